This design comes from an exercise in tuning for a short achievable clock period and few clock cycles on the open sky130 flow, not from production work.
Where RTL was checked, it was by simulation tests only, not by an equivalence proof against the original.
Runs are listed by start time; runs that overlapped did not see each other's results, and the first one shown may already differ from the original design.
Some runs may be left out. An edit can pass the tests and still lose a function that they never use.
Function not checked in runs 2 and 4: the RTL went through the layout flow alone.
Power is estimated from default activity; no workload was simulated.

## flow/design.v

```verilog
module tcpu_core (
    input  wire       clk,
    input  wire       rst,
    input  wire       start,
    input  wire [15:0] budget,
    output wire       mem_req,
    output wire       mem_we,
    output wire [7:0] mem_addr,
    output wire [7:0] mem_wdata,
    input  wire       mem_ready,
    input  wire [7:0] mem_rdata,
    output reg        tty_valid,
    output reg  [7:0] tty_data,
    output reg  [2:0] status,
    output reg  [7:0] acc,
    output reg  [7:0] pc,
    output reg  [7:0] ir,
    output reg        cf,
    output reg        zf
);
    localparam [2:0] ST_READY   = 3'd0,
                     ST_RUNNING = 3'd1,
                     ST_HALTED  = 3'd2,
                     ST_BUDGET  = 3'd3,
                     ST_DECODE  = 3'd4,
                     ST_UNIMPL  = 3'd5;
    localparam [2:0] S_IDLE    = 3'd0,
                     S_FETCH   = 3'd1,
                     S_FETCH_D = 3'd2,
                     S_EXEC    = 3'd3,
                     S_MEM     = 3'd4,
                     S_MEM_D   = 3'd5;
    localparam [7:0] OP_LDI  = 8'h00, OP_LDR  = 8'h01, OP_LDRI = 8'h02,
                     OP_ADDI = 8'h03, OP_ADDR = 8'h04, OP_SUBI = 8'h05,
                     OP_SUBR = 8'h06, OP_STR  = 8'h07, OP_STRI = 8'h08,
                     OP_JMP  = 8'h09, OP_JEQ  = 8'h0A, OP_JCS  = 8'h0B,
                     OP_JMPI = 8'h0C, OP_JEQI = 8'h0D, OP_TTYI = 8'h0E,
                     OP_TTYO = 8'h0F, OP_HALT = 8'h10, OP_ROL  = 8'h11,
                     OP_INXR = 8'h12, OP_DEXR = 8'h13, OP_ASL  = 8'h14,
                     OP_NANDI= 8'h15, OP_NANDR= 8'h16, OP_NOP  = 8'h17,
                     OP_AINC = 8'h18, OP_ADEC = 8'h19, OP_RINC = 8'h1A,
                     OP_RDEC = 8'h1B, OP_RSP  = 8'h1C, OP_PHA  = 8'h1D,
                     OP_PLA  = 8'h1E, OP_JSR  = 8'h1F, OP_RTS  = 8'h20,
                     OP_LDSA = 8'h21, OP_STSA = 8'h22, OP_SINC = 8'h23,
                     OP_PHI  = 8'h24;
    reg [2:0]  state;
    reg [2:0]  step;        
    reg [7:0]  b1;          
    reg [7:0]  b2;          
    reg [7:0]  sp;          
    reg [7:0]  t;           
    reg [7:0]  t2;          
    reg        bud_en;      
    reg [14:0] bud_cnt;     
    wire sp_first = (ir == OP_PHA) || (ir == OP_PLA) || (ir == OP_RTS) ||
                    (ir == OP_LDSA) || (ir == OP_STSA) || (ir == OP_SINC);
    reg        m_we;
    reg [7:0]  m_addr;
    reg [7:0]  m_wdata;
    assign mem_req   = (state == S_FETCH) || (state == S_MEM);
    assign mem_we    = (state == S_MEM) && m_we;
    assign mem_addr  = (state == S_FETCH) ? pc : m_addr;
    assign mem_wdata = m_wdata;
    wire [7:0] alu_b   = (ir == OP_SUBI || ir == OP_SUBR) ? ~t : t;
    wire       alu_cin = (ir == OP_SUBI || ir == OP_SUBR);
    wire [8:0] alu_sum = {1'b0, acc} + {1'b0, alu_b} + {8'd0, alu_cin};
    reg        x_mem;       
    reg        x_we;
    reg [7:0]  x_addr;
    reg [7:0]  x_wdata;
    reg        x_done;      
    reg [7:0]  x_pc;        
    reg        x_wa;        
    reg [7:0]  x_a;
    reg        x_wc;        
    reg        x_c;
    reg        x_tty;       
    reg        x_halt;
    reg        x_fault;
    reg [2:0]  x_fault_kind;
    always @* begin
        x_mem = 1'b0; x_we = 1'b0; x_addr = 8'h00; x_wdata = 8'h00;
        x_done = 1'b0; x_pc = pc;
        x_wa = 1'b0; x_a = acc; x_wc = 1'b0; x_c = cf;
        x_tty = 1'b0; x_halt = 1'b0; x_fault = 1'b0; x_fault_kind = ST_DECODE;
        case (ir)
            OP_LDI, OP_ADDI, OP_SUBI, OP_NANDI: begin
                if (step == 3'd0) begin
                    x_mem = 1'b1; x_addr = pc;
                end else begin
                    x_done = 1'b1; x_pc = pc + 8'd1; x_wa = 1'b1;
                    case (ir)
                        OP_LDI:   x_a = t;
                        OP_NANDI: x_a = ~(acc & t);
                        default: begin x_a = alu_sum[7:0]; x_wc = 1'b1; x_c = alu_sum[8]; end
                    endcase
                end
            end
            OP_LDR, OP_ADDR, OP_SUBR, OP_NANDR: begin
                case (step)
                    3'd0: begin x_mem = 1'b1; x_addr = pc; end
                    3'd1: begin x_mem = 1'b1; x_addr = t; end
                    default: begin
                        x_done = 1'b1; x_pc = pc + 8'd1; x_wa = 1'b1;
                        case (ir)
                            OP_LDR:   x_a = t;
                            OP_NANDR: x_a = ~(acc & t);
                            default: begin x_a = alu_sum[7:0]; x_wc = 1'b1; x_c = alu_sum[8]; end
                        endcase
                    end
                endcase
            end
            OP_LDRI: begin
                case (step)
                    3'd0: begin x_mem = 1'b1; x_addr = pc; end
                    3'd1: begin x_mem = 1'b1; x_addr = t; end
                    3'd2: begin x_mem = 1'b1; x_addr = t; end
                    default: begin x_done = 1'b1; x_pc = pc + 8'd1; x_wa = 1'b1; x_a = t; end
                endcase
            end
            OP_STR: begin
                case (step)
                    3'd0: begin x_mem = 1'b1; x_addr = pc; end
                    3'd1: begin x_mem = 1'b1; x_we = 1'b1; x_addr = t; x_wdata = acc; end
                    default: begin x_done = 1'b1; x_pc = pc + 8'd1; end
                endcase
            end
            OP_STRI: begin
                case (step)
                    3'd0: begin x_mem = 1'b1; x_addr = pc; end
                    3'd1: begin x_mem = 1'b1; x_addr = t; end
                    3'd2: begin x_mem = 1'b1; x_we = 1'b1; x_addr = t; x_wdata = acc; end
                    default: begin x_done = 1'b1; x_pc = pc + 8'd2; end
                endcase
            end
            OP_JMP, OP_JEQ, OP_JCS: begin
                if (step == 3'd0) begin
                    x_mem = 1'b1; x_addr = pc;
                end else begin
                    x_done = 1'b1;
                    if (ir == OP_JMP || (ir == OP_JEQ && zf) || (ir == OP_JCS && cf))
                        x_pc = t;
                    else
                        x_pc = pc + 8'd1;
                end
            end
            OP_JMPI: begin
                case (step)
                    3'd0: begin x_mem = 1'b1; x_addr = pc; end
                    3'd1: begin x_mem = 1'b1; x_addr = t; end
                    default: begin x_done = 1'b1; x_pc = t; end
                endcase
            end
            OP_JEQI: begin
                if (!zf) begin
                    x_done = 1'b1; x_pc = pc + 8'd2;
                end else begin
                    case (step)
                        3'd0: begin x_mem = 1'b1; x_addr = pc; end
                        3'd1: begin x_mem = 1'b1; x_addr = t; end
                        default: begin x_done = 1'b1; x_pc = t; end
                    endcase
                end
            end
            OP_TTYI: begin
                x_fault = 1'b1; x_fault_kind = ST_UNIMPL;
            end
            OP_TTYO: begin x_done = 1'b1; x_tty = 1'b1; end
            OP_HALT: begin x_halt = 1'b1; end
            OP_ROL:  begin x_done = 1'b1; x_wa = 1'b1; x_a = {acc[6:0], 1'b0}; end
            OP_ASL:  begin x_done = 1'b1; x_pc = pc + 8'd1; x_wa = 1'b1; x_a = {acc[6:0], acc[7]}; end
            OP_NOP:  begin x_done = 1'b1; end
            OP_AINC: begin x_done = 1'b1; x_wa = 1'b1; x_a = acc + 8'd1; end
            OP_ADEC: begin x_done = 1'b1; x_wa = 1'b1; x_a = acc - 8'd1; end
            OP_INXR, OP_DEXR: begin
                case (step)
                    3'd0: begin x_mem = 1'b1; x_addr = pc; end            
                    3'd1: begin x_mem = 1'b1; x_addr = pc + 8'd1; end     
                    3'd2: begin x_mem = 1'b1; x_addr = b1; end            
                    3'd3: begin
                        x_mem = 1'b1; x_we = 1'b1; x_addr = b1;
                        x_wdata = (ir == OP_INXR) ? t + b2 : t - b2;
                    end
                    default: begin x_done = 1'b1; x_pc = pc + 8'd2; end
                endcase
            end
            OP_RINC, OP_RDEC: begin
                case (step)
                    3'd0: begin x_mem = 1'b1; x_addr = pc; end
                    3'd1: begin x_mem = 1'b1; x_addr = t; end
                    3'd2: begin
                        x_mem = 1'b1; x_we = 1'b1; x_addr = b1;
                        x_wdata = (ir == OP_RINC) ? t + 8'd1 : t - 8'd1;
                    end
                    default: begin x_done = 1'b1; x_pc = pc + 8'd1; x_wa = 1'b1; x_a = t2; end
                endcase
            end
            OP_RSP: begin
                if (step == 3'd0) begin
                    x_mem = 1'b1; x_we = 1'b1; x_addr = 8'hFF; x_wdata = 8'hFE;
                end else begin
                    x_done = 1'b1;
                end
            end
            OP_PHA, OP_PHI, OP_JSR: begin
                case (step)
                    3'd0: begin
                        if (ir == OP_PHA) begin x_mem = 1'b1; x_addr = 8'hFF; end
                        else begin x_mem = 1'b1; x_addr = pc; end
                    end
                    3'd1: begin
                        if (ir == OP_JSR) begin x_mem = 1'b1; x_addr = pc + 8'd1; end
                        else if (ir == OP_PHI) begin x_mem = 1'b1; x_addr = 8'hFF; end
                        else begin x_mem = 1'b1; x_we = 1'b1; x_addr = sp; x_wdata = acc; end
                    end
                    3'd2: begin
                        if (ir == OP_JSR) begin x_mem = 1'b1; x_addr = 8'hFF; end
                        else if (ir == OP_PHI) begin x_mem = 1'b1; x_we = 1'b1; x_addr = sp; x_wdata = b1; end
                        else begin x_mem = 1'b1; x_we = 1'b1; x_addr = 8'hFF; x_wdata = sp - 8'd1; end
                    end
                    3'd3: begin
                        if (ir == OP_JSR) begin x_mem = 1'b1; x_we = 1'b1; x_addr = sp; x_wdata = b1; end
                        else if (ir == OP_PHI) begin x_mem = 1'b1; x_we = 1'b1; x_addr = 8'hFF; x_wdata = sp - 8'd1; end
                        else begin x_done = 1'b1; x_pc = pc + 8'd1; end
                    end
                    3'd4: begin
                        if (ir == OP_JSR) begin x_mem = 1'b1; x_we = 1'b1; x_addr = 8'hFF; x_wdata = sp - 8'd1; end
                        else begin x_done = 1'b1; x_pc = pc + 8'd1; end
                    end
                    default: begin x_done = 1'b1; x_pc = b2; end
                endcase
            end
            OP_PLA, OP_RTS: begin
                case (step)
                    3'd0: begin x_mem = 1'b1; x_addr = 8'hFF; end
                    3'd1: begin x_mem = 1'b1; x_we = 1'b1; x_addr = 8'hFF; x_wdata = sp + 8'd1; end
                    3'd2: begin x_mem = 1'b1; x_addr = sp + 8'd1; end
                    default: begin
                        x_done = 1'b1;
                        if (ir == OP_RTS) x_pc = t;
                        else begin x_wa = 1'b1; x_a = t; end
                    end
                endcase
            end
            OP_LDSA: begin
                case (step)
                    3'd0: begin x_mem = 1'b1; x_addr = 8'hFF; end
                    3'd1: begin x_mem = 1'b1; x_addr = sp + 8'd2; end
                    default: begin x_done = 1'b1; x_wa = 1'b1; x_a = t; end
                endcase
            end
            OP_STSA: begin
                case (step)
                    3'd0: begin x_mem = 1'b1; x_addr = 8'hFF; end
                    3'd1: begin x_mem = 1'b1; x_we = 1'b1; x_addr = sp + 8'd2; x_wdata = acc; end
                    default: begin x_done = 1'b1; x_pc = pc + 8'd1; end
                endcase
            end
            OP_SINC: begin
                case (step)
                    3'd0: begin x_mem = 1'b1; x_addr = 8'hFF; end
                    3'd1: begin x_mem = 1'b1; x_we = 1'b1; x_addr = 8'hFF; x_wdata = sp + 8'd1; end
                    default: begin x_done = 1'b1; x_pc = pc + 8'd1; end
                endcase
            end
            default: begin
                x_fault = 1'b1; x_fault_kind = ST_DECODE;
            end
        endcase
    end
    always @(posedge clk) begin
        if (rst) begin
            state     <= S_IDLE;
            status    <= ST_READY;
            step      <= 3'd0;
            acc       <= 8'h00;
            pc        <= 8'h00;
            ir        <= 8'h00;
            cf        <= 1'b0;
            zf        <= 1'b1;
            b1        <= 8'h00;
            b2        <= 8'h00;
            sp        <= 8'h00;
            t         <= 8'h00;
            t2        <= 8'h00;
            bud_en    <= 1'b0;
            bud_cnt   <= 15'd0;
            m_we      <= 1'b0;
            m_addr    <= 8'h00;
            m_wdata   <= 8'h00;
            tty_valid <= 1'b0;
            tty_data  <= 8'h00;
        end else begin
            tty_valid <= 1'b0;
            case (state)
                S_IDLE: begin
                    if (start && status == ST_READY) begin
                        status  <= ST_RUNNING;
                        state   <= S_FETCH;
                        bud_en  <= (budget != 16'd0) && !budget[15];
                        bud_cnt <= budget[14:0];
                    end
                end
                S_FETCH: begin
                    if (mem_ready) state <= S_FETCH_D;
                end
                S_FETCH_D: begin
                    ir    <= mem_rdata;
                    pc    <= pc + 8'd1;
                    step  <= 3'd0;
                    state <= S_EXEC;
                end
                S_EXEC: begin
                    if (x_fault) begin
                        status <= x_fault_kind;
                        state  <= S_IDLE;
                    end else if (x_halt) begin
                        status <= ST_HALTED;
                        state  <= S_IDLE;
                    end else if (x_mem) begin
                        m_we    <= x_we;
                        m_addr  <= x_addr;
                        m_wdata <= x_wdata;
                        state   <= S_MEM;
                    end else if (x_done) begin
                        pc <= x_pc;
                        if (x_wa) begin
                            acc <= x_a;
                            zf  <= (x_a == 8'h00);
                        end
                        if (x_wc) cf <= x_c;
                        if (x_tty) begin
                            tty_valid <= 1'b1;
                            tty_data  <= acc;
                        end
                        if (bud_en && bud_cnt == 15'd0) begin
                            status <= ST_BUDGET;
                            state  <= S_IDLE;
                        end else begin
                            if (bud_en) bud_cnt <= bud_cnt - 15'd1;
                            state <= S_FETCH;
                        end
                    end
                end
                S_MEM: begin
                    if (mem_ready) begin
                        if (m_we) begin
                            if (ir == OP_RINC || ir == OP_RDEC) t2 <= m_wdata;
                            step  <= step + 3'd1;
                            state <= S_EXEC;
                        end else begin
                            state <= S_MEM_D;
                        end
                    end
                end
                S_MEM_D: begin
                    t <= mem_rdata;
                    if (step == 3'd0 && !sp_first) b1 <= mem_rdata;
                    if ((ir == OP_INXR || ir == OP_DEXR || ir == OP_JSR) && step == 3'd1)
                        b2 <= mem_rdata;
                    if ((sp_first && step == 3'd0) || (ir == OP_PHI && step == 3'd1) ||
                        (ir == OP_JSR && step == 3'd2))
                        sp <= mem_rdata;
                    step  <= step + 3'd1;
                    state <= S_EXEC;
                end
                default: state <= S_IDLE;
            endcase
        end
    end
endmodule
```

## flow/run.sh

```bash
#!/bin/bash
# synth_recipe.tcl (not shown) runs the flow's synth.tcl, then flattens the netlist and writes it again
# the make line also repeats each setting of config.mk as NAME=value (left out here)
make -C /OpenROAD-flow-scripts/flow DESIGN_CONFIG=/design/flow/config.mk WORK_HOME=/design/flow/orfs CLKGATE_MAP_FILE= SYNTH_SCRIPT=/design/flow/synth_recipe.tcl finish
```

## flow/config.mk

```make
export PLATFORM = sky130hd
export DESIGN_NAME = tcpu_core
export DESIGN_NICKNAME = tcpu_core
export VERILOG_FILES = /design/flow/design.v
export SDC_FILE = /design/flow/constraint.sdc
export NUM_CORES = 4
export LEC_CHECK = 0
export CAP_MARGIN = 20
export CORE_MARGIN = 2
export CORE_UTILIZATION = 40
export SLEW_MARGIN = 20
```

## flow/constraint.sdc

```tcl
create_clock -name core_clock -period 6.0 [get_ports {clk}]
set_input_delay 1.2000 -clock core_clock [delete_from_list [all_inputs] [get_ports {clk}]]
set_output_delay 1.2000 -clock core_clock [all_outputs]
set_load 0.01 [all_outputs]
```

==> results.cfg, run 1 <==
[timing]
timing.max_slew.rel_slack_pct = 22.8
layout_min_cycle_time_ns = 4.67
drv_slew = 0
timing.final.crit_share_pct = 77.8
final-setup-viol-count = 0
hold_violations = 0
worst_hold_slack_ns = 0.484
clock-skew-final_ns = 0.0155
post_route_setup_tns_ns = 0
rsz0062_at_grt = no
worst_pin_slew_ns = 1.15
fmax_mhz = 214

[logic_synthesis]
synthFlopType = sky130_fd_sc_hd__dfxtp_1
post_synth_edffs = 0
synth_top_area_cell = sky130_fd_sc_hd__dfxtp_1
synth.ff_latch_count = 117
netlist_top_cells_area = sky130_fd_sc_hd__dfxtp_1 (21%), sky130_fd_sc_hd__a21oi_1 (6.2%), sky130_fd_sc_hd__nor2_1 (6.2%)
syn_nets = 1612
mean_area_per_synthesized_cell_um2 = 7.24
synth_seq_area_share_pct = 21.0
synth_common_cells = sky130_fd_sc_hd__nor2_1 (185), sky130_fd_sc_hd__nand2_1 (166), sky130_fd_sc_hd__a21oi_1 (139)
netlist_area_mm2 = 0.0111
synthesis.yosys.warnings = 1
yosysTopAreaCellShare_pct = 21.0
post_synth_inst_count = 1539
yosysMostFrequentCell = sky130_fd_sc_hd__nor2_1
library_cells_used_by_synthesis = 94
synth_async_sr_flop_share_pct = 0

[power_and_ir_drop]
internal-power_w = 0.00216
vdd_drop_max_v = 0.000213
power.static_leakage_nw = 4.76
reported_net_switching_power_w = 0.00182
p_seq_share_pct = 27.2
power.share.clock_pct = 27.3
comb_power_share_pct = 45.5
power.share.switching_pct = 45.7
power_density_mw_per_mm2 = 311

[grt]
grt_start_max_net_pins = 87
grt.overflow.total = 0
first_global_vias = 11532
grt_pass1_wl_um = 71500
antenna_found_initial = 1
global_route.usage.total_pct = 32.2

[setup_path]
end_kind = flop
reg2reg_depth = 14
critical_path.startpoint_type = flop
worstPathRequired_ns = 6.28
timing.critical_path.arrival_ns = 4.95
kind_of_critical_path = flop to flop
largest_fanout_on_the_critical_path = 17

[drt]
drc = 0
drt_iter0_drc = 1711
detail-route-antenna-nets = 0
detail_route.first_pass.iterations = 6
routedWlPerCell_um = 24.6
postRouteWirelength_um = 47800
vias = 12811
vias_per_cell = 6.59

[cts]
post_cts_hold_buffer_count = 0
cts.clk_slew.worst_paths_ns = 0.07
clock_sinks = 117
cts_made_buffers = 17
post-cts-setup-buffer-count = 0
htreeDepth = 4
post_cts_sizing = 0
cts_tree = built
clock_insertion_delay_worst_skew_ns = 0.43
buffer_cell_driving_the_clock_tree_root = sky130_fd_sc_hd__clkbuf_16
max_clock_buf_depth = 2

[place]
dp.final_hpwl_um = 34200
port_buffers = 83
gp_routability_congestion = 1.06
placedCellCount = 1912
postPlaceCellArea_mm2 = 0.0122

[floorplan]
die_width_um = 171
dieArea_mm2 = 0.0292
die-height_um = 171
placement_rows = 61
floorplan.initialDensity_pct = 40.3
ios = 84
fp.coreArea_mm2 = 0.0276

[job]
timing.max_cap.violations = 0

[hold_path]
worst_hold_path.num_cells = 2
hold_crit_path_type = flop to flop

[layout]
multiInputGateArea_mm2 = 0.00814
largest_register_ff_count = 15
final_net_count = 1626
final_layout_size_suffix_gt1_share_pct = 7.92
post_layout_nonfiller_instances = 1945
layout.cell_area.non_filler_mm2 = 0.0128
fillers = 2870
finish.utilization_pct = 46.3
syn_to_final_growth_pct = 14.9
layout.area.seq_mm2 = 0.00234

[run_status]
run_status = complete, no violations
-- power groups by stage --
stage	combinational [W]	sequential [W]	clock [W]
finish	0.00181	0.00108	0.00109
global route	0.00195	0.00110	0.00113
CTS	0.00176	0.00107	0.00109
detailed placement	0.00174	0.00109	0
global placement	0.00175	0.00108	0
floorplan	0.00128	0.000970	0
-- worst paths after layout --
| kind | from | to | slack, ns |
|---|---|---|---|
| worst max-delay path | ir[4]$_SDFFE_PP0P_ | m_wdata[7]$_SDFFE_PP0P_ | 1.33 |
| worst min-delay path | bud_cnt[14]$_SDFFE_PP0P_ | bud_cnt[14]$_SDFFE_PP0P_ | 0.48 |
| worst min register to register | bud_cnt[14]$_SDFFE_PP0P_ | bud_cnt[14]$_SDFFE_PP0P_ | 0.48 |
| worst max register to register | ir[4]$_SDFFE_PP0P_ | m_wdata[7]$_SDFFE_PP0P_ | 1.33 |
-- area by class of cell --
class,instances,share of cell area [%]
inverter,37,1.09
clock inverter,14,1.28
sequential,117,18.3
multi-input combinational,1261,63.6
antenna,1,0.0196
tap,378,3.70
timing repair buffer,119,8.58
clock buffer,18,3.43
-- cell families (layout without fill, tap and decap cells) --
family          after synthesis  count (layout)  share of synthesized area, %
mux                          69              69                          6.36
simple gates                576             576                          25.3
fa+ha+maj                    45              45                          5.32
flops                       117             117                          21.0
compound gates              502             502                          30.6
buf+inv                     161             188                          6.01
other cells                   0               1                             0
xor+xnor                     69              69                          5.42
-- metrics by stage --
stage | worst slack (ns) | total power, W
CTS | 1.44 | 0.00392
global route | 1.02 | 0.00417
floorplan | 2.12 | 0.00225
finish | 1.33 | 0.00398
detailed placement | 1.52 | 0.00283
global placement | 1.64 | 0.00283
-- layer usage --
metal	up-vias	routed length (um)	track usage [%]
met5	-	0	0
met4	0	2680	17.1
met3	181	5380	8.74
met2	854	20000	47.2
met1	6005	19800	43.0
li1	5771	-	-
-- critical path, stage by stage (launching register included) --
cell                      delay (ns)
sky130_fd_sc_hd__dfxtp_1        0.65
sky130_fd_sc_hd__or4b_1         0.75
sky130_fd_sc_hd__or3_1          0.58
sky130_fd_sc_hd__nor2_1         0.41
sky130_fd_sc_hd__mux2_2         0.41
sky130_fd_sc_hd__ha_1           0.28
sky130_fd_sc_hd__a21o_1         0.18
sky130_fd_sc_hd__a21oi_1        0.21
sky130_fd_sc_hd__o21ai_0        0.10
sky130_fd_sc_hd__a21oi_1        0.24
sky130_fd_sc_hd__o21ai_0        0.16
sky130_fd_sc_hd__xnor2_1        0.20
sky130_fd_sc_hd__o22ai_1        0.10
sky130_fd_sc_hd__nor3_1         0.17
sky130_fd_sc_hd__nor3_1         0.07
-- cells in the final DEF (no fill, tap or decap), types with 17 or more instances in the layout --
| cell | count |
|---|---|
| sky130_fd_sc_hd__a31oi_1 | 19 |
| sky130_fd_sc_hd__o22ai_1 | 23 |
| sky130_fd_sc_hd__a22oi_1 | 24 |
| sky130_fd_sc_hd__clkdlybuf4s50_1 | 82 |
| sky130_fd_sc_hd__xnor2_1 | 35 |
| sky130_fd_sc_hd__o21ai_0 | 82 |
| sky130_fd_sc_hd__nand3_1 | 34 |
| sky130_fd_sc_hd__inv_1 | 35 |
| sky130_fd_sc_hd__dfxtp_1 | 116 |
| sky130_fd_sc_hd__clkbuf_16 | 17 |
| sky130_fd_sc_hd__nand2_1 | 166 |
| sky130_fd_sc_hd__a21oi_1 | 139 |
| sky130_fd_sc_hd__a221oi_1 | 19 |
| sky130_fd_sc_hd__o211ai_1 | 23 |
| sky130_fd_sc_hd__nor2b_1 | 17 |
| sky130_fd_sc_hd__nor2_1 | 185 |
| sky130_fd_sc_hd__nor4_1 | 22 |
| sky130_fd_sc_hd__xor2_1 | 34 |
| sky130_fd_sc_hd__nor3_1 | 54 |
| sky130_fd_sc_hd__a211oi_1 | 29 |
| sky130_fd_sc_hd__mux2i_1 | 55 |
| sky130_fd_sc_hd__buf_4 | 37 |
| sky130_fd_sc_hd__ha_1 | 41 |
Testbench counts, summed over its fixed seeds: cycles 616,356.
==> run 2: changes to the inputs <==
==> flow/design.v (replaced) <==
module tcpu_core (
    input  wire       clk,
    input  wire       rst,
    input  wire       start,
    input  wire [15:0] budget,
    output reg        mem_req,
    output reg        mem_we,
    output reg  [7:0] mem_addr,
    output reg  [7:0] mem_wdata,
    input  wire       mem_ready,
    input  wire [7:0] mem_rdata,
    output reg        tty_valid,
    output reg  [7:0] tty_data,
    output reg  [2:0] status,
    output reg  [7:0] acc,
    output reg  [7:0] pc,
    output reg  [7:0] ir,
    output reg        cf,
    output reg        zf
);
    localparam [2:0] ST_READY   = 3'd0,
                     ST_RUNNING = 3'd1,
                     ST_HALTED  = 3'd2,
                     ST_BUDGET  = 3'd3,
                     ST_DECODE  = 3'd4,
                     ST_UNIMPL  = 3'd5;
    localparam [3:0] S_IDLE   = 4'd0,
                     S_FETCH  = 4'd1,    
                     S_REFILL = 4'd2,    
                     S_DEC    = 4'd3,    
                     S_X1     = 4'd4,
                     S_X2     = 4'd5,
                     S_X3     = 4'd6,
                     S_SPR1   = 4'd7,    
                     S_SPR2   = 4'd8;    
    localparam [7:0] OP_LDI  = 8'h00, OP_LDR  = 8'h01, OP_LDRI = 8'h02,
                     OP_ADDI = 8'h03, OP_ADDR = 8'h04, OP_SUBI = 8'h05,
                     OP_SUBR = 8'h06, OP_STR  = 8'h07, OP_STRI = 8'h08,
                     OP_JMP  = 8'h09, OP_JEQ  = 8'h0A, OP_JCS  = 8'h0B,
                     OP_JMPI = 8'h0C, OP_JEQI = 8'h0D, OP_TTYI = 8'h0E,
                     OP_TTYO = 8'h0F, OP_HALT = 8'h10, OP_ROL  = 8'h11,
                     OP_INXR = 8'h12, OP_DEXR = 8'h13, OP_ASL  = 8'h14,
                     OP_NANDI= 8'h15, OP_NANDR= 8'h16, OP_NOP  = 8'h17,
                     OP_AINC = 8'h18, OP_ADEC = 8'h19, OP_RINC = 8'h1A,
                     OP_RDEC = 8'h1B, OP_RSP  = 8'h1C, OP_PHA  = 8'h1D,
                     OP_PLA  = 8'h1E, OP_JSR  = 8'h1F, OP_RTS  = 8'h20,
                     OP_LDSA = 8'h21, OP_STSA = 8'h22, OP_SINC = 8'h23,
                     OP_PHI  = 8'h24;
    reg [3:0]  state;
    reg        keep_ir;     
    reg [7:0]  b1;          
    reg [7:0]  b2;          
    reg [7:0]  w;           
    reg [7:0]  nxt;         
    reg [7:0]  spc;         
    reg        spv;         
    reg        bud_en;      
    reg [14:0] bud_cnt;     
    reg [7:0]  hold;        
    reg        use_hold;
    wire [7:0] rd = use_hold ? hold : mem_rdata;
    wire       en = mem_ready | ~mem_req;
    wire       bud_zero = bud_en && (bud_cnt == 15'd0);
    wire       is_sub  = (ir == OP_SUBI) || (ir == OP_SUBR);
    wire [8:0] alu_sum = {1'b0, acc} + {1'b0, is_sub ? ~rd : rd} + {8'd0, is_sub};
    wire [7:0] rd_inc  = rd + 8'd1;
    wire [7:0] rd_dec  = rd - 8'd1;
    wire [7:0] spc_inc = spc + 8'd1;
    wire [7:0] spc_dec = spc - 8'd1;
    wire [7:0] spc_2   = spc + 8'd2;
    wire [7:0] pc_inc  = pc + 8'd1;
    wire [7:0] pc_2    = pc + 8'd2;
    reg [3:0]  n_state;
    reg        n_keep;
    reg [2:0]  n_status;
    reg [7:0]  n_acc, n_pc, n_ir, n_b1, n_b2, n_w, n_nxt;
    reg        n_cf, n_zf, n_wa;
    reg [7:0]  n_a;
    reg        n_tty;
    reg        n_spv_clr;
    reg        n_bud_step;
    reg        done;
    reg [7:0]  end_pc;      
    reg [3:0]  cont_state;
    reg [7:0]  cont_pc;
    reg        cont_ir_w;
    reg [7:0]  cont_ir;
    reg        cont_keep;
    always @* begin
        mem_req   = 1'b0;
        mem_we    = 1'b0;
        mem_addr  = pc;
        mem_wdata = acc;
        n_state   = state;
        n_keep    = keep_ir;
        n_status  = status;
        n_pc      = pc;
        n_ir      = ir;
        n_b1      = b1;
        n_b2      = b2;
        n_w       = w;
        n_nxt     = nxt;
        n_wa      = 1'b0;
        n_a       = rd;
        n_cf      = cf;
        n_tty     = 1'b0;
        n_spv_clr = 1'b0;
        done      = 1'b0;
        end_pc    = pc;
        cont_state = S_REFILL;
        cont_pc   = pc;
        cont_ir_w = 1'b0;
        cont_ir   = rd;
        cont_keep = 1'b0;
        case (state)
            S_IDLE: begin
                if (status == ST_READY && start) begin
                    n_status  = ST_RUNNING;
                    n_state   = S_FETCH;
                    n_pc      = 8'h00;
                    n_spv_clr = 1'b1;
                end
            end
            S_FETCH: begin
                mem_req = 1'b1; mem_addr = pc;
                n_state = S_REFILL; n_keep = 1'b0;
            end
            S_REFILL: begin
                mem_req = 1'b1; mem_addr = pc_inc;
                if (!keep_ir) n_ir = rd;
                n_pc = pc_inc;
                n_state = S_DEC;
            end
            S_SPR1: begin
                mem_req = 1'b1; mem_addr = 8'hFF;
                n_state = S_SPR2;
            end
            S_SPR2: begin
                mem_req = 1'b1; mem_addr = pc;
                n_state = S_DEC;
            end
            default: begin
                case (ir)
                    OP_LDI, OP_ADDI, OP_SUBI, OP_NANDI, OP_ASL: begin
                        mem_req = 1'b1; mem_addr = pc_inc;
                        n_wa = 1'b1;
                        case (ir)
                            OP_LDI:   n_a = rd;
                            OP_NANDI: n_a = ~(acc & rd);
                            OP_ASL:   n_a = {acc[6:0], acc[7]};
                            default:  begin n_a = alu_sum[7:0]; n_cf = alu_sum[8]; end
                        endcase
                        done = 1'b1; end_pc = pc_inc; cont_pc = pc_inc;
                    end
                    OP_LDR, OP_ADDR, OP_SUBR, OP_NANDR: begin
                        mem_req = 1'b1;
                        if (state == S_DEC) begin
                            mem_addr = rd; n_state = S_X1;
                        end else begin
                            mem_addr = pc_inc;
                            n_wa = 1'b1;
                            case (ir)
                                OP_LDR:   n_a = rd;
                                OP_NANDR: n_a = ~(acc & rd);
                                default:  begin n_a = alu_sum[7:0]; n_cf = alu_sum[8]; end
                            endcase
                            done = 1'b1; end_pc = pc_inc; cont_pc = pc_inc;
                        end
                    end
                    OP_LDRI: begin
                        mem_req = 1'b1;
                        if (state == S_DEC) begin
                            mem_addr = rd; n_state = S_X1;
                        end else if (state == S_X1) begin
                            mem_addr = rd; n_state = S_X2;
                        end else begin
                            mem_addr = pc_inc;
                            n_wa = 1'b1; n_a = rd;
                            done = 1'b1; end_pc = pc_inc; cont_pc = pc_inc;
                        end
                    end
                    OP_STR: begin
                        mem_req = 1'b1; mem_we = 1'b1; mem_addr = rd; mem_wdata = acc;
                        done = 1'b1; end_pc = pc_inc; cont_pc = pc_inc; cont_state = S_FETCH;
                    end
                    OP_STRI: begin
                        mem_req = 1'b1;
                        if (state == S_DEC) begin
                            mem_addr = rd; n_state = S_X1;
                        end else begin
                            mem_we = 1'b1; mem_addr = rd; mem_wdata = acc;
                            done = 1'b1; end_pc = pc_2; cont_pc = pc_2; cont_state = S_FETCH;
                        end
                    end
                    OP_JMP, OP_JEQ, OP_JCS: begin
                        mem_req = 1'b1;
                        if (ir == OP_JMP || (ir == OP_JEQ && zf) || (ir == OP_JCS && cf)) begin
                            mem_addr = rd; end_pc = rd; cont_pc = rd;
                        end else begin
                            mem_addr = pc_inc; end_pc = pc_inc; cont_pc = pc_inc;
                        end
                        done = 1'b1;
                    end
                    OP_JMPI, OP_JEQI: begin
                        mem_req = 1'b1;
                        if (ir == OP_JEQI && !zf) begin
                            mem_addr = pc_2; end_pc = pc_2; cont_pc = pc_2;
                            done = 1'b1;
                        end else if (state == S_DEC) begin
                            mem_addr = rd; n_state = S_X1;
                        end else begin
                            mem_addr = rd; end_pc = rd; cont_pc = rd;
                            done = 1'b1;
                        end
                    end
                    OP_TTYO, OP_ROL, OP_NOP, OP_AINC, OP_ADEC: begin
                        mem_req = 1'b1; mem_addr = pc_inc;
                        case (ir)
                            OP_TTYO: n_tty = 1'b1;
                            OP_ROL:  begin n_wa = 1'b1; n_a = {acc[6:0], 1'b0}; end
                            OP_AINC: begin n_wa = 1'b1; n_a = acc + 8'd1; end
                            OP_ADEC: begin n_wa = 1'b1; n_a = acc - 8'd1; end
                            default: ;
                        endcase
                        done = 1'b1; end_pc = pc;
                        cont_state = S_DEC; cont_pc = pc_inc; cont_ir_w = 1'b1; cont_ir = rd;
                    end
                    OP_INXR, OP_DEXR: begin
                        mem_req = 1'b1;
                        case (state)
                            S_DEC: begin
                                mem_addr = rd; n_b1 = rd; n_state = S_X1;
                            end
                            S_X1: begin
                                mem_addr = pc_inc; n_w = rd; n_state = S_X2;
                            end
                            S_X2: begin
                                mem_addr = pc_2;
                                n_w = (ir == OP_INXR) ? w + rd : w - rd;
                                n_state = S_X3;
                            end
                            default: begin
                                mem_we = 1'b1; mem_addr = b1; mem_wdata = w;
                                done = 1'b1; end_pc = pc_2; cont_pc = pc_2;
                                cont_ir_w = 1'b1; cont_ir = (b1 == pc_2) ? w : rd;
                                cont_keep = 1'b1;
                            end
                        endcase
                    end
                    OP_RINC, OP_RDEC: begin
                        mem_req = 1'b1;
                        case (state)
                            S_DEC: begin
                                mem_addr = rd; n_b1 = rd; n_state = S_X1;
                            end
                            S_X1: begin
                                mem_addr = pc_inc;
                                n_wa = 1'b1; n_a = (ir == OP_RINC) ? rd_inc : rd_dec;
                                n_w = n_a;
                                n_state = S_X2;
                            end
                            default: begin
                                mem_we = 1'b1; mem_addr = b1; mem_wdata = w;
                                done = 1'b1; end_pc = pc_inc; cont_pc = pc_inc;
                                cont_ir_w = 1'b1; cont_ir = (b1 == pc_inc) ? w : rd;
                                cont_keep = 1'b1;
                            end
                        endcase
                    end
                    OP_RSP: begin
                        mem_req = 1'b1; mem_we = 1'b1; mem_addr = 8'hFF; mem_wdata = 8'hFE;
                        done = 1'b1; end_pc = pc; cont_pc = pc;
                        cont_ir_w = 1'b1; cont_ir = (pc == 8'hFF) ? 8'hFE : rd;
                        cont_keep = 1'b1;
                    end
                    OP_PHA, OP_PHI: begin
                        if (state == S_DEC && !spv) begin
                            n_state = S_SPR1;
                        end else if (state == S_DEC) begin
                            mem_req = 1'b1; mem_we = 1'b1; mem_addr = spc;
                            mem_wdata = (ir == OP_PHA) ? acc : rd;
                            n_w = spc_dec; n_state = S_X1;
                        end else begin
                            mem_req = 1'b1; mem_we = 1'b1; mem_addr = 8'hFF; mem_wdata = w;
                            done = 1'b1; end_pc = pc_inc; cont_pc = pc_inc; cont_state = S_FETCH;
                        end
                    end
                    OP_JSR: begin
                        if (state == S_DEC && !spv) begin
                            n_state = S_SPR1;
                        end else begin
                            mem_req = 1'b1;
                            case (state)
                                S_DEC: begin
                                    mem_addr = pc_inc; n_b1 = rd; n_w = spc_dec; n_state = S_X1;
                                end
                                S_X1: begin
                                    mem_we = 1'b1; mem_addr = spc; mem_wdata = b1;
                                    n_b2 = rd; n_state = S_X2;
                                end
                                S_X2: begin
                                    mem_we = 1'b1; mem_addr = 8'hFF; mem_wdata = w;
                                    n_state = S_X3;
                                end
                                default: begin
                                    mem_addr = b2;
                                    done = 1'b1; end_pc = b2; cont_pc = b2;
                                end
                            endcase
                        end
                    end
                    OP_RTS: begin
                        if (state == S_DEC && !spv) begin
                            n_state = S_SPR1;
                        end else begin
                            mem_req = 1'b1;
                            case (state)
                                S_DEC: begin
                                    mem_we = 1'b1; mem_addr = 8'hFF; mem_wdata = spc_inc;
                                    n_state = S_X1;
                                end
                                S_X1: begin
                                    mem_addr = spc; n_state = S_X2;
                                end
                                default: begin
                                    mem_addr = rd;
                                    done = 1'b1; end_pc = rd; cont_pc = rd;
                                end
                            endcase
                        end
                    end
                    OP_PLA: begin
                        if (state == S_DEC && !spv) begin
                            n_state = S_SPR1;
                        end else begin
                            mem_req = 1'b1;
                            case (state)
                                S_DEC: begin
                                    mem_we = 1'b1; mem_addr = 8'hFF; mem_wdata = spc_inc;
                                    n_nxt = (pc == 8'hFF) ? spc_inc : rd;
                                    n_state = S_X1;
                                end
                                S_X1: begin
                                    mem_addr = spc; n_state = S_X2;
                                end
                                default: begin
                                    mem_addr = pc_inc;
                                    n_wa = 1'b1; n_a = rd;
                                    done = 1'b1; end_pc = pc;
                                    cont_state = S_DEC; cont_pc = pc_inc;
                                    cont_ir_w = 1'b1; cont_ir = nxt;
                                end
                            endcase
                        end
                    end
                    OP_LDSA: begin
                        if (state == S_DEC && !spv) begin
                            n_state = S_SPR1;
                        end else begin
                            mem_req = 1'b1;
                            if (state == S_DEC) begin
                                mem_addr = spc_2; n_nxt = rd; n_state = S_X1;
                            end else begin
                                mem_addr = pc_inc;
                                n_wa = 1'b1; n_a = rd;
                                done = 1'b1; end_pc = pc;
                                cont_state = S_DEC; cont_pc = pc_inc;
                                cont_ir_w = 1'b1; cont_ir = nxt;
                            end
                        end
                    end
                    OP_STSA: begin
                        if (!spv) begin
                            n_state = S_SPR1;
                        end else begin
                            mem_req = 1'b1; mem_we = 1'b1; mem_addr = spc_2; mem_wdata = acc;
                            done = 1'b1; end_pc = pc_inc; cont_pc = pc_inc; cont_state = S_FETCH;
                        end
                    end
                    OP_SINC: begin
                        if (!spv) begin
                            n_state = S_SPR1;
                        end else begin
                            mem_req = 1'b1; mem_we = 1'b1; mem_addr = 8'hFF; mem_wdata = spc_inc;
                            done = 1'b1; end_pc = pc_inc; cont_pc = pc_inc; cont_state = S_FETCH;
                        end
                    end
                    OP_HALT: begin
                        n_status = ST_HALTED; n_state = S_IDLE;
                    end
                    OP_TTYI: begin
                        n_status = ST_UNIMPL; n_state = S_IDLE;
                    end
                    default: begin
                        n_status = ST_DECODE; n_state = S_IDLE;
                    end
                endcase
                if (done) begin
                    if (bud_zero) begin
                        n_status = ST_BUDGET;
                        n_state  = S_IDLE;
                        n_pc     = end_pc;
                    end else begin
                        n_state  = cont_state;
                        n_pc     = cont_pc;
                        n_keep   = cont_keep;
                        if (cont_ir_w) n_ir = cont_ir;
                    end
                end
            end
        endcase
    end
    always @(posedge clk) begin
        tty_valid <= 1'b0;
        if (rst) begin
            state     <= S_IDLE;
            status    <= ST_READY;
            acc       <= 8'h00;
            pc        <= 8'h00;
            ir        <= 8'h00;
            cf        <= 1'b0;
            zf        <= 1'b1;
            use_hold  <= 1'b0;
            spv       <= 1'b0;
            keep_ir   <= 1'b0;
            bud_en    <= 1'b0;
            bud_cnt   <= 15'd0;
        end else if (!en) begin
            if (!use_hold) begin
                hold     <= mem_rdata;
                use_hold <= 1'b1;
            end
        end else begin
            use_hold <= 1'b0;
            state    <= n_state;
            keep_ir  <= n_keep;
            status   <= n_status;
            pc       <= n_pc;
            ir       <= n_ir;
            b1       <= n_b1;
            b2       <= n_b2;
            w        <= n_w;
            nxt      <= n_nxt;
            cf       <= n_cf;
            if (n_wa) begin
                acc <= n_a;
                zf  <= (n_a == 8'h00);
            end
            if (n_tty) begin
                tty_valid <= 1'b1;
                tty_data  <= acc;
            end
            if (n_spv_clr) spv <= 1'b0;
            if (state == S_SPR2) begin
                spc <= rd;
                spv <= 1'b1;
            end
            if (mem_req && mem_we && mem_addr == 8'hFF) begin
                spc <= mem_wdata;
                spv <= 1'b1;
            end
            if (state == S_IDLE && n_status == ST_RUNNING) begin
                bud_en  <= (budget != 16'd0) && !budget[15];
                bud_cnt <= budget[14:0];
            end else if (done && !bud_zero && bud_en) begin
                bud_cnt <= bud_cnt - 15'd1;
            end
        end
    end
endmodule
==> run 2 against run 1 <==
Still clean. First-iteration DRC count up 110%. Setup slack worse by 1.2 ns. Sequential share of layout area down 1.9 points. Synthesized area up 31%. Hold slack worse by 0.0039 ns. Via count up 53%. Synthesized cell count up 34%. Final cell count up 33%. Fmax down 20%. Register-to-register slack worse by 0.80 ns. Die area up 30%. Clock power down 42%. Critical endpoint is now mem_addr[1]. Largest power group unchanged.
==> results.cfg, run 2 <==
[run_status]
run_status = complete, no violations

[grt]
grt_pass1_wl_um = 132000
global_route.usage.total_pct = 47.8
first_global_vias = 18117
grt_start_max_net_pins = 57
grt.overflow.total = 0
antenna_found_initial = 4

[floorplan]
floorplan.initialDensity_pct = 40.8
die_width_um = 195
placement_rows = 69
ios = 84
die-height_um = 195
dieArea_mm2 = 0.0380
fp.coreArea_mm2 = 0.0357

[cts]
buffer_cell_driving_the_clock_tree_root = sky130_fd_sc_hd__clkbuf_16
post_cts_hold_buffer_count = 0
cts.clk_slew.worst_paths_ns = 0.09
post-cts-setup-buffer-count = 0
clock_insertion_delay_worst_skew_ns = 0.41
cts_tree = built
cts_made_buffers = 9
max_clock_buf_depth = 2
post_cts_sizing = 0
clock_sinks = 109
htreeDepth = 3

[timing]
hold_violations = 0
post_route_setup_tns_ns = 0
timing.final.crit_share_pct = 97.4
timing.max_slew.rel_slack_pct = 18.0
rsz0062_at_grt = no
layout_min_cycle_time_ns = 5.84
worst_pin_slew_ns = 1.22
clock-skew-final_ns = 0.0164
fmax_mhz = 171
drv_slew = 0
final-setup-viol-count = 0

[power_and_ir_drop]
power_density_mw_per_mm2 = 268
vdd_drop_max_v = 0.000234
power.static_leakage_nw = 5.82

[place]
gp_routability_congestion = 1.12
port_buffers = 83
dp.final_hpwl_um = 68800

[drt]
routedWlPerCell_um = 35.7
drc = 0
detail-route-antenna-nets = 0
detail_route.first_pass.iterations = 8
vias_per_cell = 7.55
vias = 19600
postRouteWirelength_um = 92600
drt_iter0_drc = 3519

[setup_path]
timing.critical_path.arrival_ns = 4.64
critical_path.startpoint_type = flop
worstPathRequired_ns = 4.80
end_kind = output pin
kind_of_critical_path = flop to output pin
largest_fanout_on_the_critical_path = 12

[layout]
largest_register_ff_count = 15
syn_to_final_growth_pct = 14.9
multiInputGateArea_mm2 = 0.0109
final_net_count = 2197
most-common-layout-cells = sky130_fd_sc_hd__nor2_1 (222), sky130_fd_sc_hd__nand2_1 (200), sky130_fd_sc_hd__o21ai_0 (184)
final_layout_size_suffix_gt1_share_pct = 12.2
layout.area.seq_mm2 = 0.00275
layout_commonest_cell = sky130_fd_sc_hd__nor2_1
fillers = 3675
finish.utilization_pct = 46.9

[logic_synthesis]
post_synth_inst_count = 2056
netlist_top_cells_area = sky130_fd_sc_hd__edfxtp_1 (12%), sky130_fd_sc_hd__dfxtp_1 (7.3%), sky130_fd_sc_hd__o21ai_0 (6.3%)
post_synth_edffs = 56
synthesis.yosys.warnings = 1
synth_seq_area_share_pct = 18.8
synth_common_cells = sky130_fd_sc_hd__nor2_1 (224), sky130_fd_sc_hd__nand2_1 (200), sky130_fd_sc_hd__o21ai_0 (184)
synthFlopType = sky130_fd_sc_hd__edfxtp_1
synth_async_sr_flop_share_pct = 0
synth.ff_latch_count = 109
library_cells_used_by_synthesis = 109
mean_area_per_synthesized_cell_um2 = 7.10
synth_top_area_cell = sky130_fd_sc_hd__edfxtp_1
netlist_area_mm2 = 0.0146
yosysTopAreaCellShare_pct = 11.5
syn_nets = 2127
yosysMostFrequentCell = sky130_fd_sc_hd__nor2_1

[job]
timing.max_cap.violations = 0

[hold_path]
hold_crit_path_type = flop to flop
[run 2: changes by cell type in the layout (fill, tap and decap cells not counted), sizes merged, moves of 40 or more]
| cell | before | now |
|---|---|---|
| buf | 37 | 161 |
| o21ai | 86 | 193 |
| dfxtp | 117 | 53 |
| edfxtp | 0 | 56 |
| nor2 | 185 | 226 |
| a21oi | 139 | 179 |
[run 2: worst paths after layout]
kind / start / depth (start not counted) / slack, ns / endpoint
setup / recovery: ir[4]$_SDFFE_PP0P_ / 12 / 0.16 / mem_addr[1]
hold / removal: bud_cnt[14]$_SDFFE_PP0P_ / 2 / 0.48 / bud_cnt[14]$_SDFFE_PP0P_
setup reg to reg: ir[4]$_SDFFE_PP0P_ / 16 / 0.53 / zf$_SDFFE_PP1P_
hold reg to reg: bud_cnt[14]$_SDFFE_PP0P_ / 2 / 0.48 / bud_cnt[14]$_SDFFE_PP0P_
[run 2: cell type report]
cell class                 count  share of cell area [%]
timing repair buffer         244                    12.2
multi-input combinational   1710                    65.1
clock buffer                  10                    1.37
sequential                   109                    16.4
inverter                      52                    1.16
clock inverter                 6                   0.269
antenna                        3                  0.0448
tap                          461                    3.44
[run 2: critical path: stages (launching register included)]
cell                              delay (ns)
sky130_fd_sc_hd__dfxtp_1                0.41
sky130_fd_sc_hd__buf_4                  0.21
sky130_fd_sc_hd__or4_1                  0.70
sky130_fd_sc_hd__buf_4                  0.28
sky130_fd_sc_hd__nor3_2                 0.16
sky130_fd_sc_hd__buf_4                  0.24
sky130_fd_sc_hd__a21oi_1                0.19
sky130_fd_sc_hd__nand4b_1               0.24
sky130_fd_sc_hd__a211oi_2               0.06
sky130_fd_sc_hd__buf_4                  0.19
sky130_fd_sc_hd__a2111oi_0              0.69
sky130_fd_sc_hd__a31oi_1                0.30
sky130_fd_sc_hd__clkdlybuf4s50_1        0.56
[run 2: cell families (layout without fill, tap and decap cells)]
logic type | count (synthesis) | in the layout | share of synthesized area (%)
AO/OA/AOI/OAI | 827 | 827 | 38.3
AND/OR/NAND/NOR | 720 | 720 | 24.2
buffers and inverters | 237 | 312 | 6.93
flip-flops | 109 | 109 | 18.8
XOR/XNOR | 91 | 91 | 5.74
adder cells (fa/ha/maj) | 43 | 43 | 3.89
multiplexers | 29 | 29 | 2.07
other | 0 | 3 | 0
[run 2: stage by stage]
stage	total power [W]	worst slack (ns)	hold WS [ns]	cells	area (um2)
final	0.00450	0.159	0.481	2595	16800
after global routing	0.00463	0.117	0.504	2592	16800
after CTS	0.00433	0.322	0.480	2591	16700
after detailed placement	0.00370	0.754	0.468	2575	16500
after global placement	0.00367	0.792	0.456	2575	16400
after floorplan	0.00259	1.44	0.450	2056	14600
[run 2: metal layers]
metal / share of wire (%) / global-route usage, % / up-vias
met5: 0.029 / 0 / -
met4: 7.6 / 29.9 / 4
met3: 16 / 17.2 / 434
met2: 40 / 67.9 / 1829
met1: 37 / 61.2 / 9318
li1: - / - / 8015
[run 2: report_power, final]
| group | leakage (nW) | internal (W) | switching [W] |
|---|---|---|---|
| clock network | 0.134 | 0.000287 | 0.000348 |
| registers | 0.939 | 0.000872 | 0.000121 |
| logic | 4.75 | 0.000907 | 0.00197 |
| total | 5.82 | 0.00207 | 0.00243 |
==> run 3: changes to the inputs <==
==> flow/design.v (replaced) <==
module tcpu_core (
    input  wire       clk,
    input  wire       rst,
    input  wire       start,
    input  wire [15:0] budget,
    output reg        mem_req,
    output reg        mem_we,
    output reg  [7:0] mem_addr,
    output reg  [7:0] mem_wdata,
    input  wire       mem_ready,
    input  wire [7:0] mem_rdata,
    output reg        tty_valid,
    output reg  [7:0] tty_data,
    output reg  [2:0] status,
    output reg  [7:0] acc,
    output reg  [7:0] pc,
    output reg  [7:0] ir,
    output reg        cf,
    output wire       zf
);
    localparam [2:0] ST_READY   = 3'd0,
                     ST_RUNNING = 3'd1,
                     ST_HALTED  = 3'd2,
                     ST_BUDGET  = 3'd3,
                     ST_DECODE  = 3'd4,
                     ST_UNIMPL  = 3'd5;
    localparam [3:0] S_IDLE  = 4'd0,
                     S_FT    = 4'd1,    
                     S_RF    = 4'd2,    
                     S_RFN   = 4'd3,    
                     S_DEC   = 4'd4,    
                     S_X1    = 4'd5,
                     S_X2    = 4'd6,
                     S_X3    = 4'd7,
                     S_X4    = 4'd8,
                     S_SPR   = 4'd9,    
                     S_SPR2  = 4'd10,   
                     S_FLUSH1= 4'd11,   
                     S_FLUSH = 4'd12;   
    localparam [7:0] OP_LDI  = 8'h00, OP_LDR  = 8'h01, OP_LDRI = 8'h02,
                     OP_ADDI = 8'h03, OP_ADDR = 8'h04, OP_SUBI = 8'h05,
                     OP_SUBR = 8'h06, OP_STR  = 8'h07, OP_STRI = 8'h08,
                     OP_JMP  = 8'h09, OP_JEQ  = 8'h0A, OP_JCS  = 8'h0B,
                     OP_JMPI = 8'h0C, OP_JEQI = 8'h0D, OP_TTYI = 8'h0E,
                     OP_TTYO = 8'h0F, OP_HALT = 8'h10, OP_ROL  = 8'h11,
                     OP_INXR = 8'h12, OP_DEXR = 8'h13, OP_ASL  = 8'h14,
                     OP_NANDI= 8'h15, OP_NANDR= 8'h16, OP_NOP  = 8'h17,
                     OP_AINC = 8'h18, OP_ADEC = 8'h19, OP_RINC = 8'h1A,
                     OP_RDEC = 8'h1B, OP_RSP  = 8'h1C, OP_PHA  = 8'h1D,
                     OP_PLA  = 8'h1E, OP_JSR  = 8'h1F, OP_RTS  = 8'h20,
                     OP_LDSA = 8'h21, OP_STSA = 8'h22, OP_SINC = 8'h23,
                     OP_PHI  = 8'h24;
    reg [3:0]  state;
    reg [2:0]  pst;         
    reg [7:0]  b1;          
    reg [7:0]  b2;          
    reg [7:0]  w;           
    reg [7:0]  nxt;         
    reg [7:0]  hb1;         
    reg        b1h;         
    reg        fN, fN1, fFF;  
    reg [7:0]  spc;         
    reg        spv;         
    reg        spd;         
    reg        bud_en;      
    reg [14:0] bud_cnt;     
    reg [7:0]  alt;         
    reg        use_alt;
    assign zf = (acc == 8'h00);
    wire [7:0] rd  = use_alt ? alt : mem_rdata;
    wire [7:0] b1v = b1h ? hb1 : rd;
    wire       en  = mem_ready | ~mem_req;
    wire       bud_zero = bud_en && (bud_cnt == 15'd0);
    wire       is_sub  = (ir == OP_SUBI) || (ir == OP_SUBR);
    wire       fast    = !b1h && !use_alt;           
    wire [7:0] slow    = b1h ? hb1 : alt;
    wire [7:0] accx    = is_sub ? ~acc : acc;
    wire [8:0] sum_f   = {1'b0, accx} + {1'b0, mem_rdata};
    wire [8:0] sum_s   = {1'b0, accx} + {1'b0, slow};
    wire [8:0] sum_r   = fast ? sum_f : sum_s;
    wire       alu_c   = is_sub ? ~sum_r[8] : sum_r[8];
    localparam [2:0] K_LOAD = 3'd0, K_NAND = 3'd1, K_SUM = 3'd2, K_INC = 3'd3,
                     K_DEC = 3'd4, K_WSUM = 3'd5;
    function [7:0] late_val(input [7:0] x, input [8:0] sum, input [2:0] k,
                            input [7:0] a, input sub, input [7:0] b);
        case (k)
            K_LOAD:  late_val = x;
            K_NAND:  late_val = ~(a & x);
            K_SUM:   late_val = sub ? ~sum[7:0] : sum[7:0];
            K_INC:   late_val = x + 8'd1;
            K_DEC:   late_val = x - 8'd1;
            default: late_val = x + b;    
        endcase
    endfunction
    wire [7:0] spc_inc = spc + 8'd1;
    wire [7:0] spc_dec = spc - 8'd1;
    wire [7:0] spc_2   = spc + 8'd2;
    wire [7:0] pc_inc  = pc + 8'd1;
    wire [7:0] pc_2    = pc + 8'd2;
    wire [7:0] pc_3    = pc + 8'd3;
    function needs_sp(input [7:0] op);
        needs_sp = (op == OP_PHA) || (op == OP_PHI) || (op == OP_JSR) || (op == OP_RTS) ||
                   (op == OP_PLA) || (op == OP_LDSA) || (op == OP_STSA) || (op == OP_SINC);
    endfunction
    reg [3:0]  n_state;
    reg [2:0]  n_status, n_pst;
    reg [7:0]  n_pc, n_ir, n_b1, n_b2, n_w, n_nxt, n_hb1;
    reg        n_b1h, n_fN, n_fN1, n_fFF;
    reg        n_cf, n_wa;
    reg [7:0]  n_a;
    reg        n_tty;
    reg [7:0]  n_spc;
    reg        n_spv, n_spd;
    reg        su;          
    reg [7:0]  su_val;
    reg        b_req, b_we;
    reg [7:0]  b_addr, b_wdata;
    reg        a_late;      
    reg        w_late;      
    reg [2:0]  w_kind;
    reg        n_late;      
    reg [2:0]  a_kind;
    reg        done;
    reg [7:0]  end_pc;
    reg        hand;        
    reg [7:0]  hop;
    reg        hb1_new;     
    reg        stop;
    reg [2:0]  stop_status;
    always @* begin
        n_state   = state;
        n_status  = status;
        n_pst     = pst;
        n_pc      = pc;
        n_ir      = ir;
        n_b1      = b1;
        n_b2      = b2;
        n_w       = w;
        n_nxt     = nxt;
        n_hb1     = hb1;
        n_b1h     = 1'b0;
        n_fN      = fN;
        n_fN1     = fN1;
        n_fFF     = fFF;
        n_wa      = 1'b0;
        n_a       = b1v;
        n_cf      = cf;
        n_tty     = 1'b0;
        su        = 1'b0;
        su_val    = spc;
        b_req     = 1'b0;
        b_we      = 1'b0;
        a_late    = 1'b0;
        w_late    = 1'b0;
        w_kind    = K_LOAD;
        n_late    = 1'b0;
        a_kind    = K_LOAD;
        b_addr    = pc_inc;
        b_wdata   = acc;
        done      = 1'b0;
        end_pc    = pc;
        hand      = 1'b0;
        hop       = rd;
        hb1_new   = 1'b0;
        stop      = 1'b0;
        stop_status = ST_DECODE;
        case (state)
            S_IDLE: begin
                if (status == ST_READY) begin
                    b_req = 1'b1; b_addr = 8'h00;
                    if (start) begin
                        n_status = ST_RUNNING;
                        n_pc     = 8'h00;
                        if (mem_req && mem_ready) begin
                            b_addr = 8'h01; n_state = S_RF;
                        end else begin
                            n_state = S_FT;
                        end
                    end
                end
            end
            S_FT: begin
                b_req = 1'b1; b_addr = pc_inc;
                n_state = S_RF;
            end
            S_RF: begin
                hand = 1'b1; hop = rd;
            end
            S_RFN: begin
                hand = 1'b1; hop = nxt;
            end
            S_SPR: begin         
                n_b1h = 1'b1;
                n_state = S_SPR2;
            end
            S_SPR2: begin        
                n_b1h = 1'b1;
                b_req = 1'b1; b_addr = pc_inc;
                n_state = S_DEC;
            end
            S_FLUSH1: begin
                b_req = 1'b1; b_we = 1'b1; b_addr = 8'hFF; b_wdata = spc;
                n_state = S_FLUSH;
            end
            S_FLUSH: begin
                n_status = pst; n_state = S_IDLE;
            end
            default: begin
                if (state == S_DEC && needs_sp(ir) && !spv) begin
                    n_hb1 = b1v; n_b1h = 1'b1;
                    b_req = 1'b1; b_addr = 8'hFF;
                    n_state = S_SPR;
                end else
                case (ir)
                    OP_LDI, OP_ADDI, OP_SUBI, OP_NANDI, OP_ASL: begin
                        n_wa = 1'b1;
                        case (ir)
                            OP_LDI:   begin n_late = 1'b1; a_kind = K_LOAD; end
                            OP_NANDI: begin n_late = 1'b1; a_kind = K_NAND; end
                            OP_ASL:   n_a = {acc[6:0], acc[7]};
                            default:  begin n_late = 1'b1; a_kind = K_SUM; n_cf = alu_c; end
                        endcase
                        done = 1'b1; end_pc = pc_inc;
                        n_pc = pc_inc; b_req = 1'b1; b_addr = pc_2; n_state = S_RF;
                    end
                    OP_TTYO, OP_ROL, OP_NOP, OP_AINC, OP_ADEC, OP_RSP: begin
                        case (ir)
                            OP_TTYO: n_tty = 1'b1;
                            OP_ROL:  begin n_wa = 1'b1; n_a = {acc[6:0], 1'b0}; end
                            OP_AINC: begin n_wa = 1'b1; n_a = acc + 8'd1; end
                            OP_ADEC: begin n_wa = 1'b1; n_a = acc - 8'd1; end
                            OP_RSP:  begin su = 1'b1; su_val = 8'hFE; end
                            default: ;
                        endcase
                        done = 1'b1; end_pc = pc;
                        hand = 1'b1;
                        hop = (ir == OP_RSP && pc == 8'hFF) ? 8'hFE : b1v;
                    end
                    OP_LDR, OP_ADDR, OP_SUBR, OP_NANDR: begin
                        case (state)
                            S_DEC: begin     
                                b_req = 1'b1; a_late = 1'b1;
                                n_pc = pc_inc; n_state = S_X1;
                            end
                            S_X1: begin      
                                n_nxt = rd;
                                b_req = 1'b1; b_addr = pc_inc;
                                n_state = S_X2;
                            end
                            default: begin   
                                n_wa = 1'b1;
                                case (ir)
                                    OP_LDR:   begin n_late = 1'b1; a_kind = K_LOAD; end
                                    OP_NANDR: begin n_late = 1'b1; a_kind = K_NAND; end
                                    default:  begin n_late = 1'b1; a_kind = K_SUM; n_cf = alu_c; end
                                endcase
                                done = 1'b1; end_pc = pc;
                                hand = 1'b1; hop = nxt;
                            end
                        endcase
                    end
                    OP_LDRI: begin
                        case (state)
                            S_DEC: begin     
                                b_req = 1'b1; a_late = 1'b1;
                                n_pc = pc_inc; n_state = S_X1;
                            end
                            S_X1: begin      
                                n_nxt = rd; n_state = S_X2;
                            end
                            S_X2: begin      
                                b_req = 1'b1; a_late = 1'b1; n_state = S_X3;
                            end
                            S_X3: begin      
                                b_req = 1'b1; b_addr = pc_inc; n_state = S_X4;
                            end
                            default: begin   
                                n_wa = 1'b1; n_late = 1'b1; a_kind = K_LOAD;
                                done = 1'b1; end_pc = pc;
                                hand = 1'b1; hop = nxt;
                            end
                        endcase
                    end
                    OP_STR: begin
                        if (state == S_DEC) begin    
                            n_b1 = b1v;
                            b_req = 1'b1; b_we = 1'b1; a_late = 1'b1; b_wdata = acc;
                            n_pc = pc_inc; n_state = S_X1;
                        end else begin               
                            n_nxt = (b1 == pc) ? acc : rd;
                            done = 1'b1; end_pc = pc;
                            b_req = 1'b1; b_addr = pc_inc; n_state = S_RFN;
                        end
                    end
                    OP_STRI: begin
                        case (state)
                            S_DEC: begin     
                                b_req = 1'b1; a_late = 1'b1;
                                n_pc = pc_2; n_state = S_X1;
                            end
                            S_X1: begin      
                                b_req = 1'b1; b_addr = pc; n_state = S_X2;
                            end
                            S_X2: begin      
                                n_fN = (rd == pc);
                                b_req = 1'b1; b_we = 1'b1; a_late = 1'b1; b_wdata = acc;
                                n_state = S_X3;
                            end
                            default: begin   
                                n_nxt = fN ? acc : rd;
                                done = 1'b1; end_pc = pc;
                                b_req = 1'b1; b_addr = pc_inc; n_state = S_RFN;
                            end
                        endcase
                    end
                    OP_JMP, OP_JEQ, OP_JCS: begin
                        done = 1'b1;
                        if (ir == OP_JMP || (ir == OP_JEQ && zf) || (ir == OP_JCS && cf)) begin
                            end_pc = b1v; n_pc = b1v;
                            b_req = 1'b1; a_late = 1'b1; n_state = S_FT;
                        end else begin
                            end_pc = pc_inc; n_pc = pc_inc;
                            b_req = 1'b1; b_addr = pc_2; n_state = S_RF;
                        end
                    end
                    OP_JMPI, OP_JEQI: begin
                        case (state)
                            S_DEC: begin     
                                if (ir == OP_JEQI && !zf) begin
                                    done = 1'b1; end_pc = pc_2; n_pc = pc_2;
                                    b_req = 1'b1; b_addr = pc_2; n_state = S_FT;
                                end else begin
                                    b_req = 1'b1; a_late = 1'b1; n_state = S_X1;
                                end
                            end
                            S_X1: begin      
                                n_state = S_X2;
                            end
                            default: begin   
                                done = 1'b1; end_pc = rd; n_pc = rd;
                                b_req = 1'b1; a_late = 1'b1; n_state = S_FT;
                            end
                        endcase
                    end
                    OP_INXR, OP_DEXR: begin
                        case (state)
                            S_DEC: begin     
                                n_b1 = b1v;
                                b_req = 1'b1; a_late = 1'b1; n_state = S_X1;
                            end
                            S_X1: begin      
                                n_b2 = (ir == OP_DEXR) ? 8'd0 - rd : rd;
                                b_req = 1'b1; b_addr = pc_2;
                                n_pc = pc_2; n_state = S_X2;
                            end
                            S_X2: begin      
                                n_fN = (b1 == pc);
                                w_late = 1'b1; w_kind = K_WSUM;
                                b_req = 1'b1; b_we = 1'b1; b_addr = b1;
                                n_state = S_X3;
                            end
                            default: begin   
                                n_nxt = fN ? w : rd;
                                done = 1'b1; end_pc = pc;
                                b_req = 1'b1; b_addr = pc_inc; n_state = S_RFN;
                            end
                        endcase
                    end
                    OP_RINC, OP_RDEC: begin
                        case (state)
                            S_DEC: begin     
                                n_b1 = b1v;
                                b_req = 1'b1; a_late = 1'b1;
                                n_pc = pc_inc; n_state = S_X1;
                            end
                            S_X1: begin      
                                n_nxt = rd;
                                n_fN = (b1 == pc); n_fN1 = (b1 == pc_inc);
                                b_req = 1'b1; b_addr = pc_inc; n_state = S_X2;
                            end
                            S_X2: begin      
                                n_wa = 1'b1; n_late = 1'b1; a_kind = (ir == OP_RINC) ? K_INC : K_DEC;
                                w_late = 1'b1; w_kind = a_kind;
                                b_req = 1'b1; b_we = 1'b1; b_addr = b1;
                                n_state = S_X3;
                            end
                            default: begin   
                                done = 1'b1; end_pc = pc;
                                hand = 1'b1; hop = fN ? w : nxt;
                                n_hb1 = fN1 ? w : rd; hb1_new = 1'b1;
                            end
                        endcase
                    end
                    OP_PHA, OP_PHI, OP_STSA: begin
                        if (state == S_DEC) begin    
                            b_req = 1'b1; b_we = 1'b1;
                            b_addr  = (ir == OP_STSA) ? spc_2 : spc;
                            w_late = (ir == OP_PHI); w_kind = K_LOAD;
                            n_fN  = ((ir == OP_STSA) ? spc_2 : spc) == pc_inc;
                            n_fFF = (ir != OP_STSA) && (pc_inc == 8'hFF);
                            n_pc = pc_inc; n_state = S_X1;
                        end else begin               
                            if (ir != OP_STSA) begin su = 1'b1; su_val = spc_dec; end
                            n_nxt = fFF ? spc_dec : (fN ? mem_wdata : rd);
                            done = 1'b1; end_pc = pc;
                            b_req = 1'b1; b_addr = pc_inc; n_state = S_RFN;
                        end
                    end
                    OP_JSR: begin
                        if (state == S_DEC) begin    
                            b_req = 1'b1; b_we = 1'b1; b_addr = spc; w_late = 1'b1; w_kind = K_LOAD;
                            n_state = S_X1;
                        end else begin               
                            su = 1'b1; su_val = spc_dec;
                            done = 1'b1; end_pc = rd; n_pc = rd;
                            b_req = 1'b1; a_late = 1'b1; n_state = S_FT;
                        end
                    end
                    OP_RTS: begin
                        if (state == S_DEC) begin    
                            su = 1'b1; su_val = spc_inc;
                            b_req = 1'b1; b_addr = spc_inc;
                            n_state = S_X1;
                        end else if (state == S_X1) begin    
                            n_state = S_X2;
                        end else begin               
                            done = 1'b1; end_pc = rd; n_pc = rd;
                            b_req = 1'b1; a_late = 1'b1; n_state = S_FT;
                        end
                    end
                    OP_PLA, OP_LDSA: begin
                        if (state == S_DEC) begin    
                            if (ir == OP_PLA) begin
                                su = 1'b1; su_val = spc_inc;
                                n_nxt = (pc == 8'hFF) ? spc_inc : b1v;
                                b_addr = spc_inc;
                            end else begin
                                n_nxt = b1v;
                                b_addr = spc_2;
                            end
                            b_req = 1'b1; n_state = S_X1;
                        end else if (state == S_X1) begin    
                            n_hb1 = rd;
                            n_state = S_X2;
                        end else begin               
                            n_wa = 1'b1; n_late = 1'b1; a_kind = K_LOAD;
                            done = 1'b1; end_pc = pc;
                            hand = 1'b1; hop = nxt; hb1_new = 1'b1;
                        end
                    end
                    OP_SINC: begin
                        su = 1'b1; su_val = spc_inc;
                        done = 1'b1; end_pc = pc_inc;
                        n_pc = pc_inc; b_req = 1'b1; b_addr = pc_2; n_state = S_RF;
                    end
                    OP_HALT: begin
                        stop = 1'b1; stop_status = ST_HALTED;
                    end
                    OP_TTYI: begin
                        stop = 1'b1; stop_status = ST_UNIMPL;
                    end
                    default: begin
                        stop = 1'b1; stop_status = ST_DECODE;
                    end
                endcase
                if (stop && spd) begin
                    b_req = 1'b1; b_we = 1'b1; b_addr = 8'hFF; b_wdata = spc;
                end
            end
        endcase
        if (state == S_SPR2) begin
            n_spc = rd; n_spv = 1'b1; n_spd = 1'b0;
        end else if (su) begin
            n_spc = su_val; n_spv = 1'b1; n_spd = 1'b1;
        end else if (mem_req && mem_we && mem_addr == 8'hFF) begin
            n_spc = mem_wdata; n_spv = 1'b1; n_spd = 1'b0;
        end else begin
            n_spc = spc; n_spv = spv; n_spd = spd;
        end
        if (hand) begin
            b_req = 1'b1; b_addr = pc_2;
            if (!(done && bud_zero)) begin
                n_ir  = hop;
                n_pc  = pc_inc;
                n_b1h = hb1_new;
                n_state = S_DEC;
            end
        end
        if (stop) begin
            if (spd) begin
                n_pst = stop_status; n_state = S_FLUSH;
            end else begin
                n_status = stop_status; n_state = S_IDLE;
            end
        end else if (done && bud_zero) begin
            n_pc = end_pc;
            n_b1h = 1'b0;
            if (n_spd) begin
                n_pst = ST_BUDGET; n_state = S_FLUSH1;
            end else begin
                n_status = ST_BUDGET; n_state = S_IDLE;
            end
        end
    end
    wire [7:0] lv_f_a = late_val(mem_rdata, sum_f, a_kind, acc, is_sub, b2);
    wire [7:0] lv_s_a = late_val(slow,      sum_s, a_kind, acc, is_sub, b2);
    wire [7:0] lv_f_w = late_val(mem_rdata, sum_f, w_kind, acc, is_sub, b2);
    wire [7:0] lv_s_w = late_val(slow,      sum_s, w_kind, acc, is_sub, b2);
    wire [7:0] f_a     = (n_late && fast) ? lv_f_a : (n_late ? lv_s_a : n_a);
    wire [7:0] f_wdata = (w_late && fast) ? lv_f_w : (w_late ? lv_s_w : b_wdata);
    wire [7:0] f_addr  = (a_late && fast) ? mem_rdata : (a_late ? slow : b_addr);
    always @(posedge clk) begin
        tty_valid <= 1'b0;
        if (rst) begin
            state     <= S_IDLE;
            status    <= ST_READY;
            acc       <= 8'h00;
            pc        <= 8'h00;
            ir        <= 8'h00;
            cf        <= 1'b0;
            use_alt   <= 1'b0;
            spv       <= 1'b0;
            spd       <= 1'b0;
            b1h       <= 1'b0;
            bud_en    <= 1'b0;
            bud_cnt   <= 15'd0;
            mem_req   <= 1'b0;
        end else if (!en && state != S_IDLE) begin
            if (!use_alt) begin
                alt     <= mem_rdata;
                use_alt <= 1'b1;
            end
        end else begin
            use_alt   <= mem_req && !mem_we && (mem_addr == 8'hFF) && n_spv && (state != S_SPR) &&
                         (state != S_IDLE);
            alt       <= n_spc;
            state     <= n_state;
            status    <= n_status;
            pst       <= n_pst;
            pc        <= n_pc;
            ir        <= n_ir;
            b1        <= n_b1;
            b2        <= n_b2;
            nxt       <= n_nxt;
            hb1       <= n_hb1;
            b1h       <= n_b1h;
            fN        <= n_fN;
            fN1       <= n_fN1;
            fFF       <= n_fFF;
            cf        <= n_cf;
            spc       <= n_spc;
            spv       <= n_spv;
            spd       <= n_spd;
            mem_req   <= b_req;
            mem_we    <= b_we;
            mem_addr  <= f_addr;
            mem_wdata <= f_wdata;
            if (n_wa) acc <= f_a;
            if (w_late) w <= f_wdata;
            if (n_tty) begin
                tty_valid <= 1'b1;
                tty_data  <= acc;
            end
            if (state == S_IDLE && n_status == ST_RUNNING) begin
                bud_en  <= (budget != 16'd0) && !budget[15];
                bud_cnt <= budget[14:0];
            end else if (done && !bud_zero && bud_en) begin
                bud_cnt <= bud_cnt - 15'd1;
            end
        end
    end
endmodule
--- a/flow/config.mk
+++ b/flow/config.mk
@@ -9,3 +9,4 @@
 export CORE_MARGIN = 2
-export CORE_UTILIZATION = 40
+export CORE_UTILIZATION = 25
+export SETUP_SLACK_MARGIN = 3.5
 export SLEW_MARGIN = 20
==> run 3 against run 2 <==
Still clean. Synthesized cell count is 12% higher. Register-to-register slack improved by 1.9 ns. Setup slack improved by 2.3 ns. Flip-flop and latch count rose by 32. Final cell count is 42% higher. First-iteration DRC count up 6.1%. Count of clock-buffer cells in the layout increased by 8. Combinational power grew to 3.3 times the previous value. Synthesized area grew 17%. Wire length rose by 21%. Fmax increased by 65%. Largest cell class unchanged. Highest routed layer unchanged.
==> results.cfg, run 3 <==
[cts]
clock_sinks = 141
htreeDepth = 4
cts_tree = built
max_clock_buf_depth = 2
cts_made_buffers = 17
clock_insertion_delay_worst_skew_ns = 0.51
buffer_cell_driving_the_clock_tree_root = sky130_fd_sc_hd__clkbuf_16
cts.clk_slew.worst_paths_ns = 0.08

[place]
postPlaceCellArea_mm2 = 0.0196
port_buffers = 83
dp.final_hpwl_um = 71700
gp_routability_congestion = 1.06

[timing]
layout_min_cycle_time_ns = 3.54
clock-skew-final_ns = 0.0189
worst_pin_slew_ns = 1.06
drv_slew = 0
fmax_mhz = 282
hold_violations = 0
rsz0062_at_grt = yes
final-setup-viol-count = 0
timing.max_slew.rel_slack_pct = 28.6
timing.final.crit_share_pct = 59.0
post_route_setup_tns_ns = 0

[setup_path]
largest_fanout_on_the_critical_path = 5
critical_path.startpoint_type = flop
worstPathRequired_ns = 6.36
crit_path_frequent_cell = sky130_fd_sc_hd__buf_6
kind_of_critical_path = flop to flop
timing.critical_path.arrival_ns = 3.90
worst_path_largest_cell_delay_ns = 0.57
rrSetupSlack_ns = 2.46
worst_path_max_delay_cell = sky130_fd_sc_hd__or4_4
reg2reg_depth = 13
timing.rr.end = ir[6]$_SDFFE_PP0P_
critical_path.cell_chain = buf_12, or4_4, o2111a_2, o22ai_4, o2111ai_4, buf_6, o211a_4, buf_6, buf_6, nor2_4, nand2_4, nor3_4, nor3_1
end_kind = flop
crit-reg2reg-launch = acc[0]$_SDFFE_PP0P_

[drt]
routedWlPerCell_um = 30.5
drc = 0
vias_per_cell = 6.54
detail-route-antenna-nets = 0
postRouteWirelength_um = 112000
vias = 24056
drt_iter0_drc = 3733
detail_route.first_pass.iterations = 8

[grt]
grt_pass1_wl_um = 156000
global_route.usage.total_pct = 30.3
grt.overflow.total = 0
first_global_vias = 21883
grt_start_max_net_pins = 37
antenna_found_initial = 3

[hold_path]
holdCritStartpoint = bud_cnt[12]$_SDFFE_PP0P_
hold_crit_path_type = flop to flop
worst_hold_path.num_cells = 2
holdPathEnd = bud_cnt[12]$_SDFFE_PP0P_

[layout]
largest_register_ff_count = 15
final_layout_size_suffix_gt1_share_pct = 42.5
layout.cell_area.non_filler_mm2 = 0.0278
layout_commonest_cell = sky130_fd_sc_hd__buf_4
syn_to_final_growth_pct = 63.3
most-common-layout-cells = sky130_fd_sc_hd__buf_4 (386), sky130_fd_sc_hd__nand2_1 (202), sky130_fd_sc_hd__a21oi_1 (150)
final_net_count = 2877

[logic_synthesis]
synth_top_area_cell = sky130_fd_sc_hd__edfxtp_1
post_synth_edffs = 87
synthFlopType = sky130_fd_sc_hd__edfxtp_1
mean_area_per_synthesized_cell_um2 = 7.38
netlist_top_cells_area = sky130_fd_sc_hd__edfxtp_1 (15%), sky130_fd_sc_hd__dfxtp_1 (6.3%), sky130_fd_sc_hd__a21oi_1 (5.9%)
library_cells_used_by_synthesis = 95
syn_nets = 2397
netlist_area_mm2 = 0.0170
synth_async_sr_flop_share_pct = 0
yosysTopAreaCellShare_pct = 15.3
post_synth_inst_count = 2310
synth_seq_area_share_pct = 21.7
synthesis.yosys.warnings = 1
synth.ff_latch_count = 141
synth_common_cells = sky130_fd_sc_hd__nand2_1 (237), sky130_fd_sc_hd__a21oi_1 (201), sky130_fd_sc_hd__nor2_1 (190)
yosysMostFrequentCell = sky130_fd_sc_hd__nand2_1

[power_and_ir_drop]
power_density_mw_per_mm2 = 437
vdd_drop_max_v = 0.000271
power.static_leakage_nw = 10.5

[floorplan]
die-height_um = 265
ios = 84
dieArea_mm2 = 0.0703
die_width_um = 265
placement_rows = 95
floorplan.initialDensity_pct = 25.3
fp.coreArea_mm2 = 0.0673

[run_status]
run_status = complete, no violations

[job]
timing.max_cap.violations = 0
==> run 3: through the flow <==
stage	cells	util (%)	power (W)	worst slack, ns	hold WS, ns
2_1_floorplan	2310	-	0.00534	2.55	0.455
3_3_place_gp	3159	29.1	0.00741	1.27	0.472
3_5_place_dp	3159	29.1	0.00734	1.55	0.481
4_1_cts	3537	38.0	0.0106	2.47	0.490
5_1_grt	3676	41.4	0.0124	2.42	0.514
6_report	3677	41.4	0.0122	2.46	0.485
==> run 3: how the worst max path moves through the flow <==
stage                                       start                    end  slack, ns  depth (start not counted)
after global placement         ir[1]$_SDFFE_PP0P_  mem_addr[3]$_DFFE_PP_       1.27                         10
after detailed placement       ir[0]$_SDFFE_PP0P_         w[7]$_DFFE_PP_       1.55                         10
after floorplan                ir[5]$_SDFFE_PP0P_        cf$_SDFFE_PP0P_       2.55                         19
final                         acc[0]$_SDFFE_PP0P_     ir[6]$_SDFFE_PP0P_       2.46                         13
after CTS                 bud_cnt[5]$_SDFFE_PP0P_  state[2]$_SDFFE_PP0P_       2.47                         10
after global routing           ir[6]$_SDFFE_PP0P_    acc[7]$_SDFFE_PP0P_       2.42                         14
==> run 3: metal layers <==
metal,GRT usage (%),share of wire [%],vias up
li1,-,-,9798
met4,21.4,9.6,8
met2,44.5,41,2205
met5,0.554,0.090,-
met3,11.3,15,739
met1,36.4,35,11306
==> run 3: power breakdown <==
group / switching [W] / internal (W)
registers: 0.000268 / 0.00129
logic: 0.00552 / 0.00392
clock network: 0.000566 / 0.000590
total: 0.00636 / 0.00579
==> run 3: timing repair <==
action / in CTS / in global routing
endpoints found under the setup margin: 259 / 208
cloned: 10 / 0
setup buffers: 336 / 139
pin swaps: 160 / 173
hold buffers: 0 / 0
gates resized for setup: 781 / 293
==> run 3: kinds of logic after synthesis <==
kind of cell    synth area share, %
compound gates                 32.1
simple gates                   23.2
buf+inv                        6.01
xor+xnor                       7.60
flops                          21.7
mux                            4.90
fa+ha+maj                      4.55
==> run 3: critical path, delay by kind of cell, from the launching register on <==
family | cells | cell delay, ns
simple gates | 5 | 1.54
compound gates | 4 | 0.94
flops | 1 | 0.36
buf+inv | 4 | 0.53
==> run 3: final cells by class <==
type,count,area [um2]
diodes,1,2.50
clock buffers,18,429
clock inverters,14,154
fillers,6514,39400
inverters,63,282
multi-input cells,1916,15700
flip-flops and latches,141,3790
well taps,873,1090
repair buffers,651,6370
Testbench counts for the RTL of run 3, summed over its fixed seeds: cycles 213,210.
==> run 4: changes to the inputs <==
==> flow/design.v (replaced) <==
module tcpu_core (
    input  wire       clk,
    input  wire       rst,
    input  wire       start,
    input  wire [15:0] budget,
    output reg        mem_req,
    output reg        mem_we,
    output reg  [7:0] mem_addr,
    output reg  [7:0] mem_wdata,
    input  wire       mem_ready,
    input  wire [7:0] mem_rdata,
    output reg        tty_valid,
    output reg  [7:0] tty_data,
    output reg  [2:0] status,
    output reg  [7:0] acc,
    output reg  [7:0] pc,
    output reg  [7:0] ir,
    output reg        cf,
    output wire       zf
);
    localparam [2:0] ST_READY   = 3'd0,
                     ST_RUNNING = 3'd1,
                     ST_HALTED  = 3'd2,
                     ST_BUDGET  = 3'd3,
                     ST_DECODE  = 3'd4,
                     ST_UNIMPL  = 3'd5;
    localparam I_IDLE = 0,    
               I_FT   = 1,    
               I_RF   = 2,    
               I_RFN  = 3,    
               I_DEC  = 4,    
               I_X1   = 5,
               I_X2   = 6,
               I_X3   = 7,
               I_X4   = 8,
               I_SPR  = 9,    
               I_SPR2 = 10,   
               I_FL1  = 11,   
               I_FL2  = 12,   
               I_RFH  = 13;   
    localparam NS = 14;
    localparam [7:0] OP_LDI  = 8'h00, OP_LDR  = 8'h01, OP_LDRI = 8'h02,
                     OP_ADDI = 8'h03, OP_ADDR = 8'h04, OP_SUBI = 8'h05,
                     OP_SUBR = 8'h06, OP_STR  = 8'h07, OP_STRI = 8'h08,
                     OP_JMP  = 8'h09, OP_JEQ  = 8'h0A, OP_JCS  = 8'h0B,
                     OP_JMPI = 8'h0C, OP_JEQI = 8'h0D, OP_TTYI = 8'h0E,
                     OP_TTYO = 8'h0F, OP_HALT = 8'h10, OP_ROL  = 8'h11,
                     OP_INXR = 8'h12, OP_DEXR = 8'h13, OP_ASL  = 8'h14,
                     OP_NANDI= 8'h15, OP_NANDR= 8'h16, OP_NOP  = 8'h17,
                     OP_AINC = 8'h18, OP_ADEC = 8'h19, OP_RINC = 8'h1A,
                     OP_RDEC = 8'h1B, OP_RSP  = 8'h1C, OP_PHA  = 8'h1D,
                     OP_PLA  = 8'h1E, OP_JSR  = 8'h1F, OP_RTS  = 8'h20,
                     OP_LDSA = 8'h21, OP_STSA = 8'h22, OP_SINC = 8'h23,
                     OP_PHI  = 8'h24;
    localparam C_ALU1 = 0,    
               C_ONE  = 1,    
               C_LDR  = 2,    
               C_LDRI = 3,
               C_STR  = 4,
               C_STRI = 5,
               C_JMP  = 6,    
               C_JMPI = 7,    
               C_INXR = 8,    
               C_RINC = 9,    
               C_PUSH = 10,   
               C_JSR  = 11,
               C_RTS  = 12,
               C_PLA  = 13,   
               C_SINC = 14,
               C_STOP = 15,   
               C_SPR  = 16;   
    localparam NC = 17;
    localparam F_SUB  = 0,    
               F_NAND = 1,    
               F_ASL  = 2,
               F_TTYO = 3,
               F_ROL  = 4,
               F_AINC = 5,
               F_ADEC = 6,
               F_RSP  = 7,
               F_JEQ  = 8,    
               F_JCS  = 9,
               F_DEC  = 10,   
               F_PHI  = 11,
               F_STSA = 12,
               F_LDSA = 13,
               F_HALT = 14,
               F_TTYI = 15,
               F_SP   = 16,   
               F_ADS  = 17;   
    localparam NF = 18;
    function [NC+NF-1:0] classify(input [7:0] op);
        reg [NC-1:0] c;
        reg [NF-1:0] f;
        begin
            c = {NC{1'b0}};
            f = {NF{1'b0}};
            case (op)
                OP_LDI, OP_ADDI, OP_SUBI, OP_NANDI, OP_ASL: c[C_ALU1] = 1'b1;
                OP_TTYO, OP_ROL, OP_NOP, OP_AINC, OP_ADEC, OP_RSP: c[C_ONE] = 1'b1;
                OP_LDR, OP_ADDR, OP_SUBR, OP_NANDR: c[C_LDR] = 1'b1;
                OP_LDRI: c[C_LDRI] = 1'b1;
                OP_STR:  c[C_STR]  = 1'b1;
                OP_STRI: c[C_STRI] = 1'b1;
                OP_JMP, OP_JEQ, OP_JCS: c[C_JMP] = 1'b1;
                OP_JMPI, OP_JEQI: c[C_JMPI] = 1'b1;
                OP_INXR, OP_DEXR: c[C_INXR] = 1'b1;
                OP_RINC, OP_RDEC: c[C_RINC] = 1'b1;
                OP_PHA, OP_PHI, OP_STSA: c[C_PUSH] = 1'b1;
                OP_JSR:  c[C_JSR]  = 1'b1;
                OP_RTS:  c[C_RTS]  = 1'b1;
                OP_PLA, OP_LDSA: c[C_PLA] = 1'b1;
                OP_SINC: c[C_SINC] = 1'b1;
                default: c[C_STOP] = 1'b1;
            endcase
            f[F_SUB]  = (op == OP_SUBI) || (op == OP_SUBR);
            f[F_NAND] = (op == OP_NANDI) || (op == OP_NANDR);
            f[F_ASL]  = (op == OP_ASL);
            f[F_TTYO] = (op == OP_TTYO);
            f[F_ROL]  = (op == OP_ROL);
            f[F_AINC] = (op == OP_AINC);
            f[F_ADEC] = (op == OP_ADEC);
            f[F_RSP]  = (op == OP_RSP);
            f[F_JEQ]  = (op == OP_JEQ) || (op == OP_JEQI);
            f[F_JCS]  = (op == OP_JCS);
            f[F_DEC]  = (op == OP_DEXR) || (op == OP_RDEC);
            f[F_PHI]  = (op == OP_PHI);
            f[F_STSA] = (op == OP_STSA);
            f[F_LDSA] = (op == OP_LDSA);
            f[F_HALT] = (op == OP_HALT);
            f[F_TTYI] = (op == OP_TTYI);
            f[F_SP]   = (op == OP_PHA) || (op == OP_PHI) || (op == OP_JSR) || (op == OP_RTS) ||
                        (op == OP_PLA) || (op == OP_LDSA) || (op == OP_STSA) || (op == OP_SINC);
            f[F_ADS]  = (op == OP_ADDI) || (op == OP_ADDR) || (op == OP_SUBI) || (op == OP_SUBR);
            classify = {f, c};
        end
    endfunction
    reg [NS-1:0] st;        
    reg        s_ex;        
    reg [NC-1:0] cl;        
    reg [NF-1:0] fl;        
    reg [2:0]  pst;         
    reg [7:0]  b1;          
    reg [7:0]  b2;          
    reg [7:0]  w;           
    reg [7:0]  nxt;         
    reg [7:0]  hb1;         
    reg        b1h;         
    reg        fN, fFF;     
    reg [7:0]  spc;         
    reg        spv;         
    reg        spd;         
    reg        bud_en;      
    reg [14:0] bud_cnt;     
    reg [7:0]  alt;         
    reg        hold;        
    reg        fwd_sp;      
    wire       use_alt = hold | fwd_sp;
    assign zf = (acc == 8'h00);
    wire [7:0] altv = fwd_sp ? spc : alt;
    wire [7:0] rd   = use_alt ? altv : mem_rdata;
    wire       fast = !b1h && !use_alt;           
    wire [7:0] slow = b1h ? hb1 : altv;
    wire [7:0] b1v  = fast ? mem_rdata : slow;    
    wire       en   = mem_ready | ~mem_req;
    reg        bud_zero;    
    wire s_idle = st[I_IDLE], s_ft = st[I_FT], s_rf = st[I_RF], s_rfn = st[I_RFN],
         s_dec = st[I_DEC], s_x1 = st[I_X1], s_x2 = st[I_X2], s_x3 = st[I_X3],
         s_x4 = st[I_X4], s_spr = st[I_SPR], s_spr2 = st[I_SPR2], s_fl1 = st[I_FL1],
         s_fl2 = st[I_FL2], s_rfh = st[I_RFH];
    wire       is_sub = fl[F_SUB];
    wire [7:0] accx   = is_sub ? ~acc : acc;
    wire [8:0] sum_f  = {1'b0, accx} + {1'b0, mem_rdata};
    wire [8:0] sum_s  = {1'b0, accx} + {1'b0, slow};
    wire [8:0] sum_r  = fast ? sum_f : sum_s;
    wire       alu_c  = is_sub ? ~sum_r[8] : sum_r[8];
    localparam [2:0] K_LOAD = 3'd0, K_NAND = 3'd1, K_SUM = 3'd2, K_INC = 3'd3,
                     K_DEC = 3'd4, K_WSUM = 3'd5;
    function [7:0] late_val(input [7:0] x, input [8:0] sum, input [2:0] k,
                            input [7:0] a, input sub, input [7:0] b, input bc);
        case (k)
            K_LOAD:  late_val = x;
            K_NAND:  late_val = ~(a & x);
            K_SUM:   late_val = sub ? ~sum[7:0] : sum[7:0];
            K_INC:   late_val = x + 8'd1;
            K_DEC:   late_val = x - 8'd1;
            default: late_val = x + b + {7'd0, bc};    
        endcase
    endfunction
    wire [7:0] b2x     = fl[F_DEC] ? ~b2 : b2;     
    wire [7:0] spc_inc = spc + 8'd1;
    wire [7:0] spc_dec = spc - 8'd1;
    wire [7:0] spc_2   = spc + 8'd2;
    wire [7:0] pc_inc  = pc + 8'd1;
    wire [7:0] pc_2    = pc + 8'd2;
    wire       taken   = !(fl[F_JEQ] || fl[F_JCS]) || (fl[F_JEQ] && zf) || (fl[F_JCS] && cf);
    reg [NS-1:0] n_st;
    reg [2:0]  n_status, n_pst;
    reg [7:0]  n_pc, n_ir, n_b1, n_b2, n_nxt, n_hb1;
    reg        n_b1h, n_fN, n_fFF;
    reg        n_cf, n_wa;
    reg [7:0]  n_a;         
    reg        n_tty;
    reg [7:0]  n_spc;
    reg        n_spv, n_spd;
    reg        su;          
    reg [7:0]  su_val;
    reg        b_req, b_we;
    reg [7:0]  b_addr, b_wdata;    
    reg        a_late;      
    reg        w_late;      
    reg [2:0]  w_kind;
    reg        n_late;      
    reg [2:0]  a_kind;
    reg        done;
    reg [7:0]  end_pc;
    reg        hand;        
    reg [7:0]  hop;
    reg        hop_late;    
    reg        hop_fe;      
    reg        ir_late;     
    reg        upd_ir;      
    reg        hb1_new;     
    reg        stop;
    reg [2:0]  stop_status;
    function [NS-1:0] S(input integer i);
        S = {{(NS-1){1'b0}}, 1'b1} << i;
    endfunction
    always @* begin
        n_st      = st;
        n_status  = status;
        n_pst     = pst;
        n_pc      = pc;
        n_ir      = ir;
        n_b1      = b1;
        n_b2      = b2;
        n_nxt     = nxt;
        n_hb1     = hb1;
        n_b1h     = 1'b0;
        n_fN      = fN;
        n_fFF     = fFF;
        n_wa      = 1'b0;
        n_a       = acc;
        n_cf      = cf;
        n_tty     = 1'b0;
        su        = 1'b0;
        su_val    = spc;
        b_req     = 1'b0;
        b_we      = 1'b0;
        b_addr    = pc_inc;
        b_wdata   = acc;
        a_late    = 1'b0;
        w_late    = 1'b0;
        w_kind    = K_LOAD;
        n_late    = 1'b0;
        a_kind    = K_LOAD;
        done      = 1'b0;
        end_pc    = pc;
        hand      = 1'b0;
        hop       = nxt;
        hop_late  = 1'b0;
        hop_fe    = 1'b0;
        ir_late   = 1'b0;
        upd_ir    = 1'b0;
        hb1_new   = 1'b0;
        stop      = 1'b0;
        stop_status = fl[F_HALT] ? ST_HALTED : fl[F_TTYI] ? ST_UNIMPL : ST_DECODE;
        if (!s_ex) case (1'b1)
            s_idle: begin
                b_addr = 8'h00;
                if (status == ST_READY) begin
                    b_req = 1'b1;
                    if (start) begin
                        n_status = ST_RUNNING;
                        n_pc     = 8'h00;
                        if (mem_req && mem_ready && mem_addr == 8'h00) begin
                            b_addr = 8'h01; n_st = S(I_RF);
                        end else begin
                            n_st = S(I_FT);
                        end
                    end
                end
            end
            s_ft: begin
                b_req = 1'b1;
                n_st = S(I_RF);
            end
            s_rf: begin
                hand = 1'b1; hop_late = 1'b1;
            end
            s_rfh: begin
                hand = 1'b1; hop = nxt; hb1_new = 1'b1;
            end
            s_rfn: begin
                hand = 1'b1; hop = nxt;
            end
            s_spr: begin         
                n_b1h = 1'b1;
                n_st = S(I_SPR2);
            end
            s_spr2: begin        
                n_b1h = 1'b1;
                b_req = 1'b1;
                n_st = S(I_DEC);
            end
            s_fl1: begin
                if (spv) begin
                    b_req = 1'b1; b_we = 1'b1; b_addr = 8'hFF; b_wdata = spc;
                    n_st = S(I_FL2);
                end else begin
                    n_status = pst; n_st = S(I_IDLE);
                end
            end
            s_fl2: begin
                n_status = pst; n_st = S(I_IDLE);
            end
            default: ;
        endcase else begin
                case (1'b1)
                    cl[C_SPR]: begin
                        n_hb1 = b1v; n_b1h = 1'b1;
                        b_req = 1'b1; b_addr = 8'hFF;
                        n_st = S(I_SPR);
                    end
                    cl[C_ALU1]: begin
                        n_wa = 1'b1;
                        if (fl[F_ASL]) n_a = {acc[6:0], acc[7]};
                        else begin
                            n_late = 1'b1;
                            a_kind = fl[F_NAND] ? K_NAND : fl[F_ADS] ? K_SUM : K_LOAD;
                            if (a_kind == K_SUM) n_cf = alu_c;
                        end
                        done = 1'b1; end_pc = pc_inc;
                        n_pc = pc_inc; b_req = 1'b1; b_addr = pc_2; n_st = S(I_RF);
                    end
                    cl[C_ONE]: begin
                        if (fl[F_TTYO]) n_tty = 1'b1;
                        if (fl[F_ROL])  begin n_wa = 1'b1; n_a = {acc[6:0], 1'b0}; end
                        if (fl[F_AINC]) begin n_wa = 1'b1; n_a = acc + 8'd1; end
                        if (fl[F_ADEC]) begin n_wa = 1'b1; n_a = acc - 8'd1; end
                        if (fl[F_RSP])  begin su = 1'b1; su_val = 8'hFE; end
                        done = 1'b1; end_pc = pc;
                        hand = 1'b1;
                        hop = 8'hFE; hop_late = !(fl[F_RSP] && pc == 8'hFF); hop_fe = !hop_late;
                    end
                    cl[C_LDR]: begin
                        case (1'b1)
                            s_dec: begin     
                                b_req = 1'b1; a_late = 1'b1;
                                n_pc = pc_inc; n_st = S(I_X1);
                            end
                            s_x1: begin      
                                n_nxt = rd;
                                b_req = 1'b1;
                                n_st = S(I_X2);
                            end
                            default: begin   
                                n_wa = 1'b1; n_late = 1'b1;
                                a_kind = fl[F_NAND] ? K_NAND : fl[F_ADS] ? K_SUM : K_LOAD;
                                if (a_kind == K_SUM) n_cf = alu_c;
                                done = 1'b1; end_pc = pc;
                                hand = 1'b1; hop = nxt;
                            end
                        endcase
                    end
                    cl[C_LDRI]: begin
                        case (1'b1)
                            s_dec: begin     
                                b_req = 1'b1; a_late = 1'b1;
                                n_pc = pc_inc; n_st = S(I_X1);
                            end
                            s_x1: begin      
                                n_nxt = rd; n_st = S(I_X2);
                            end
                            s_x2: begin      
                                b_req = 1'b1; a_late = 1'b1; n_st = S(I_X3);
                            end
                            s_x3: begin      
                                b_req = 1'b1; n_st = S(I_X4);
                            end
                            default: begin   
                                n_wa = 1'b1; n_late = 1'b1; a_kind = K_LOAD;
                                done = 1'b1; end_pc = pc;
                                hand = 1'b1; hop = nxt;
                            end
                        endcase
                    end
                    cl[C_STR]: begin
                        if (s_dec) begin             
                            n_b1 = b1v;
                            b_req = 1'b1; b_we = 1'b1; a_late = 1'b1;
                            n_pc = pc_inc; n_st = S(I_X1);
                        end else begin               
                            n_nxt = (b1 == pc) ? acc : rd;
                            done = 1'b1; end_pc = pc;
                            b_req = 1'b1; n_st = S(I_RFN);
                        end
                    end
                    cl[C_STRI]: begin
                        case (1'b1)
                            s_dec: begin     
                                b_req = 1'b1; a_late = 1'b1;
                                n_pc = pc_2; n_st = S(I_X1);
                            end
                            s_x1: begin      
                                b_req = 1'b1; b_addr = pc; n_st = S(I_X2);
                            end
                            s_x2: begin      
                                n_fN = (rd == pc);
                                b_req = 1'b1; b_we = 1'b1; a_late = 1'b1;
                                n_st = S(I_X3);
                            end
                            default: begin   
                                n_nxt = fN ? acc : rd;
                                done = 1'b1; end_pc = pc;
                                b_req = 1'b1; n_st = S(I_RFN);
                            end
                        endcase
                    end
                    cl[C_JMP]: begin
                        done = 1'b1; b_req = 1'b1;
                        if (taken) begin
                            end_pc = b1v; n_pc = b1v;
                            a_late = 1'b1; n_st = S(I_FT);
                        end else begin
                            end_pc = pc_inc; n_pc = pc_inc;
                            b_addr = pc_2; n_st = S(I_RF);
                        end
                    end
                    cl[C_JMPI]: begin
                        case (1'b1)
                            s_dec: begin     
                                b_req = 1'b1;
                                if (fl[F_JEQ] && !zf) begin
                                    done = 1'b1; end_pc = pc_2; n_pc = pc_2;
                                    b_addr = pc_2; n_st = S(I_FT);
                                end else begin
                                    a_late = 1'b1; n_st = S(I_X1);
                                end
                            end
                            s_x1: begin      
                                n_st = S(I_X2);
                            end
                            default: begin   
                                done = 1'b1; end_pc = rd; n_pc = rd;
                                b_req = 1'b1; a_late = 1'b1; n_st = S(I_FT);
                            end
                        endcase
                    end
                    cl[C_INXR]: begin
                        case (1'b1)
                            s_dec: begin     
                                n_b1 = b1v;
                                b_req = 1'b1; a_late = 1'b1; n_st = S(I_X1);
                            end
                            s_x1: begin      
                                n_b2 = rd;
                                b_req = 1'b1; b_addr = pc_2;
                                n_pc = pc_2; n_st = S(I_X2);
                            end
                            s_x2: begin      
                                n_fN = (b1 == pc);
                                w_late = 1'b1; w_kind = K_WSUM;
                                b_req = 1'b1; b_we = 1'b1; b_addr = b1;
                                n_st = S(I_X3);
                            end
                            default: begin   
                                n_nxt = fN ? w : rd;
                                done = 1'b1; end_pc = pc;
                                b_req = 1'b1; n_st = S(I_RFN);
                            end
                        endcase
                    end
                    cl[C_RINC]: begin
                        case (1'b1)
                            s_dec: begin     
                                n_b1 = b1v;
                                b_req = 1'b1; a_late = 1'b1;
                                n_pc = pc_inc; n_st = S(I_X1);
                            end
                            s_x1: begin      
                                n_nxt = rd;
                                n_fN = (b1 == pc);
                                n_fFF = (b1 == pc_inc);
                                b_req = 1'b1; n_st = S(I_X2);
                            end
                            s_x2: begin      
                                n_wa = 1'b1; n_late = 1'b1; a_kind = fl[F_DEC] ? K_DEC : K_INC;
                                w_late = 1'b1; w_kind = a_kind;
                                b_req = 1'b1; b_we = 1'b1; b_addr = b1;
                                n_st = S(I_X3);
                            end
                            default: begin   
                                done = 1'b1; end_pc = pc;
                                n_nxt = fN ? w : nxt;
                                n_hb1 = fFF ? w : rd;
                                if (fN || fFF) n_st = S(I_RFH);
                                else begin hand = 1'b1; hop = nxt; hb1_new = 1'b1; end
                            end
                        endcase
                    end
                    cl[C_PUSH]: begin
                        if (s_dec) begin             
                            b_req = 1'b1; b_we = 1'b1;
                            b_addr = fl[F_STSA] ? spc_2 : spc;
                            w_late = fl[F_PHI]; w_kind = K_LOAD;
                            n_fN  = (fl[F_STSA] ? spc_2 : spc) == pc_inc;
                            n_fFF = !fl[F_STSA] && (pc_inc == 8'hFF);
                            n_pc = pc_inc; n_st = S(I_X1);
                        end else begin               
                            if (!fl[F_STSA]) begin su = 1'b1; su_val = spc_dec; end
                            n_nxt = fFF ? spc_dec : (fN ? mem_wdata : rd);
                            done = 1'b1; end_pc = pc;
                            b_req = 1'b1; n_st = S(I_RFN);
                        end
                    end
                    cl[C_JSR]: begin
                        if (s_dec) begin             
                            b_req = 1'b1; b_we = 1'b1; b_addr = spc;
                            w_late = 1'b1; w_kind = K_LOAD;
                            n_st = S(I_X1);
                        end else begin               
                            su = 1'b1; su_val = spc_dec;
                            done = 1'b1; end_pc = rd; n_pc = rd;
                            b_req = 1'b1; a_late = 1'b1; n_st = S(I_FT);
                        end
                    end
                    cl[C_RTS]: begin
                        case (1'b1)
                            s_dec: begin     
                                su = 1'b1; su_val = spc_inc;
                                b_req = 1'b1; b_addr = spc_inc;
                                n_st = S(I_X1);
                            end
                            s_x1: begin      
                                n_st = S(I_X2);
                            end
                            default: begin   
                                done = 1'b1; end_pc = rd; n_pc = rd;
                                b_req = 1'b1; a_late = 1'b1; n_st = S(I_FT);
                            end
                        endcase
                    end
                    cl[C_PLA]: begin
                        case (1'b1)
                            s_dec: begin     
                                if (!fl[F_LDSA]) begin
                                    su = 1'b1; su_val = spc_inc;
                                    n_nxt = (pc == 8'hFF) ? spc_inc : b1v;
                                    b_addr = spc_inc;
                                end else begin
                                    n_nxt = b1v;
                                    b_addr = spc_2;
                                end
                                b_req = 1'b1; n_st = S(I_X1);
                            end
                            s_x1: begin      
                                n_hb1 = rd;
                                n_st = S(I_X2);
                            end
                            default: begin   
                                n_wa = 1'b1; n_late = 1'b1; a_kind = K_LOAD;
                                done = 1'b1; end_pc = pc;
                                hand = 1'b1; hop = nxt; hb1_new = 1'b1;
                            end
                        endcase
                    end
                    cl[C_SINC]: begin
                        su = 1'b1; su_val = spc_inc;
                        done = 1'b1; end_pc = pc_inc;
                        n_pc = pc_inc; b_req = 1'b1; b_addr = pc_2; n_st = S(I_RF);
                    end
                    default: begin
                        stop = 1'b1;
                        if (spd) begin
                            b_req = 1'b1; b_we = 1'b1; b_addr = 8'hFF; b_wdata = spc;
                        end
                    end
                endcase
        end
        if (s_spr2) begin
            n_spc = rd; n_spv = 1'b1; n_spd = 1'b0;
        end else if (su) begin
            n_spc = su_val; n_spv = 1'b1; n_spd = 1'b1;
        end else if (mem_req && mem_we && mem_addr == 8'hFF) begin
            n_spc = mem_wdata; n_spv = 1'b1; n_spd = 1'b0;
        end else begin
            n_spc = spc; n_spv = spv; n_spd = spd;
        end
        if (hand) begin
            b_req = 1'b1; b_addr = pc_2;
            if (s_rf || s_rfn || s_rfh || !bud_zero) begin
                n_ir  = hop;
                ir_late = hop_late;
                upd_ir = 1'b1;
                n_pc  = pc_inc;
                n_b1h = hb1_new;
                n_st  = S(I_DEC);
            end
        end
        if (stop) begin
            if (spd) begin
                n_pst = stop_status; n_st = S(I_FL2);
            end else begin
                n_status = stop_status; n_st = S(I_IDLE);
            end
        end else if (done && bud_zero) begin
            n_pc = end_pc;
            n_b1h = 1'b0;
            n_pst = ST_BUDGET; n_st = S(I_FL1);
        end
    end
    wire [7:0] lv_f_a  = late_val(mem_rdata, sum_f, a_kind, acc, is_sub, b2x, fl[F_DEC]);
    wire [7:0] lv_s_a  = late_val(slow,      sum_s, a_kind, acc, is_sub, b2x, fl[F_DEC]);
    wire [7:0] lv_f_w  = late_val(mem_rdata, sum_f, w_kind, acc, is_sub, b2x, fl[F_DEC]);
    wire [7:0] lv_s_w  = late_val(slow,      sum_s, w_kind, acc, is_sub, b2x, fl[F_DEC]);
    wire [7:0] f_a     = (n_late && fast) ? lv_f_a : (n_late ? lv_s_a : n_a);
    wire [7:0] f_wdata = (w_late && fast) ? lv_f_w : (w_late ? lv_s_w : b_wdata);
    wire [7:0] f_addr  = (a_late && fast) ? mem_rdata : (a_late ? slow : b_addr);
    wire [7:0] f_ir = ir_late ? b1v : n_ir;
    wire [NC+NF-1:0] raw_cls = ir_late ? (fast ? classify(mem_rdata) : classify(slow)) :
                               hop_fe ? classify(8'hFE) : classify(nxt);
    wire             spr_need = raw_cls[NC+F_SP] && !n_spv;
    wire [NC+NF-1:0] n_cls = {raw_cls[NC+NF-1:NC],
                              spr_need ? ({{(NC-1){1'b0}}, 1'b1} << C_SPR) : raw_cls[NC-1:0]};
    always @(posedge clk) begin
        tty_valid <= 1'b0;
        if (rst) begin
            st        <= S(I_IDLE);
            status    <= ST_READY;
            acc       <= 8'h00;
            pc        <= 8'h00;
            ir        <= 8'h00;
            {fl, cl}  <= classify(8'h00);
            s_ex      <= 1'b0;
            cf        <= 1'b0;
            hold      <= 1'b0;
            fwd_sp    <= 1'b0;
            spv       <= 1'b0;
            spd       <= 1'b0;
            b1h       <= 1'b0;
            bud_en    <= 1'b0;
            bud_cnt   <= 15'd0;
            bud_zero  <= 1'b0;
            mem_req   <= 1'b1;
            mem_we    <= 1'b0;
        end else if (!en && !s_idle) begin
            if (!use_alt) begin
                alt     <= mem_rdata;
                hold    <= 1'b1;
            end
        end else begin
            hold      <= 1'b0;
            fwd_sp    <= mem_req && !mem_we && (mem_addr == 8'hFF) && n_spv && !s_spr && !s_idle;
            st        <= n_st;
            status    <= n_status;
            pst       <= n_pst;
            pc        <= n_pc;
            ir        <= f_ir;
            if (upd_ir) {fl, cl} <= n_cls;
            else if (s_spr2) {fl, cl} <= classify(ir);
            s_ex      <= n_st[I_DEC] | n_st[I_X1] | n_st[I_X2] | n_st[I_X3] | n_st[I_X4];
            b1        <= n_b1;
            b2        <= n_b2;
            nxt       <= n_nxt;
            hb1       <= n_hb1;
            b1h       <= n_b1h;
            fN        <= n_fN;
            fFF       <= n_fFF;
            cf        <= n_cf;
            spc       <= n_spc;
            spv       <= n_spv;
            spd       <= n_spd;
            mem_req   <= b_req;
            mem_we    <= b_we;
            mem_addr  <= f_addr;
            mem_wdata <= f_wdata;
            if (n_wa) acc <= f_a;
            if (w_late) w <= f_wdata;
            if (n_tty) begin
                tty_valid <= 1'b1;
                tty_data  <= acc;
            end
            if (s_idle && n_status == ST_RUNNING) begin
                bud_en   <= (budget != 16'd0) && !budget[15];
                bud_cnt  <= budget[14:0];
                bud_zero <= 1'b0;    
            end else if (done && !bud_zero && bud_en) begin
                bud_cnt  <= bud_cnt - 15'd1;
                bud_zero <= (bud_cnt == 15'd1);
            end
        end
    end
endmodule
==> run 4 against run 3 <==
Die area rose by 35%. Synthesized area rose by 35%. Flip-flop and latch count rose by 75. Clock skew grew 0.0088 ns. Highest routed layer unchanged. Critical path depth is 3 higher. Non-clock buffer count grew 253.
==> results.cfg, run 4 <==
[layout]
final_layout_size_suffix_gt1_share_pct = 44.9
layout.area.seq_mm2 = 0.00535
most-common-layout-cells = sky130_fd_sc_hd__buf_4 (522), sky130_fd_sc_hd__nand2_1 (276), sky130_fd_sc_hd__a21oi_1 (227)
final_net_count = 3953
multiInputGateArea_mm2 = 0.0213
finish.utilization_pct = 42.4
layout_commonest_cell = sky130_fd_sc_hd__buf_4
syn_to_final_growth_pct = 68.3
fillers = 8544

[timing]
worst_hold_slack_ns = 0.476
layout_min_cycle_time_ns = 3.36
drv_slew = 0
hold_violations = 0
rsz0062_at_grt = yes
timing.max_slew.rel_slack_pct = 34.4
post_route_setup_tns_ns = 0
clock-skew-final_ns = 0.0277
fmax_mhz = 298
timing.final.ws_setup_ns = 2.64
timing.final.crit_share_pct = 55.9
worst_pin_slew_ns = 0.984
final-setup-viol-count = 0

[floorplan]
dieArea_mm2 = 0.0948
fp.coreArea_mm2 = 0.0915
placement_rows = 111
ios = 84
die_width_um = 308
floorplan.initialDensity_pct = 25.2
die-height_um = 308

[logic_synthesis]
yosysMostFrequentCell = sky130_fd_sc_hd__nand2_1
synth_async_sr_flop_share_pct = 0
synth_compound_area_share_pct = 34.2
synthFlopType = sky130_fd_sc_hd__dfxtp_1
synth.area.mux_share_pct = 3.29
synth_xor_area_share_pct = 6.45
synthesis.yosys.warnings = 1
netlist_area_mm2 = 0.0231
post_synth_inst_count = 3208
library_cells_used_by_synthesis = 110
synth_simple_gate_area_share_pct = 23.3
yosysTopAreaCellShare_pct = 11.4
syn_nets = 3302
mean_area_per_synthesized_cell_um2 = 7.19
synth.ff_latch_count = 216
netlist_top_cells_area = sky130_fd_sc_hd__dfxtp_1 (11%), sky130_fd_sc_hd__edfxtp_1 (11%), sky130_fd_sc_hd__a21oi_1 (6.2%)
post_synth_edffs = 85
synth_top_area_cell = sky130_fd_sc_hd__dfxtp_1
synth-adder-area-share_pct = 3.71
largest_family_of_logic_cells_by_synthesized_area = compound AO/OA/AOI/OAI gates
synth_seq_area_share_pct = 22.4
synth_common_cells = sky130_fd_sc_hd__nand2_1 (317), sky130_fd_sc_hd__a21oi_1 (287), sky130_fd_sc_hd__o21ai_0 (279)

[power_and_ir_drop]
power.static_leakage_nw = 14.1
reported_net_switching_power_w = 0.00588
p_seq_share_pct = 16.9
design_power_total_w = 0.0120
vdd_drop_max_v = 0.000267
comb_power_share_pct = 67.5
internal-power_w = 0.00611
power.share.switching_pct = 49.0
power.share.clock_pct = 15.7
power_density_mw_per_mm2 = 309

[cts]
htreeDepth = 1
cts_tree = built
buffer_cell_driving_the_clock_tree_root = sky130_fd_sc_hd__clkbuf_16
post_cts_hold_buffer_count = 0
cts.clk_slew.worst_paths_ns = 0.07
cts_made_buffers = 29
clock_sinks = 216
max_clock_buf_depth = 3
clock_insertion_delay_worst_skew_ns = 0.64

[place]
dp.final_hpwl_um = 94300
port_buffers = 83
post-place-ws_ns = 1.28
gp_routability_congestion = 1.05

[drt]
postRouteWirelength_um = 156000
routedWlPerCell_um = 30.8
detail-route-antenna-nets = 0
vias_per_cell = 6.58
drc = 0
detail_route.first_pass.iterations = 12
vias = 33375
drt_iter0_drc = 5948

[setup_path]
end_kind = flop
timing.critical_path.arrival_ns = 3.91
largest_fanout_on_the_critical_path = 8
kind_of_critical_path = flop to flop
worstPathRequired_ns = 6.55
critical_path.startpoint_type = flop

[hold_path]
hold_crit_path_type = flop to flop

[grt]
first_global_vias = 30358
grt_pass1_wl_um = 214000
use_met2_pct = 44.4
global_route.usage.total_pct = 30.4
grt.met3_usage_pct = 11.7
grt.overflow.total = 0
antenna_found_initial = 9
top_usage_layer = met2
grt_start_max_net_pins = 56
groute.layer.met1.usage_pct = 37.0

[run_status]
run_status = complete, no violations

[job]
timing.max_cap.violations = 0
-- run 4: changes by cell type after synthesis, moves of 32 or more --
cell                       change
sky130_fd_sc_hd__a21oi_1      +86
sky130_fd_sc_hd__nand2_1      +80
sky130_fd_sc_hd__nand3_1      +32
sky130_fd_sc_hd__nor2_1       +84
sky130_fd_sc_hd__dfxtp_1      +77
sky130_fd_sc_hd__nor3_1       +38
sky130_fd_sc_hd__clkbuf_1     +60
sky130_fd_sc_hd__buf_2        +34
sky130_fd_sc_hd__o21ai_0     +122
-- run 4: area by class of cell --
cell class	count	share of cell area (%)
Tap cell	1186	3.82
Clock buffer	39	2.13
Inverter	90	1.18
Multi-Input combinational cell	2618	54.7
Antenna cell	7	0.0451
Sequential cell	216	13.8
Clock inverter	15	0.415
Timing Repair Buffer	904	23.9
-- run 4: cell families after synthesis --
kind of cell	Yosys count
compound gates	1192
xor+xnor	170
fa+ha+maj	66
buf+inv	380
flops	216
mux	71
simple gates	1113
-- run 4: power by group through the flow --
| stage | clock network (W) | logic [W] | registers, W |
|---|---|---|---|
| finish | 0.00188 | 0.00809 | 0.00203 |
| global route | 0.00193 | 0.00822 | 0.00204 |
| CTS | 0.00187 | 0.00691 | 0.00201 |
| detailed placement | 0 | 0.00492 | 0.00211 |
| global placement | 0 | 0.00492 | 0.00211 |
| floorplan | 0 | 0.00331 | 0.00191 |
-- run 4: per-layer routing --
metal	wire (um)	up-vias
li1	-	13443
met3	24500	1080
met4	14800	10
met1	53700	15673
met5	60	-
met2	63400	3169
-- run 4: path summary, 6_finish.rpt --
| kind | start | end | slack [ns] | cells past startpoint |
|---|---|---|---|---|
| worst max-delay path | spc[0]$_DFFE_PP_ | cl[14]$_SDFFE_PP0P_ | 2.64 | 16 |
| worst min-delay path | fl[17]$_SDFFE_PP0P_ | fl[17]$_SDFFE_PP0P_ | 0.48 | 2 |
| worst max register to register | spc[0]$_DFFE_PP_ | cl[14]$_SDFFE_PP0P_ | 2.64 | 16 |
| worst min register to register | fl[17]$_SDFFE_PP0P_ | fl[17]$_SDFFE_PP0P_ | 0.48 | 2 |
-- run 4: worst max-delay path: stages, from the launching register on --
cell and delay, ns:
sky130_fd_sc_hd__edfxtp_1 0.52, sky130_fd_sc_hd__mux2_4 0.32, sky130_fd_sc_hd__mux2i_4 0.24, sky130_fd_sc_hd__buf_6 0.17, sky130_fd_sc_hd__inv_6 0.04, sky130_fd_sc_hd__buf_6 0.10
sky130_fd_sc_hd__buf_6 0.11, sky130_fd_sc_hd__buf_6 0.12, sky130_fd_sc_hd__ha_4 0.17, sky130_fd_sc_hd__nor3_4 0.23, sky130_fd_sc_hd__o21a_1 0.22, sky130_fd_sc_hd__o31ai_2 0.11
sky130_fd_sc_hd__o22ai_2 0.25, sky130_fd_sc_hd__mux2i_4 0.18, sky130_fd_sc_hd__nand2_4 0.20, sky130_fd_sc_hd__a32oi_1 0.13, sky130_fd_sc_hd__a21oi_1 0.15
-- run 4: through the flow --
| stage | cells | instance area [um2] |
|---|---|---|
| global route | 5070 | 38800 |
| global placement | 4317 | 25900 |
| detailed placement | 4317 | 25900 |
| CTS | 4896 | 35800 |
| floorplan | 3208 | 24100 |
| finish | 5075 | 38800 |
-- run 4: repair_timing --
item | CTS | global route
setup buffers | 501 | 162
setup endpoints to repair | 328 | 235
pin swaps | 355 | 249
gates cloned | 24 | 10
gates resized for setup | 1204 | 353
==> run 5: changes to the inputs <==
--- a/flow/design.v
+++ b/flow/design.v
@@ -7,3 +7,3 @@
     output reg        mem_we,
-    output reg  [7:0] mem_addr,
+    output wire [7:0] mem_addr,
     output reg  [7:0] mem_wdata,
@@ -89,4 +89,5 @@
                F_SP   = 16,   
-               F_ADS  = 17;   
-    localparam NF = 18;
+               F_ADS  = 17,   
+               F_FSD  = 18;   
+    localparam NF = 19;
     function [NC+NF-1:0] classify(input [7:0] op);
@@ -97,20 +98,20 @@
             f = {NF{1'b0}};
-            case (op)
-                OP_LDI, OP_ADDI, OP_SUBI, OP_NANDI, OP_ASL: c[C_ALU1] = 1'b1;
-                OP_TTYO, OP_ROL, OP_NOP, OP_AINC, OP_ADEC, OP_RSP: c[C_ONE] = 1'b1;
-                OP_LDR, OP_ADDR, OP_SUBR, OP_NANDR: c[C_LDR] = 1'b1;
-                OP_LDRI: c[C_LDRI] = 1'b1;
-                OP_STR:  c[C_STR]  = 1'b1;
-                OP_STRI: c[C_STRI] = 1'b1;
-                OP_JMP, OP_JEQ, OP_JCS: c[C_JMP] = 1'b1;
-                OP_JMPI, OP_JEQI: c[C_JMPI] = 1'b1;
-                OP_INXR, OP_DEXR: c[C_INXR] = 1'b1;
-                OP_RINC, OP_RDEC: c[C_RINC] = 1'b1;
-                OP_PHA, OP_PHI, OP_STSA: c[C_PUSH] = 1'b1;
-                OP_JSR:  c[C_JSR]  = 1'b1;
-                OP_RTS:  c[C_RTS]  = 1'b1;
-                OP_PLA, OP_LDSA: c[C_PLA] = 1'b1;
-                OP_SINC: c[C_SINC] = 1'b1;
-                default: c[C_STOP] = 1'b1;
-            endcase
+            c[C_ALU1] = (op == OP_LDI) || (op == OP_ADDI) || (op == OP_SUBI) || (op == OP_NANDI) ||
+                        (op == OP_ASL);
+            c[C_ONE]  = (op == OP_TTYO) || (op == OP_ROL) || (op == OP_NOP) || (op == OP_AINC) ||
+                        (op == OP_ADEC) || (op == OP_RSP);
+            c[C_LDR]  = (op == OP_LDR) || (op == OP_ADDR) || (op == OP_SUBR) || (op == OP_NANDR);
+            c[C_LDRI] = (op == OP_LDRI);
+            c[C_STR]  = (op == OP_STR);
+            c[C_STRI] = (op == OP_STRI);
+            c[C_JMP]  = (op == OP_JMP) || (op == OP_JEQ) || (op == OP_JCS);
+            c[C_JMPI] = (op == OP_JMPI) || (op == OP_JEQI);
+            c[C_INXR] = (op == OP_INXR) || (op == OP_DEXR);
+            c[C_RINC] = (op == OP_RINC) || (op == OP_RDEC);
+            c[C_PUSH] = (op == OP_PHA) || (op == OP_PHI) || (op == OP_STSA);
+            c[C_JSR]  = (op == OP_JSR);
+            c[C_RTS]  = (op == OP_RTS);
+            c[C_PLA]  = (op == OP_PLA) || (op == OP_LDSA);
+            c[C_SINC] = (op == OP_SINC);
+            c[C_STOP] = (op == OP_HALT) || (op == OP_TTYI) || (op > OP_PHI);
             f[F_SUB]  = (op == OP_SUBI) || (op == OP_SUBR);
@@ -134,2 +135,3 @@
             f[F_ADS]  = (op == OP_ADDI) || (op == OP_ADDR) || (op == OP_SUBI) || (op == OP_SUBR);
+            f[F_FSD]  = (op == OP_JMP) || (op == OP_JMPI) || (op == OP_LDRI) || (op == OP_STRI);
             classify = {f, c};
@@ -138,2 +140,5 @@
     reg [NS-1:0] st;        
+    reg        fsel;        
+    reg        fsf;         
+    reg [7:0]  addr_q;      
     reg        s_ex;        
@@ -165,2 +170,3 @@
     wire       en   = mem_ready | ~mem_req;
+    assign mem_addr = fsf ? mem_rdata : (fsel ? slow : addr_q);
     reg        bud_zero;    
@@ -210,2 +216,4 @@
     reg        a_late;      
+    reg        a_inc;       
+    reg        n_fsel;
     reg        w_late;      
@@ -252,2 +260,4 @@
         a_late    = 1'b0;
+        a_inc     = 1'b0;
+        n_fsel    = 1'b0;
         w_late    = 1'b0;
@@ -368,3 +378,3 @@
                             s_dec: begin     
-                                b_req = 1'b1; a_late = 1'b1;
+                                n_fsel = 1'b1; b_req = 1'b1;
                                 n_pc = pc_inc; n_st = S(I_X1);
@@ -372,9 +382,3 @@
                             s_x1: begin      
-                                n_nxt = rd; n_st = S(I_X2);
-                            end
-                            s_x2: begin      
-                                b_req = 1'b1; a_late = 1'b1; n_st = S(I_X3);
-                            end
-                            s_x3: begin      
-                                b_req = 1'b1; n_st = S(I_X4);
+                                b_req = 1'b1; b_addr = pc; n_st = S(I_X2);
                             end
@@ -383,3 +387,3 @@
                                 done = 1'b1; end_pc = pc;
-                                hand = 1'b1; hop = nxt;
+                                b_req = 1'b1; n_st = S(I_RF);
                             end
@@ -401,17 +405,9 @@
                             s_dec: begin     
-                                b_req = 1'b1; a_late = 1'b1;
+                                n_fsel = 1'b1; b_req = 1'b1;
+                                b_req = 1'b1; b_we = 1'b1;
                                 n_pc = pc_2; n_st = S(I_X1);
                             end
-                            s_x1: begin      
-                                b_req = 1'b1; b_addr = pc; n_st = S(I_X2);
-                            end
-                            s_x2: begin      
-                                n_fN = (rd == pc);
-                                b_req = 1'b1; b_we = 1'b1; a_late = 1'b1;
-                                n_st = S(I_X3);
-                            end
                             default: begin   
-                                n_nxt = fN ? acc : rd;
                                 done = 1'b1; end_pc = pc;
-                                b_req = 1'b1; n_st = S(I_RFN);
+                                b_req = 1'b1; b_addr = pc; n_st = S(I_FT);
                             end
@@ -421,3 +417,6 @@
                         done = 1'b1; b_req = 1'b1;
-                        if (taken) begin
+                        if (fsel) begin
+                            end_pc = b1v; n_pc = b1v;
+                            a_late = 1'b1; a_inc = 1'b1; n_st = S(I_RF);
+                        end else if (taken) begin
                             end_pc = b1v; n_pc = b1v;
@@ -432,4 +431,6 @@
                             s_dec: begin     
-                                b_req = 1'b1;
-                                if (fl[F_JEQ] && !zf) begin
+                                if (fsel) begin
+                                    n_fsel = 1'b1; b_req = 1'b1; n_st = S(I_X2);
+                                end else if (fl[F_JEQ] && !zf) begin
+                                    b_req = 1'b1;
                                     done = 1'b1; end_pc = pc_2; n_pc = pc_2;
@@ -437,3 +438,3 @@
                                 end else begin
-                                    a_late = 1'b1; n_st = S(I_X1);
+                                    b_req = 1'b1; a_late = 1'b1; n_st = S(I_X1);
                                 end
@@ -441,3 +442,3 @@
                             s_x1: begin      
-                                n_st = S(I_X2);
+                                n_fsel = 1'b1; b_req = 1'b1; n_st = S(I_X2);
                             end
@@ -445,3 +446,3 @@
                                 done = 1'b1; end_pc = rd; n_pc = rd;
-                                b_req = 1'b1; a_late = 1'b1; n_st = S(I_FT);
+                                b_req = 1'b1; a_late = 1'b1; a_inc = 1'b1; n_st = S(I_RF);
                             end
@@ -535,3 +536,3 @@
                             s_x1: begin      
-                                n_st = S(I_X2);
+                                n_fsel = 1'b1; b_req = 1'b1; n_st = S(I_X2);
                             end
@@ -539,3 +540,3 @@
                                 done = 1'b1; end_pc = rd; n_pc = rd;
-                                b_req = 1'b1; a_late = 1'b1; n_st = S(I_FT);
+                                b_req = 1'b1; a_late = 1'b1; a_inc = 1'b1; n_st = S(I_RF);
                             end
@@ -618,4 +619,6 @@
     wire [7:0] f_wdata = (w_late && fast) ? lv_f_w : (w_late ? lv_s_w : b_wdata);
-    wire [7:0] f_addr  = (a_late && fast) ? mem_rdata : (a_late ? slow : b_addr);
+    wire [7:0] f_addr  = (a_late && fast) ? (a_inc ? mem_rdata + 8'd1 : mem_rdata) :
+                         a_late ? (a_inc ? slow + 8'd1 : slow) : b_addr;
     wire [7:0] f_ir = ir_late ? b1v : n_ir;
+    wire n_fwd = mem_req && !mem_we && (mem_addr == 8'hFF) && n_spv && !s_spr && !s_idle;
     wire [NC+NF-1:0] raw_cls = ir_late ? (fast ? classify(mem_rdata) : classify(slow)) :
@@ -646,2 +649,4 @@
             mem_we    <= 1'b0;
+            fsel      <= 1'b0;
+            fsf       <= 1'b0;
         end else if (!en && !s_idle) begin
@@ -650,2 +655,3 @@
                 hold    <= 1'b1;
+                fsf     <= 1'b0;
             end
@@ -653,3 +659,3 @@
             hold      <= 1'b0;
-            fwd_sp    <= mem_req && !mem_we && (mem_addr == 8'hFF) && n_spv && !s_spr && !s_idle;
+            fwd_sp    <= n_fwd;
             st        <= n_st;
@@ -675,3 +681,5 @@
             mem_we    <= b_we;
-            mem_addr  <= f_addr;
+            addr_q    <= f_addr;
+            fsel      <= upd_ir ? n_cls[NC+F_FSD] : n_fsel;
+            fsf       <= (upd_ir ? n_cls[NC+F_FSD] : n_fsel) && !n_b1h && !n_fwd;
             mem_wdata <= f_wdata;
@@ -683,3 +691,3 @@
             end
-            if (s_idle && n_status == ST_RUNNING) begin
+            if (s_idle && status == ST_READY && start) begin
                 bud_en   <= (budget != 16'd0) && !budget[15];
==> run 5 against run 4 <==
Count of clock-buffer cells in the layout is 19 lower. Core utilization fell by 0.47 points. Total power up 31%. Synthesized cell count down 2.2%. Synthesized area is 2.4% lower. Wire length grew 9.0%. Combinational power grew 53%. Setup slack got worse by 0.028 ns. Flip-flop and latch count fell by 28. Die area shrank 2.4%. Via count increased by 2.2%.
==> results.cfg, run 5 <==
[logic_synthesis]
synth_top_area_cell = sky130_fd_sc_hd__edfxtp_1
post_synth_edffs = 85
yosysTopAreaCellShare_pct = 11.3
post_synth_inst_count = 3136
netlist_top_cells_area = sky130_fd_sc_hd__edfxtp_1 (11%), sky130_fd_sc_hd__dfxtp_1 (9.2%), sky130_fd_sc_hd__a21oi_1 (6.1%)
syn_nets = 3216
mean_area_per_synthesized_cell_um2 = 7.18
synth_common_cells = sky130_fd_sc_hd__nand2_1 (321), sky130_fd_sc_hd__a21oi_1 (274), sky130_fd_sc_hd__nor2_1 (253)
synth.ff_latch_count = 188
synthFlopType = sky130_fd_sc_hd__dfxtp_1
yosysMostFrequentCell = sky130_fd_sc_hd__nand2_1
synth_seq_area_share_pct = 20.5
netlist_area_mm2 = 0.0225
synthesis.yosys.warnings = 1
synth_async_sr_flop_share_pct = 0
library_cells_used_by_synthesis = 117

[cts]
cts_tree = built
buffer_cell_driving_the_clock_tree_root = sky130_fd_sc_hd__clkbuf_16
cts_made_buffers = 17
clock_insertion_delay_worst_skew_ns = 0.53
htreeDepth = 4
post_cts_hold_buffer_count = 0
cts.clk_slew.worst_paths_ns = 0.09
max_clock_buf_depth = 2
clock_sinks = 188

[timing]
fmax_mhz = 296
timing.max_slew.rel_slack_pct = 11.1
rsz0062_at_grt = yes
hold_violations = 0
worst_pin_slew_ns = 1.32
timing.final.crit_share_pct = 56.4
post_route_setup_tns_ns = 0
drv_slew = 0
final-setup-viol-count = 0
layout_min_cycle_time_ns = 3.38
worst_hold_slack_ns = 0.467
clock-skew-final_ns = 0.0216

[floorplan]
die_width_um = 304
placement_rows = 110
die-height_um = 304
dieArea_mm2 = 0.0925
ios = 84
floorplan.initialDensity_pct = 25.1
fp.coreArea_mm2 = 0.0896

[setup_path]
timing.rr.end = mem_wdata[6]$_DFFE_PP_
worstPathRequired_ns = 6.25
critical_path.startpoint_type = flop
largest_fanout_on_the_critical_path = 6
end_kind = flop
crit-reg2reg-launch = fwd_sp$_SDFFE_PP0N_
timing.critical_path.arrival_ns = 3.63
rrSetupSlack_ns = 2.62
reg2reg_depth = 13
kind_of_critical_path = flop to flop

[place]
gp_routability_congestion = 1.09
placedCellCount = 4224
port_buffers = 83
postPlaceCellArea_mm2 = 0.0254
dp.final_hpwl_um = 97200

[layout]
most-common-layout-cells = sky130_fd_sc_hd__buf_4 (486), sky130_fd_sc_hd__nand2_1 (264), sky130_fd_sc_hd__a21oi_1 (209)
post_layout_nonfiller_instances = 4929
layout_commonest_cell = sky130_fd_sc_hd__buf_4
syn_to_final_growth_pct = 67.0
final_net_count = 3808
largest_register_ff_count = 17
layout.cell_area.non_filler_mm2 = 0.0376
fillers = 8444
multiInputGateArea_mm2 = 0.0212
layout.area.seq_mm2 = 0.00477
finish.utilization_pct = 42.0
final_layout_size_suffix_gt1_share_pct = 44.8

[power_and_ir_drop]
internal-power_w = 0.00723
power.share.clock_pct = 8.2
comb_power_share_pct = 78.7
reported_net_switching_power_w = 0.00852
vdd_drop_max_v = 0.000336
power.static_leakage_nw = 13.7
power_density_mw_per_mm2 = 419
p_seq_share_pct = 13.1
power.share.switching_pct = 54.1

[grt]
global_route.usage.total_pct = 33.4
grt_start_max_net_pins = 55
first_global_vias = 30427
grt_pass1_wl_um = 225000
grt.overflow.total = 0
antenna_found_initial = 26

[drt]
postRouteWirelength_um = 171000
drc = 0
vias_per_cell = 6.92
routedWlPerCell_um = 34.6
detail-route-antenna-nets = 0
detail_route.first_pass.iterations = 10
vias = 34113
drt_iter0_drc = 6981

[hold_path]
hold_crit_path_type = flop to flop
worst_hold_path.num_cells = 2
holdPathEnd = bud_cnt[14]$_SDFFE_PP0P_
holdCritStartpoint = bud_cnt[14]$_SDFFE_PP0P_

[run_status]
run_status = complete, no violations

[job]
timing.max_cap.violations = 0
==> run 5: cell types whose count changed in the layout (fill, tap and decap cells not counted), sizes merged, moves of 14 or more <==
cell	delta
nor3	-33
clkbuf	-19
a32oi	-14
dlygate4sd2	+18
clkdlybuf4s15	-16
o21ai	-39
nor2	-18
buf	-52
ha	-14
dfxtp	-28
==> run 5: through the flow <==
step | setup WS [ns] | total power, W
floorplan | 2.80 | 0.00659
global placement | 1.42 | 0.00935
detailed placement | 1.38 | 0.00930
CTS | 2.80 | 0.0135
global route | 2.56 | 0.0159
finish | 2.62 | 0.0157
==> run 5: how the worst max path moves through the flow <==
stage,end,start,depth (start not counted),slack [ns]
2_1_floorplan,s_ex$_SDFFE_PP0N_,start,8,2.80
3_3_place_gp,pc[1]$_SDFFE_PP0P_,mem_rdata[1],10,1.42
3_5_place_dp,pc[1]$_SDFFE_PP0P_,mem_rdata[1],10,1.38
4_1_cts,mem_wdata[6]$_DFFE_PP_,fwd_sp$_SDFFE_PP0N_,13,2.80
5_1_grt,mem_wdata[6]$_DFFE_PP_,fwd_sp$_SDFFE_PP0N_,13,2.56
6_report,mem_wdata[6]$_DFFE_PP_,fwd_sp$_SDFFE_PP0N_,13,2.62
==> run 5: final cells by class <==
class / count / area share (%)
Clock buffer: 20 / 1.27
Timing Repair inverter: 3 / 0.0632
Multi-Input combinational cell: 2579 / 56.5
Antenna cell: 12 / 0.0799
Timing Repair Buffer: 858 / 23.9
Inverter: 81 / 1.21
Clock inverter: 12 / 0.383
Tap cell: 1176 / 3.91
Sequential cell: 188 / 12.7
==> run 5: power groups by stage <==
stage	combinational, W	clock, W	sequential, W
after floorplan	0.00481	0	0.00178
after global placement	0.00725	0	0.00209
after detailed placement	0.00721	0	0.00209
after CTS	0.0102	0.00128	0.00201
after global routing	0.0125	0.00132	0.00207
final	0.0124	0.00129	0.00206
==> run 5: critical path: stages, from the launching register on <==
cell and delay [ns]:
sky130_fd_sc_hd__dfxtp_4 0.54, sky130_fd_sc_hd__buf_6 0.15, sky130_fd_sc_hd__mux2_4 0.32, sky130_fd_sc_hd__o211ai_1 0.24
sky130_fd_sc_hd__nand2_1 0.13, sky130_fd_sc_hd__fa_2 0.41, sky130_fd_sc_hd__a21o_1 0.19, sky130_fd_sc_hd__a21oi_2 0.15
sky130_fd_sc_hd__o21bai_1 0.09, sky130_fd_sc_hd__a21oi_2 0.15, sky130_fd_sc_hd__xor2_1 0.27, sky130_fd_sc_hd__o211ai_1 0.16
sky130_fd_sc_hd__mux2i_1 0.17, sky130_fd_sc_hd__mux2i_1 0.12
==> run 5: logic make-up (layout without fill, tap and decap cells) <==
family | Yosys count | count (layout) | share of synthesized area, %
compound gates | 1176 | 1178 | 35.3
xor+xnor | 166 | 166 | 6.45
fa+ha+maj | 52 | 52 | 3.02
buf+inv | 375 | 974 | 6.75
flops | 188 | 188 | 20.5
mux | 73 | 73 | 3.51
other cells | 0 | 12 | 0
simple gates | 1106 | 1110 | 24.5
==> run 5: metal layers <==
layer / up-vias / global-route usage [%] / share of wire [%]
met1: 15812 / 38.3 / 33
met4: 32 / 24.9 / 11
met2: 3663 / 47.0 / 39
met3: 1410 / 17.1 / 18
li1: 13196 / - / -
met5: - / 0.724 / 0.31
==> run 5: timing repair <==
action,in CTS,in global routing
setup endpoints to repair,307,227
pin swaps,284,265
endpoints found under the hold margin,0,0
setup buffers,437,183
cloned,32,7
resized for setup,1127,413
Testbench counts for the RTL of run 5, summed over its fixed seeds: cycles 203,154.
==> run 6: changes to the inputs <==
--- a/flow/design.v
+++ b/flow/design.v
@@ -90,4 +90,5 @@
                F_ADS  = 17,   
-               F_FSD  = 18;   
-    localparam NF = 19;
+               F_FSD  = 18,   
+               F_BEQ  = 19;   
+    localparam NF = 20;
     function [NC+NF-1:0] classify(input [7:0] op);
@@ -136,2 +137,3 @@
             f[F_FSD]  = (op == OP_JMP) || (op == OP_JMPI) || (op == OP_LDRI) || (op == OP_STRI);
+            f[F_BEQ]  = (op == OP_JEQ);
             classify = {f, c};
@@ -166,4 +168,4 @@
     wire [7:0] rd   = use_alt ? altv : mem_rdata;
-    wire       fast = !b1h && !use_alt;           
-    wire [7:0] slow = b1h ? hb1 : altv;
+    reg        fast;                              
+    reg  [7:0] slow;
     wire [7:0] b1v  = fast ? mem_rdata : slow;    
@@ -581,3 +583,3 @@
         end
-        if (s_spr2) begin
+        if (s_spr2 && !spv) begin
             n_spc = rd; n_spv = 1'b1; n_spd = 1'b0;
@@ -622,2 +624,6 @@
     wire [7:0] f_ir = ir_late ? b1v : n_ir;
+    wire flags_final = s_rf || s_rfn || s_rfh || (s_x3 && cl[C_RINC]) ||
+                       (s_dec && cl[C_ONE] && !fl[F_ROL] && !fl[F_AINC] && !fl[F_ADEC]);
+    wire fsd_next = n_cls[NC+F_FSD] ||
+                    flags_final && (n_cls[NC+F_BEQ] && zf || n_cls[NC+F_JCS] && cf);
     wire n_fwd = mem_req && !mem_we && (mem_addr == 8'hFF) && n_spv && !s_spr && !s_idle;
@@ -625,3 +631,3 @@
                                hop_fe ? classify(8'hFE) : classify(nxt);
-    wire             spr_need = raw_cls[NC+F_SP] && !n_spv;
+    wire             spr_need = raw_cls[NC+F_SP] && !spv && !(s_dec && cl[C_ONE] && fl[F_RSP]);
     wire [NC+NF-1:0] n_cls = {raw_cls[NC+NF-1:NC],
@@ -641,2 +647,4 @@
             fwd_sp    <= 1'b0;
+            fast      <= 1'b1;
+            slow      <= 8'h00;
             spv       <= 1'b0;
@@ -651,2 +659,14 @@
             fsf       <= 1'b0;
+            pst       <= 3'd0;
+            b1        <= 8'h00;
+            b2        <= 8'h00;
+            w         <= 8'h00;
+            nxt       <= 8'h00;
+            hb1       <= 8'h00;
+            fN        <= 1'b0;
+            fFF       <= 1'b0;
+            spc       <= 8'h00;
+            alt       <= 8'h00;
+            addr_q    <= 8'h00;
+            mem_wdata <= 8'h00;
         end else if (!en && !s_idle) begin
@@ -656,2 +676,4 @@
                 fsf     <= 1'b0;
+                fast    <= 1'b0;
+                if (!b1h) slow <= mem_rdata;
             end
@@ -660,2 +682,4 @@
             fwd_sp    <= n_fwd;
+            fast      <= !n_b1h && !n_fwd;
+            slow      <= n_b1h ? n_hb1 : n_spc;    
             st        <= n_st;
@@ -682,4 +706,4 @@
             addr_q    <= f_addr;
-            fsel      <= upd_ir ? n_cls[NC+F_FSD] : n_fsel;
-            fsf       <= (upd_ir ? n_cls[NC+F_FSD] : n_fsel) && !n_b1h && !n_fwd;
+            fsel      <= upd_ir ? fsd_next : n_fsel;
+            fsf       <= (upd_ir ? fsd_next : n_fsel) && !n_b1h && !n_fwd;
             mem_wdata <= f_wdata;
==> run 6 against run 5 <==
Still clean on timing, DRC and antenna. Combinational power shrank 48%. Synthesized area grew 4.1%. Flip-flop and latch count grew 9. Die area grew 4.1%. Non-clock buffer count shrank 34. Clock power is essentially flat. Critical path type is now flop to output pin. Largest cell class unchanged.
==> results.cfg, run 6 <==
[drt]
detail-route-antenna-nets = 0
drc = 0
vias = 35106
postRouteWirelength_um = 163000
detail_route.first_pass.iterations = 9
routedWlPerCell_um = 30.9
drt_iter0_drc = 6572
vias_per_cell = 6.65

[setup_path]
timing.critical_path.max_delay_family = multiplexers
largest_fanout_on_the_critical_path = 8
worst_path_max_delay_cell = sky130_fd_sc_hd__dfxtp_4
reg2reg_depth = 13
critical_path.cell_chain = mux2_4, mux2i_4, inv_4, buf_6
kind_of_critical_path = flop to output pin
worst_path_largest_cell_delay_ns = 0.45
critical_path.startpoint_type = flop
timing.critical_path.arrival_ns = 1.85
cp_num_cells = 4
critical_path.n_buffers_inverters = 2
end_kind = output pin
worstPathRequired_ns = 4.80

[hold_path]
worst_hold_path.num_cells = 2
hold_crit_path_type = flop to flop

[timing]
timing.final.ws_setup_ns = 2.95
rsz0062_at_grt = yes
worst_pin_slew_ns = 1.10
post_route_setup_tns_ns = 0
final-setup-viol-count = 0
clock-skew-final_ns = 0.0294
drv_slew = 0
timing.final.crit_share_pct = 50.9
hold_violations = 0
layout_min_cycle_time_ns = 3.05
timing.max_slew.rel_slack_pct = 26.5
worst_hold_slack_ns = 0.460
fmax_mhz = 327

[cts]
max_clock_buf_depth = 2
cts_tree = built
clock_sinks = 197
buffer_cell_driving_the_clock_tree_root = sky130_fd_sc_hd__clkbuf_16
htreeDepth = 4
clock_insertion_delay_worst_skew_ns = 0.55
post_cts_hold_buffer_count = 0
cts.clk_slew.worst_paths_ns = 0.09
cts_made_buffers = 17

[logic_synthesis]
post_synth_edffs = 8
post_synth_inst_count = 3500
synthFlopType = sky130_fd_sc_hd__dfxtp_1
synth_top_area_cell = sky130_fd_sc_hd__dfxtp_1
synth_async_sr_flop_share_pct = 0
mean_area_per_synthesized_cell_um2 = 6.70
yosysTopAreaCellShare_pct = 16.1
netlist_top_cells_area = sky130_fd_sc_hd__dfxtp_1 (16%), sky130_fd_sc_hd__a21oi_1 (6.5%), sky130_fd_sc_hd__nand2_1 (6.2%)
yosysMostFrequentCell = sky130_fd_sc_hd__nand2_1
synth.ff_latch_count = 197
syn_nets = 3580
synthesis.yosys.warnings = 1
synth_common_cells = sky130_fd_sc_hd__nand2_1 (387), sky130_fd_sc_hd__nor2_1 (370), sky130_fd_sc_hd__a21oi_1 (304)
netlist_area_mm2 = 0.0234
synth_seq_area_share_pct = 17.2
library_cells_used_by_synthesis = 105

[power_and_ir_drop]
power_density_mw_per_mm2 = 250
comb_power_share_pct = 68.6
design_power_total_w = 0.00947
power.share.switching_pct = 51.4
power.static_leakage_nw = 13.5
vdd_drop_max_v = 0.000257
internal-power_w = 0.00460
power.share.clock_pct = 13.6
p_seq_share_pct = 17.9
reported_net_switching_power_w = 0.00487

[layout]
layout_commonest_cell = sky130_fd_sc_hd__buf_4
syn_to_final_growth_pct = 61.7
finish.utilization_pct = 40.7
final_layout_size_suffix_gt1_share_pct = 40.3
largest_register_ff_count = 17
most-common-layout-cells = sky130_fd_sc_hd__buf_4 (475), sky130_fd_sc_hd__nand2_1 (337), sky130_fd_sc_hd__nor2_1 (319)
final_net_count = 4080

[floorplan]
die_width_um = 310
placement_rows = 112
floorplan.initialDensity_pct = 25.2
die-height_um = 310
dieArea_mm2 = 0.0963
fp.coreArea_mm2 = 0.0932
ios = 84

[grt]
first_global_vias = 31092
grt_start_max_net_pins = 69
grt.overflow.total = 0
antenna_found_initial = 11
grt_pass1_wl_um = 225000
global_route.usage.total_pct = 31.9

[place]
gp_routability_congestion = 1.04
post-place-ws_ns = 1.50
dp.final_hpwl_um = 102000
port_buffers = 83

[job]
timing.max_cap.violations = 0

[run_status]
run_status = complete, no violations
run 6: per-stage QoR:
step,std cells,instance area (um2)
floorplan,3500,24200
global placement,4640,26100
detailed placement,4641,26100
CTS,5076,34500
global route,5269,37900
finish,5277,37900
run 6: cells by family after synthesis:
| group | Yosys count | share of synthesized area, % |
|---|---|---|
| AO/OA/AOI/OAI | 1240 | 34.9 |
| XOR/XNOR | 174 | 6.50 |
| adder cells (fa/ha/maj) | 52 | 2.90 |
| buffers and inverters | 409 | 7.02 |
| flip-flops | 197 | 17.2 |
| multiplexers | 92 | 4.08 |
| AND/OR/NAND/NOR | 1336 | 27.5 |
run 6: cell type report:
class                           count  area, um2
Tap cell                         1254       1570
Fill cell                        9010      55300
Timing Repair Buffer              824       8660
Sequential cell                   197       4270
Antenna cell                       10       25.0
Inverter                           62        302
Multi-Input combinational cell   2898      22500
Clock inverter                     14        139
Clock buffer                       18        429
run 6: tightest hold or removal path: stages (launching register included):
cell	delay, ns
sky130_fd_sc_hd__dfxtp_1	0.32
sky130_fd_sc_hd__nand2_1	0.05
sky130_fd_sc_hd__a21oi_1	0.05
run 6: what timing repair did:
item                        CTS  global route
pin swaps                   237           228
gates cloned                 17            11
setup endpoints to repair   253           188
setup buffers               386           180
resized for setup          1157           418
run 6: final timing paths:
check	startpoint	to	slack (ns)
min	alt[1]$_SDFFE_PP0P_	alt[1]$_SDFFE_PP0P_	0.46
max reg2reg	pc[1]$_SDFFE_PP0P_	addr_q[4]$_SDFFE_PP0N_	3.00
min reg2reg	alt[1]$_SDFFE_PP0P_	alt[1]$_SDFFE_PP0P_	0.46
max	fsel$_SDFFE_PP0N_	mem_addr[1]	2.95
run 6: power by group through the flow:
stage                     registers, W  logic [W]  clock network [W]
final                          0.00169    0.00649            0.00129
after CTS                      0.00166    0.00544            0.00127
after detailed placement       0.00174    0.00401                  0
after global routing           0.00169    0.00661            0.00131
after global placement         0.00174    0.00402                  0
after floorplan                0.00156    0.00264                  0
run 6: layer usage:
metal	up-vias	part of all wire [%]	global-route usage (%)
li1	14148	-	-
met1	16381	35	38.8
met2	3377	39	44.4
met3	1190	16	14.3
met4	10	10	22.4
met5	-	0.084	0.152
Testbench counts for the RTL of run 6, summed over its fixed seeds: cycles 200,980.
==> run 7: changes to the inputs <==
--- a/flow/design.v
+++ b/flow/design.v
@@ -648,3 +648,2 @@
             fast      <= 1'b1;
-            slow      <= 8'h00;
             spv       <= 1'b0;
@@ -659,14 +658,3 @@
             fsf       <= 1'b0;
-            pst       <= 3'd0;
-            b1        <= 8'h00;
-            b2        <= 8'h00;
-            w         <= 8'h00;
-            nxt       <= 8'h00;
-            hb1       <= 8'h00;
-            fN        <= 1'b0;
-            fFF       <= 1'b0;
-            spc       <= 8'h00;
-            alt       <= 8'h00;
-            addr_q    <= 8'h00;
-            mem_wdata <= 8'h00;
+            addr_q    <= 8'h00;    
         end else if (!en && !s_idle) begin
==> run 7 against run 6 <==
Final cell count is 2.7% lower. Flip-flop and latch count is the same. Hold slack better by 0.0095 ns. Fmax decreased by 11%. Highest routed layer unchanged.
==> results.cfg, run 7 <==
[run_status]
run_status = complete, no violations

[drt]
postRouteWirelength_um = 164000
detail_route.first_pass.iterations = 22
vias = 34781
vias_per_cell = 6.78
detail-route-antenna-nets = 0
routedWlPerCell_um = 31.9
drt_iter0_drc = 6544
drc = 0

[timing]
fmax_mhz = 292
post_route_setup_tns_ns = 0
timing.final.crit_share_pct = 57.0
worst_pin_slew_ns = 1.17
clock-skew-final_ns = 0.0237
rsz0062_at_grt = yes
layout_min_cycle_time_ns = 3.42
worst_hold_slack_ns = 0.470
drv_slew = 0
timing.max_slew.rel_slack_pct = 21.8
hold_violations = 0
final-setup-viol-count = 0

[grt]
antenna_found_initial = 17
global_route.usage.total_pct = 31.9
first_global_vias = 31107
grt_start_max_net_pins = 65
grt.overflow.total = 0
grt_pass1_wl_um = 224000

[hold_path]
hold_crit_path_type = flop to flop

[floorplan]
dieArea_mm2 = 0.0962
floorplan.initialDensity_pct = 25.2
die-height_um = 310
ios = 84
placement_rows = 112
fp.coreArea_mm2 = 0.0932
die_width_um = 310

[layout]
final_layout_size_suffix_gt1_share_pct = 40.7
fillers = 9058
layout_commonest_cell = sky130_fd_sc_hd__buf_4
final_net_count = 3933
most-common-layout-cells = sky130_fd_sc_hd__buf_4 (465), sky130_fd_sc_hd__nand2_1 (315), sky130_fd_sc_hd__nor2_1 (250)
largest_register_ff_count = 17
syn_to_final_growth_pct = 61.6

[logic_synthesis]
synthesis.yosys.warnings = 1
synth.ff_latch_count = 197
yosysMostFrequentCell = sky130_fd_sc_hd__nand2_1
synth_common_cells = sky130_fd_sc_hd__nand2_1 (364), sky130_fd_sc_hd__nor2_1 (292), sky130_fd_sc_hd__clkbuf_1 (257)
mean_area_per_synthesized_cell_um2 = 7.06
netlist_area_mm2 = 0.0234
post_synth_inst_count = 3322
synth_top_area_cell = sky130_fd_sc_hd__edfxtp_1
synthFlopType = sky130_fd_sc_hd__dfxtp_1
netlist_top_cells_area = sky130_fd_sc_hd__edfxtp_1 (11%), sky130_fd_sc_hd__dfxtp_1 (9.6%), sky130_fd_sc_hd__nand2_1 (5.8%)
syn_nets = 3402
post_synth_edffs = 85
synth_async_sr_flop_share_pct = 0
yosysTopAreaCellShare_pct = 10.9
synth_seq_area_share_pct = 20.5
library_cells_used_by_synthesis = 105

[job]
timing.max_cap.violations = 0

[setup_path]
worst_path_largest_cell_delay_ns = 0.62
largest_fanout_on_the_critical_path = 18
kind_of_critical_path = flop to flop
timing.critical_path.arrival_ns = 3.88
critical_path.startpoint_type = flop
critical_path.cell_chain = buf_8, nor4_1, nand2_2, nor4_4, xor2_1, o21ai_1, a221oi_1, o41ai_1, buf_4, a211oi_2
worstPathRequired_ns = 6.46
end_kind = flop
worst_path_max_delay_cell = sky130_fd_sc_hd__nor4_1

[place]
port_buffers = 83
dp.final_hpwl_um = 101000
gp_routability_congestion = 1.08

[cts]
post_cts_hold_buffer_count = 0
cts_tree = built
clock_insertion_delay_worst_skew_ns = 0.56
buffer_cell_driving_the_clock_tree_root = sky130_fd_sc_hd__clkbuf_16
max_clock_buf_depth = 2
cts_made_buffers = 17
htreeDepth = 4
cts.clk_slew.worst_paths_ns = 0.09
clock_sinks = 197

[power_and_ir_drop]
vdd_drop_max_v = 0.000319
design_power_total_w = 0.00955
power_density_mw_per_mm2 = 252
power.static_leakage_nw = 13.5
## run 7: cell types whose count changed after synthesis, moves of 13 or more
cell | previous run | this run
sky130_fd_sc_hd__buf_2 | 76 | 25
sky130_fd_sc_hd__a22oi_1 | 46 | 33
sky130_fd_sc_hd__inv_1 | 60 | 96
sky130_fd_sc_hd__edfxtp_1 | 8 | 85
sky130_fd_sc_hd__nand3_1 | 92 | 105
sky130_fd_sc_hd__mux2i_1 | 75 | 58
sky130_fd_sc_hd__nand2_1 | 387 | 364
sky130_fd_sc_hd__a21oi_1 | 304 | 251
sky130_fd_sc_hd__clkbuf_1 | 237 | 257
sky130_fd_sc_hd__dfxtp_1 | 189 | 112
sky130_fd_sc_hd__a221oi_1 | 32 | 45
sky130_fd_sc_hd__nor2_1 | 370 | 292
sky130_fd_sc_hd__nor3_1 | 143 | 113
## run 7: power breakdown
group	leakage (nW)	internal (W)	total (W)	switching [W]
clock	0.296	0.000601	0.00134	0.000736
combinational	11.5	0.00249	0.00641	0.00392
sequential	1.73	0.00155	0.00180	0.000256
total	13.5	0.00464	0.00955	0.00491
## run 7: path summary, 6_finish.rpt
path | start | to | slack (ns) | depth (start not counted)
setup / recovery | cl[2]$_SDFFE_PP0P_ | addr_q[3]$_SDFFE_PP0N_ | 2.58 | 10
hold / removal | b1h$_SDFFE_PP0N_ | b1h$_SDFFE_PP0N_ | 0.47 | 2
setup reg to reg | cl[2]$_SDFFE_PP0P_ | addr_q[3]$_SDFFE_PP0N_ | 2.58 | 10
hold reg to reg | b1h$_SDFFE_PP0N_ | b1h$_SDFFE_PP0N_ | 0.47 | 2
## run 7: through the flow
stage	setup slack [ns]	utilization, %	area (um2)	cells
2_1_floorplan	2.90	-	24600	3322
3_3_place_gp	1.55	28.3	26400	4485
3_5_place_dp	1.58	28.4	26400	4485
4_1_cts	2.87	37.3	34800	4954
5_1_grt	2.59	40.6	37900	5123
6_report	2.58	40.7	37900	5132
## run 7: kinds of logic (layout without fill, tap and decap cells)
group	after synthesis	after routing	share of synthesized area, %
buffers and inverters	418	953	6.92
AND/OR/NAND/NOR	1210	1218	25.0
adder cells (fa/ha/maj)	52	52	2.90
other	0	12	0
flip-flops	197	197	20.5
XOR/XNOR	167	167	6.24
multiplexers	86	86	3.92
AO/OA/AOI/OAI	1192	1193	34.5
## run 7: critical path, delay by kind of cell, from the launching register on
kind                   cells  cell delay (ns)
AND/OR/NAND/NOR            3             1.18
buffers and inverters      2             0.38
AO/OA/AOI/OAI              4             0.99
flip-flops                 1             0.40
XOR/XNOR                   1             0.35
## run 7: cell type report
| type | count | area, um2 | area share, % |
|---|---|---|---|
| clock buffer | 17 | 425 | 1.12 |
| multi-input combinational | 2716 | 21600 | 57.1 |
| sequential | 197 | 4970 | 13.1 |
| timing repair buffer | 822 | 8660 | 22.9 |
| inverter | 99 | 439 | 1.16 |
| antenna | 12 | 30.0 | 0.0793 |
| tap | 1254 | 1570 | 4.14 |
| clock inverter | 15 | 171 | 0.452 |
## run 7: timing repair
action | in CTS | in global routing
endpoints found under the hold margin | 0 | 0
setup endpoints to repair | 311 | 245
gates cloned | 28 | 7
setup buffers | 409 | 159
resized for setup | 1098 | 346
pin swaps | 234 | 206
## run 7: per-layer routing
metal	wire, um	vias to the layer above	global-route usage (%)
li1	-	13702	-
met5	235	-	0.809
met2	61800	3496	43.9
met4	17100	16	22.9
met1	56100	16300	38.2
met3	28300	1267	15.7
Testbench counts for the RTL of run 7, summed over its fixed seeds: cycles 200,980.

## afterwards: timing with drivers on the ports
How much do the figures lean on ideal ports? The routed layouts below were timed once more, with nothing changed but the port constraints.
Step 1: set_driving_cell puts a clkbuf_16 on clk and a buf_2 on each other input, an assumption about the parent block.
Step 2 moves the port delays by t, midway between the first and last clock arrival at a register: inputs arrive t later, outputs are due t later. That takes back most of the time a late clock gives input paths.
Slacks: no drivers / after step 1 / after step 2; pairs: no drivers / after step 1.
run	t (ns)	setup WS [ns]	worst setup path after step 2	worst slew at a driven data input, ns	cell pins on the clock port's net
run 1	0.476	1.334 / 1.334 / 1.334	register to register	0.04	1
run 2	0.447	0.159 / 0.109 / 0.527	register to register	0.04	1
run 3	0.564	2.459 / 2.459 / 2.329	input to register	0.04	1
run 4	0.702	2.645 / 2.645 / 2.118	input to register	0.07	1
run 5	0.597	2.617 / 2.553 / 2.336	input to register	0.07	1
run 6	0.614	2.946 / 2.872 / 2.415	input to register	0.10	1
run 7	0.615	2.578 / 2.578 / 2.313	input to register	0.07	1
After both steps setup and hold are still met in every run listed. For run 6, which loses most, drivers alone change the setup slack by -0.074 ns; drivers and shift together by -0.531 ns.
